Context: an optimization exercise on an open-source flow, tuned for small area, a short achievable clock period and few clock cycles per item. The choices shown serve that exercise and are no tape-out recipe. RTL that was checked went through simulation tests only; none was proved equivalent to the original. The runs stand in the order in which they began. Some may have run side by side, so a run need not build on the results above it, and the first need not be the original design. Some runs may be left out. An edit can pass the tests and still lose a function that they never use. No functional check of the RTL was part of runs 3 to 11, 14, 15, 19, 20 and 24. Power figures rest on the tool's default switching activity, not on a simulated workload.

File: flow/config.mk
export PLATFORM = sky130hd
export DESIGN_NAME = frame_extractor
export DESIGN_NICKNAME = frame_extractor
export VERILOG_FILES = /design/flow/design.v
export SDC_FILE = /design/flow/constraint.sdc
export NUM_CORES = 4
export LEC_CHECK = 0
export CAP_MARGIN = 20
export CORE_MARGIN = 2
export CORE_UTILIZATION = 40
export PLACE_DENSITY = 0.6
export SLEW_MARGIN = 20
File: flow/constraint.sdc
create_clock -name core_clock -period 10.0 [get_ports {clk}]
set_input_delay 2.0000 -clock core_clock [delete_from_list [all_inputs] [get_ports {clk}]]
set_output_delay 2.0000 -clock core_clock [all_outputs]
set_load 0.01 [all_outputs]
File: flow/design.v
module frame_extractor (
    input  wire        clk,
    input  wire        rst,
    input  wire        start,
    input  wire [23:0] cfg_raw_len,
    input  wire [31:0] cfg_start_off,
    input  wire [15:0] cfg_payload_len,
    input  wire [31:0] cfg_expected_len,
    output wire        busy,
    input  wire        in_valid,
    output wire        in_ready,
    input  wire [31:0] in_data,
    output reg         out_valid,
    output reg  [31:0] out_data,
    output reg  [2:0]  out_count,
    output wire        done,
    output wire        res_ok,
    output wire [23:0] res_len
);
    localparam [1:0] S_IDLE = 2'd0, S_RUN = 2'd1, S_FINISH = 2'd2;
    reg [1:0]  state;
    reg [23:0] raw_len_q;
    reg [31:0] start_off_q;
    reg [15:0] payload_len_q;
    reg [31:0] expected_len_q;
    reg [31:0] wbuf;
    reg        wvalid;
    reg [1:0]  lane;
    reg [23:0] pos;           
    reg        copying;       
    reg [7:0]  win1, win0;    
    reg [1:0]  win_cnt;       
    reg [8:0]  next_seq;      
    reg [15:0] copy_cnt;      
    reg [23:0] out_len;       
    wire       running   = (state == S_RUN);
    wire       all_read  = (pos == raw_len_q);
    wire [7:0] cur_byte  = wbuf[8*lane +: 8];
    wire       do_byte   = running && wvalid && !all_read;
    wire       last_byte = (pos + 24'd1 == raw_len_q);
    wire [7:0] seq_byte  = next_seq[7:0];
    wire       tag_hit   = !next_seq[8] && (win_cnt == 2'd2) &&
                           (win1 == 8'h02) && (win0 == seq_byte) &&
                           (cur_byte == ~seq_byte);
    wire       skipping  = ({8'd0, pos} < start_off_q);
    assign busy     = running;
    assign in_ready = running && !all_read &&
                      (!wvalid || (lane == 2'd3 && !last_byte));
    assign done     = (state == S_FINISH);
    assign res_ok   = ({8'd0, out_len} == expected_len_q);
    assign res_len  = out_len;
    always @(posedge clk) begin
        if (rst) begin
            state     <= S_IDLE;
            wvalid    <= 1'b0;
            out_valid <= 1'b0;
        end else begin
            out_valid <= 1'b0;
            out_data  <= 32'd0;
            out_count <= 3'd0;
            case (state)
                S_IDLE, S_FINISH: begin
                    state <= S_IDLE;
                    if (start) begin
                        raw_len_q      <= cfg_raw_len;
                        start_off_q    <= cfg_start_off;
                        payload_len_q  <= cfg_payload_len;
                        expected_len_q <= cfg_expected_len;
                        pos            <= 24'd0;
                        wvalid         <= 1'b0;
                        lane           <= 2'd0;
                        copying        <= 1'b0;
                        win_cnt        <= 2'd0;
                        next_seq       <= 9'd1;
                        copy_cnt       <= 16'd0;
                        out_len        <= 24'd0;
                        state          <= S_RUN;
                    end
                end
                S_RUN: begin
                    if (all_read) begin
                        state <= S_FINISH;
                    end else begin
                        if (do_byte) begin
                            if (skipping) begin
                            end else if (copying) begin
                                out_valid <= 1'b1;
                                out_data  <= {24'd0, cur_byte};
                                out_count <= 3'd1;
                                out_len   <= out_len + 24'd1;
                                copy_cnt  <= copy_cnt + 16'd1;
                                if (copy_cnt + 16'd1 == payload_len_q) begin
                                    copying  <= 1'b0;
                                    next_seq <= next_seq + 9'd1;
                                    win_cnt  <= 2'd0;
                                end
                            end else if (tag_hit) begin
                                win_cnt  <= 2'd0;
                                copy_cnt <= 16'd0;
                                if (payload_len_q == 16'd0)
                                    next_seq <= next_seq + 9'd1;
                                else
                                    copying <= 1'b1;
                            end else begin
                                win1 <= win0;
                                win0 <= cur_byte;
                                if (win_cnt != 2'd2)
                                    win_cnt <= win_cnt + 2'd1;
                            end
                            pos  <= pos + 24'd1;
                            lane <= lane + 2'd1;
                            if (lane == 2'd3 || last_byte)
                                wvalid <= 1'b0;
                        end
                        if (in_valid && in_ready) begin
                            wbuf   <= in_data;
                            wvalid <= 1'b1;
                            lane   <= 2'd0;
                        end
                    end
                end
                default: state <= S_IDLE;
            endcase
        end
    end
endmodule
File: flow/run.sh
#!/bin/bash
# synth_recipe.tcl (not shown) runs the flow's synth.tcl, then flattens the netlist and writes it again
# the make line also repeats each setting of config.mk as NAME=value (left out here)
make -C /OpenROAD-flow-scripts/flow DESIGN_CONFIG=/design/flow/config.mk WORK_HOME=/design/flow/orfs CLKGATE_MAP_FILE= SYNTH_SCRIPT=/design/flow/synth_recipe.tcl finish
==> results of run 1 <==
==> stage by stage <==
step           hold slack, ps  worst slack [ps]  cells  utilization [%]
2_1_floorplan             449              2880    960                -
3_3_place_gp              458              4650   1473             47.6
3_5_place_dp              467              4580   1473             47.6
4_1_cts                   481              3960   1524             50.5
5_1_grt                   492              3770   1525             50.6
6_report                  481              3930   1526             50.6
==> metal layers <==
layer	part of all wire (%)	vias to the layer above
met1	45	3711
met5	0.050	-
li1	-	3739
met3	5.4	41
met2	47	201
met4	2.2	2
==> state kept, by name (all words and copies together) (netlist names), 8 cells and up <==
name	count
win0	8
raw_len_q	24
out_data	8
out_len	24
expected_len_q	32
payload_len_q	16
copy_cnt	16
win1	8
wbuf	32
pos	24
start_off_q	32
next_seq	9
==> power by group through the flow <==
stage,clock [mW],combinational (mW),sequential [mW]
2_1_floorplan,0,0.132,1.21
3_3_place_gp,0,0.216,1.23
3_5_place_dp,0,0.218,1.23
4_1_cts,1.00,0.219,1.21
5_1_grt,1.03,0.240,1.21
6_report,0.970,0.218,1.21
==> cells in the final DEF, fill, tap and decap left out, types with 29 or more instances in the layout <==
cell and count:
xor2_1 58, nand3_1 33, nand2_1 48, inv_1 39, nor2_1 92, ha_1 29
nand4_1 29, edfxtp_1 239, xnor2_1 80, clkdlybuf4s50_1 177
==> synthesized netlist by cell type (all sizes together) (2+ instances only) <==
| cell type | number | area share [%] |
|---|---|---|
| a211oi | 3 | 0.19 |
| nand2b | 4 | 0.21 |
| mux4 | 5 | 0.94 |
| mux2i | 3 | 0.25 |
| xnor3 | 8 | 1.5 |
| o211ai | 4 | 0.25 |
| a31o | 2 | 0.15 |
| xor2 | 58 | 4.2 |
| mux2 | 5 | 0.47 |
| or2 | 5 | 0.26 |
| nor3b | 3 | 0.19 |
| and2 | 7 | 0.37 |
| o2111ai | 3 | 0.22 |
| a41o | 3 | 0.25 |
| and4 | 2 | 0.15 |
| nor4 | 28 | 1.7 |
| a31oi | 4 | 0.21 |
| nor2 | 95 | 3.0 |
| xnor2 | 81 | 6.0 |
| dfxtp | 4 | 0.67 |
| nor2b | 9 | 0.47 |
| nand4 | 31 | 1.7 |
| or4 | 4 | 0.25 |
| or3 | 9 | 0.47 |
| inv | 39 | 1.2 |
| o21ai | 24 | 1.0 |
| nand2 | 48 | 1.5 |
| or4b | 2 | 0.17 |
| nor3 | 19 | 0.93 |
| o22ai | 2 | 0.10 |
| o21a | 2 | 0.13 |
| nand3b | 2 | 0.13 |
| nand3 | 37 | 1.8 |
| clkbuf | 14 | 0.46 |
| ha | 29 | 3.0 |
| a21oi | 27 | 1.1 |
| edfxtp | 239 | 60 |
| and3 | 6 | 0.36 |
| buf | 46 | 2.5 |
| nor4b | 2 | 0.15 |
| o211a | 3 | 0.25 |
==> final cells by class <==
| cell class | instances | area (µm²) | share of cell area, % |
|---|---|---|---|
| Antenna cell | 1 | 2.50 | 0.0167 |
| Timing Repair Buffer | 184 | 1840 | 12.3 |
| Clock buffer | 34 | 723 | 4.83 |
| Multi-Input combinational cell | 618 | 4350 | 29.1 |
| Clock inverter | 17 | 159 | 1.06 |
| Tap cell | 390 | 488 | 3.26 |
| Inverter | 39 | 146 | 0.978 |
| Sequential cell | 243 | 7260 | 48.5 |
==> path summary, 6_finish.rpt <==
path                                                  end  slack (ps)  cells after the start
worst max-delay path                             in_ready        3930                      9
worst min-delay path                    win1[7]$_DFFE_PP_         480                      0
worst max register to register  copy_cnt[9]$_SDFFCE_PN0P_        6080                      8
worst min register to register          win1[7]$_DFFE_PP_         480                      0
==> kinds of logic (layout without fill, tap and decap cells) <==
group / after synthesis / in the layout / share of synthesized area, %
simple gates: 315 / 315 / 14.0
mux: 13 / 13 / 1.66
xor+xnor: 148 / 148 / 11.9
fa+ha+maj: 29 / 29 / 3.03
compound gates: 87 / 87 / 4.63
buf+inv: 99 / 274 / 4.16
flops: 243 / 243 / 60.6
other cells: 1 / 27 / 0.0313
==> worst reg2reg max path: stages (launching register included) <==
cell,delay [ps]
edfxtp_1,560
ha_1,360
nand4_1,140
nor4_1,390
o21ai_0,230
o211ai_1,340
or3b_2,530
a21oi_1,290
and2_1,700
==> impl_metrics.env, run 1 <==
export IMPL_grtUsageMet2_pct=27.1
export IMPL_syn_avg_cell_area_um2=12.8
export IMPL_maxSlewViolCount=0
export IMPL_crit_arrival_ps=4070
export IMPL_power_frac_clock_pct=40.5
export IMPL_cts_tree="done"
export IMPL_clk_pin_slew_ps=60
export IMPL_die_y_um=177
export IMPL_cts_setup_buffers=0
export IMPL_vias=7694
export IMPL_drive_gt1_share_pct=7.49
export IMPL_crit_path_max_fanout=7
export IMPL_path_cells="ha_1 > nand3_1 > or4_1 > nor2_4 > mux2_2 > a31oi_1 > and3_4 > o22ai_1 > clkdlybuf4s50_1"
export IMPL_grt_max_degree=84
export IMPL_finalSetupViolations=0
export IMPL_start_util_pct=40.5
export IMPL_clk_path_buf_depth=3
export IMPL_grt_pass1_wl_um=40700
export IMPL_fin_crit_sh_pct=60.7
export IMPL_wl_per_cell_um=17.0
export IMPL_yosys_warnings=1
export IMPL_totalWireLength_um=26000
export IMPL_seq_power_share_pct=50.4
export IMPL_synthArstFlopShare_pct=0
export IMPL_grt_pass1_vias=7534
export IMPL_internal_power_mw=1.85
export IMPL_first_pass_iters=5
export IMPL_grtUsageTotal_pct=16.5
export IMPL_cpLargestDelayFamily="simple AND/OR/NAND/NOR gates"
export IMPL_synth_flop_cell="edfxtp_1"
export IMPL_critPathMaxStageDelay_ps=720
export IMPL_finalPower_mw=2.40
export IMPL_cts_buffers_inserted=28
export IMPL_critical_path_endpoint_type="output port"
export IMPL_cap_violations=0
export IMPL_hold_violations=0
export IMPL_postLayoutCellArea_um2=15000
export IMPL_min_period_ps=6070
export IMPL_pwr_share_comb_pct=9.1
export IMPL_swShare_pct=22.8
export IMPL_clk_latency_ps=560
export IMPL_hold_class="flip-flop to flip-flop"
export IMPL_start_kind="flip-flop"
export IMPL_synth_seq_cells=243
export IMPL_run_status="finished clean"
export IMPL_grt_use_met1_pct=22.6
export IMPL_die_width_um=177
export IMPL_grt_busiest_layer="met2"
export IMPL_holdCritStartpoint="win0[7]$_DFFE_PP_"
export IMPL_p_leak_nw=5.11
export IMPL_critPathSlowestCell="or4_1"
export IMPL_p_switching_mw=0.546
export IMPL_globalRouteOverflowTotal=0
export IMPL_ir_drop_uv=139
export IMPL_crit_required_ps=8000
export IMPL_clockRootBuffer="clkbuf_16"
export IMPL_cellPowerDensity_nw_per_um2=160
export IMPL_avgViaCountPerCell=5.04
export IMPL_path_class="flip-flop to output port"
export IMPL_h_tree_depth=1
export IMPL_row_count=63
export IMPL_core_area_um2=29600
export IMPL_hold_buffers=0
export IMPL_area_growth_pct=24.9
export IMPL_worstReg2RegStart="pos[20]$_SDFFCE_PN0P_"
export IMPL_cts_sinks=243
export IMPL_drcViolationCount=0
export IMPL_nets=1283
export IMPL_drtIter0Drc=396
export IMPL_portBuffers=177
export IMPL_fmax_mhz=165
export IMPL_die_area_um2=31400
export IMPL_tns_ps=0
export IMPL_crit_start="pos[0]$_SDFFCE_PN0P_"
export IMPL_path_buf_inv=1
export IMPL_synth_edf_count=239
export IMPL_synth_area_um2=12000
export IMPL_ys_types=70
export IMPL_seq_area_frac_synth_pct=60.6
export IMPL_netlist_instances=935
export IMPL_antenna_found_initial=2
export IMPL_ant_nets=0
export IMPL_rsz0062_at_grt="no"
export IMPL_nFillCells=2587
export IMPL_dpl_instance_area_um2=14100
export IMPL_worst_pin_slew_ps=813
export IMPL_hpwl_um=18900
export IMPL_gp_congestion=0.842
export IMPL_cts_resized=0
export IMPL_clock_skew_ps=25.8
export IMPL_slew_headroom_pct=45.8
export IMPL_ios=204
export IMPL_grtUsageMet3_pct=2.99
Testbench counts, summed over its fixed seeds: cycles 82,356, bytes 81,204.
==> inputs of run 2 (changes only) <==
==> flow/design.v (replaced) <==
module frame_extractor (
    input  wire        clk,
    input  wire        rst,
    input  wire        start,
    input  wire [23:0] cfg_raw_len,
    input  wire [31:0] cfg_start_off,
    input  wire [15:0] cfg_payload_len,
    input  wire [31:0] cfg_expected_len,
    output wire        busy,
    input  wire        in_valid,
    output wire        in_ready,
    input  wire [31:0] in_data,
    output reg         out_valid,
    output reg  [31:0] out_data,
    output reg  [2:0]  out_count,
    output wire        done,
    output wire        res_ok,
    output wire [23:0] res_len
);
    reg        busy_q;
    reg        rdy_q;
    reg        done_q;
    reg [15:0] plen_q;
    reg [23:0] exp_q;
    reg        exp_hi_q;      
    reg [23:0] rem_q;         
    reg [31:0] wbuf;          
    reg        wv_q;          
    reg [2:0]  wn_q;          
    reg        cs_q;          
    reg        copy_q;        
    reg [23:0] r_q;
    reg [15:0] win_q;         
    reg [1:0]  wcnt_q;
    reg [8:0]  seq_q;         
    reg [23:0] out_len;
    assign busy     = busy_q;
    assign in_ready = rdy_q;
    assign done     = done_q;
    assign res_len  = out_len;
    assign res_ok   = !exp_hi_q && (out_len == exp_q);
    wire accept = in_valid && rdy_q;
    wire more   = (rem_q[23:3] != 21'd0) || (rem_q[2] && rem_q[1:0] != 2'd0);  
    wire [47:0] win = {wbuf, win_q};
    wire [7:0]  sq  = seq_q[7:0];
    wire [8:0]  seq1 = seq_q + 9'd1;
    reg  [5:0] is02, isq, isnq;
    integer i;
    always @(*) begin
        for (i = 0; i < 6; i = i + 1) begin
            is02[i] = (win[8*i +: 8] == 8'h02);
            isq[i]  = (win[8*i +: 8] == sq);
            isnq[i] = (win[8*i +: 8] == ~sq);
        end
    end
    wire r_le4 = (r_q[23:3] == 21'd0) && (!r_q[2] || r_q[1:0] == 2'd0);
    wire cs_all = cs_q && !r_le4;               
    wire [2:0] fidx = cs_q ? (r_q[2:0] + 3'd2) : (3'd2 - {1'b0, wcnt_q});
    reg [3:0] cand;
    always @(*) begin
        for (i = 0; i < 4; i = i + 1)
            cand[i] = is02[i] && isq[i+1] && isnq[i+2] && (i[2:0] >= fidx);
    end
    wire [3:0] fits = {wn_q == 3'd4, wn_q >= 3'd3, wn_q >= 3'd2, 1'b1};
    wire [3:0] hit  = (cs_all || seq_q[8]) ? 4'd0 : (cand & fits);
    wire       found = |hit;
    wire [1:0] k = hit[0] ? 2'd0 : hit[1] ? 2'd1 : hit[2] ? 2'd2 : 2'd3;
    wire       plen0 = (plen_q == 16'd0);
    wire       hit2 = hit[0] && plen0 && (wn_q == 3'd4) && !seq1[8] &&
                      (win[31:24] == 8'h02) && (win[39:32] == seq1[7:0]) &&
                      (win[47:40] == ~seq1[7:0]);
    reg  [16:0] rnew;         
    always @(*) begin
        case (k)
            2'd0: rnew = {1'b0, plen_q} - 17'd3;
            2'd1: rnew = {1'b0, plen_q} - 17'd2;
            2'd2: rnew = {1'b0, plen_q} - 17'd1;
            default: rnew = {1'b0, plen_q};
        endcase
    end
    reg  [1:0] lo;
    reg  [2:0] cnt;
    always @(*) begin
        lo  = 2'd0;
        cnt = 3'd0;
        if (cs_q && copy_q) begin
            if (!r_le4) cnt = wn_q;
            else        cnt = (r_q[2:0] < wn_q) ? r_q[2:0] : wn_q;
        end
        if (found && k != 2'd3) begin
            lo = k + 2'd1;
            if (plen_q < 16'd4 && plen_q[2:0] < (wn_q - {1'b0, k} - 3'd1))
                cnt = plen_q[2:0];
            else
                cnt = wn_q - {1'b0, k} - 3'd1;
        end
    end
    reg        cs_n, copy_n;
    reg [23:0] r_n;
    reg [1:0]  wcnt_n;
    reg [8:0]  seq_n;
    always @(*) begin
        cs_n   = cs_q;
        copy_n = copy_q;
        r_n    = r_q - 24'd4;
        seq_n  = seq_q;
        wcnt_n = 2'd2;
        if (!cs_all) begin
            cs_n = 1'b0;
            wcnt_n = (fidx <= 3'd4) ? 2'd2 : (fidx == 3'd5) ? 2'd1 : 2'd0;
            if (found) begin
                seq_n = seq1;
                if (plen0) begin
                    if (hit2) begin
                        seq_n  = seq_q + 9'd2;
                        wcnt_n = 2'd0;
                    end else
                        wcnt_n = (k <= 2'd1) ? 2'd2 : (k == 2'd2) ? 2'd1 : 2'd0;
                end else if (!rnew[16] && rnew[15:0] != 16'd0) begin
                    cs_n   = 1'b1;
                    copy_n = 1'b1;
                    r_n    = {8'd0, rnew[15:0]};
                end else begin
                    wcnt_n = -rnew[1:0];
                end
            end
        end
    end
    wire [31:0] odata = wbuf >> {lo, 3'b000};
    wire [3:0]  ol_lo  = {1'b0, out_len[2:0]} + {1'b0, cnt};
    wire [20:0] ol_hi1 = out_len[23:3] + 21'd1;
    wire [23:0] ol_n   = {ol_lo[3] ? ol_hi1 : out_len[23:3], ol_lo[2:0]};
    always @(posedge clk) begin
        wbuf <= in_data;
        wn_q <= more ? 3'd4 : rem_q[2:0];
        out_data  <= odata;
        out_count <= cnt;
        if (rst) begin
            busy_q    <= 1'b0;
            rdy_q     <= 1'b0;
            done_q    <= 1'b0;
            wv_q      <= 1'b0;
            out_valid <= 1'b0;
        end else begin
            busy_q    <= busy_q ? rdy_q : start;
            done_q    <= busy_q && !rdy_q;
            wv_q      <= accept;
            out_valid <= wv_q && (cnt != 3'd0);
            if (!busy_q)
                rdy_q <= start && (cfg_raw_len != 24'd0);
            else if (accept)
                rdy_q <= more;
        end
        if (!busy_q) begin
            plen_q   <= cfg_payload_len;
            exp_q    <= cfg_expected_len[23:0];
            exp_hi_q <= (cfg_expected_len[31:24] != 8'd0);
            rem_q    <= cfg_raw_len;
            cs_q     <= 1'b1;
            copy_q   <= 1'b0;
            r_q      <= (cfg_start_off[31:24] != 8'd0) ? 24'hFFFFFF : cfg_start_off[23:0];
            wcnt_q   <= 2'd0;
            seq_q    <= 9'd1;
            out_len  <= 24'd0;
        end else begin
            if (accept)
                rem_q <= rem_q - 24'd4;
            if (wv_q) begin
                cs_q    <= cs_n;
                copy_q  <= copy_n;
                r_q     <= r_n;
                wcnt_q  <= wcnt_n;
                seq_q   <= seq_n;
                win_q   <= wbuf[31:16];
                out_len <= ol_n;
            end
        end
    end
endmodule
==> impl_metrics.env, run 2 <==
export IMPL_row_count=62
export IMPL_first_pass_iters=5
export IMPL_hold_buffers=0
export IMPL_h_tree_depth=1
export IMPL_cellPowerDensity_nw_per_um2=146
export IMPL_nets=1555
export IMPL_swShare_pct=23.5
export IMPL_ios=204
export IMPL_area_growth_pct=27.5
export IMPL_seq_power_share_pct=48.0
export IMPL_dp_cells=1750
export IMPL_die_width_um=174
export IMPL_path_class="flip-flop to flip-flop"
export IMPL_pwr_share_comb_pct=8.9
export IMPL_tns_ps=0
export IMPL_ys_top_cells_by_count="nor2_1, dfxtp_1, edfxtp_1"
export IMPL_die_y_um=174
export IMPL_yosysMostFrequentCell="nor2_1"
export IMPL_run_status="finished clean"
export IMPL_clock_skew_ps=17.7
export IMPL_crit_path_max_fanout=12
export IMPL_rsz0062_at_grt="no"
export IMPL_vias=9961
export IMPL_cts_sinks=217
export IMPL_yosys_warnings=1
export IMPL_seq_area_frac_synth_pct=46.6
export IMPL_grt_busiest_layer="met2"
export IMPL_hpwl_um=25300
export IMPL_crit_arrival_ps=7150
export IMPL_gp_congestion=0.967
export IMPL_top_regs="out_data (32), wbuf (32)"
export IMPL_synth_seq_cells=217
export IMPL_cap_violations=0
export IMPL_portBuffers=203
export IMPL_wl_per_cell_um=19.2
export IMPL_synthArstFlopShare_pct=0
export IMPL_antenna_found_initial=0
export IMPL_min_period_ps=6750
export IMPL_slew_headroom_pct=29.5
export IMPL_ir_drop_uv=133
export IMPL_cts_setup_buffers=0
export IMPL_hold_class="flip-flop to flip-flop"
export IMPL_netlist_instances=1214
export IMPL_finalSetupViolations=0
export IMPL_fmax_mhz=148
export IMPL_clk_pin_slew_ps=60
export IMPL_start_kind="flip-flop"
export IMPL_final_cell_mix="clkdlybuf4s50_1, nor2_1, dfxtp_1"
export IMPL_synth_edf_count=105
export IMPL_globalRouteOverflowTotal=0
export IMPL_p_switching_mw=0.505
export IMPL_die_area_um2=30300
export IMPL_grt_max_degree=96
export IMPL_core_area_um2=28600
export IMPL_internal_power_mw=1.65
export IMPL_maxSlewViolCount=0
export IMPL_p_leak_nw=5.05
export IMPL_yosysTopAreaCellShare_pct=27.2
export IMPL_final_cells=1797
export IMPL_clk_path_buf_depth=3
export IMPL_worst_pin_slew_ps=1050
export IMPL_whs_ps=487
export IMPL_crit_required_ps=10400
export IMPL_drcViolationCount=0
export IMPL_grtUsageMet3_pct=4.92
export IMPL_fin_crit_sh_pct=67.5
export IMPL_totalWireLength_um=34600
export IMPL_clk_latency_ps=550
export IMPL_drtIter0Drc=620
export IMPL_grt_pass1_wl_um=54700
export IMPL_antenna_diode_count=0
export IMPL_synth_flop_cell="dfxtp_1"
export IMPL_synth_area_um2=11600
export IMPL_ant_nets=0
export IMPL_grt_pass1_vias=9868
export IMPL_syn_avg_cell_area_um2=9.54
export IMPL_start_util_pct=40.5
export IMPL_cts_resized=0
export IMPL_power_frac_clock_pct=43.1
export IMPL_cts_tree="done"
export IMPL_clockRootBuffer="clkbuf_16"
export IMPL_synth_largest_area_cell="edfxtp_1"
export IMPL_hold_violations=0
export IMPL_grtUsageTotal_pct=22.6
export IMPL_critical_path_endpoint_type="flip-flop"
export IMPL_final_common_cell="clkdlybuf4s50_1"
export IMPL_grt_use_met1_pct=30.9
export IMPL_avgViaCountPerCell=5.54
export IMPL_drive_gt1_share_pct=6.09
export IMPL_grtUsageMet2_pct=36.0
export IMPL_ys_types=74
export IMPL_cts_buffers_inserted=25
export IMPL_yosys_top_cells_area="edfxtp_1, dfxtp_1, xnor2_1"
==> run 2: changes by cell type after synthesis, sizes merged, moves of 23 or more <==
cell	previous run	this run
dfxtp	4	112
buf	46	15
a21oi	27	66
edfxtp	239	105
nor4	28	51
clkbuf	14	43
nand2	48	96
mux2i	3	28
nor2	95	136
nor3	19	60
==> run 2: layout make-up <==
cell class,instances,area (µm²)
Fill cell,2642,13900
Multi-Input combinational cell,918,5880
Sequential cell,217,5400
Timing Repair Buffer,211,2100
Clock buffer,36,727
Tap cell,384,480
Clock inverter,10,108
Inverter,21,80.1
==> run 2: cell families (layout without fill, tap and decap cells) <==
family / after synthesis / in the layout / synth area share (%)
adders and majority gates: 21 / 21 / 2.46
buffers and inverters: 79 / 278 / 2.71
and+or+nand+nor: 538 / 538 / 24.6
muxes: 41 / 41 / 3.68
xor gates and xnor gates: 120 / 120 / 9.08
DFF: 217 / 217 / 46.6
AOI/OAI and AO/OA: 198 / 198 / 10.8
==> run 2: final timing paths <==
kind / startpoint / endpoint / slack, ps / cells past startpoint
min: rem_q[0]$_DFFE_PP_ / wn_q[0]$_SDFF_PP0_ / 490 / 1
max: r_q[12]$_DFFE_PP_ / out_len[18]$_SDFFE_PN0P_ / 3250 / 22
max reg2reg: r_q[12]$_DFFE_PP_ / out_len[18]$_SDFFE_PN0P_ / 3250 / 22
min reg2reg: rem_q[0]$_DFFE_PP_ / wn_q[0]$_SDFF_PP0_ / 490 / 1
==> run 2: stage by stage <==
stage / power (mW) / worst slack [ps] / util, % / cell area (µm²)
2_1_floorplan: 1.13 / 4030 / - / 11600
3_3_place_gp: 1.24 / 3460 / 48.6 / 13900
3_5_place_dp: 1.24 / 3250 / 48.6 / 13900
4_1_cts: 2.18 / 3230 / 51.5 / 14800
5_1_grt: 2.23 / 2750 / 51.6 / 14800
6_report: 2.15 / 3250 / 51.6 / 14800
==> run 2: routing by layer <==
layer | up-vias | wire length (µm)
met2 | 368 | 15600
met5 | - | 0
li1 | 4815 | -
met3 | 64 | 2660
met1 | 4714 | 15500
met4 | 0 | 838
==> run 2: critical path, cell delays in order (launching register included) <==
cell and delay (ps):
edfxtp_1 470, or4_4 610, or4_4 570, o21ai_2 300
nand2_1 340, a21oi_1 310, ha_1 190, inv_1 50
fa_1 380, xnor2_1 210, ha_1 270, nor2b_1 130
or4_1 490, o211ai_1 180, o21ai_0 220, ha_1 360
a21o_1 100, a21oi_1 50, nor2_1 310, nand4_1 410
or3_1 480, xor2_1 130, nor2_1 50
==> run 2: power by group through the flow <==
stage / Sequential (mW) / Clock (mW) / Combinational (mW)
3_3_place_gp: 1.05 / 0 / 0.190
3_5_place_dp: 1.05 / 0 / 0.191
5_1_grt: 1.04 / 0.983 / 0.209
4_1_cts: 1.03 / 0.952 / 0.193
6_report: 1.03 / 0.927 / 0.191
2_1_floorplan: 1.03 / 0 / 0.0978
Testbench counts for the RTL of run 2, summed over its fixed seeds: cycles 21,210, bytes 81,204.
==> inputs of run 3 (changes only) <==
==> flow/design.v (replaced) <==
module frame_extractor (
    input  wire        clk,
    input  wire        rst,
    input  wire        start,
    input  wire [23:0] cfg_raw_len,
    input  wire [31:0] cfg_start_off,
    input  wire [15:0] cfg_payload_len,
    input  wire [31:0] cfg_expected_len,
    output wire        busy,
    input  wire        in_valid,
    output wire        in_ready,
    input  wire [31:0] in_data,
    output reg         out_valid,
    output reg  [31:0] out_data,
    output reg  [2:0]  out_count,
    output wire        done,
    output wire        res_ok,
    output wire [23:0] res_len
);
    reg        busy_q;
    reg        rdy_q;
    reg        done_q;
    reg        res_ok_q;
    reg [15:0] plen_q;
    reg        exp_hi_q;      
    reg        skip_inf_q;    
    reg [23:0] rem_q;         
    reg [31:0] wbuf;          
    reg        wv_q;          
    reg [2:0]  wn_q;          
    reg        cs_q;
    reg        copy_q;
    reg [23:0] r_q;
    reg        rle4_q;        
    reg        ha_q, hb_q, hc_q;
    reg [8:0]  seq_q;         
    reg [23:0] out_len;       
    reg [23:0] dexp_q;        
    assign busy     = busy_q;
    assign in_ready = rdy_q;
    assign done     = done_q;
    assign res_len  = out_len;
    assign res_ok   = res_ok_q;
    wire accept   = in_valid && rdy_q;
    wire rem_gt4  = (rem_q[23:3] != 21'd0) || (rem_q[2] && rem_q[1:0] != 2'd0);
    wire rem_ge4  = (rem_q[23:2] != 22'd0);
    wire rem_gt8  = (rem_q[23:4] != 20'd0) || (rem_q[3] && rem_q[2:0] != 3'd0);
    wire rem_ge8  = (rem_q[23:3] != 21'd0);
    wire more     = wv_q ? rem_gt8 : rem_gt4;     
    wire big      = wv_q ? rem_ge8 : rem_ge4;     
    wire rem_nz   = (rem_q != 24'd0);
    wire [7:0] b0 = wbuf[7:0];
    wire [7:0] b1 = wbuf[15:8];
    wire [7:0] b2 = wbuf[23:16];
    wire [7:0] b3 = wbuf[31:24];
    wire [7:0] sq = seq_q[7:0];
    wire [8:0] seq1 = seq_q + 9'd1;
    wire e02_0 = (b0 == 8'h02), e02_1 = (b1 == 8'h02);
    wire e02_2 = (b2 == 8'h02), e02_3 = (b3 == 8'h02);
    wire eq0 = (b0 == sq), eq1 = (b1 == sq), eq2 = (b2 == sq), eq3 = (b3 == sq);
    wire en0 = (b0 == ~sq), en1 = (b1 == ~sq), en2 = (b2 == ~sq), en3 = (b3 == ~sq);
    wire e1q2 = (b2 == seq1[7:0]);
    wire e1q3 = (b3 == seq1[7:0]);
    wire e1n3 = (b3 == ~seq1[7:0]);
    wire wn2 = (wn_q >= 3'd2), wn3 = (wn_q >= 3'd3), wn4 = wn_q[2];
    wire cs_all = cs_q && !rle4_q;                
    wire srch   = !cs_all && !seq_q[8];
    wire r0     = (r_q[2:0] == 3'd0);
    wire rle1   = (r_q[2:1] == 2'd0);
    wire rle2   = !r_q[2] && !(r_q[1] && r_q[0]);
    wire rle3   = !r_q[2];
    wire hit0 = srch && ha_q && hb_q && en0;
    wire hit1 = srch && hc_q && eq0 && en1 && wn2;
    wire hit2 = srch && e02_0 && eq1 && en2 && wn3 && (!cs_q || r0);
    wire hit3 = srch && e02_1 && eq2 && en3 && wn4 && (!cs_q || rle1);
    wire f0 = hit0;
    wire f1 = hit1 && !hit0;
    wire f2 = hit2 && !hit0 && !hit1;
    wire f3 = hit3 && !hit0 && !hit1 && !hit2;
    wire found = hit0 || hit1 || hit2 || hit3;
    reg  plen0, plen_hz;                            
    wire [2:0] pl = plen_q[2:0];
    wire t2 = f0 && plen0 && wn4 && !seq1[8] && e02_1 && e1q2 && e1n3;
    wire [2:0] rmin = (r_q[2:0] < wn_q) ? r_q[2:0] : wn_q;
    wire [2:0] cnt_cs = (cs_q && copy_q) ? (rle4_q ? rmin : wn_q) : 3'd0;
    wire [2:0] av0 = wn_q - 3'd1;                   
    wire [2:0] av1 = wn2 ? wn_q - 3'd2 : 3'd0;      
    wire [2:0] av2 = wn3 ? wn_q - 3'd3 : 3'd0;      
    wire [2:0] c0 = (plen_hz && pl < av0) ? pl : av0;
    wire [2:0] c1 = (plen_hz && pl < av1) ? pl : av1;
    wire [2:0] c2 = (plen_hz && pl < av2) ? pl : av2;
    wire [2:0] cnt = cnt_cs | ({3{f0}} & c0) | ({3{f1}} & c1) | ({3{f2}} & c2);
    wire [31:0] odata;
    assign odata[7:0]   = f0 ? b1 : f1 ? b2 : f2 ? b3 : b0;
    assign odata[15:8]  = f0 ? b2 : (f1 || f2) ? b3 : b1;
    assign odata[23:16] = (f0 || f1 || f2) ? b3 : b2;
    assign odata[31:24] = b3;
    wire [1:0]  kk  = f0 ? 2'd0 : f1 ? 2'd1 : f2 ? 2'd2 : 2'd3;
    wire [2:0]  lo3 = {1'b0, plen_q[1:0]} - {1'b0, ~kk};
    wire [13:0] phi_m1 = plen_q[15:2] - 14'd1;
    wire [15:0] rnew = {lo3[2] ? phi_m1 : plen_q[15:2], lo3[1:0]};
    wire pgt0 = !plen_hz || pl > 3'd3;
    wire pgt1 = !plen_hz || pl > 3'd2;
    wire pgt2 = !plen_hz || pl > 3'd1;
    wire pgt3 = !plen0;
    wire cont = (f0 && pgt0) || (f1 && pgt1) || (f2 && pgt2) || (f3 && pgt3);
    wire ple0 = plen_hz;
    wire ple1 = plen_hz && pl != 3'd7;
    wire ple2 = plen_hz && !(pl[2] && pl[1]);
    wire ple3 = plen_hz && (!pl[2] || pl[1:0] == 2'd0);
    wire rle4_new = (f0 && ple0) || (f1 && ple1) || (f2 && ple2) || (f3 && ple3);
    wire [23:0] r_m4 = {r_q[23:2] - 22'd1, r_q[1:0]};
    wire r_le8 = (r_q[23:4] == 20'd0) && (!r_q[3] || r_q[2:0] == 3'd0);
    wire r_le4 = (r_q[23:3] == 21'd0) && (!r_q[2] || r_q[1:0] == 2'd0);
    wire p1 = (pl == 3'd1) && plen_hz;
    wire p2 = (pl == 3'd2) && plen_hz;
    wire qle2 = found ? (plen0 ? ((f0 && !t2) || f1) : (f0 && p1))
                      : (!cs_q || rle2);
    wire qle3 = found ? (plen0 ? ((f0 && !t2) || f1 || f2) : (f0 && (p1 || p2)) || (f1 && p1))
                      : (!cs_q || rle3);
    wire [3:0]  ol_lo  = {1'b0, out_len[2:0]} + {1'b0, cnt};
    wire [20:0] ol_hi1 = out_len[23:3] + 21'd1;
    wire [23:0] ol_n   = {ol_lo[3] ? ol_hi1 : out_len[23:3], ol_lo[2:0]};
    wire [3:0]  dx_lo  = {1'b0, dexp_q[2:0]} - {1'b0, cnt};
    wire [20:0] dx_hi1 = dexp_q[23:3] - 21'd1;
    wire [23:0] dx_n   = {dx_lo[3] ? dx_hi1 : dexp_q[23:3], dx_lo[2:0]};
    wire dx_hz = (dexp_q[23:3] == 21'd0);
    always @(posedge clk) begin
        wbuf      <= in_data;
        wn_q      <= big ? 3'd4 : {1'b0, rem_q[1:0]};
        out_data  <= odata;
        out_count <= cnt;
        if (rst) begin
            busy_q    <= 1'b0;
            rdy_q     <= 1'b0;
            done_q    <= 1'b0;
            wv_q      <= 1'b0;
            out_valid <= 1'b0;
        end else begin
            busy_q    <= busy_q ? rdy_q : start;
            done_q    <= busy_q && !rdy_q;
            wv_q      <= accept;
            out_valid <= wv_q && (cnt != 3'd0);
            if (!busy_q)
                rdy_q <= start;
            else if (accept)
                rdy_q <= more;
            else if (!rem_nz)
                rdy_q <= 1'b0;
        end
        plen0   <= (plen_q == 16'd0);
        plen_hz <= (plen_q[15:3] == 13'd0);
        if (!busy_q) begin
            plen_q     <= cfg_payload_len;
            dexp_q     <= cfg_expected_len[23:0];
            exp_hi_q   <= (cfg_expected_len[31:24] != 8'd0);
            rem_q      <= cfg_raw_len;
            cs_q       <= 1'b1;
            copy_q     <= 1'b0;
            r_q        <= cfg_start_off[23:0];
            skip_inf_q <= (cfg_start_off[31:24] != 8'd0);
            rle4_q     <= 1'b0;
            ha_q       <= 1'b0;
            hb_q       <= 1'b0;
            hc_q       <= 1'b0;
            seq_q      <= 9'd1;
            out_len    <= 24'd0;
        end else begin
            if (wv_q)
                rem_q <= rem_q - 24'd4;
            if (!wv_q) begin
                rle4_q   <= r_le4 && !skip_inf_q;
                res_ok_q <= !exp_hi_q && dx_hz && (dexp_q[2:0] == 3'd0);
            end else begin
                res_ok_q <= !exp_hi_q && dx_hz && (dexp_q[2:0] == cnt);
                out_len  <= ol_n;
                dexp_q   <= dx_n;
                if (cs_all) begin
                    r_q    <= r_m4;
                    rle4_q <= r_le8 && !skip_inf_q;
                    ha_q   <= 1'b0;
                    hb_q   <= 1'b0;
                    hc_q   <= 1'b0;
                end else begin
                    cs_q   <= found && cont;
                    copy_q <= 1'b1;
                    r_q    <= {8'd0, rnew};
                    rle4_q <= rle4_new;
                    ha_q   <= qle2 && e02_2;
                    hb_q   <= found ? e1q3 : eq3;
                    hc_q   <= qle3 && e02_3;
                    if (found)
                        seq_q <= t2 ? {seq_q[8:1] + 8'd1, seq_q[0]} : seq1;
                end
            end
        end
    end
endmodule
==> impl_metrics.env, run 3 <==
export IMPL_row_count=61
export IMPL_grt_pass1_wl_um=50000
export IMPL_run_status="finished clean"
export IMPL_crit_path_max_fanout=19
export IMPL_crit_required_ps=10380
export IMPL_antenna_diode_count=0
export IMPL_core_area_um2=27900
export IMPL_first_pass_iters=5
export IMPL_syn_avg_cell_area_um2=9.44
export IMPL_final_cell_mix="clkdlybuf4s50_1, dfxtp_1, nor2_1"
export IMPL_start_util_pct=40.7
export IMPL_synth_seq_cells=207
export IMPL_totalWireLength_um=32400
export IMPL_area_growth_pct=27.5
export IMPL_final_cells=1770
export IMPL_min_period_ps=5040
export IMPL_synth_largest_area_cell="edfxtp_1"
export IMPL_cts_setup_buffers=0
export IMPL_synth_area_um2=11400
export IMPL_die_width_um=172
export IMPL_clk_pin_slew_ps=60
export IMPL_hold_buffers=0
export IMPL_path_class="flip-flop to flip-flop"
export IMPL_hold_path_depth=1
export IMPL_seq_area_frac_synth_pct=44.5
export IMPL_globalRouteOverflowTotal=0
export IMPL_top_regs="out_data (32), wbuf (32)"
export IMPL_ir_drop_uv=93.6
export IMPL_cts_buffers_inserted=24
export IMPL_netlist_instances=1203
export IMPL_fin_crit_sh_pct=50.4
export IMPL_maxSlewViolCount=0
export IMPL_clockRootBuffer="clkbuf_16"
export IMPL_yosysTopAreaCellShare_pct=24.1
export IMPL_hpwl_um=23900
export IMPL_worst_pin_slew_ps=859
export IMPL_vias=9591
export IMPL_grtUsageMet3_pct=3.20
export IMPL_grt_busiest_layer="met2"
export IMPL_cts_resized=0
export IMPL_p_leak_nw=5.15
export IMPL_nets=1546
export IMPL_slew_headroom_pct=42.7
export IMPL_hold_class="flip-flop to flip-flop"
export IMPL_clock_skew_ps=14.0
export IMPL_clk_latency_ps=530
export IMPL_hold_violations=0
export IMPL_h_tree_depth=1
export IMPL_cts_tree="done"
export IMPL_grt_max_degree=92
export IMPL_cap_violations=0
export IMPL_critical_path_endpoint_type="flip-flop"
export IMPL_drtIter0Drc=618
export IMPL_cts_sinks=207
export IMPL_dp_cells=1725
export IMPL_tns_ps=0
export IMPL_grtUsageTotal_pct=21.5
export IMPL_synth_flop_cell="dfxtp_1"
export IMPL_r2r_worst_path_cells=14
export IMPL_ant_nets=0
export IMPL_die_y_um=172
export IMPL_ys_types=71
export IMPL_grtUsageMet2_pct=35.5
export IMPL_ios=204
export IMPL_finalPower_mw=2.11
export IMPL_finalSetupViolations=0
export IMPL_start_kind="flip-flop"
export IMPL_rsz0062_at_grt="no"
export IMPL_drcViolationCount=0
export IMPL_portBuffers=203
export IMPL_nFillCells=2624
export IMPL_ys_top_cells_by_count="dfxtp_1, nor2_1, nand2_1"
export IMPL_drive_gt1_share_pct=6.03
export IMPL_final_common_cell="clkdlybuf4s50_1"
export IMPL_avgViaCountPerCell=5.42
export IMPL_gp_congestion=0.879
export IMPL_yosys_top_cells_area="edfxtp_1, dfxtp_1, xor2_1"
export IMPL_clk_path_buf_depth=3
export IMPL_grt_pass1_vias=9349
export IMPL_cellPowerDensity_nw_per_um2=146
export IMPL_fmax_mhz=198
export IMPL_yosys_warnings=1
export IMPL_yosysMostFrequentCell="dfxtp_1"
export IMPL_crit_arrival_ps=5420
export IMPL_synthArstFlopShare_pct=0
export IMPL_wl_per_cell_um=18.3
export IMPL_die_area_um2=29700
export IMPL_antenna_found_initial=0
export IMPL_grt_use_met1_pct=28.9
export IMPL_synth_edf_count=91
[run 3: changes by cell type in the layout (fill, tap and decap cells not counted), sizes merged, moves of 12 or more]
cell    previous run  this run
edfxtp           105        91
nor3              60        34
inv               22        40
o31ai              3        15
o22ai             15         3
xor2              54        68
nor2             136       112
a211oi            23        10
[run 3: layout make-up]
type | count | area, µm² | share of cell area, %
clock inverters | 12 | 120 | 0.830
flip-flops and latches | 207 | 5060 | 34.9
clock buffers | 32 | 661 | 4.56
repair buffers | 211 | 2110 | 14.6
well taps | 378 | 473 | 3.27
multi-input cells | 889 | 5900 | 40.7
inverters | 41 | 154 | 1.06
[run 3: logic make-up after synthesis]
kind of cell | after synthesis | synth area share, %
xor gates and xnor gates | 123 | 9.49
AOI/OAI and AO/OA | 224 | 12.8
and+or+nand+nor | 469 | 21.9
muxes | 41 | 3.78
DFF | 207 | 44.5
adders and majority gates | 32 | 3.73
buffers and inverters | 107 | 3.75
[run 3: per-stage QoR]
stage	instance area, µm²	worst slack, ps	util, %	hold slack [ps]
2_1_floorplan	11400	5070	-	329
3_3_place_gp	13700	5130	49.1	478
3_5_place_dp	13700	5010	49.1	479
4_1_cts	14400	5000	51.9	483
5_1_grt	14500	4460	52.0	511
6_report	14500	4960	52.0	476
[run 3: metal layers]
metal | part of all wire (%) | wire length [µm]
met5 | 0 | 0
met4 | 3.2 | 1040
met3 | 5.6 | 1830
met2 | 46 | 15100
met1 | 45 | 14500
[run 3: where the power goes]
group	internal, mW	switching [mW]	leakage [nW]
clock network	0.515	0.352	0.383
registers	0.949	0.0659	1.88
logic	0.126	0.102	2.88
[run 3: final timing paths]
| path | start | endpoint | slack, ps |
|---|---|---|---|
| min reg2reg | plen_q[4]$_DFFE_PN_ | plen0$_DFF_P_ | 480 |
| max | seq_q[4]$_SDFFE_PN0P_ | out_len[23]$_SDFFE_PN0P_ | 4960 |
| min | plen_q[4]$_DFFE_PN_ | plen0$_DFF_P_ | 480 |
| max reg2reg | seq_q[4]$_SDFFE_PN0P_ | out_len[23]$_SDFFE_PN0P_ | 4960 |
[run 3: worst max-delay path, cell delays in order (launching register included)]
cell and delay [ps]:
dfxtp_1 850, xor2_1 260, or4b_1 510, or4b_1 660
or3_1 380, o21a_1 230, inv_1 110, ha_1 190
a21o_1 120, a21oi_1 130, nor4_1 680, nand2_1 280
nor3_1 280, xnor2_1 140, nor2_1 50
==> inputs of run 4 (changes only) <==
==> flow/flow/run.sh (new file) <==
#!/bin/bash
# Standard ORFS flow (standard.sh), with smaller port buffers and a
# leaner clock tree. Each tool's full log stays under orfs/logs; make's own
# output goes to flow_make.log.
set -euo pipefail
bash standard.sh \
  "BUFFER_PORTS_ARGS=-buffer_cell sky130_fd_sc_hd__buf_1" \
  "CTS_ARGS=-sink_clustering_enable -repair_clock_nets -buf_list sky130_fd_sc_hd__clkbuf_8 -dont_use_dummy_load" \
  finish > flow_make.log 2>&1
==> flow/standard.sh (new file) <==
#!/bin/bash
# synth_recipe.tcl (not shown) runs the flow's synth.tcl, then flattens the netlist and writes it again
# the make line also repeats each setting of config.mk as NAME=value (left out here)
make -C /OpenROAD-flow-scripts/flow DESIGN_CONFIG=/design/flow/config.mk WORK_HOME=/design/flow/orfs CLKGATE_MAP_FILE= SYNTH_SCRIPT=/design/flow/synth_recipe.tcl "${@:-finish}"
removed: flow/run.sh
==> impl_metrics.env, run 4 <==
export IMPL_final_util_pct=46.4
export IMPL_core_area_um2=27900
export IMPL_clk_pin_slew_ps=60
export IMPL_area_growth_pct=13.9
export IMPL_avgViaCountPerCell=5.51
export IMPL_tns_ps=0
export IMPL_hold_class="flip-flop to flip-flop"
export IMPL_final_common_cell="buf_1"
export IMPL_synth_compound_area_share_pct=12.8
export IMPL_syn_avg_cell_area_um2=9.44
export IMPL_gp_congestion=0.913
export IMPL_rr_endpoint="out_len[23]$_SDFFE_PN0P_"
export IMPL_wl_per_cell_um=18.1
export IMPL_clk_latency_ps=540
export IMPL_cap_violations=0
export IMPL_ant_nets=0
export IMPL_ys_types=71
export IMPL_row_count=61
export IMPL_cts_tree="done"
export IMPL_ys_top_cells_by_count="dfxtp_1, nor2_1, nand2_1"
export IMPL_crit_path_max_fanout=15
export IMPL_antenna_diode_count=0
export IMPL_vias=9717
export IMPL_yosys_top_cells_area="edfxtp_1, dfxtp_1, xor2_1"
export IMPL_yosys_warnings=1
export IMPL_crit_arrival_ps=5360
export IMPL_worst_pin_slew_ps=927
export IMPL_min_period_ps=4970
export IMPL_yosys_mux_area_fraction_pct=3.78
export IMPL_grtUsageTotal_pct=21.3
export IMPL_yosysMostFrequentCell="dfxtp_1"
export IMPL_seq_area_frac_synth_pct=44.5
export IMPL_crit_required_ps=10390
export IMPL_cts_resized=0
export IMPL_cts_setup_buffers=0
export IMPL_place_ws_ps=4990
export IMPL_clockRootBuffer="clkbuf_8"
export IMPL_h_tree_depth=2
export IMPL_synthXorXnorAreaFrac_pct=9.49
export IMPL_grt_pass1_wl_um=49000
export IMPL_drtIter0Drc=611
export IMPL_hpwl_um=23000
export IMPL_run_status="finished clean"
export IMPL_cts_buffers_inserted=38
export IMPL_critPathMaxStageDelay_ps=710
export IMPL_worstReg2RegStart="seq_q[6]$_SDFFE_PN0P_"
export IMPL_r2r_worst_path_cells=16
export IMPL_crit_path_end="out_len[23]$_SDFFE_PN0P_"
export IMPL_synthSimpleGateAreaFrac_pct=21.9
export IMPL_final_cells=1764
export IMPL_synth_comb_area_leader="simple AND/OR/NAND/NOR gates"
export IMPL_synth_seq_cells=207
export IMPL_synth_flop_cell="dfxtp_1"
export IMPL_path_cells="xor2_1 > or4b_1 > or3_4 > nor3_4 > nor3_1 > buf_4 > a21oi_2 > inv_1 > ha_1 > a21o_1 > a21oi_1 > nor4_1 > nand2_1 > nor3_1 > xnor2_1 > nor2_1"
export IMPL_antenna_found_initial=1
export IMPL_ir_drop_uv=99.8
export IMPL_whs_ps=485
export IMPL_globalRouteOverflowTotal=0
export IMPL_final_cell_mix="buf_1, dfxtp_1, nor2_1"
export IMPL_yosysTopAreaCellShare_pct=24.1
export IMPL_die_area_um2=29700
export IMPL_synth_largest_area_cell="edfxtp_1"
export IMPL_ios=204
export IMPL_die_width_um=172
export IMPL_die_y_um=172
export IMPL_dp_cells=1726
export IMPL_synthArstFlopShare_pct=0
export IMPL_rrSetupSlack_ps=5030
export IMPL_p_leak_nw=4.49
export IMPL_path_class="flip-flop to flip-flop"
export IMPL_finalSetupViolations=0
export IMPL_crit_start="seq_q[6]$_SDFFE_PN0P_"
export IMPL_grt_max_degree=88
export IMPL_critical_path_endpoint_type="flip-flop"
export IMPL_totalWireLength_um=32000
export IMPL_synth_area_um2=11400
export IMPL_critPathSlowestCell="dfxtp_1"
export IMPL_synthAdderAreaFrac_pct=3.73
export IMPL_drcViolationCount=0
export IMPL_nets=1560
export IMPL_start_kind="flip-flop"
export IMPL_fmax_mhz=201
export IMPL_slew_headroom_pct=37.7
export IMPL_clock_skew_ps=68.4
export IMPL_top_regs="out_data (32), wbuf (32)"
export IMPL_drive_gt1_share_pct=6.20
export IMPL_hold_buffers=0
export IMPL_hold_violations=0
export IMPL_portBuffers=203
export IMPL_cellPowerDensity_nw_per_um2=143
export IMPL_fin_crit_sh_pct=49.7
export IMPL_rsz0062_at_grt="no"
export IMPL_first_pass_iters=5
export IMPL_grt_pass1_vias=9023
export IMPL_netlist_instances=1203
export IMPL_crit_top_cell="nor3_1"
export IMPL_start_util_pct=40.7
export IMPL_synth_edf_count=91
export IMPL_clk_path_buf_depth=3
export IMPL_cts_sinks=207
export IMPL_fin_ws_ps=5030
export IMPL_maxSlewViolCount=0
==> run 4: cell counts after synthesis <==
Identical to the previous run, type by type.
==> run 4: logic make-up (layout without fill, tap and decap cells) <==
group,count (synthesis),in the layout
and+or+nand+nor,469,469
xor gates and xnor gates,123,123
muxes,41,41
buffers and inverters,107,290
AOI/OAI and AO/OA,224,224
adders and majority gates,32,32
DFF,207,207
==> run 4: layout make-up <==
class                           count  area (µm²)
Tap cell                          378         473
Timing Repair Buffer              211         822
Fill cell                        2770       14900
Sequential cell                   207        5060
Multi-Input combinational cell    889        5900
Inverter                           41         155
Clock buffer                       38         523
==> run 4: how the worst min path moves through the flow <==
stage | from | to | cells after the start
floorplan | wbuf[25]$_DFF_P_ | out_data[25]$_DFF_P_ | 0
global placement | plen_q[4]$_DFFE_PN_ | plen0$_DFF_P_ | 1
detailed placement | ha_q$_SDFFE_PN0P_ | ha_q$_SDFFE_PN0P_ | 2
CTS | plen_q[4]$_DFFE_PN_ | plen0$_DFF_P_ | 1
global route | rdy_q$_SDFFE_PP0P_ | wv_q$_SDFF_PP0_ | 2
finish | plen_q[4]$_DFFE_PN_ | plen0$_DFF_P_ | 1
==> run 4: per-stage QoR <==
stage                     cell area (µm²)  power, mW
after floorplan                     11400       1.13
after global placement              12400       1.21
after detailed placement            12400       1.21
after CTS                           12900       1.87
after global routing                12900       1.94
final                               12900       1.85
==> run 4: where the power goes <==
group / switching (mW) / internal, mW / total (mW)
combinational: 0.102 / 0.0797 / 0.181
sequential: 0.0658 / 0.951 / 1.02
clock: 0.319 / 0.335 / 0.653
total: 0.486 / 1.36 / 1.85
==> run 4: worst max-delay path, delay by kind of cell (launching register included) <==
kind / cells / cell delay [ps]
DFF: 1 / 710
buffers and inverters: 2 / 340
AOI/OAI and AO/OA: 3 / 410
and+or+nand+nor: 8 / 2610
adders and majority gates: 1 / 290
xor gates and xnor gates: 2 / 500
==> run 4: per-layer routing <==
| metal | GRT usage [%] | vias up | wire length [µm] |
|---|---|---|---|
| met5 | 0 | - | 0 |
| met4 | 8.26 | 0 | 1130 |
| met3 | 4.37 | 81 | 2340 |
| met2 | 33.8 | 363 | 14600 |
| met1 | 28.4 | 4559 | 13900 |
| li1 | - | 4714 | - |
==> inputs of run 5 (changes only) <==
--- a/flow/design.v
+++ b/flow/design.v
@@ -73,12 +73,12 @@
     wire hit1 = srch && hc_q && eq0 && en1 && wn2;
     wire hit2 = srch && e02_0 && eq1 && en2 && wn3 && (!cs_q || r0);
     wire hit3 = srch && e02_1 && eq2 && en3 && wn4 && (!cs_q || rle1);
+    reg  plen0, plen_hz;                            
     wire f0 = hit0;
-    wire f1 = hit1 && !hit0;
-    wire f2 = hit2 && !hit0 && !hit1;
-    wire f3 = hit3 && !hit0 && !hit1 && !hit2;
+    wire f1 = hit1;
+    wire f2 = hit2 && !hit0;
+    wire f3 = hit3 && !hit0 && !hit1;
     wire found = hit0 || hit1 || hit2 || hit3;
-    reg  plen0, plen_hz;                            
     wire [2:0] pl = plen_q[2:0];
     wire t2 = f0 && plen0 && wn4 && !seq1[8] && e02_1 && e1q2 && e1n3;
     wire [2:0] rmin = (r_q[2:0] < wn_q) ? r_q[2:0] : wn_q;
@@ -89,16 +89,21 @@
     wire [2:0] c0 = (plen_hz && pl < av0) ? pl : av0;
     wire [2:0] c1 = (plen_hz && pl < av1) ? pl : av1;
     wire [2:0] c2 = (plen_hz && pl < av2) ? pl : av2;
-    wire [2:0] cnt = cnt_cs | ({3{f0}} & c0) | ({3{f1}} & c1) | ({3{f2}} & c2);
+    wire sel_cs = !(f0 || f1 || f2);
+    wire [2:0] cnt = sel_cs ? cnt_cs : (({3{f0}} & c0) | ({3{f1}} & c1) | ({3{f2}} & c2));
     wire [31:0] odata;
     assign odata[7:0]   = f0 ? b1 : f1 ? b2 : f2 ? b3 : b0;
     assign odata[15:8]  = f0 ? b2 : (f1 || f2) ? b3 : b1;
     assign odata[23:16] = (f0 || f1 || f2) ? b3 : b2;
     assign odata[31:24] = b3;
-    wire [1:0]  kk  = f0 ? 2'd0 : f1 ? 2'd1 : f2 ? 2'd2 : 2'd3;
-    wire [2:0]  lo3 = {1'b0, plen_q[1:0]} - {1'b0, ~kk};
     wire [13:0] phi_m1 = plen_q[15:2] - 14'd1;
-    wire [15:0] rnew = {lo3[2] ? phi_m1 : plen_q[15:2], lo3[1:0]};
+    wire [2:0]  lo0 = {1'b0, plen_q[1:0]} - 3'd3;
+    wire [2:0]  lo1 = {1'b0, plen_q[1:0]} - 3'd2;
+    wire [2:0]  lo2 = {1'b0, plen_q[1:0]} - 3'd1;
+    wire [15:0] rn0 = {lo0[2] ? phi_m1 : plen_q[15:2], lo0[1:0]};
+    wire [15:0] rn1 = {lo1[2] ? phi_m1 : plen_q[15:2], lo1[1:0]};
+    wire [15:0] rn2 = {lo2[2] ? phi_m1 : plen_q[15:2], lo2[1:0]};
+    wire [15:0] rnew = f0 ? rn0 : f1 ? rn1 : f2 ? rn2 : plen_q;
     wire pgt0 = !plen_hz || pl > 3'd3;
     wire pgt1 = !plen_hz || pl > 3'd2;
     wire pgt2 = !plen_hz || pl > 3'd1;
@@ -118,13 +123,26 @@
                       : (!cs_q || rle2);
     wire qle3 = found ? (plen0 ? ((f0 && !t2) || f1 || f2) : (f0 && (p1 || p2)) || (f1 && p1))
                       : (!cs_q || rle3);
-    wire [3:0]  ol_lo  = {1'b0, out_len[2:0]} + {1'b0, cnt};
+    wire [3:0]  olc = {1'b0, out_len[2:0]} + {1'b0, cnt_cs};
+    wire [3:0]  ol0 = {1'b0, out_len[2:0]} + {1'b0, c0};
+    wire [3:0]  ol1 = {1'b0, out_len[2:0]} + {1'b0, c1};
+    wire [3:0]  ol2 = {1'b0, out_len[2:0]} + {1'b0, c2};
+    wire [3:0]  ol_lo = sel_cs ? olc : (({4{f0}} & ol0) | ({4{f1}} & ol1) | ({4{f2}} & ol2));
     wire [20:0] ol_hi1 = out_len[23:3] + 21'd1;
     wire [23:0] ol_n   = {ol_lo[3] ? ol_hi1 : out_len[23:3], ol_lo[2:0]};
-    wire [3:0]  dx_lo  = {1'b0, dexp_q[2:0]} - {1'b0, cnt};
+    wire [3:0]  dxc = {1'b0, dexp_q[2:0]} - {1'b0, cnt_cs};
+    wire [3:0]  dx0 = {1'b0, dexp_q[2:0]} - {1'b0, c0};
+    wire [3:0]  dx1 = {1'b0, dexp_q[2:0]} - {1'b0, c1};
+    wire [3:0]  dx2 = {1'b0, dexp_q[2:0]} - {1'b0, c2};
+    wire [3:0]  dx_lo = sel_cs ? dxc : (({4{f0}} & dx0) | ({4{f1}} & dx1) | ({4{f2}} & dx2));
     wire [20:0] dx_hi1 = dexp_q[23:3] - 21'd1;
     wire [23:0] dx_n   = {dx_lo[3] ? dx_hi1 : dexp_q[23:3], dx_lo[2:0]};
     wire dx_hz = (dexp_q[23:3] == 21'd0);
+    wire okc = (dexp_q[2:0] == cnt_cs);
+    wire ok0 = (dexp_q[2:0] == c0);
+    wire ok1 = (dexp_q[2:0] == c1);
+    wire ok2 = (dexp_q[2:0] == c2);
+    wire ok_lo = sel_cs ? okc : ((f0 && ok0) || (f1 && ok1) || (f2 && ok2));
     always @(posedge clk) begin
         wbuf      <= in_data;
         wn_q      <= big ? 3'd4 : {1'b0, rem_q[1:0]};
@@ -172,7 +190,7 @@
                 rle4_q   <= r_le4 && !skip_inf_q;
                 res_ok_q <= !exp_hi_q && dx_hz && (dexp_q[2:0] == 3'd0);
             end else begin
-                res_ok_q <= !exp_hi_q && dx_hz && (dexp_q[2:0] == cnt);
+                res_ok_q <= !exp_hi_q && dx_hz && ok_lo;
                 out_len  <= ol_n;
                 dexp_q   <= dx_n;
                 if (cs_all) begin
==> impl_metrics.env, run 5 <==
export IMPL_grtUsageTotal_pct=21.9
export IMPL_ant_nets=0
export IMPL_p_leak_nw=4.94
export IMPL_critPathSlowestCell="or4_1"
export IMPL_hold_path_depth=2
export IMPL_cts_sinks=207
export IMPL_place_ws_ps=5190
export IMPL_fin_ws_ps=5150
export IMPL_netlist_instances=1350
export IMPL_tns_ps=0
export IMPL_critPathMaxStageDelay_ps=680
export IMPL_min_to="ha_q$_SDFFE_PN0P_"
export IMPL_start_kind="flip-flop"
export IMPL_nets=1740
export IMPL_synth_seq_cells=207
export IMPL_start_util_pct=40.6
export IMPL_synth_area_um2=12400
export IMPL_avgViaCountPerCell=5.65
export IMPL_hold_violations=0
export IMPL_first_pass_iters=6
export IMPL_core_area_um2=30600
export IMPL_yosys_top_cells_area="edfxtp_1, dfxtp_1, ha_1"
export IMPL_yosys_warnings=1
export IMPL_finalSetupViolations=0
export IMPL_synth_largest_area_cell="edfxtp_1"
export IMPL_critical_path_endpoint_type="flip-flop"
export IMPL_internal_power_mw=1.37
export IMPL_die_width_um=180
export IMPL_worst_pin_slew_ps=1050
export IMPL_path_class="flip-flop to flip-flop"
export IMPL_drcViolationCount=0
export IMPL_grt_pass1_wl_um=57300
export IMPL_globalRouteOverflowTotal=0
export IMPL_path_cells="inv_1 > ha_1 > nor2b_1 > nand2b_1 > nand2_1 > ha_1 > o21ai_0 > a31oi_1 > nor2b_1 > mux2i_1 > ha_1 > a21o_1 > a21oi_1 > o32ai_1 > a21o_1 > nand3_2 > or4_1 > a21oi_1"
export IMPL_maxSlewViolCount=0
export IMPL_clockRootBuffer="clkbuf_8"
export IMPL_die_area_um2=32400
export IMPL_hold_buffers=0
export IMPL_crit_required_ps=10440
export IMPL_fin_crit_sh_pct=48.5
export IMPL_portBuffers=203
export IMPL_run_status="finished clean"
export IMPL_cts_buffers_inserted=37
export IMPL_dp_cells=1891
export IMPL_holdCritStartpoint="ha_q$_SDFFE_PN0P_"
export IMPL_final_cell_mix="buf_1, nor2_1, nand2_1"
export IMPL_grt_pass1_vias=10500
export IMPL_crit_start="wn_q[0]$_SDFF_PP0_"
export IMPL_p_switching_mw=0.495
export IMPL_rsz0062_at_grt="no"
export IMPL_drive_gt1_share_pct=5.94
export IMPL_totalWireLength_um=36300
export IMPL_cellPowerDensity_nw_per_um2=134
export IMPL_syn_avg_cell_area_um2=9.19
export IMPL_area_growth_pct=12.3
export IMPL_gp_congestion=0.887
export IMPL_clk_latency_ps=530
export IMPL_clock_skew_ps=45.6
export IMPL_ios=204
export IMPL_vias=10900
export IMPL_ir_drop_uv=77.6
export IMPL_final_common_cell="buf_1"
export IMPL_seq_power_share_pct=54.8
export IMPL_hold_class="flip-flop to flip-flop"
export IMPL_drtIter0Drc=791
export IMPL_slew_headroom_pct=29.3
export IMPL_top_regs="out_data (32), wbuf (32)"
export IMPL_wl_per_cell_um=18.8
export IMPL_cpLargestDelayFamily="simple AND/OR/NAND/NOR gates"
export IMPL_finalPower_mw=1.86
export IMPL_clk_pin_slew_ps=60
export IMPL_crit_arrival_ps=5290
export IMPL_clk_path_buf_depth=3
export IMPL_ys_types=81
export IMPL_fmax_mhz=206
export IMPL_multi_input_area_um2=6830
export IMPL_yosysTopAreaCellShare_pct=22.0
export IMPL_min_period_ps=4850
export IMPL_whs_ps=444
export IMPL_grt_max_degree=78
export IMPL_synthArstFlopShare_pct=0
export IMPL_rrSetupSlack_ps=5150
export IMPL_rr_endpoint="out_len[19]$_SDFFE_PN0P_"
export IMPL_synth_flop_cell="dfxtp_1"
export IMPL_final_cells=1930
export IMPL_regArea_um2=5060
export IMPL_crit_top_cell="ha_1"
export IMPL_row_count=64
export IMPL_pwr_share_comb_pct=10.9
export IMPL_antenna_found_initial=1
export IMPL_seq_area_frac_synth_pct=40.8
export IMPL_synth_edf_count=91
export IMPL_crit_path_max_fanout=34
export IMPL_yosysMostFrequentCell="nor2_1"
export IMPL_ys_top_cells_by_count="nor2_1, nand2_1, dfxtp_1"
export IMPL_cts_setup_buffers=0
export IMPL_worstReg2RegStart="wn_q[0]$_SDFF_PP0_"
export IMPL_cap_violations=0
export IMPL_h_tree_depth=2
export IMPL_cts_tree="done"
export IMPL_cts_resized=0
export IMPL_path_buf_inv=1
export IMPL_die_y_um=180
export IMPL_swShare_pct=26.6
export IMPL_nFillCells=3086
export IMPL_r2r_worst_path_cells=18
export IMPL_hpwl_um=26600
export IMPL_power_frac_clock_pct=34.4
==> run 5: tightest hold or removal path, cell delays in order (launching register included) <==
cell	delay, ps
dfxtp_1	320
nand2_1	40
o21ai_0	50
==> run 5: area by class of cell <==
class	count	share of cell area [%]
antenna	1	0.0180
clock buffer	37	3.66
inverter	47	1.27
multi-input combinational	1028	49.0
sequential	207	36.3
tap	396	3.56
timing repair buffer	214	6.16
==> run 5: worst max path at each step <==
stage                          endpoint  slack [ps]  depth (start not counted)
3_3_place_gp        dexp_q[3]$_DFFE_PP_        5310                         17
2_1_floorplan      dexp_q[10]$_DFFE_PP_        4980                         16
4_1_cts             dexp_q[4]$_DFFE_PP_        5130                         17
5_1_grt        out_len[14]$_SDFFE_PN0P_        4730                         18
3_5_place_dp       dexp_q[19]$_DFFE_PP_        5190                         17
6_report       out_len[19]$_SDFFE_PN0P_        5150                         18
==> run 5: power groups by stage <==
| stage | clock [mW] | combinational [mW] | sequential (mW) |
|---|---|---|---|
| 2_1_floorplan | 0 | 0.145 | 1.01 |
| 3_3_place_gp | 0 | 0.198 | 1.03 |
| 3_5_place_dp | 0 | 0.201 | 1.03 |
| 4_1_cts | 0.662 | 0.202 | 1.02 |
| 5_1_grt | 0.701 | 0.228 | 1.03 |
| 6_report | 0.640 | 0.202 | 1.02 |
==> run 5: stage by stage <==
| step | instance area [µm²] | util [%] |
|---|---|---|
| after floorplan | 12400 | - |
| after global placement | 13400 | 43.8 |
| after detailed placement | 13400 | 43.8 |
| after CTS | 13900 | 45.4 |
| final | 13900 | 45.5 |
| after global routing | 13900 | 45.5 |
==> run 5: per-layer routing <==
metal | global-route usage (%) | share of wire, %
met4 | 5.58 | 1.9
met2 | 34.9 | 46
met5 | 0 | 0
met3 | 4.99 | 7.6
met1 | 30.1 | 45
==> run 5: logic make-up (layout without fill, tap and decap cells) <==
family                     Yosys count  after routing  share of synthesized area (%)
and+or+nand+nor                    503            503                           21.5
AOI/OAI and AO/OA                  323            323                           16.4
DFF                                207            207                           40.8
buffers and inverters              115            298                           4.36
xor gates and xnor gates           111            111                           7.84
adders and majority gates           65             65                           7.04
muxes                               26             26                           2.15
other                                0              1                              0
==> inputs of run 6 (changes only) <==
--- a/flow/design.v
+++ b/flow/design.v
@@ -83,12 +83,12 @@
     wire t2 = f0 && plen0 && wn4 && !seq1[8] && e02_1 && e1q2 && e1n3;
     wire [2:0] rmin = (r_q[2:0] < wn_q) ? r_q[2:0] : wn_q;
     wire [2:0] cnt_cs = (cs_q && copy_q) ? (rle4_q ? rmin : wn_q) : 3'd0;
-    wire [2:0] av0 = wn_q - 3'd1;                   
-    wire [2:0] av1 = wn2 ? wn_q - 3'd2 : 3'd0;      
-    wire [2:0] av2 = wn3 ? wn_q - 3'd3 : 3'd0;      
-    wire [2:0] c0 = (plen_hz && pl < av0) ? pl : av0;
-    wire [2:0] c1 = (plen_hz && pl < av1) ? pl : av1;
-    wire [2:0] c2 = (plen_hz && pl < av2) ? pl : av2;
+    reg  [2:0] c0, c1, c2;
+    wire [2:0] wn_in = big ? 3'd4 : {1'b0, rem_q[1:0]};
+    wire [2:0] av0 = wn_in - 3'd1;
+    wire [2:0] av1 = (wn_in >= 3'd2) ? wn_in - 3'd2 : 3'd0;
+    wire [2:0] av2 = (wn_in >= 3'd3) ? wn_in - 3'd3 : 3'd0;
+    wire       plen_lt8 = (plen_q[15:3] == 13'd0);
     wire sel_cs = !(f0 || f1 || f2);
     wire [2:0] cnt = sel_cs ? cnt_cs : (({3{f0}} & c0) | ({3{f1}} & c1) | ({3{f2}} & c2));
     wire [31:0] odata;
@@ -145,7 +145,10 @@
     wire ok_lo = sel_cs ? okc : ((f0 && ok0) || (f1 && ok1) || (f2 && ok2));
     always @(posedge clk) begin
         wbuf      <= in_data;
-        wn_q      <= big ? 3'd4 : {1'b0, rem_q[1:0]};
+        wn_q      <= wn_in;
+        c0        <= (plen_lt8 && pl < av0) ? pl : av0;
+        c1        <= (plen_lt8 && pl < av1) ? pl : av1;
+        c2        <= (plen_lt8 && pl < av2) ? pl : av2;
         out_data  <= odata;
         out_count <= cnt;
         if (rst) begin
==> impl_metrics.env, run 6 <==
export IMPL_area_growth_pct=13.4
export IMPL_first_pass_iters=5
export IMPL_netlist_instances=1435
export IMPL_grtUsageTotal_pct=22.9
export IMPL_nFillCells=3244
export IMPL_ios=204
export IMPL_yosys_top_cells_area="edfxtp_1, dfxtp_1, ha_1"
export IMPL_slew_headroom_pct=27.5
export IMPL_yosys_warnings=1
export IMPL_min_to="ha_q$_SDFFE_PN0P_"
export IMPL_critPathMaxStageDelay_ps=860
export IMPL_regArea_um2=5240
export IMPL_start_kind="flip-flop"
export IMPL_drtIter0Drc=973
export IMPL_internal_power_mw=1.45
export IMPL_path_cells="xnor2_1 > or4_1 > or3_1 > o21ai_0 > o221a_2 > or3b_2 > a21oi_1"
export IMPL_crit_required_ps=10370
export IMPL_finalPower_mw=1.99
export IMPL_cts_tree="done"
export IMPL_cts_setup_buffers=0
export IMPL_rrSetupSlack_ps=5550
export IMPL_grtUsageMet2_pct=36.5
export IMPL_tns_ps=0
export IMPL_synth_flop_cell="dfxtp_1"
export IMPL_cts_buffers_inserted=42
export IMPL_worstReg2RegStart="seq_q[4]$_SDFFE_PN0P_"
export IMPL_r2r_worst_path_cells=7
export IMPL_antenna_diode_count=0
export IMPL_cts_resized=0
export IMPL_finalSetupViolations=0
export IMPL_min_period_ps=4450
export IMPL_grt_pass1_vias=11100
export IMPL_drcViolationCount=0
export IMPL_grtUsageMet3_pct=3.93
export IMPL_seq_power_share_pct=53.1
export IMPL_final_common_cell="buf_1"
export IMPL_ys_types=80
export IMPL_die_width_um=185
export IMPL_hpwl_um=28700
export IMPL_avgViaCountPerCell=5.76
export IMPL_grt_use_met1_pct=31.2
export IMPL_fin_ws_ps=5550
export IMPL_maxSlewViolCount=0
export IMPL_clk_latency_ps=560
export IMPL_gp_congestion=0.940
export IMPL_grt_pass1_wl_um=61300
export IMPL_vias=11900
export IMPL_clk_pin_slew_ps=50
export IMPL_rr_endpoint="out_len[4]$_SDFFE_PN0P_"
export IMPL_row_count=66
export IMPL_whs_ps=464
export IMPL_yosysMostFrequentCell="dfxtp_1"
export IMPL_top_regs="out_data (32), wbuf (32)"
export IMPL_synth_edf_count=91
export IMPL_pwr_share_comb_pct=11.2
export IMPL_final_util_pct=45.9
export IMPL_antenna_found_initial=0
export IMPL_swShare_pct=26.8
export IMPL_path_buf_inv=0
export IMPL_synth_seq_cells=216
export IMPL_die_area_um2=34300
export IMPL_multi_input_area_um2=7410
export IMPL_clockRootBuffer="clkbuf_8"
export IMPL_crit_arrival_ps=4820
export IMPL_ir_drop_uv=103
export IMPL_ant_nets=0
export IMPL_place_ws_ps=5720
export IMPL_worst_pin_slew_ps=1080
export IMPL_cap_violations=0
export IMPL_holdCritStartpoint="ha_q$_SDFFE_PN0P_"
export IMPL_h_tree_depth=2
export IMPL_yosysTopAreaCellShare_pct=20.8
export IMPL_run_status="finished clean"
export IMPL_critPathSlowestCell="dfxtp_1"
export IMPL_grt_max_degree=93
export IMPL_grt_busiest_layer="met2"
export IMPL_start_util_pct=40.5
export IMPL_die_y_um=185
export IMPL_clk_path_buf_depth=3
export IMPL_clock_skew_ps=73.4
export IMPL_synth_area_um2=13100
export IMPL_path_class="flip-flop to flip-flop"
export IMPL_syn_avg_cell_area_um2=9.14
export IMPL_nets=1821
export IMPL_p_leak_nw=5.07
export IMPL_fmax_mhz=225
export IMPL_cpLargestDelayFamily="simple AND/OR/NAND/NOR gates"
export IMPL_critical_path_endpoint_type="flip-flop"
export IMPL_core_area_um2=32400
export IMPL_wl_per_cell_um=19.4
export IMPL_seq_area_frac_synth_pct=39.9
export IMPL_cts_sinks=216
export IMPL_fin_crit_sh_pct=44.5
export IMPL_power_frac_clock_pct=35.8
export IMPL_final_cell_mix="buf_1, dfxtp_1, nor2_1"
export IMPL_portBuffers=203
export IMPL_hold_buffers=0
export IMPL_totalWireLength_um=39800
export IMPL_globalRouteOverflowTotal=0
export IMPL_ys_top_cells_by_count="dfxtp_1, nor2_1, a21oi_1"
export IMPL_crit_path_max_fanout=37
export IMPL_hold_class="flip-flop to flip-flop"
export IMPL_synthArstFlopShare_pct=0
export IMPL_rsz0062_at_grt="no"
export IMPL_hold_violations=0
export IMPL_p_switching_mw=0.533
export IMPL_drive_gt1_share_pct=6.56
export IMPL_synth_largest_area_cell="edfxtp_1"
export IMPL_hold_path_depth=2
export IMPL_cellPowerDensity_nw_per_um2=134
==> run 6: cells by family after synthesis <==
kind of cell / Yosys count / share of synthesized area, %
mux: 45 / 3.56
compound gates: 327 / 16.3
simple gates: 542 / 22.6
xor+xnor: 111 / 7.41
buf+inv: 131 / 3.83
other cells: 1 / 0.0286
flops: 216 / 39.9
fa+ha+maj: 62 / 6.37
==> run 6: layout make-up <==
| class | count | area share (%) |
|---|---|---|
| clock buffer | 42 | 3.89 |
| inverter | 52 | 1.31 |
| multi-input combinational | 1088 | 49.8 |
| sequential | 216 | 35.2 |
| tap | 442 | 3.72 |
| timing repair buffer | 219 | 6.01 |
==> run 6: worst min-delay path: stages, from the launching register on <==
cell and delay, ps:
dfxtp_1 310, nand2_1 50, o31ai_1 50
==> run 6: how the worst max path moves through the flow <==
stage	from	end	slack [ps]	depth (start not counted)
finish	seq_q[4]$_SDFFE_PN0P_	out_len[4]$_SDFFE_PN0P_	5550	7
global route	seq_q[4]$_SDFFE_PN0P_	out_len[20]$_SDFFE_PN0P_	5380	7
CTS	seq_q[4]$_SDFFE_PN0P_	out_len[4]$_SDFFE_PN0P_	5660	7
detailed placement	seq_q[4]$_SDFFE_PN0P_	out_len[4]$_SDFFE_PN0P_	5720	7
global placement	seq_q[4]$_SDFFE_PN0P_	out_len[4]$_SDFFE_PN0P_	5800	7
floorplan	r_q[1]$_DFFE_PP_	dexp_q[10]$_DFFE_PP_	5740	13
==> run 6: power groups by stage <==
stage               registers [mW]  logic (mW)  clock network (mW)
global placement              1.07       0.217                   0
floorplan                     1.05       0.160                   0
global route                  1.06       0.250               0.773
finish                        1.05       0.222               0.710
CTS                           1.05       0.223               0.735
detailed placement            1.07       0.221                   0
==> run 6: stage by stage <==
step | cells | instance area [µm²]
global route | 2059 | 14900
CTS | 2059 | 14900
floorplan | 1435 | 13100
detailed placement | 2017 | 14300
finish | 2059 | 14900
global placement | 2016 | 14300
==> run 6: layer usage <==
metal | wire length, µm | up-vias
li1 | - | 5686
met1 | 17900 | 5657
met2 | 18400 | 443
met3 | 2490 | 81
met4 | 1060 | 0
met5 | 0 | -
==> inputs of run 7 (changes only) <==
==> flow/flow/run.sh (replaced) <==
#!/bin/bash
# Standard ORFS flow (standard.sh), with smaller port buffers, a
# leaner clock tree and timing repair aimed below the clock period. Each
# tool's full log stays under orfs/logs; make's own output goes to
# flow_make.log.
set -euo pipefail
bash standard.sh \
  "BUFFER_PORTS_ARGS=-buffer_cell sky130_fd_sc_hd__buf_1" \
  "CTS_ARGS=-sink_clustering_enable -repair_clock_nets -buf_list sky130_fd_sc_hd__clkbuf_8 -dont_use_dummy_load" \
  SETUP_SLACK_MARGIN=6.5 \
  finish > flow_make.log 2>&1
==> impl_metrics.env, run 7 <==
export IMPL_fin_ws_ps=6540
export IMPL_slew_headroom_pct=22.0
export IMPL_area_growth_pct=15.6
export IMPL_ios=204
export IMPL_cts_tree="done"
export IMPL_yosys_mux_area_fraction_pct=3.56
export IMPL_seq_area_frac_synth_pct=39.9
export IMPL_start_kind="flip-flop"
export IMPL_ir_drop_uv=94.5
export IMPL_drcViolationCount=0
export IMPL_cpLargestDelayFamily="simple AND/OR/NAND/NOR gates"
export IMPL_yosys_top_cells_area="edfxtp_1, dfxtp_1, ha_1"
export IMPL_place_ws_ps=5770
export IMPL_ys_top_cells_by_count="dfxtp_1, nor2_1, a21oi_1"
export IMPL_cellPowerDensity_nw_per_um2=130
export IMPL_yosysTopAreaCellShare_pct=20.8
export IMPL_postLayoutCellArea_um2=15200
export IMPL_first_pass_iters=7
export IMPL_die_area_um2=34300
export IMPL_vias=11900
export IMPL_drtIter0Drc=996
export IMPL_r2r_worst_path_cells=7
export IMPL_totalWireLength_um=41000
export IMPL_grt_pass1_vias=11500
export IMPL_start_util_pct=40.5
export IMPL_fmax_mhz=289
export IMPL_avgViaCountPerCell=5.76
export IMPL_cts_sinks=216
export IMPL_run_status="finished clean"
export IMPL_synthSimpleGateAreaFrac_pct=22.6
export IMPL_clk_pin_slew_ps=50
export IMPL_synthArstFlopShare_pct=0
export IMPL_path_cells="or3b_2 > a22oi_1 > nand2_1 > or3_1 > nor2_1 > nand4_1 > a311oi_1"
export IMPL_grt_max_degree=74
export IMPL_final_cell_mix="buf_1, nor2_1, a21oi_1"
export IMPL_synth_flop_cell="dfxtp_1"
export IMPL_hold_violations=0
export IMPL_min_to="ha_q$_SDFFE_PN0P_"
export IMPL_h_tree_depth=2
export IMPL_crit_arrival_ps=3780
export IMPL_path_buf_inv=0
export IMPL_top_regs="out_data (32), wbuf (32)"
export IMPL_p_leak_nw=5.18
export IMPL_rrSetupSlack_ps=6540
export IMPL_netlist_instances=1435
export IMPL_die_width_um=185
export IMPL_antenna_found_initial=1
export IMPL_portBuffers=203
export IMPL_cap_violations=0
export IMPL_power_frac_clock_pct=34.6
export IMPL_dpl_instance_area_um2=14300
export IMPL_pwr_share_comb_pct=12.2
export IMPL_wl_per_cell_um=19.8
export IMPL_synthXorXnorAreaFrac_pct=7.41
export IMPL_finalSetupViolations=0
export IMPL_worstReg2RegStart="wbuf[17]$_DFF_P_"
export IMPL_synthAdderAreaFrac_pct=6.37
export IMPL_maxSlewViolCount=0
export IMPL_yosysMostFrequentCell="dfxtp_1"
export IMPL_tns_ps=0
export IMPL_row_count=66
export IMPL_seq_power_share_pct=53.2
export IMPL_synth_comb_area_leader="simple AND/OR/NAND/NOR gates"
export IMPL_synth_compound_area_share_pct=16.3
export IMPL_holdCritStartpoint="ha_q$_SDFFE_PN0P_"
export IMPL_internal_power_mw=1.44
export IMPL_syn_avg_cell_area_um2=9.14
export IMPL_synth_seq_cells=216
export IMPL_min_period_ps=3460
export IMPL_grtUsageTotal_pct=23.5
export IMPL_hold_buffers=0
export IMPL_clk_path_buf_depth=3
export IMPL_critPathSlowestCell="or3_1"
export IMPL_synth_edf_count=91
export IMPL_swShare_pct=27.0
export IMPL_die_y_um=185
export IMPL_crit_path_max_fanout=12
export IMPL_grt_pass1_wl_um=63200
export IMPL_nFillCells=3179
export IMPL_drive_gt1_share_pct=9.10
export IMPL_path_class="flip-flop to flip-flop"
export IMPL_globalRouteOverflowTotal=0
export IMPL_core_area_um2=32400
export IMPL_ant_nets=0
export IMPL_hpwl_um=28700
export IMPL_antenna_diode_count=0
export IMPL_cts_buffers_inserted=40
export IMPL_nets=1830
export IMPL_hold_path_depth=2
export IMPL_clock_skew_ps=49.6
export IMPL_clockRootBuffer="clkbuf_8"
export IMPL_hold_class="flip-flop to flip-flop"
export IMPL_critical_path_endpoint_type="flip-flop"
export IMPL_crit_start="wbuf[17]$_DFF_P_"
export IMPL_synth_area_um2=13100
export IMPL_crit_required_ps=10320
export IMPL_rr_endpoint="res_ok_q$_DFFE_PP_"
export IMPL_gp_congestion=0.947
export IMPL_synth_largest_area_cell="edfxtp_1"
export IMPL_final_common_cell="buf_1"
export IMPL_yosys_warnings=1
export IMPL_clk_latency_ps=540
export IMPL_fin_crit_sh_pct=34.6
export IMPL_critPathMaxStageDelay_ps=680
export IMPL_rsz0062_at_grt="no"
export IMPL_worst_pin_slew_ps=1160
export IMPL_p_switching_mw=0.533
export IMPL_ys_types=80
[run 7: changes by cell type in the layout (fill, tap and decap cells not counted), moves of 2 or more]
cell / change
or4_4: +4
dfxtp_4: +5
nor3_1: -5
buf_4: +5
dfxtp_1: -10
o21ai_4: +2
nor3_2: +3
clkbuf_8: -2
nor2_1: -3
nor3_4: +2
nor2_2: +3
dfxtp_2: +5
or4_1: -4
[run 7: cell families after synthesis]
group | after synthesis
xor+xnor | 111
mux | 45
fa+ha+maj | 62
compound gates | 327
other cells | 1
buf+inv | 131
flops | 216
simple gates | 542
[run 7: timing repair]
| item | in CTS | in global routing |
|---|---|---|
| endpoints found under the setup margin | 95 | 60 |
| gates resized for setup | 31 | 22 |
| endpoints found under the hold margin | 0 | 0 |
| setup buffers | 5 | 5 |
| pin swaps | 3 | 6 |
| gates cloned | 2 | 1 |
[run 7: worst register-to-register path, stage by stage, from the launching register on]
cell and delay (ps):
dfxtp_1 600, or3b_2 510, a22oi_1 180, nand2_1 220
or3_1 680, nor2_1 510, nand4_1 220, a311oi_1 360
[run 7: final cells by class]
| cell class | instances | area (µm²) | share of cell area (%) |
|---|---|---|---|
| clock buffer | 40 | 551 | 3.63 |
| tap | 442 | 553 | 3.65 |
| multi-input combinational | 1090 | 7580 | 50.0 |
| inverter | 52 | 200 | 1.32 |
| sequential | 216 | 5260 | 34.7 |
| timing repair buffer | 228 | 1020 | 6.72 |
[run 7: per-stage QoR]
stage | cells | utilization (%) | total power [mW] | hold WS (ps)
2_1_floorplan | 1435 | - | 1.20 | 329
3_3_place_gp | 2015 | 44.1 | 1.29 | 436
3_5_place_dp | 2015 | 44.1 | 1.29 | 450
4_1_cts | 2062 | 46.5 | 1.99 | 461
5_1_grt | 2068 | 46.9 | 2.07 | 496
6_report | 2068 | 46.9 | 1.98 | 463
[run 7: worst max-delay path by stage]
stage                                          end  slack [ps]  depth (start not counted)
after floorplan           out_len[10]$_SDFFE_PN0P_        6520                         14
after global placement     out_len[4]$_SDFFE_PN0P_        5920                          8
after detailed placement   out_len[4]$_SDFFE_PN0P_        5770                          8
after CTS                 out_len[18]$_SDFFE_PN0P_        6500                          8
after global routing         seq_q[5]$_SDFFE_PN0P_        6510                          9
final                           res_ok_q$_DFFE_PP_        6540                          7
[run 7: per-layer routing]
metal  track usage, %  vias to the layer above  wire length, µm
met1             31.4                     5596            17900
li1                 -                     5690                -
met3             4.48                      111             3150
met4             9.11                        0             1500
met5                0                        -                0
met2             37.5                      506            18500
[run 7: power groups by stage]
stage	Combinational, mW	Sequential [mW]	Clock [mW]
global placement	0.218	1.07	0
floorplan	0.160	1.04	0
detailed placement	0.221	1.07	0
global route	0.269	1.06	0.739
finish	0.241	1.05	0.684
CTS	0.237	1.05	0.704
==> inputs of run 8 (changes only) <==
==> flow/design.v: back to that of run 3 <==
==> impl_metrics.env, run 8 <==
export IMPL_run_status="finished clean"
export IMPL_fin_crit_sh_pct=38.5
export IMPL_synth_edf_count=91
export IMPL_grt_pass1_wl_um=49800
export IMPL_die_area_um2=29700
export IMPL_synth_flop_cell="dfxtp_1"
export IMPL_cellPowerDensity_nw_per_um2=132
export IMPL_crit_arrival_ps=4040
export IMPL_netlist_instances=1203
export IMPL_first_pass_iters=5
export IMPL_path_class="flip-flop to flip-flop"
export IMPL_nets=1615
export IMPL_yosysTopAreaCellShare_pct=24.1
export IMPL_cpLargestDelayFamily="compound AO/OA/AOI/OAI gates"
export IMPL_fmax_mhz=260
export IMPL_final_common_cell="buf_1"
export IMPL_hold_violations=0
export IMPL_hpwl_um=22700
export IMPL_h_tree_depth=2
export IMPL_totalWireLength_um=32600
export IMPL_synthArstFlopShare_pct=0
export IMPL_crit_path_max_fanout=6
export IMPL_drive_gt1_share_pct=16.7
export IMPL_critPathSlowestCell="dfxtp_4"
export IMPL_crit_top_cell="buf_6"
export IMPL_yosysMostFrequentCell="dfxtp_1"
export IMPL_regArea_um2=5100
export IMPL_core_area_um2=27900
export IMPL_worst_pin_slew_ps=1030
export IMPL_cap_violations=0
export IMPL_grt_pass1_vias=9287
export IMPL_wl_per_cell_um=17.9
export IMPL_final_cell_mix="buf_1, nor2_1, dfxtp_1"
export IMPL_clk_path_buf_depth=3
export IMPL_critPathMaxStageDelay_ps=360
export IMPL_multi_input_area_um2=6550
export IMPL_portBuffers=203
export IMPL_critical_path_endpoint_type="flip-flop"
export IMPL_clockRootBuffer="clkbuf_8"
export IMPL_path_buf_inv=6
export IMPL_drtIter0Drc=716
export IMPL_hold_class="flip-flop to flip-flop"
export IMPL_die_y_um=172
export IMPL_clk_pin_slew_ps=60
export IMPL_ys_top_cells_by_count="dfxtp_1, nor2_1, nand2_1"
export IMPL_clock_skew_ps=66.9
export IMPL_drcViolationCount=0
export IMPL_rsz0062_at_grt="yes"
export IMPL_die_width_um=172
export IMPL_path_cells="buf_6 > ha_4 > a211o_1 > buf_6 > nand2_4 > ha_4 > o31a_1 > o21ai_1 > and3b_2 > mux2i_4 > a21oi_4 > buf_6 > ha_4 > nor2b_4 > o21a_4 > o31ai_4 > buf_6 > buf_12 > buf_12"
export IMPL_slew_headroom_pct=31.3
export IMPL_yosys_warnings=1
export IMPL_seq_area_frac_synth_pct=44.5
export IMPL_cts_tree="done"
export IMPL_area_growth_pct=24.7
export IMPL_gp_congestion=0.929
export IMPL_synth_seq_cells=207
export IMPL_min_period_ps=3850
export IMPL_crit_required_ps=10190
export IMPL_top_regs="out_data (32), wbuf (32)"
export IMPL_tns_ps=0
export IMPL_grtUsageTotal_pct=21.4
export IMPL_avgViaCountPerCell=5.46
export IMPL_start_kind="flip-flop"
export IMPL_cts_sinks=207
export IMPL_finalSetupViolations=0
export IMPL_ios=204
export IMPL_ir_drop_uv=91.2
export IMPL_ant_nets=0
export IMPL_grt_max_degree=100
export IMPL_yosys_top_cells_area="edfxtp_1, dfxtp_1, xor2_1"
export IMPL_nFillCells=2606
export IMPL_clk_latency_ps=540
export IMPL_p_leak_nw=4.95
export IMPL_globalRouteOverflowTotal=0
export IMPL_vias=9932
export IMPL_antenna_found_initial=0
export IMPL_syn_avg_cell_area_um2=9.44
export IMPL_synth_area_um2=11400
export IMPL_ys_types=71
export IMPL_final_util_pct=50.8
export IMPL_row_count=61
export IMPL_synth_largest_area_cell="edfxtp_1"
export IMPL_maxSlewViolCount=0
export IMPL_start_util_pct=40.7
export IMPL_cts_buffers_inserted=38
==> run 8: changes by cell type in the layout (fill, tap and decap cells not counted), moves of 15 or more <==
| cell | previous run | this run |
|---|---|---|
| ha_1 | 53 | 16 |
| inv_1 | 49 | 34 |
| buf_6 | 1 | 18 |
| nor3_1 | 50 | 25 |
| o21ai_0 | 44 | 28 |
| a21oi_1 | 117 | 66 |
| or4_1 | 27 | 12 |
| buf_4 | 20 | 39 |
==> run 8: cell type report <==
type                    count  area share (%)
diodes                      1          0.0177
clock buffers              38            3.70
inverters                  41            1.12
multi-input cells         890            46.3
flip-flops and latches    207            36.0
well taps                 378            3.34
repair buffers            265            9.50
==> run 8: what timing repair did <==
item                                    CTS  global route
setup buffers                            33            23
endpoints found under the setup margin   66            64
pin swaps                                30            34
gates cloned                              2             0
endpoints found under the hold margin     0             0
hold buffers                              0             0
resized for setup                        87            62
==> run 8: stage by stage <==
stage / total power [mW] / cells / instance area, µm² / worst slack (ps) / hold WS, ps
4_1_cts: 1.88 / 1796 / 13700 / 6120 / 473
5_1_grt: 1.96 / 1819 / 14100 / 6010 / 497
3_5_place_dp: 1.21 / 1723 / 12500 / 4880 / 462
6_report: 1.86 / 1820 / 14200 / 6150 / 466
3_3_place_gp: 1.21 / 1723 / 12500 / 4900 / 460
2_1_floorplan: 1.14 / 1203 / 11500 / 6140 / 329
==> run 8: path summary, 6_finish.rpt <==
| path | from | end | slack (ps) | cells past startpoint |
|---|---|---|---|---|
| setup / recovery | wn_q[1]$_SDFF_PP0_ | dexp_q[12]$_DFFE_PP_ | 6150 | 19 |
| hold / removal | hb_q$_SDFFE_PN0P_ | hb_q$_SDFFE_PN0P_ | 470 | 2 |
| setup reg to reg | wn_q[1]$_SDFF_PP0_ | dexp_q[12]$_DFFE_PP_ | 6150 | 19 |
| hold reg to reg | hb_q$_SDFFE_PN0P_ | hb_q$_SDFFE_PN0P_ | 470 | 2 |
==> run 8: power breakdown <==
part	internal (mW)	switching [mW]	total, mW	leakage, nW
registers	0.949	0.0660	1.01	1.89
clock network	0.334	0.314	0.648	0.273
logic	0.0932	0.108	0.201	2.78
total	1.38	0.489	1.86	4.95
==> run 8: logic make-up after synthesis <==
logic type | after synthesis | share of synthesized area [%]
compound gates | 224 | 12.8
xor+xnor | 123 | 9.49
fa+ha+maj | 32 | 3.73
buf+inv | 107 | 3.75
flops | 207 | 44.5
mux | 41 | 3.78
simple gates | 469 | 21.9
==> run 8: worst register-to-register path: stages, from the launching register on <==
cell and delay (ps):
dfxtp_4 360, buf_6 130, ha_4 150, a211o_1 350, buf_6 150, nand2_4 80, ha_4 190, o31a_1 90
o21ai_1 100, and3b_2 260, mux2i_4 280, a21oi_4 90, buf_6 130, ha_4 210, nor2b_4 120, o21a_4 200
o31ai_4 220, buf_6 170, buf_12 110, buf_12 110
==> run 8: per-layer routing <==
| metal | track usage, % | wire (µm) |
|---|---|---|
| met1 | 28.0 | 14100 |
| met2 | 35.2 | 15500 |
| met3 | 4.10 | 2180 |
| met4 | 7.60 | 884 |
| met5 | 0 | 0 |
==> inputs of run 9 (changes only) <==
==> flow/design.v: back to that of run 6 <==
--- a/flow/flow/run.sh
+++ b/flow/flow/run.sh
@@ -7,5 +7,5 @@
 bash standard.sh \
   "BUFFER_PORTS_ARGS=-buffer_cell sky130_fd_sc_hd__buf_1" \
   "CTS_ARGS=-sink_clustering_enable -repair_clock_nets -buf_list sky130_fd_sc_hd__clkbuf_8 -dont_use_dummy_load" \
-  SETUP_SLACK_MARGIN=6.5 \
+  SETUP_SLACK_MARGIN=7.0 \
   finish > flow_make.log 2>&1
==> impl_metrics.env, run 9 <==
export IMPL_run_status="finished clean"
export IMPL_start_util_pct=40.5
export IMPL_ys_top_cells_by_count="dfxtp_1, nor2_1, a21oi_1"
export IMPL_clockRootBuffer="clkbuf_8"
export IMPL_holdCritStartpoint="rdy_q$_SDFFE_PP0P_"
export IMPL_nets=1964
export IMPL_final_cell_mix="buf_1, buf_4, nor2_1"
export IMPL_globalRouteOverflowTotal=0
export IMPL_ys_types=80
export IMPL_worst_pin_slew_ps=1030
export IMPL_gp_congestion=0.940
export IMPL_crit_arrival_ps=3580
export IMPL_wl_per_cell_um=20.4
export IMPL_cts_sinks=216
export IMPL_slew_headroom_pct=31.4
export IMPL_rr_endpoint="seq_q[3]$_SDFFE_PN0P_"
export IMPL_grt_pass1_wl_um=65600
export IMPL_hold_buffers=0
export IMPL_synthXorXnorAreaFrac_pct=7.41
export IMPL_fin_crit_sh_pct=31.3
export IMPL_avgViaCountPerCell=5.82
export IMPL_r2r_worst_path_cells=9
export IMPL_worstReg2RegStart="seq_q[4]$_SDFFE_PN0P_"
export IMPL_vias=12800
export IMPL_hold_violations=0
export IMPL_finalPower_mw=2.01
export IMPL_row_count=66
export IMPL_critical_path_endpoint_type="flip-flop"
export IMPL_p_leak_nw=6.40
export IMPL_synthArstFlopShare_pct=0
export IMPL_crit_required_ps=10440
export IMPL_cap_violations=0
export IMPL_synth_largest_area_cell="edfxtp_1"
export IMPL_die_area_um2=34300
export IMPL_ios=204
export IMPL_whs_ps=462
export IMPL_netlist_instances=1435
export IMPL_totalWireLength_um=44900
export IMPL_grtUsageMet2_pct=38.8
export IMPL_rrSetupSlack_ps=6870
export IMPL_hold_path_depth=1
export IMPL_h_tree_depth=2
export IMPL_seq_area_frac_synth_pct=39.9
export IMPL_drcViolationCount=0
export IMPL_hold_class="flip-flop to flip-flop"
export IMPL_synth_edf_count=91
export IMPL_clk_latency_ps=560
export IMPL_synth_seq_cells=216
export IMPL_ir_drop_uv=87.9
export IMPL_area_growth_pct=33.4
export IMPL_ant_nets=0
export IMPL_crit_path_max_fanout=4
export IMPL_min_to="done_q$_SDFF_PP0_"
export IMPL_final_common_cell="buf_1"
export IMPL_synthSimpleGateAreaFrac_pct=22.6
export IMPL_yosysMostFrequentCell="dfxtp_1"
export IMPL_hpwl_um=28500
export IMPL_path_class="flip-flop to flip-flop"
export IMPL_core_area_um2=32400
export IMPL_syn_avg_cell_area_um2=9.14
export IMPL_synth_comb_area_leader="simple AND/OR/NAND/NOR gates"
export IMPL_grtUsageTotal_pct=24.4
export IMPL_maxSlewViolCount=0
export IMPL_drive_gt1_share_pct=28.2
export IMPL_drtIter0Drc=1096
export IMPL_clk_path_buf_depth=3
export IMPL_portBuffers=203
export IMPL_clock_skew_ps=47.3
export IMPL_finalSetupViolations=0
export IMPL_yosysTopAreaCellShare_pct=20.8
export IMPL_grt_pass1_vias=12100
export IMPL_fmax_mhz=319
export IMPL_dp_cells=2017
export IMPL_top_regs="out_data (32), wbuf (32)"
export IMPL_grtUsageMet3_pct=5.27
export IMPL_first_pass_iters=6
export IMPL_synthAdderAreaFrac_pct=6.37
export IMPL_cellPowerDensity_nw_per_um2=115
export IMPL_yosys_top_cells_area="edfxtp_1, dfxtp_1, ha_1"
export IMPL_place_ws_ps=5860
export IMPL_grt_use_met1_pct=31.8
export IMPL_rsz0062_at_grt="yes"
export IMPL_synth_area_um2=13100
export IMPL_die_width_um=185
export IMPL_antenna_diode_count=0
export IMPL_yosys_mux_area_fraction_pct=3.56
export IMPL_die_y_um=185
export IMPL_cts_buffers_inserted=39
export IMPL_tns_ps=0
export IMPL_antenna_found_initial=0
export IMPL_grt_busiest_layer="met2"
export IMPL_clk_pin_slew_ps=70
export IMPL_final_cells=2202
export IMPL_grt_max_degree=102
export IMPL_fin_ws_ps=6870
export IMPL_cts_tree="done"
export IMPL_synth_flop_cell="dfxtp_1"
export IMPL_synth_compound_area_share_pct=16.3
export IMPL_yosys_warnings=1
export IMPL_min_period_ps=3130
export IMPL_start_kind="flip-flop"
[run 9: changes by cell type after synthesis, moves of 8 or more]
cell,delta
a221o_1,+9
ha_1,+25
nor3_1,+23
a31oi_1,+8
dfxtp_1,+9
xnor2_1,+9
or4_1,+19
xor2_1,-21
nor2_1,+11
clkbuf_1,+19
a21oi_1,+50
inv_1,+12
or3_1,+11
o31ai_1,+12
[run 9: cell type report]
type	count	area (µm²)
well taps	442	553
flip-flops and latches	216	5380
fillers	2946	14900
inverters	52	204
clock buffers	39	537
repair buffers	363	2570
multi-input cells	1090	8240
[run 9: logic make-up after synthesis]
family,after synthesis
xor+xnor,111
other cells,1
flops,216
compound gates,327
buf+inv,131
simple gates,542
fa+ha+maj,62
mux,45
[run 9: report_power, final]
part	switching (mW)	internal, mW	leakage (nW)
Clock	0.345	0.344	0.280
Sequential	0.0636	0.980	1.98
Combinational	0.148	0.130	4.14
Total	0.557	1.45	6.40
[run 9: how the worst max path moves through the flow]
| stage | from | endpoint | slack, ps |
|---|---|---|---|
| floorplan | rem_q[18]$_DFFE_PN_ | c0[2]$_DFF_P_ | 6870 |
| detailed placement | seq_q[4]$_SDFFE_PN0P_ | dexp_q[7]$_DFFE_PP_ | 5860 |
| global route | rem_q[19]$_DFFE_PN_ | c0[0]$_DFF_P_ | 6760 |
| CTS | rem_q[16]$_DFFE_PN_ | c0[1]$_DFF_P_ | 6840 |
| global placement | seq_q[4]$_SDFFE_PN0P_ | dexp_q[7]$_DFFE_PP_ | 5970 |
| finish | seq_q[4]$_SDFFE_PN0P_ | seq_q[3]$_SDFFE_PN0P_ | 6870 |
[run 9: per-stage QoR]
step	cell area [µm²]	utilization, %
5_1_grt	17500	54.0
6_report	17500	54.0
3_3_place_gp	14300	44.3
4_1_cts	16500	51.0
3_5_place_dp	14400	44.4
2_1_floorplan	13200	-
[run 9: per-layer routing]
layer  vias to the layer above  part of all wire [%]
met1                      6086                    43
met5                         -                     0
li1                       5979                     -
met2                       616                    45
met4                         0                   4.4
met3                       137                   7.9
[run 9: timing repair]
action | 4_1_cts | 5_1_grt
resized for setup | 251 | 129
pin swaps | 27 | 54
setup endpoints to repair | 175 | 159
setup buffers | 100 | 36
hold endpoints to repair | 0 | 0
gates cloned | 3 | 7
[run 9: critical path, cell delays in order (launching register included)]
cell and delay (ps):
dfxtp_4 350, buf_12 130, xnor2_4 120, buf_6 120, or4_4 520, or4_4 590, nor4_4 370, a21oi_2 130
or4_4 540, a21oi_2 130
==> inputs of run 10 (changes only) <==
--- a/flow/design.v
+++ b/flow/design.v
@@ -18,6 +18,7 @@
     output wire [23:0] res_len
 );
     reg        busy_q;
+    reg        busy_o;        
     reg        rdy_q;
     reg        done_q;
     reg        res_ok_q;
@@ -30,13 +31,14 @@
     reg [2:0]  wn_q;          
     reg        cs_q;
     reg        copy_q;
-    reg [23:0] r_q;
+    reg [23:0] r_q;           
+    reg [1:0]  o_q;
     reg        rle4_q;        
     reg        ha_q, hb_q, hc_q;
     reg [8:0]  seq_q;         
     reg [23:0] out_len;       
     reg [23:0] dexp_q;        
-    assign busy     = busy_q;
+    assign busy     = busy_o;
     assign in_ready = rdy_q;
     assign done     = done_q;
     assign res_len  = out_len;
@@ -65,10 +67,11 @@
     wire wn2 = (wn_q >= 3'd2), wn3 = (wn_q >= 3'd3), wn4 = wn_q[2];
     wire cs_all = cs_q && !rle4_q;                
     wire srch   = !cs_all && !seq_q[8];
-    wire r0     = (r_q[2:0] == 3'd0);
-    wire rle1   = (r_q[2:1] == 2'd0);
-    wire rle2   = !r_q[2] && !(r_q[1] && r_q[0]);
-    wire rle3   = !r_q[2];
+    wire [2:0] rc = r_q[2:0] - {1'b0, o_q};
+    wire r0     = (rc == 3'd0);
+    wire rle1   = (rc[2:1] == 2'd0);
+    wire rle2   = !rc[2] && !(rc[1] && rc[0]);
+    wire rle3   = !rc[2];
     wire hit0 = srch && ha_q && hb_q && en0;
     wire hit1 = srch && hc_q && eq0 && en1 && wn2;
     wire hit2 = srch && e02_0 && eq1 && en2 && wn3 && (!cs_q || r0);
@@ -81,7 +84,7 @@
     wire found = hit0 || hit1 || hit2 || hit3;
     wire [2:0] pl = plen_q[2:0];
     wire t2 = f0 && plen0 && wn4 && !seq1[8] && e02_1 && e1q2 && e1n3;
-    wire [2:0] rmin = (r_q[2:0] < wn_q) ? r_q[2:0] : wn_q;
+    wire [2:0] rmin = (rc < wn_q) ? rc : wn_q;
     wire [2:0] cnt_cs = (cs_q && copy_q) ? (rle4_q ? rmin : wn_q) : 3'd0;
     reg  [2:0] c0, c1, c2;
     wire [2:0] wn_in = big ? 3'd4 : {1'b0, rem_q[1:0]};
@@ -96,14 +99,7 @@
     assign odata[15:8]  = f0 ? b2 : (f1 || f2) ? b3 : b1;
     assign odata[23:16] = (f0 || f1 || f2) ? b3 : b2;
     assign odata[31:24] = b3;
-    wire [13:0] phi_m1 = plen_q[15:2] - 14'd1;
-    wire [2:0]  lo0 = {1'b0, plen_q[1:0]} - 3'd3;
-    wire [2:0]  lo1 = {1'b0, plen_q[1:0]} - 3'd2;
-    wire [2:0]  lo2 = {1'b0, plen_q[1:0]} - 3'd1;
-    wire [15:0] rn0 = {lo0[2] ? phi_m1 : plen_q[15:2], lo0[1:0]};
-    wire [15:0] rn1 = {lo1[2] ? phi_m1 : plen_q[15:2], lo1[1:0]};
-    wire [15:0] rn2 = {lo2[2] ? phi_m1 : plen_q[15:2], lo2[1:0]};
-    wire [15:0] rnew = f0 ? rn0 : f1 ? rn1 : f2 ? rn2 : plen_q;
+    wire [1:0]  onew = f0 ? 2'd3 : f1 ? 2'd2 : f2 ? 2'd1 : 2'd0;
     wire pgt0 = !plen_hz || pl > 3'd3;
     wire pgt1 = !plen_hz || pl > 3'd2;
     wire pgt2 = !plen_hz || pl > 3'd1;
@@ -115,8 +111,8 @@
     wire ple3 = plen_hz && (!pl[2] || pl[1:0] == 2'd0);
     wire rle4_new = (f0 && ple0) || (f1 && ple1) || (f2 && ple2) || (f3 && ple3);
     wire [23:0] r_m4 = {r_q[23:2] - 22'd1, r_q[1:0]};
-    wire r_le8 = (r_q[23:4] == 20'd0) && (!r_q[3] || r_q[2:0] == 3'd0);
-    wire r_le4 = (r_q[23:3] == 21'd0) && (!r_q[2] || r_q[1:0] == 2'd0);
+    wire r_le8 = (r_q[23:4] == 20'd0) && (r_q[3:0] <= {2'b10, o_q});
+    wire r_le4 = (r_q[23:3] == 21'd0) && (r_q[2:0] <= {1'b1, o_q});
     wire p1 = (pl == 3'd1) && plen_hz;
     wire p2 = (pl == 3'd2) && plen_hz;
     wire qle2 = found ? (plen0 ? ((f0 && !t2) || f1) : (f0 && p1))
@@ -153,12 +149,14 @@
         out_count <= cnt;
         if (rst) begin
             busy_q    <= 1'b0;
+            busy_o    <= 1'b0;
             rdy_q     <= 1'b0;
             done_q    <= 1'b0;
             wv_q      <= 1'b0;
             out_valid <= 1'b0;
         end else begin
             busy_q    <= busy_q ? rdy_q : start;
+            busy_o    <= busy_q ? rdy_q : start;
             done_q    <= busy_q && !rdy_q;
             wv_q      <= accept;
             out_valid <= wv_q && (cnt != 3'd0);
@@ -179,6 +177,7 @@
             cs_q       <= 1'b1;
             copy_q     <= 1'b0;
             r_q        <= cfg_start_off[23:0];
+            o_q        <= 2'd0;
             skip_inf_q <= (cfg_start_off[31:24] != 8'd0);
             rle4_q     <= 1'b0;
             ha_q       <= 1'b0;
@@ -205,7 +204,8 @@
                 end else begin
                     cs_q   <= found && cont;
                     copy_q <= 1'b1;
-                    r_q    <= {8'd0, rnew};
+                    r_q    <= {8'd0, plen_q};
+                    o_q    <= onew;
                     rle4_q <= rle4_new;
                     ha_q   <= qle2 && e02_2;
                     hb_q   <= found ? e1q3 : eq3;
--- a/flow/flow/run.sh
+++ b/flow/flow/run.sh
@@ -7,5 +7,5 @@
 bash standard.sh \
   "BUFFER_PORTS_ARGS=-buffer_cell sky130_fd_sc_hd__buf_1" \
   "CTS_ARGS=-sink_clustering_enable -repair_clock_nets -buf_list sky130_fd_sc_hd__clkbuf_8 -dont_use_dummy_load" \
-  SETUP_SLACK_MARGIN=7.0 \
+  SETUP_SLACK_MARGIN=6.0 \
   finish > flow_make.log 2>&1
==> impl_metrics.env, run 10 <==
export IMPL_synth_flop_cell="dfxtp_1"
export IMPL_synth_area_um2=12300
export IMPL_synthXorXnorAreaFrac_pct=8.30
export IMPL_die_width_um=180
export IMPL_synthSimpleGateAreaFrac_pct=20.5
export IMPL_r2r_worst_path_cells=20
export IMPL_h_tree_depth=2
export IMPL_ir_drop_uv=96.2
export IMPL_wl_per_cell_um=18.2
export IMPL_core_area_um2=30500
export IMPL_clk_latency_ps=530
export IMPL_first_pass_iters=7
export IMPL_rsz0062_at_grt="yes"
export IMPL_start_kind="flip-flop"
export IMPL_die_y_um=180
export IMPL_ys_types=79
export IMPL_grt_pass1_vias=10000
export IMPL_portBuffers=203
export IMPL_seq_area_frac_synth_pct=42.7
export IMPL_nFillCells=2955
export IMPL_rrSetupSlack_ps=6080
export IMPL_maxSlewViolCount=0
export IMPL_grtUsageTotal_pct=20.3
export IMPL_fin_crit_sh_pct=39.2
export IMPL_run_status="finished clean"
export IMPL_ys_top_cells_by_count="nor2_1, dfxtp_1, nand2_1"
export IMPL_holdCritStartpoint="hb_q$_SDFFE_PN0P_"
export IMPL_synth_largest_area_cell="edfxtp_1"
export IMPL_drtIter0Drc=793
export IMPL_syn_avg_cell_area_um2=9.43
export IMPL_yosysTopAreaCellShare_pct=22.1
export IMPL_synth_comb_area_leader="simple AND/OR/NAND/NOR gates"
export IMPL_ios=204
export IMPL_grt_pass1_wl_um=53300
export IMPL_cts_sinks=218
export IMPL_final_common_cell="buf_1"
export IMPL_min_to="hb_q$_SDFFE_PN0P_"
export IMPL_hold_path_depth=2
export IMPL_yosysMostFrequentCell="nor2_1"
export IMPL_clock_skew_ps=35.9
export IMPL_grt_max_degree=83
export IMPL_top_regs="out_data (32), wbuf (32)"
export IMPL_drive_gt1_share_pct=8.58
export IMPL_hold_class="flip-flop to flip-flop"
export IMPL_regArea_um2=5280
export IMPL_clk_path_buf_depth=3
export IMPL_hold_buffers=0
export IMPL_die_area_um2=32300
export IMPL_ant_nets=0
export IMPL_crit_required_ps=10360
export IMPL_yosys_warnings=1
export IMPL_yosys_mux_area_fraction_pct=3.29
export IMPL_final_cell_mix="buf_1, nor2_1, dfxtp_1"
export IMPL_crit_path_max_fanout=8
export IMPL_dp_cells=1840
export IMPL_synth_seq_cells=218
export IMPL_gp_congestion=0.887
export IMPL_yosys_top_cells_area="edfxtp_1, dfxtp_1, xnor2_1"
export IMPL_cap_violations=0
export IMPL_vias=10400
export IMPL_worst_pin_slew_ps=989
export IMPL_avgViaCountPerCell=5.49
export IMPL_cellPowerDensity_nw_per_um2=139
export IMPL_p_leak_nw=4.88
export IMPL_row_count=64
export IMPL_synth_compound_area_share_pct=14.7
export IMPL_start_util_pct=40.4
export IMPL_critical_path_endpoint_type="flip-flop"
export IMPL_netlist_instances=1309
export IMPL_crit_arrival_ps=4280
export IMPL_slew_headroom_pct=34.0
export IMPL_hold_violations=0
export IMPL_synthArstFlopShare_pct=0
export IMPL_multi_input_area_um2=6650
export IMPL_min_period_ps=3920
export IMPL_worstReg2RegStart="r_q[0]$_DFFE_PP_"
export IMPL_antenna_found_initial=2
export IMPL_clockRootBuffer="clkbuf_8"
export IMPL_finalSetupViolations=0
export IMPL_hpwl_um=24200
export IMPL_rr_endpoint="out_len[14]$_SDFFE_PN0P_"
export IMPL_tns_ps=0
export IMPL_area_growth_pct=14.2
export IMPL_whs_ps=462
export IMPL_path_class="flip-flop to flip-flop"
export IMPL_synthAdderAreaFrac_pct=6.12
export IMPL_cts_tree="done"
export IMPL_nets=1689
export IMPL_totalWireLength_um=34300
export IMPL_cts_buffers_inserted=41
export IMPL_clk_pin_slew_ps=50
export IMPL_fmax_mhz=255
export IMPL_final_cells=1890
export IMPL_globalRouteOverflowTotal=0
export IMPL_drcViolationCount=0
export IMPL_synth_edf_count=91
## run 10: final cells by class
cell class                      count  area share, %
Tap cell                          396           3.52
Inverter                           50           1.34
Multi-Input combinational cell    966           47.2
Sequential cell                   218           37.5
Timing Repair Buffer              217           6.45
Clock buffer                       41           4.00
Antenna cell                        2         0.0355
## run 10: worst max path at each step
stage | end | startpoint | depth (start not counted) | slack, ps
floorplan | dexp_q[10]$_DFFE_PP_ | r_q[0]$_DFFE_PP_ | 16 | 6230
global placement | dexp_q[3]$_DFFE_PP_ | r_q[0]$_DFFE_PP_ | 16 | 5570
detailed placement | dexp_q[6]$_DFFE_PP_ | r_q[0]$_DFFE_PP_ | 16 | 5400
CTS | dexp_q[23]$_DFFE_PP_ | r_q[0]$_DFFE_PP_ | 16 | 5990
global route | out_len[16]$_SDFFE_PN0P_ | r_q[0]$_DFFE_PP_ | 19 | 5820
finish | out_len[14]$_SDFFE_PN0P_ | r_q[0]$_DFFE_PP_ | 20 | 6080
## run 10: what timing repair did
item	CTS	global route
cloned	0	2
endpoints found under the setup margin	42	51
gates resized for setup	6	20
hold endpoints to repair	0	0
setup buffers	0	5
pin swaps	1	8
## run 10: layer usage
layer	share of wire, %	vias to the layer above	GRT usage, %
li1	-	5073	-
met1	46	4890	27.5
met2	46	338	32.6
met3	5.5	67	3.55
met4	2.6	0	7.06
met5	0	-	0
## run 10: kinds of logic after synthesis
| kind of cell | after synthesis |
|---|---|
| AND/OR/NAND/NOR | 489 |
| AO/OA/AOI/OAI | 264 |
| flip-flops | 218 |
| buffers and inverters | 127 |
| XOR/XNOR | 117 |
| adder cells (fa/ha/maj) | 55 |
| multiplexers | 38 |
| other | 1 |
## run 10: critical path: stages, from the launching register on
cell,delay (ps)
edfxtp_1,360
inv_1,70
ha_2,160
inv_2,40
fa_2,590
ha_4,210
a21boi_1,120
o21ai_1,120
nand3b_1,140
mux2i_1,160
nor2_1,200
ha_1,230
a21oi_2,60
nor2b_1,120
o22ai_1,100
or3_4,400
buf_12,160
buf_4,140
a211oi_2,190
xnor2_1,140
nor2_1,50
## run 10: where the power goes
group / switching (mW) / internal [mW] / leakage, nW / total [mW]
combinational: 0.107 / 0.0915 / 2.62 / 0.199
clock: 0.340 / 0.361 / 0.295 / 0.700
sequential: 0.0641 / 0.994 / 1.97 / 1.06
## run 10: through the flow
| stage | cell area [µm²] | power, mW | util (%) | worst slack (ps) |
|---|---|---|---|---|
| after floorplan | 12300 | 1.19 | - | 6230 |
| after global placement | 13300 | 1.26 | 43.7 | 5570 |
| after CTS | 13900 | 1.97 | 45.6 | 5990 |
| final | 14100 | 1.96 | 46.2 | 6080 |
| after global routing | 14100 | 2.04 | 46.2 | 5820 |
| after detailed placement | 13300 | 1.27 | 43.7 | 5400 |
==> inputs of run 11 (changes only) <==
--- a/flow/flow/run.sh
+++ b/flow/flow/run.sh
@@ -7,5 +7,5 @@
 bash standard.sh \
   "BUFFER_PORTS_ARGS=-buffer_cell sky130_fd_sc_hd__buf_1" \
   "CTS_ARGS=-sink_clustering_enable -repair_clock_nets -buf_list sky130_fd_sc_hd__clkbuf_8 -dont_use_dummy_load" \
-  SETUP_SLACK_MARGIN=6.0 \
+  SETUP_SLACK_MARGIN=6.5 \
   finish > flow_make.log 2>&1
==> impl_metrics.env, run 11 <==
export IMPL_finalSetupViolations=0
export IMPL_synthAdderAreaFrac_pct=6.12
export IMPL_antenna_found_initial=1
export IMPL_drive_gt1_share_pct=10.4
export IMPL_multi_input_area_um2=6790
export IMPL_gp_congestion=0.875
export IMPL_finalPower_mw=1.95
export IMPL_final_cells=1900
export IMPL_ant_nets=0
export IMPL_start_kind="flip-flop"
export IMPL_maxSlewViolCount=0
export IMPL_drcViolationCount=0
export IMPL_totalWireLength_um=35200
export IMPL_tns_ps=0
export IMPL_synthXorXnorAreaFrac_pct=8.30
export IMPL_whs_ps=460
export IMPL_synthArstFlopShare_pct=0
export IMPL_ir_drop_uv=87.4
export IMPL_clock_skew_ps=67.2
export IMPL_ys_top_cells_by_count="nor2_1, dfxtp_1, nand2_1"
export IMPL_h_tree_depth=2
export IMPL_clockRootBuffer="clkbuf_8"
export IMPL_die_y_um=180
export IMPL_core_area_um2=30500
export IMPL_top_regs="out_data (32), wbuf (32)"
export IMPL_slew_headroom_pct=33.8
export IMPL_crit_required_ps=10370
export IMPL_rsz0062_at_grt="yes"
export IMPL_regArea_um2=5290
export IMPL_hold_class="flip-flop to flip-flop"
export IMPL_vias=10600
export IMPL_crit_arrival_ps=4160
export IMPL_min_period_ps=3790
export IMPL_worst_pin_slew_ps=987
export IMPL_hpwl_um=24300
export IMPL_grt_pass1_wl_um=55000
export IMPL_first_pass_iters=5
export IMPL_cap_violations=0
export IMPL_wl_per_cell_um=18.5
export IMPL_area_growth_pct=15.7
export IMPL_start_util_pct=40.4
export IMPL_nFillCells=2967
export IMPL_yosys_warnings=1
export IMPL_ios=204
export IMPL_portBuffers=203
export IMPL_synth_comb_area_leader="simple AND/OR/NAND/NOR gates"
export IMPL_dp_cells=1843
export IMPL_synth_flop_cell="dfxtp_1"
export IMPL_hold_violations=0
export IMPL_crit_path_max_fanout=5
export IMPL_synth_largest_area_cell="edfxtp_1"
export IMPL_synth_edf_count=91
export IMPL_yosys_mux_area_fraction_pct=3.29
export IMPL_netlist_instances=1309
export IMPL_globalRouteOverflowTotal=0
export IMPL_synth_seq_cells=218
export IMPL_yosysMostFrequentCell="nor2_1"
export IMPL_synthSimpleGateAreaFrac_pct=20.5
export IMPL_final_common_cell="buf_1"
export IMPL_ys_types=79
export IMPL_avgViaCountPerCell=5.58
export IMPL_die_width_um=180
export IMPL_cts_sinks=218
export IMPL_nets=1700
export IMPL_die_area_um2=32300
export IMPL_grt_max_degree=89
export IMPL_clk_pin_slew_ps=50
export IMPL_yosys_top_cells_area="edfxtp_1, dfxtp_1, xnor2_1"
export IMPL_cts_buffers_inserted=41
export IMPL_clk_latency_ps=550
export IMPL_yosysTopAreaCellShare_pct=22.1
export IMPL_drtIter0Drc=805
export IMPL_p_leak_nw=4.95
export IMPL_critical_path_endpoint_type="flip-flop"
export IMPL_hold_buffers=0
export IMPL_grtUsageTotal_pct=20.9
export IMPL_cellPowerDensity_nw_per_um2=137
export IMPL_syn_avg_cell_area_um2=9.43
export IMPL_run_status="finished clean"
export IMPL_clk_path_buf_depth=3
export IMPL_seq_area_frac_synth_pct=42.7
export IMPL_grt_pass1_vias=10400
export IMPL_fin_crit_sh_pct=37.9
export IMPL_synth_compound_area_share_pct=14.7
export IMPL_fmax_mhz=264
export IMPL_cts_tree="done"
export IMPL_path_class="flip-flop to flip-flop"
export IMPL_final_cell_mix="buf_1, nor2_1, dfxtp_1"
export IMPL_synth_area_um2=12300
export IMPL_row_count=64
==> run 11: what timing repair did <==
action	4_1_cts	5_1_grt
pin swaps	12	9
endpoints found under the setup margin	69	70
setup buffers	4	5
gates resized for setup	33	19
cloned	5	1
==> run 11: final cells by class <==
class,count,area share (%)
Tap cell,396,3.47
Clock buffer,41,3.95
Inverter,50,1.36
Timing Repair Buffer,224,6.62
Multi-Input combinational cell,970,47.5
Sequential cell,218,37.0
Antenna cell,1,0.0175
==> run 11: critical path, stage by stage, from the launching register on <==
cell and delay (ps):
edfxtp_1 350, inv_1 60, ha_1 140, inv_2 50
fa_2 550, ha_1 220, a21boi_1 120, o21ai_1 120
nand3b_1 140, mux2i_1 190, nor2_1 80, ha_1 270
a21oi_1 60, nor2b_1 140, o22ai_2 110, or3_4 460
a2111oi_4 330, xnor2_1 160, nor2_1 50
==> run 11: cells by family (layout without fill, tap and decap cells) <==
kind of cell	Yosys count	count (layout)
AND/OR/NAND/NOR	489	495
AO/OA/AOI/OAI	264	264
flip-flops	218	218
buffers and inverters	127	315
XOR/XNOR	117	117
adder cells (fa/ha/maj)	55	55
multiplexers	38	38
other	1	2
==> run 11: path summary, 6_finish.rpt <==
path                startpoint                        to  slack [ps]  depth (start not counted)
max           r_q[0]$_DFFE_PP_  out_len[21]$_SDFFE_PN0P_        6210                         18
min          hb_q$_SDFFE_PN0P_         hb_q$_SDFFE_PN0P_         460                          2
max reg2reg   r_q[0]$_DFFE_PP_  out_len[21]$_SDFFE_PN0P_        6210                         18
min reg2reg  hb_q$_SDFFE_PN0P_         hb_q$_SDFFE_PN0P_         460                          2
==> run 11: where the power goes <==
| part | leakage (nW) | switching, mW | internal [mW] |
|---|---|---|---|
| combinational | 2.68 | 0.110 | 0.0931 |
| clock | 0.295 | 0.332 | 0.359 |
| sequential | 1.97 | 0.0630 | 0.993 |
| total | 4.95 | 0.504 | 1.45 |
==> run 11: metal layers <==
layer	routed length, µm	vias to the layer above	track usage (%)
met5	0	-	0
met4	1090	0	8.16
met3	2270	91	3.89
met2	16000	372	33.1
met1	15800	5035	28.4
li1	-	5108	-
==> run 11: stage by stage <==
stage / util [%] / worst slack (ps) / area [µm²]
4_1_cts: 46.3 / 6170 / 14100
6_report: 46.8 / 6210 / 14300
2_1_floorplan: - / 6450 / 12400
3_3_place_gp: 43.8 / 5810 / 13400
5_1_grt: 46.8 / 5980 / 14300
3_5_place_dp: 43.8 / 5730 / 13400
==> inputs of run 12 (changes only) <==
--- a/flow/design.v
+++ b/flow/design.v
@@ -33,6 +33,8 @@
     reg        copy_q;
     reg [23:0] r_q;           
     reg [1:0]  o_q;
+    reg [2:0]  rc_q;          
+    reg [2:0]  ccs_q;         
     reg        rle4_q;        
     reg        ha_q, hb_q, hc_q;
     reg [8:0]  seq_q;         
@@ -67,7 +69,7 @@
     wire wn2 = (wn_q >= 3'd2), wn3 = (wn_q >= 3'd3), wn4 = wn_q[2];
     wire cs_all = cs_q && !rle4_q;                
     wire srch   = !cs_all && !seq_q[8];
-    wire [2:0] rc = r_q[2:0] - {1'b0, o_q};
+    wire [2:0] rc = rc_q;
     wire r0     = (rc == 3'd0);
     wire rle1   = (rc[2:1] == 2'd0);
     wire rle2   = !rc[2] && !(rc[1] && rc[0]);
@@ -84,8 +86,7 @@
     wire found = hit0 || hit1 || hit2 || hit3;
     wire [2:0] pl = plen_q[2:0];
     wire t2 = f0 && plen0 && wn4 && !seq1[8] && e02_1 && e1q2 && e1n3;
-    wire [2:0] rmin = (rc < wn_q) ? rc : wn_q;
-    wire [2:0] cnt_cs = (cs_q && copy_q) ? (rle4_q ? rmin : wn_q) : 3'd0;
+    wire [2:0] cnt_cs = ccs_q;
     reg  [2:0] c0, c1, c2;
     wire [2:0] wn_in = big ? 3'd4 : {1'b0, rem_q[1:0]};
     wire [2:0] av0 = wn_in - 3'd1;
@@ -139,6 +140,22 @@
     wire ok1 = (dexp_q[2:0] == c1);
     wire ok2 = (dexp_q[2:0] == c2);
     wire ok_lo = sel_cs ? okc : ((f0 && ok0) || (f1 && ok1) || (f2 && ok2));
+    function [2:0] min3(input [2:0] a, input [2:0] b);
+        min3 = (a < b) ? a : b;
+    endfunction
+    wire       rle4_now = r_le4 && !skip_inf_q;
+    wire [2:0] rc_m4 = {~rc_q[2], rc_q[1:0]};
+    wire [2:0] x_hold = (cs_q && copy_q) ? (rle4_now ? min3(rc_q, wn_in) : wn_in) : 3'd0;
+    wire       rle4_all = r_le8 && !skip_inf_q;
+    wire [2:0] x_all  = copy_q ? (rle4_all ? min3(rc_m4, wn_in) : wn_in) : 3'd0;
+    wire [2:0] rcn0 = pl - 3'd3, rcn1 = pl - 3'd2, rcn2 = pl - 3'd1, rcn3 = pl;
+    wire [2:0] y0 = ple0 ? min3(rcn0, wn_in) : wn_in;
+    wire [2:0] y1 = ple1 ? min3(rcn1, wn_in) : wn_in;
+    wire [2:0] y2 = ple2 ? min3(rcn2, wn_in) : wn_in;
+    wire [2:0] y3 = ple3 ? min3(rcn3, wn_in) : wn_in;
+    wire [2:0] x_new = (f0 && pgt0) ? y0 : (f1 && pgt1) ? y1 : (f2 && pgt2) ? y2 :
+                       (f3 && pgt3) ? y3 : 3'd0;
+    wire [2:0] rc_new = f0 ? rcn0 : f1 ? rcn1 : f2 ? rcn2 : rcn3;
     always @(posedge clk) begin
         wbuf      <= in_data;
         wn_q      <= wn_in;
@@ -178,6 +195,8 @@
             copy_q     <= 1'b0;
             r_q        <= cfg_start_off[23:0];
             o_q        <= 2'd0;
+            rc_q       <= cfg_start_off[2:0];
+            ccs_q      <= 3'd0;
             skip_inf_q <= (cfg_start_off[31:24] != 8'd0);
             rle4_q     <= 1'b0;
             ha_q       <= 1'b0;
@@ -189,7 +208,8 @@
             if (wv_q)
                 rem_q <= rem_q - 24'd4;
             if (!wv_q) begin
-                rle4_q   <= r_le4 && !skip_inf_q;
+                rle4_q   <= rle4_now;
+                ccs_q    <= x_hold;
                 res_ok_q <= !exp_hi_q && dx_hz && (dexp_q[2:0] == 3'd0);
             end else begin
                 res_ok_q <= !exp_hi_q && dx_hz && ok_lo;
@@ -197,7 +217,9 @@
                 dexp_q   <= dx_n;
                 if (cs_all) begin
                     r_q    <= r_m4;
-                    rle4_q <= r_le8 && !skip_inf_q;
+                    rc_q   <= rc_m4;
+                    ccs_q  <= x_all;
+                    rle4_q <= rle4_all;
                     ha_q   <= 1'b0;
                     hb_q   <= 1'b0;
                     hc_q   <= 1'b0;
@@ -206,6 +228,8 @@
                     copy_q <= 1'b1;
                     r_q    <= {8'd0, plen_q};
                     o_q    <= onew;
+                    rc_q   <= rc_new;
+                    ccs_q  <= x_new;
                     rle4_q <= rle4_new;
                     ha_q   <= qle2 && e02_2;
                     hb_q   <= found ? e1q3 : eq3;
--- a/flow/flow/run.sh
+++ b/flow/flow/run.sh
@@ -7,5 +7,5 @@
 bash standard.sh \
   "BUFFER_PORTS_ARGS=-buffer_cell sky130_fd_sc_hd__buf_1" \
   "CTS_ARGS=-sink_clustering_enable -repair_clock_nets -buf_list sky130_fd_sc_hd__clkbuf_8 -dont_use_dummy_load" \
-  SETUP_SLACK_MARGIN=6.5 \
+  SETUP_SLACK_MARGIN=7.0 \
   finish > flow_make.log 2>&1
==> impl_metrics.env, run 12 <==
export IMPL_hpwl_um=26000
export IMPL_critical_path_endpoint_type="flip-flop"
export IMPL_drive_gt1_share_pct=19.9
export IMPL_clk_pin_slew_ps=50
export IMPL_fin_crit_sh_pct=32.1
export IMPL_ys_top_cells_by_count="dfxtp_1, nor2_1, nand2_1"
export IMPL_avgViaCountPerCell=5.61
export IMPL_hold_class="flip-flop to flip-flop"
export IMPL_worst_pin_slew_ps=894
export IMPL_rrSetupSlack_ps=6790
export IMPL_maxSlewViolCount=0
export IMPL_routed_wl_met3_um=2530
export IMPL_top_regs="out_data (32), wbuf (32)"
export IMPL_grt_max_degree=78
export IMPL_ios=204
export IMPL_seq_area_frac_synth_pct=42.5
export IMPL_tns_ps=0
export IMPL_nets=1849
export IMPL_ir_drop_uv=76.9
export IMPL_grtUsageTotal_pct=22.6
export IMPL_postLayoutCellArea_um2=15900
export IMPL_gp_congestion=0.949
export IMPL_portBuffers=203
export IMPL_drcViolationCount=0
export IMPL_p_switching_mw=0.552
export IMPL_final_common_cell="buf_1"
export IMPL_rsz0062_at_grt="yes"
export IMPL_pwr_share_comb_pct=13.0
export IMPL_die_y_um=183
export IMPL_synth_seq_cells=224
export IMPL_p_leak_nw=6.09
export IMPL_seq_power_share_pct=52.7
export IMPL_first_pass_iters=5
export IMPL_h_tree_depth=2
export IMPL_min_period_ps=3210
export IMPL_run_status="finished clean"
export IMPL_synth_edf_count=94
export IMPL_yosysTopAreaCellShare_pct=22.1
export IMPL_clockRootBuffer="clkbuf_8"
export IMPL_cts_tree="done"
export IMPL_antenna_found_initial=0
export IMPL_hold_violations=0
export IMPL_internal_power_mw=1.50
export IMPL_fmax_mhz=311
export IMPL_r2r_worst_path_cells=13
export IMPL_finalSetupViolations=0
export IMPL_holdCritStartpoint="wbuf[29]$_DFF_P_"
export IMPL_wl_per_cell_um=18.9
export IMPL_cts_buffers_inserted=41
export IMPL_synth_flop_cell="dfxtp_1"
export IMPL_crit_required_ps=10360
export IMPL_crit_path_max_fanout=4
export IMPL_rr_endpoint="ccs_q[0]$_SDFF_PN0_"
export IMPL_dp_cells=1922
export IMPL_clk_path_buf_depth=3
export IMPL_yosys_warnings=1
export IMPL_ant_nets=0
export IMPL_swShare_pct=26.9
export IMPL_path_class="flip-flop to flip-flop"
export IMPL_start_kind="flip-flop"
export IMPL_top_layer="met4"
export IMPL_cellPowerDensity_nw_per_um2=129
export IMPL_m1WireLength_um=17300
export IMPL_route_met2_wl_um=17900
export IMPL_whs_ps=463
export IMPL_die_area_um2=33400
export IMPL_vias=11500
export IMPL_final_util_pct=50.6
export IMPL_final_cells=2045
export IMPL_grt_pass1_vias=11000
export IMPL_synthArstFlopShare_pct=0
export IMPL_clock_skew_ps=59.2
export IMPL_synth_area_um2=12800
export IMPL_slew_headroom_pct=40.4
export IMPL_worstReg2RegStart="rem_q[12]$_DFFE_PN_"
export IMPL_cap_violations=0
export IMPL_ys_types=88
export IMPL_start_util_pct=40.6
export IMPL_min_to="out_data[29]$_DFF_P_"
export IMPL_antenna_diode_count=0
export IMPL_yosys_top_cells_area="edfxtp_1, dfxtp_1, ha_1"
export IMPL_power_frac_clock_pct=34.3
export IMPL_final_cell_mix="buf_1, nor2_1, nand2_1"
export IMPL_crit_arrival_ps=3570
export IMPL_row_count=65
export IMPL_globalRouteOverflowTotal=0
export IMPL_dpl_instance_area_um2=13900
export IMPL_area_growth_pct=24.6
export IMPL_hold_buffers=0
export IMPL_clk_latency_ps=540
export IMPL_die_width_um=183
export IMPL_cts_sinks=224
export IMPL_grt_pass1_wl_um=59600
export IMPL_synth_largest_area_cell="edfxtp_1"
export IMPL_syn_avg_cell_area_um2=9.24
export IMPL_core_area_um2=31500
export IMPL_hold_path_depth=0
export IMPL_netlist_instances=1382
export IMPL_drtIter0Drc=791
export IMPL_totalWireLength_um=38600
-- run 12: cell types whose count changed in the layout (fill, tap and decap cells not counted), moves of 16 or more --
cell / delta
o21ai_0: +31
dfxtp_1: -41
buf_1: -59
buf_6: +34
nand2_1: +26
dfxtp_4: +16
buf_4: +66
buf_2: +21
dfxtp_2: +28
-- run 12: worst max-delay path, stage by stage (launching register included) --
cell,delay [ps]
edfxtp_1,380
or4_4,590
nor4_4,290
nand3_4,140
clkinv_4,90
nand2_4,60
ha_4,240
a21boi_4,140
nor3b_2,180
a211o_1,160
a21o_1,140
o311ai_2,120
a222oi_1,340
o32ai_1,150
-- run 12: cell families (layout without fill, tap and decap cells) --
group | after synthesis | after routing | share of synthesized area [%]
xor gates and xnor gates | 110 | 110 | 7.54
and+or+nand+nor | 508 | 509 | 20.4
DFF | 224 | 224 | 42.5
muxes | 38 | 38 | 3.10
buffers and inverters | 126 | 385 | 3.83
AOI/OAI and AO/OA | 311 | 312 | 15.9
adders and majority gates | 64 | 64 | 6.74
other | 1 | 1 | 0.0294
-- run 12: stage by stage --
stage | worst slack, ps | power (mW)
2_1_floorplan | 6610 | 1.24
6_report | 6790 | 2.05
4_1_cts | 6760 | 2.07
3_5_place_dp | 5480 | 1.33
3_3_place_gp | 5570 | 1.33
5_1_grt | 6630 | 2.15
-- run 12: repair_timing --
item,4_1_cts,5_1_grt
setup buffers,45,33
endpoints found under the hold margin,0,0
gates resized for setup,177,56
endpoints found under the setup margin,152,102
cloned,4,0
pin swaps,20,12
-- run 12: how the worst max path moves through the flow --
stage / from / endpoint / slack (ps) / cells after the start
global route: rem_q[21]$_DFFE_PN_ / ccs_q[0]$_SDFF_PN0_ / 6630 / 13
detailed placement: cs_q$_SDFFE_PN1P_ / dexp_q[19]$_DFFE_PP_ / 5480 / 7
global placement: cs_q$_SDFFE_PN1P_ / dexp_q[17]$_DFFE_PP_ / 5570 / 7
CTS: rem_q[21]$_DFFE_PN_ / ccs_q[1]$_SDFF_PN0_ / 6760 / 13
floorplan: rem_q[12]$_DFFE_PN_ / ccs_q[1]$_SDFF_PN0_ / 6610 / 14
finish: rem_q[12]$_DFFE_PN_ / ccs_q[0]$_SDFF_PN0_ / 6790 / 13
-- run 12: power groups by stage --
stage	sequential [mW]	clock [mW]	combinational, mW
floorplan	1.08	0	0.161
finish	1.08	0.704	0.267
detailed placement	1.10	0	0.227
CTS	1.08	0.727	0.257
global placement	1.10	0	0.224
global route	1.09	0.763	0.296
-- run 12: layer usage --
metal  vias up  GRT usage (%)
met1      5443           30.2
met3        80           4.27
met2       417           37.0
met4         0           6.61
met5         -              0
li1       5542              -
-- run 12: final cells by class --
cell class / count / area (µm²)
clock buffer: 41 / 564
fill: 2991 / 15600
inverter: 52 / 205
multi-input combinational: 1034 / 7310
sequential: 224 / 5530
tap: 402 / 503
timing repair buffer: 292 / 1800
Testbench counts for the RTL of run 12, summed over its fixed seeds: cycles 21,210, bytes 81,204.
==> inputs of run 13 (changes only) <==
--- a/flow/flow/run.sh
+++ b/flow/flow/run.sh
@@ -7,5 +7,5 @@
 bash standard.sh \
   "BUFFER_PORTS_ARGS=-buffer_cell sky130_fd_sc_hd__buf_1" \
   "CTS_ARGS=-sink_clustering_enable -repair_clock_nets -buf_list sky130_fd_sc_hd__clkbuf_8 -dont_use_dummy_load" \
-  SETUP_SLACK_MARGIN=7.0 \
+  SETUP_SLACK_MARGIN=6.5 \
   finish > flow_make.log 2>&1
==> impl_metrics.env, run 13 <==
export IMPL_grtUsageTotal_pct=21.3
export IMPL_crit_path_max_fanout=4
export IMPL_clk_pin_slew_ps=60
export IMPL_cts_buffers_inserted=41
export IMPL_synth_largest_area_cell="edfxtp_1"
export IMPL_yosys_top_cells_area="edfxtp_1, dfxtp_1, ha_1"
export IMPL_ys_top_cells_by_count="dfxtp_1, nor2_1, nand2_1"
export IMPL_p_leak_nw=5.48
export IMPL_hpwl_um=26000
export IMPL_core_area_um2=31500
export IMPL_critPathSlowestCell="or4_4"
export IMPL_synth_compound_area_share_pct=15.9
export IMPL_route_met2_wl_um=16500
export IMPL_syn_avg_cell_area_um2=9.24
export IMPL_avgViaCountPerCell=5.60
export IMPL_critical_path_endpoint_type="flip-flop"
export IMPL_cts_sinks=224
export IMPL_clockRootBuffer="clkbuf_8"
export IMPL_path_class="flip-flop to flip-flop"
export IMPL_run_status="finished clean"
export IMPL_seq_area_frac_synth_pct=42.5
export IMPL_crit_arrival_ps=3760
export IMPL_ant_nets=0
export IMPL_clk_latency_ps=550
export IMPL_yosys_warnings=1
export IMPL_place_ws_ps=5340
export IMPL_routed_wl_met3_um=2460
export IMPL_drive_gt1_share_pct=8.90
export IMPL_antenna_found_initial=0
export IMPL_cap_violations=0
export IMPL_finalPower_mw=2.02
export IMPL_hold_violations=0
export IMPL_netlist_instances=1382
export IMPL_synth_edf_count=94
export IMPL_ys_types=88
export IMPL_ios=204
export IMPL_row_count=65
export IMPL_slew_headroom_pct=43.6
export IMPL_clk_path_buf_depth=3
export IMPL_synth_flop_cell="dfxtp_1"
export IMPL_m1WireLength_um=16800
export IMPL_crit_top_cell="nor3_2"
export IMPL_fmax_mhz=295
export IMPL_final_common_cell="buf_1"
export IMPL_ir_drop_uv=74.6
export IMPL_nets=1791
export IMPL_path_cells="or4_4 > nor4_4 > nand3_4 > clkinvlp_4 > nand2_4 > ha_4 > a21boi_2 > nor3_2 > nor3_2 > o2111ai_1 > o311ai_2 > a222oi_1 > o32ai_1"
export IMPL_maxSlewViolCount=0
export IMPL_finalSetupViolations=0
export IMPL_cellPowerDensity_nw_per_um2=137
export IMPL_hold_class="flip-flop to flip-flop"
export IMPL_vias=11100
export IMPL_die_width_um=183
export IMPL_area_growth_pct=16.0
export IMPL_grt_pass1_wl_um=56800
export IMPL_antenna_diode_count=0
export IMPL_synthSimpleGateAreaFrac_pct=20.4
export IMPL_first_pass_iters=5
export IMPL_synth_area_um2=12800
export IMPL_gp_congestion=0.923
export IMPL_crit_required_ps=10360
export IMPL_grt_pass1_vias=10600
export IMPL_cpLargestDelayFamily="simple AND/OR/NAND/NOR gates"
export IMPL_clock_skew_ps=58.3
export IMPL_h_tree_depth=2
export IMPL_grt_max_degree=77
export IMPL_final_cell_mix="buf_1, nor2_1, nand2_1"
export IMPL_rsz0062_at_grt="yes"
export IMPL_start_kind="flip-flop"
export IMPL_totalWireLength_um=36600
export IMPL_die_y_um=183
export IMPL_final_cells=1987
export IMPL_drtIter0Drc=797
export IMPL_portBuffers=203
export IMPL_path_buf_inv=1
export IMPL_globalRouteOverflowTotal=0
export IMPL_synth_comb_area_leader="simple AND/OR/NAND/NOR gates"
export IMPL_dp_cells=1922
export IMPL_yosysTopAreaCellShare_pct=22.1
export IMPL_tns_ps=0
export IMPL_synth_seq_cells=224
export IMPL_dpl_instance_area_um2=13800
export IMPL_postLayoutCellArea_um2=14800
export IMPL_drcViolationCount=0
export IMPL_top_layer="met4"
export IMPL_top_regs="out_data (32), wbuf (32)"
export IMPL_die_area_um2=33400
export IMPL_wl_per_cell_um=18.4
export IMPL_whs_ps=470
export IMPL_final_util_pct=47.1
export IMPL_min_period_ps=3390
export IMPL_yosys_mux_area_fraction_pct=3.10
export IMPL_worst_pin_slew_ps=839
export IMPL_cts_tree="done"
export IMPL_synthXorXnorAreaFrac_pct=7.54
export IMPL_start_util_pct=40.6
export IMPL_critPathMaxStageDelay_ps=590
export IMPL_synthArstFlopShare_pct=0
export IMPL_fin_crit_sh_pct=33.9
export IMPL_fin_ws_ps=6610
export IMPL_synthAdderAreaFrac_pct=6.74
run 13: layout make-up:
type                    instances  area (µm²)
multi-input cells            1034        7080
clock buffers                  41         564
well taps                     402         503
inverters                      52         205
repair buffers                234        1030
fillers                      3090       16700
flip-flops and latches        224        5440
run 13: logic make-up (layout without fill, tap and decap cells):
kind of cell,count (synthesis),in the layout
xor gates and xnor gates,110,110
and+or+nand+nor,508,509
buffers and inverters,126,327
other,1,1
AOI/OAI and AO/OA,311,312
adders and majority gates,64,64
muxes,38,38
DFF,224,224
run 13: routing by layer:
layer,vias up,GRT usage (%)
li1,5416,-
met1,5244,29.1
met2,400,34.1
met3,74,4.15
met4,0,6.97
met5,-,0
run 13: final timing paths:
kind / to / startpoint / slack [ps] / cells past startpoint
setup / recovery: ccs_q[0]$_SDFF_PN0_ / rem_q[8]$_DFFE_PN_ / 6610 / 13
hold / removal: hc_q$_SDFFE_PN0P_ / hc_q$_SDFFE_PN0P_ / 470 / 1
setup reg to reg: ccs_q[0]$_SDFF_PN0_ / rem_q[8]$_DFFE_PN_ / 6610 / 13
hold reg to reg: hc_q$_SDFFE_PN0P_ / hc_q$_SDFFE_PN0P_ / 470 / 1
run 13: report_power, final:
group | internal, mW | leakage (nW) | switching [mW]
Clock | 0.360 | 0.295 | 0.336
Sequential | 1.02 | 2.03 | 0.0686
Combinational | 0.108 | 3.15 | 0.130
run 13: what timing repair did:
| item | 4_1_cts | 5_1_grt |
|---|---|---|
| endpoints found under the hold margin | 0 | 0 |
| gates resized for setup | 29 | 13 |
| setup buffers | 12 | 10 |
| endpoints found under the setup margin | 50 | 38 |
| pin swaps | 11 | 10 |
| cloned | 0 | 2 |
| hold buffers | 0 | 0 |
run 13: worst reg2reg max path: cells and delay by family (launching register included):
| family | cells | cell delay [ps] |
|---|---|---|
| adder cells (fa/ha/maj) | 1 | 260 |
| AO/OA/AOI/OAI | 5 | 1070 |
| buffers and inverters | 1 | 150 |
| AND/OR/NAND/NOR | 6 | 1370 |
| flip-flops | 1 | 390 |
==> inputs of run 14 (changes only) <==
--- a/flow/design.v
+++ b/flow/design.v
@@ -26,6 +26,8 @@
     reg        exp_hi_q;      
     reg        skip_inf_q;    
     reg [23:0] rem_q;         
+    reg        rge4_q;        
+    reg        rgt4_q;        
     reg [31:0] wbuf;          
     reg        wv_q;          
     reg [2:0]  wn_q;          
@@ -38,6 +40,9 @@
     reg        rle4_q;        
     reg        ha_q, hb_q, hc_q;
     reg [8:0]  seq_q;         
+    reg [8:0]  seq1_q;        
+    reg        rle8_q;        
+    reg        plen_lt16;     
     reg [23:0] out_len;       
     reg [23:0] dexp_q;        
     assign busy     = busy_o;
@@ -46,19 +51,19 @@
     assign res_len  = out_len;
     assign res_ok   = res_ok_q;
     wire accept   = in_valid && rdy_q;
-    wire rem_gt4  = (rem_q[23:3] != 21'd0) || (rem_q[2] && rem_q[1:0] != 2'd0);
-    wire rem_ge4  = (rem_q[23:2] != 22'd0);
     wire rem_gt8  = (rem_q[23:4] != 20'd0) || (rem_q[3] && rem_q[2:0] != 3'd0);
     wire rem_ge8  = (rem_q[23:3] != 21'd0);
-    wire more     = wv_q ? rem_gt8 : rem_gt4;     
-    wire big      = wv_q ? rem_ge8 : rem_ge4;     
-    wire rem_nz   = (rem_q != 24'd0);
+    wire more     = rgt4_q;                       
+    wire big      = rge4_q;                       
+    wire rem_nz   = rge4_q || (rem_q[1:0] != 2'd0);
+    wire cfg_ge4  = (cfg_raw_len[23:2] != 22'd0);
+    wire cfg_gt4  = (cfg_raw_len[23:3] != 21'd0) || (cfg_raw_len[2] && cfg_raw_len[1:0] != 2'd0);
     wire [7:0] b0 = wbuf[7:0];
     wire [7:0] b1 = wbuf[15:8];
     wire [7:0] b2 = wbuf[23:16];
     wire [7:0] b3 = wbuf[31:24];
     wire [7:0] sq = seq_q[7:0];
-    wire [8:0] seq1 = seq_q + 9'd1;
+    wire [8:0] seq1 = seq1_q;
     wire e02_0 = (b0 == 8'h02), e02_1 = (b1 == 8'h02);
     wire e02_2 = (b2 == 8'h02), e02_3 = (b3 == 8'h02);
     wire eq0 = (b0 == sq), eq1 = (b1 == sq), eq2 = (b2 == sq), eq3 = (b3 == sq);
@@ -145,8 +150,12 @@
     endfunction
     wire       rle4_now = r_le4 && !skip_inf_q;
     wire [2:0] rc_m4 = {~rc_q[2], rc_q[1:0]};
-    wire [2:0] x_hold = (cs_q && copy_q) ? (rle4_now ? min3(rc_q, wn_in) : wn_in) : 3'd0;
-    wire       rle4_all = r_le8 && !skip_inf_q;
+    wire [2:0] x_hold = (cs_q && copy_q) ? (rle4_q ? min3(rc_q, wn_in) : wn_in) : 3'd0;
+    wire       rle4_all = rle8_q;
+    wire       r_le12 = (r_q[23:4] == 20'd0) && (r_q[3:0] <= {2'b11, o_q});
+    wire [3:0] p4 = plen_q[3:0];
+    wire       rle8_new = plen_lt16 && ((f0 && p4 <= 4'd11) || (f1 && p4 <= 4'd10) ||
+                                        (f2 && p4 <= 4'd9) || (f3 && p4 <= 4'd8));
     wire [2:0] x_all  = copy_q ? (rle4_all ? min3(rc_m4, wn_in) : wn_in) : 3'd0;
     wire [2:0] rcn0 = pl - 3'd3, rcn1 = pl - 3'd2, rcn2 = pl - 3'd1, rcn3 = pl;
     wire [2:0] y0 = ple0 ? min3(rcn0, wn_in) : wn_in;
@@ -185,12 +194,16 @@
                 rdy_q <= 1'b0;
         end
         plen0   <= (plen_q == 16'd0);
+        plen_lt16 <= (plen_q[15:4] == 12'd0);
         plen_hz <= (plen_q[15:3] == 13'd0);
         if (!busy_q) begin
             plen_q     <= cfg_payload_len;
             dexp_q     <= cfg_expected_len[23:0];
             exp_hi_q   <= (cfg_expected_len[31:24] != 8'd0);
             rem_q      <= cfg_raw_len;
+            rge4_q     <= cfg_ge4;
+            rgt4_q     <= cfg_gt4;
+            rle8_q     <= 1'b0;
             cs_q       <= 1'b1;
             copy_q     <= 1'b0;
             r_q        <= cfg_start_off[23:0];
@@ -203,12 +216,17 @@
             hb_q       <= 1'b0;
             hc_q       <= 1'b0;
             seq_q      <= 9'd1;
+            seq1_q     <= 9'd2;
             out_len    <= 24'd0;
         end else begin
-            if (wv_q)
-                rem_q <= rem_q - 24'd4;
+            if (accept) begin
+                rem_q  <= rem_q - 24'd4;
+                rge4_q <= rem_ge8;
+                rgt4_q <= rem_gt8;
+            end
             if (!wv_q) begin
                 rle4_q   <= rle4_now;
+                rle8_q   <= r_le8 && !skip_inf_q;
                 ccs_q    <= x_hold;
                 res_ok_q <= !exp_hi_q && dx_hz && (dexp_q[2:0] == 3'd0);
             end else begin
@@ -220,6 +238,7 @@
                     rc_q   <= rc_m4;
                     ccs_q  <= x_all;
                     rle4_q <= rle4_all;
+                    rle8_q <= r_le12 && !skip_inf_q;
                     ha_q   <= 1'b0;
                     hb_q   <= 1'b0;
                     hc_q   <= 1'b0;
@@ -231,11 +250,15 @@
                     rc_q   <= rc_new;
                     ccs_q  <= x_new;
                     rle4_q <= rle4_new;
+                    rle8_q <= rle8_new;
                     ha_q   <= qle2 && e02_2;
                     hb_q   <= found ? e1q3 : eq3;
                     hc_q   <= qle3 && e02_3;
                     if (found)
-                        seq_q <= t2 ? {seq_q[8:1] + 8'd1, seq_q[0]} : seq1;
+                        begin
+                            seq_q  <= t2 ? seq1_q + 9'd1 : seq1_q;
+                            seq1_q <= t2 ? seq1_q + 9'd2 : seq1_q + 9'd1;
+                        end
                 end
             end
         end
==> impl_metrics.env, run 14 <==
export IMPL_run_status="finished clean"
export IMPL_rr_endpoint="rc_q[1]$_DFFE_PP_"
export IMPL_critical_path_endpoint_type="flip-flop"
export IMPL_globalRouteOverflowTotal=0
export IMPL_portBuffers=203
export IMPL_synth_edf_count=96
export IMPL_place_ws_ps=5960
export IMPL_wl_per_cell_um=18.9
export IMPL_final_util_pct=45.7
export IMPL_cts_tree="done"
export IMPL_grt_max_degree=92
export IMPL_first_pass_iters=6
export IMPL_fin_crit_sh_pct=34.0
export IMPL_ios=204
export IMPL_dpl_instance_area_um2=14900
export IMPL_core_area_um2=34300
export IMPL_grtUsageTotal_pct=22.3
export IMPL_worstReg2RegStart="seq_q[7]$_SDFFE_PN0P_"
export IMPL_die_area_um2=36100
export IMPL_postLayoutCellArea_um2=15700
export IMPL_maxSlewViolCount=0
export IMPL_hold_path_depth=2
export IMPL_cpLargestDelayFamily="simple AND/OR/NAND/NOR gates"
export IMPL_min_period_ps=3400
export IMPL_tns_ps=0
export IMPL_die_y_um=190
export IMPL_crit_required_ps=10300
export IMPL_m1WireLength_um=18600
export IMPL_synth_largest_area_cell="edfxtp_1"
export IMPL_crit_path_max_fanout=8
export IMPL_hold_violations=0
export IMPL_rsz0062_at_grt="no"
export IMPL_regArea_um2=5710
export IMPL_synth_seq_cells=237
export IMPL_path_cells="xnor2_1 > or4_4 > or4_4 > nor2_1 > a2111oi_0 > a221oi_1 > o22ai_1"
export IMPL_grt_pass1_vias=11400
export IMPL_yosys_top_cells_area="edfxtp_1, dfxtp_1, ha_1"
export IMPL_routed_wl_met3_um=2990
export IMPL_final_cells=2157
export IMPL_dp_cells=2101
export IMPL_whs_ps=466
export IMPL_cap_violations=0
export IMPL_top_layer="met4"
export IMPL_crit_top_cell="or4_4"
export IMPL_multi_input_area_um2=7600
export IMPL_path_class="flip-flop to flip-flop"
export IMPL_p_leak_nw=5.57
export IMPL_min_to="o_q[0]$_SDFFE_PN0P_"
export IMPL_ir_drop_uv=82.1
export IMPL_hold_buffers=0
export IMPL_route_met2_wl_um=18200
export IMPL_nets=1920
export IMPL_ys_types=78
export IMPL_fin_ws_ps=6600
export IMPL_cellPowerDensity_nw_per_um2=135
export IMPL_hold_class="flip-flop to flip-flop"
export IMPL_netlist_instances=1514
export IMPL_holdCritStartpoint="o_q[0]$_SDFFE_PN0P_"
export IMPL_finalPower_mw=2.11
export IMPL_grt_pass1_wl_um=63600
export IMPL_final_cell_mix="buf_1, nand2_1, dfxtp_1"
export IMPL_clock_skew_ps=66.8
export IMPL_ys_top_cells_by_count="dfxtp_1, nand2_1, nor2_1"
export IMPL_seq_area_frac_synth_pct=41.2
export IMPL_synth_flop_cell="dfxtp_1"
export IMPL_antenna_diode_count=0
export IMPL_yosysTopAreaCellShare_pct=20.8
export IMPL_avgViaCountPerCell=5.66
export IMPL_drive_gt1_share_pct=7.76
export IMPL_synthArstFlopShare_pct=0
export IMPL_cts_sinks=237
export IMPL_clk_path_buf_depth=3
export IMPL_start_util_pct=40.4
export IMPL_clk_pin_slew_ps=60
export IMPL_clockRootBuffer="clkbuf_8"
export IMPL_r2r_worst_path_cells=7
export IMPL_rrSetupSlack_ps=6600
export IMPL_area_growth_pct=13.3
export IMPL_drcViolationCount=0
export IMPL_hpwl_um=29700
export IMPL_yosys_warnings=1
export IMPL_crit_arrival_ps=3700
export IMPL_ant_nets=0
export IMPL_critPathSlowestCell="or4_4"
export IMPL_clk_latency_ps=570
export IMPL_vias=12200
export IMPL_gp_congestion=0.904
export IMPL_antenna_found_initial=0
export IMPL_die_width_um=190
export IMPL_critPathMaxStageDelay_ps=610
export IMPL_start_kind="flip-flop"
export IMPL_finalSetupViolations=0
export IMPL_final_common_cell="buf_1"
export IMPL_path_buf_inv=0
export IMPL_synth_area_um2=13800
export IMPL_worst_pin_slew_ps=952
export IMPL_h_tree_depth=2
export IMPL_drtIter0Drc=958
export IMPL_slew_headroom_pct=36.5
export IMPL_nFillCells=3410
export IMPL_syn_avg_cell_area_um2=9.14
export IMPL_cts_buffers_inserted=43
export IMPL_row_count=68
export IMPL_totalWireLength_um=40800
export IMPL_fmax_mhz=294
export IMPL_top_regs="out_data (32), wbuf (32)"
[run 14: layer usage]
| layer | track usage (%) | vias to the layer above |
|---|---|---|
| li1 | - | 5916 |
| met1 | 31.5 | 5777 |
| met2 | 34.7 | 454 |
| met3 | 4.43 | 69 |
| met4 | 6.35 | 0 |
| met5 | 0 | - |
[run 14: how the worst max path moves through the flow]
stage,startpoint,to,slack [ps],cells past startpoint
floorplan,cs_q$_SDFFE_PN1P_,dexp_q[10]$_DFFE_PP_,6630,10
global placement,seq_q[7]$_SDFFE_PN0P_,dexp_q[10]$_DFFE_PP_,6050,8
detailed placement,seq_q[7]$_SDFFE_PN0P_,dexp_q[10]$_DFFE_PP_,5960,8
CTS,rge4_q$_DFFE_PP_,c2[1]$_DFF_P_,6530,14
global route,seq_q[7]$_SDFFE_PN0P_,rc_q[1]$_DFFE_PP_,6530,7
finish,seq_q[7]$_SDFFE_PN0P_,rc_q[1]$_DFFE_PP_,6600,7
[run 14: final cells by class]
class                      count  area share (%)
tap                          455            3.63
multi-input combinational   1131            48.4
timing repair buffer         231            6.27
inverter                      60            1.48
clock buffer                  43            3.77
sequential                   237            36.4
[run 14: logic make-up after synthesis]
family | after synthesis | synth area share, %
mux | 35 | 2.64
compound gates | 351 | 16.5
buf+inv | 146 | 4.34
xor+xnor | 105 | 6.70
simple gates | 563 | 21.3
flops | 237 | 41.2
other cells | 1 | 0.0271
fa+ha+maj | 76 | 7.30
[run 14: where the power goes]
part	internal [mW]	switching [mW]
registers	1.07	0.0590
logic	0.101	0.135
clock network	0.377	0.365
[run 14: worst min-delay path, stage by stage, from the launching register on]
cell and delay, ps:
dfxtp_1 310, nand2_1 50, a21oi_1 50
[run 14: timing repair]
action                     in CTS  in global routing
hold endpoints to repair        0                  0
setup buffers                   0                 12
resized for setup               6                 10
setup endpoints to repair      25                 56
==> inputs of run 15 (changes only) <==
--- a/flow/flow/run.sh
+++ b/flow/flow/run.sh
@@ -7,5 +7,5 @@
 bash standard.sh \
   "BUFFER_PORTS_ARGS=-buffer_cell sky130_fd_sc_hd__buf_1" \
   "CTS_ARGS=-sink_clustering_enable -repair_clock_nets -buf_list sky130_fd_sc_hd__clkbuf_8 -dont_use_dummy_load" \
-  SETUP_SLACK_MARGIN=6.5 \
+  SETUP_SLACK_MARGIN=6.5 TNS_END_PERCENT=0 \
   finish > flow_make.log 2>&1
--- a/flow/config.mk
+++ b/flow/config.mk
@@ -7,6 +7,6 @@
 export LEC_CHECK = 0
 export CAP_MARGIN = 20
 export CORE_MARGIN = 2
-export CORE_UTILIZATION = 40
-export PLACE_DENSITY = 0.6
+export CORE_UTILIZATION = 55
+export PLACE_DENSITY = 0.7
 export SLEW_MARGIN = 20
==> impl_metrics.env, run 15 <==
export IMPL_top_regs="out_data (32), wbuf (32)"
export IMPL_grt_pass1_vias=11500
export IMPL_clk_latency_ps=550
export IMPL_vias=12200
export IMPL_grt_use_met1_pct=42.2
export IMPL_synth_area_um2=13800
export IMPL_ios=204
export IMPL_portBuffers=203
export IMPL_place_ws_ps=5730
export IMPL_h_tree_depth=2
export IMPL_final_common_cell="buf_1"
export IMPL_start_util_pct=55.4
export IMPL_die_y_um=163
export IMPL_worst_pin_slew_ps=1080
export IMPL_slew_headroom_pct=27.7
export IMPL_synth_edf_count=96
export IMPL_r2r_worst_path_cells=8
export IMPL_avgViaCountPerCell=6.03
export IMPL_cpLargestDelayFamily="simple AND/OR/NAND/NOR gates"
export IMPL_path_cells="xor2_1 > or4_1 > or4_4 > or2_2 > nand3_4 > o21ai_2 > o21ai_4 > buf_4"
export IMPL_rr_endpoint="dexp_q[16]$_DFFE_PP_"
export IMPL_drive_gt1_share_pct=6.91
export IMPL_synth_flop_cell="dfxtp_1"
export IMPL_antenna_found_initial=0
export IMPL_cts_sinks=237
export IMPL_antenna_diode_count=0
export IMPL_hpwl_um=28400
export IMPL_clk_path_buf_depth=3
export IMPL_critical_path_endpoint_type="flip-flop"
export IMPL_postLayoutCellArea_um2=15400
export IMPL_grt_max_degree=103
export IMPL_rrSetupSlack_ps=6530
export IMPL_die_width_um=163
export IMPL_ant_nets=0
export IMPL_cts_buffers_inserted=43
export IMPL_rsz0062_at_grt="yes"
export IMPL_fmax_mhz=288
export IMPL_whs_ps=458
export IMPL_hold_class="flip-flop to flip-flop"
export IMPL_finalPower_mw=2.10
export IMPL_path_buf_inv=1
export IMPL_crit_arrival_ps=3730
export IMPL_clock_skew_ps=52.7
export IMPL_synth_seq_cells=237
export IMPL_ys_top_cells_by_count="dfxtp_1, nand2_1, nor2_1"
export IMPL_yosys_top_cells_area="edfxtp_1, dfxtp_1, ha_1"
export IMPL_wl_per_cell_um=19.5
export IMPL_clockRootBuffer="clkbuf_8"
export IMPL_clk_pin_slew_ps=50
export IMPL_grt_busiest_layer="met2"
export IMPL_grtUsageMet3_pct=7.08
export IMPL_worstReg2RegStart="seq_q[6]$_SDFFE_PN0P_"
export IMPL_ir_drop_uv=100
export IMPL_die_area_um2=26400
export IMPL_yosysTopAreaCellShare_pct=20.8
export IMPL_grtUsageTotal_pct=29.6
export IMPL_netlist_instances=1514
export IMPL_finalSetupViolations=0
export IMPL_final_cell_mix="buf_1, nand2_1, dfxtp_1"
export IMPL_drcViolationCount=0
export IMPL_crit_required_ps=10250
export IMPL_path_class="flip-flop to flip-flop"
export IMPL_min_period_ps=3470
export IMPL_crit_path_end="dexp_q[16]$_DFFE_PP_"
export IMPL_p_leak_nw=5.53
export IMPL_row_count=58
export IMPL_fin_ws_ps=6530
export IMPL_critPathSlowestCell="or4_1"
export IMPL_synthArstFlopShare_pct=0
export IMPL_syn_avg_cell_area_um2=9.14
export IMPL_nets=1911
export IMPL_cellPowerDensity_nw_per_um2=136
export IMPL_drtIter0Drc=1172
export IMPL_path_depth=8
export IMPL_crit_start="seq_q[6]$_SDFFE_PN0P_"
export IMPL_gp_congestion=0.951
export IMPL_dpl_instance_area_um2=14800
export IMPL_totalWireLength_um=39500
export IMPL_seq_area_frac_synth_pct=41.2
export IMPL_synth_largest_area_cell="edfxtp_1"
export IMPL_grt_pass1_wl_um=61900
export IMPL_first_pass_iters=5
export IMPL_crit_path_max_fanout=17
export IMPL_ys_types=78
export IMPL_area_growth_pct=11.6
export IMPL_maxSlewViolCount=0
export IMPL_cap_violations=0
export IMPL_run_status="finished clean"
export IMPL_cts_tree="done"
export IMPL_grtUsageMet2_pct=44.9
export IMPL_core_area_um2=25000
export IMPL_globalRouteOverflowTotal=0
export IMPL_yosys_warnings=1
export IMPL_fin_crit_sh_pct=34.7
export IMPL_critPathMaxStageDelay_ps=650
export IMPL_hold_violations=0
export IMPL_start_kind="flip-flop"
export IMPL_tns_ps=0
run 15: tightest hold or removal path: cells and delay by family (launching register included):
| family | cells | cell delay (ps) |
|---|---|---|
| and+or+nand+nor | 1 | 50 |
| DFF | 1 | 310 |
| AOI/OAI and AO/OA | 1 | 50 |
run 15: how the worst min path moves through the flow:
stage | start | cells after the start | to | slack (ps)
finish | o_q[1]$_SDFFE_PN0P_ | 2 | o_q[1]$_SDFFE_PN0P_ | 460
global route | o_q[1]$_SDFFE_PN0P_ | 2 | o_q[1]$_SDFFE_PN0P_ | 480
CTS | o_q[1]$_SDFFE_PN0P_ | 2 | o_q[1]$_SDFFE_PN0P_ | 460
detailed placement | o_q[1]$_SDFFE_PN0P_ | 2 | o_q[1]$_SDFFE_PN0P_ | 450
global placement | o_q[1]$_SDFFE_PN0P_ | 2 | o_q[1]$_SDFFE_PN0P_ | 440
floorplan | wbuf[24]$_DFF_P_ | 0 | out_data[24]$_DFF_P_ | 330
run 15: final cells by class:
| type | instances | area (µm²) |
|---|---|---|
| inverters | 60 | 229 |
| repair buffers | 221 | 907 |
| fillers | 2238 | 9520 |
| clock buffers | 43 | 592 |
| multi-input cells | 1132 | 7600 |
| flip-flops and latches | 237 | 5710 |
| well taps | 330 | 413 |
run 15: report_power, final:
part	internal (mW)	switching, mW
registers	1.07	0.0654
clock network	0.378	0.360
logic	0.0979	0.127
total	1.55	0.553
run 15: through the flow:
stage	utilization, %	cells
detailed placement	59.1	1974
finish	61.9	2023
CTS	61.8	2022
global route	61.9	2023
floorplan	-	1514
global placement	59.1	1974
run 15: metal layers:
layer | share of wire, % | wire, µm | vias up
met4 | 2.6 | 1010 | 0
li1 | - | - | 5906
met5 | 0 | 0 | -
met3 | 9.3 | 3660 | 80
met2 | 44 | 17500 | 528
met1 | 44 | 17300 | 5692
run 15: what timing repair did:
action / CTS / global route
hold buffers: 0 / 0
setup buffers: 4 / 0
pin swaps: 2 / 0
cloned: 1 / 0
resized for setup: 5 / 5
setup endpoints to repair: 30 / 53
run 15: cell families after synthesis:
group / share of synthesized area (%)
and+or+nand+nor: 21.3
AOI/OAI and AO/OA: 16.5
DFF: 41.2
buffers and inverters: 4.34
xor gates and xnor gates: 6.70
adders and majority gates: 7.30
muxes: 2.64
other: 0.0271
==> inputs of run 16 (changes only) <==
--- a/flow/design.v
+++ b/flow/design.v
@@ -40,7 +40,6 @@
     reg        rle4_q;        
     reg        ha_q, hb_q, hc_q;
     reg [8:0]  seq_q;         
-    reg [8:0]  seq1_q;        
     reg        rle8_q;        
     reg        plen_lt16;     
     reg [23:0] out_len;       
@@ -63,7 +62,7 @@
     wire [7:0] b2 = wbuf[23:16];
     wire [7:0] b3 = wbuf[31:24];
     wire [7:0] sq = seq_q[7:0];
-    wire [8:0] seq1 = seq1_q;
+    wire [8:0] seq1 = seq_q + 9'd1;
     wire e02_0 = (b0 == 8'h02), e02_1 = (b1 == 8'h02);
     wire e02_2 = (b2 == 8'h02), e02_3 = (b3 == 8'h02);
     wire eq0 = (b0 == sq), eq1 = (b1 == sq), eq2 = (b2 == sq), eq3 = (b3 == sq);
@@ -216,7 +215,6 @@
             hb_q       <= 1'b0;
             hc_q       <= 1'b0;
             seq_q      <= 9'd1;
-            seq1_q     <= 9'd2;
             out_len    <= 24'd0;
         end else begin
             if (accept) begin
@@ -255,10 +253,7 @@
                     hb_q   <= found ? e1q3 : eq3;
                     hc_q   <= qle3 && e02_3;
                     if (found)
-                        begin
-                            seq_q  <= t2 ? seq1_q + 9'd1 : seq1_q;
-                            seq1_q <= t2 ? seq1_q + 9'd2 : seq1_q + 9'd1;
-                        end
+                        seq_q <= t2 ? {seq_q[8:1] + 8'd1, seq_q[0]} : seq1;
                 end
             end
         end
--- a/flow/flow/run.sh
+++ b/flow/flow/run.sh
@@ -7,5 +7,5 @@
 bash standard.sh \
   "BUFFER_PORTS_ARGS=-buffer_cell sky130_fd_sc_hd__buf_1" \
   "CTS_ARGS=-sink_clustering_enable -repair_clock_nets -buf_list sky130_fd_sc_hd__clkbuf_8 -dont_use_dummy_load" \
-  SETUP_SLACK_MARGIN=6.5 TNS_END_PERCENT=0 \
+  SETUP_SLACK_MARGIN=6.5 \
   finish > flow_make.log 2>&1
--- a/flow/config.mk
+++ b/flow/config.mk
@@ -7,6 +7,6 @@
 export LEC_CHECK = 0
 export CAP_MARGIN = 20
 export CORE_MARGIN = 2
-export CORE_UTILIZATION = 55
-export PLACE_DENSITY = 0.7
+export CORE_UTILIZATION = 40
+export PLACE_DENSITY = 0.6
 export SLEW_MARGIN = 20
==> impl_metrics.env, run 16 <==
export IMPL_yosysMostFrequentCell="nand2_1"
export IMPL_fin_crit_sh_pct=33.2
export IMPL_hpwl_um=27000
export IMPL_synth_area_um2=13000
export IMPL_fin_ws_ps=6680
export IMPL_ys_types=77
export IMPL_clock_skew_ps=62.3
export IMPL_drcViolationCount=0
export IMPL_crit_arrival_ps=3770
export IMPL_final_common_cell="buf_1"
export IMPL_min_period_ps=3320
export IMPL_maxSlewViolCount=0
export IMPL_start_util_pct=40.9
export IMPL_top_layer="met5"
export IMPL_place_ws_ps=5890
export IMPL_portBuffers=203
export IMPL_routed_wl_met3_um=3030
export IMPL_final_cells=2036
export IMPL_drive_gt1_share_pct=6.62
export IMPL_nFillCells=3078
export IMPL_core_area_um2=31800
export IMPL_regArea_um2=5530
export IMPL_totalWireLength_um=36900
export IMPL_nets=1816
export IMPL_run_status="finished clean"
export IMPL_synth_largest_area_cell="edfxtp_1"
export IMPL_antenna_diode_count=0
export IMPL_seq_area_frac_synth_pct=42.5
export IMPL_hold_violations=0
export IMPL_die_width_um=184
export IMPL_row_count=65
export IMPL_yosys_top_cells_area="edfxtp_1, dfxtp_1, ha_1"
export IMPL_clk_latency_ps=570
export IMPL_grtUsageTotal_pct=21.4
export IMPL_m1WireLength_um=16700
export IMPL_critical_path_endpoint_type="flip-flop"
export IMPL_clk_path_buf_depth=3
export IMPL_vias=11200
export IMPL_final_cell_mix="buf_1, nand2_1, nor2_1"
export IMPL_multi_input_area_um2=7060
export IMPL_globalRouteOverflowTotal=0
export IMPL_first_pass_iters=5
export IMPL_path_class="flip-flop to flip-flop"
export IMPL_synth_seq_cells=228
export IMPL_syn_avg_cell_area_um2=9.25
export IMPL_grt_pass1_wl_um=57300
export IMPL_cts_tree="done"
export IMPL_p_leak_nw=5.40
export IMPL_die_area_um2=33900
export IMPL_netlist_instances=1405
export IMPL_fmax_mhz=301
export IMPL_crit_path_max_fanout=12
export IMPL_finalPower_mw=2.04
export IMPL_dpl_instance_area_um2=14100
export IMPL_die_y_um=184
export IMPL_start_kind="flip-flop"
export IMPL_grt_max_degree=80
export IMPL_tns_ps=0
export IMPL_finalSetupViolations=0
export IMPL_dp_cells=1989
export IMPL_avgViaCountPerCell=5.52
export IMPL_route_met2_wl_um=16000
export IMPL_grt_pass1_vias=10600
export IMPL_gp_congestion=0.931
export IMPL_ios=204
export IMPL_antenna_found_initial=2
export IMPL_clk_pin_slew_ps=50
export IMPL_rsz0062_at_grt="yes"
export IMPL_yosysTopAreaCellShare_pct=22.2
export IMPL_hold_class="flip-flop to flip-flop"
export IMPL_worst_pin_slew_ps=1010
export IMPL_synth_edf_count=96
export IMPL_slew_headroom_pct=32.5
export IMPL_cap_violations=0
export IMPL_synth_flop_cell="dfxtp_1"
export IMPL_ys_top_cells_by_count="nand2_1, nor2_1, dfxtp_1"
export IMPL_ir_drop_uv=83.8
export IMPL_yosys_warnings=1
export IMPL_area_growth_pct=14.0
export IMPL_postLayoutCellArea_um2=14800
export IMPL_synthArstFlopShare_pct=0
export IMPL_crit_required_ps=10450
export IMPL_whs_ps=471
export IMPL_drtIter0Drc=985
export IMPL_top_regs="out_data (32), wbuf (32)"
export IMPL_cts_buffers_inserted=42
export IMPL_final_util_pct=46.6
export IMPL_wl_per_cell_um=18.1
export IMPL_clockRootBuffer="clkbuf_8"
export IMPL_cellPowerDensity_nw_per_um2=138
export IMPL_h_tree_depth=2
export IMPL_cts_sinks=228
export IMPL_ant_nets=0
==> run 16: cell types whose count changed in the layout (fill, tap and decap cells not counted), moves of 8 or more <==
cell,previous run,this run
nand3_1,44,28
o31ai_1,25,5
a22oi_1,4,14
and4_1,9,1
nor2_1,123,134
mux2i_1,23,44
nand2b_1,19,38
or4_1,21,8
a21oi_1,110,94
xor2_1,48,38
inv_1,58,50
dfxtp_1,140,127
xnor2_1,56,73
==> run 16: kinds of logic (layout without fill, tap and decap cells) <==
group / after synthesis / after routing / share of synthesized area [%]
simple gates: 528 / 528 / 20.2
fa+ha+maj: 73 / 73 / 7.49
mux: 54 / 54 / 4.26
buf+inv: 121 / 317 / 3.69
flops: 228 / 228 / 42.5
other cells: 1 / 1 / 0.0289
compound gates: 289 / 289 / 14.3
xor+xnor: 111 / 111 / 7.48
==> run 16: what timing repair did <==
| item | 4_1_cts | 5_1_grt |
|---|---|---|
| hold buffers | 0 | 0 |
| setup buffers | 0 | 5 |
| setup endpoints to repair | 60 | 55 |
| gates resized for setup | 10 | 8 |
| pin swaps | 0 | 2 |
==> run 16: report_power, final <==
| part | total [mW] | internal, mW | switching, mW |
|---|---|---|---|
| Sequential | 1.10 | 1.04 | 0.0633 |
| Clock | 0.719 | 0.368 | 0.350 |
| Combinational | 0.222 | 0.0954 | 0.126 |
| Total | 2.04 | 1.50 | 0.540 |
==> run 16: cell type report <==
cell class              count  area share (%)
flip-flops and latches    228            37.4
multi-input cells        1056            47.6
inverters                  55            1.43
well taps                 435            3.67
clock buffers              42            3.90
repair buffers            220            6.01
==> run 16: worst max-delay path: stages, from the launching register on <==
cell,delay [ps]
dfxtp_1,600
xor2_1,250
nand4b_1,210
or4_4,620
nor4_1,290
and4_2,430
mux2i_1,160
or4_1,500
a21oi_1,150
==> run 16: metal layers <==
| metal | vias to the layer above | global-route usage, % |
|---|---|---|
| li1 | 5455 | - |
| met1 | 5259 | 29.8 |
| met2 | 428 | 32.5 |
| met3 | 88 | 4.94 |
| met4 | 4 | 7.33 |
| met5 | - | 0 |
==> run 16: path summary, 6_finish.rpt <==
path	startpoint	to	slack (ps)	cells after the start
setup / recovery	seq_q[7]$_SDFFE_PN0P_	seq_q[6]$_SDFFE_PN0P_	6680	8
hold / removal	wbuf[31]$_DFF_P_	out_data[31]$_DFF_P_	470	0
setup reg to reg	seq_q[7]$_SDFFE_PN0P_	seq_q[6]$_SDFFE_PN0P_	6680	8
hold reg to reg	wbuf[31]$_DFF_P_	out_data[31]$_DFF_P_	470	0
Testbench counts for the RTL of run 16, summed over its fixed seeds: cycles 21,210, bytes 81,204.
==> inputs of run 17 (changes only) <==
--- a/flow/flow/run.sh
+++ b/flow/flow/run.sh
@@ -7,5 +7,5 @@
 bash standard.sh \
   "BUFFER_PORTS_ARGS=-buffer_cell sky130_fd_sc_hd__buf_1" \
   "CTS_ARGS=-sink_clustering_enable -repair_clock_nets -buf_list sky130_fd_sc_hd__clkbuf_8 -dont_use_dummy_load" \
-  SETUP_SLACK_MARGIN=6.5 \
+  SETUP_SLACK_MARGIN=6.8 \
   finish > flow_make.log 2>&1
==> impl_metrics.env, run 17 <==
export IMPL_final_cell_mix="buf_1, nand2_1, nor2_1"
export IMPL_gp_congestion=0.921
export IMPL_cellPowerDensity_nw_per_um2=134
export IMPL_yosysTopAreaCellShare_pct=22.2
export IMPL_crit_arrival_ps=3650
export IMPL_top_regs="out_data (32), wbuf (32)"
export IMPL_nFillCells=3066
export IMPL_r2r_worst_path_cells=8
export IMPL_cts_buffers_inserted=42
export IMPL_wl_per_cell_um=18.1
export IMPL_synthArstFlopShare_pct=0
export IMPL_final_util_pct=48.1
export IMPL_crit_path_max_fanout=12
export IMPL_drcViolationCount=0
export IMPL_die_y_um=184
export IMPL_first_pass_iters=5
export IMPL_vias=11400
export IMPL_cap_violations=0
export IMPL_critical_path_endpoint_type="flip-flop"
export IMPL_start_kind="flip-flop"
export IMPL_ys_top_cells_by_count="nand2_1, nor2_1, dfxtp_1"
export IMPL_grtUsageMet3_pct=5.47
export IMPL_portBuffers=203
export IMPL_globalRouteOverflowTotal=0
export IMPL_rrSetupSlack_ps=6820
export IMPL_worstReg2RegStart="rc_q[1]$_DFFE_PP_"
export IMPL_grt_max_degree=80
export IMPL_synth_area_um2=13000
export IMPL_ir_drop_uv=91.2
export IMPL_core_area_um2=31800
export IMPL_grtUsageMet2_pct=33.3
export IMPL_final_common_cell="buf_1"
export IMPL_nets=1854
export IMPL_tns_ps=0
export IMPL_hpwl_um=27100
export IMPL_critPathMaxStageDelay_ps=620
export IMPL_ant_nets=0
export IMPL_netlist_instances=1405
export IMPL_area_growth_pct=17.8
export IMPL_min_period_ps=3180
export IMPL_row_count=65
export IMPL_whs_ps=468
export IMPL_fin_crit_sh_pct=31.8
export IMPL_hold_violations=0
export IMPL_synth_flop_cell="dfxtp_1"
export IMPL_antenna_found_initial=1
export IMPL_hold_buffers=0
export IMPL_hold_class="flip-flop to flip-flop"
export IMPL_cts_sinks=228
export IMPL_path_class="flip-flop to flip-flop"
export IMPL_slew_headroom_pct=30.9
export IMPL_drive_gt1_share_pct=11.0
export IMPL_cts_tree="done"
export IMPL_critPathSlowestCell="or4_4"
export IMPL_clock_skew_ps=59.0
export IMPL_h_tree_depth=2
export IMPL_maxSlewViolCount=0
export IMPL_grtUsageTotal_pct=21.8
export IMPL_synth_seq_cells=228
export IMPL_seq_area_frac_synth_pct=42.5
export IMPL_clk_path_buf_depth=3
export IMPL_min_to="ha_q$_SDFFE_PN0P_"
export IMPL_die_width_um=184
export IMPL_grt_busiest_layer="met2"
export IMPL_ios=204
export IMPL_synth_edf_count=96
export IMPL_totalWireLength_um=37500
export IMPL_fmax_mhz=314
export IMPL_drtIter0Drc=985
export IMPL_antenna_diode_count=0
export IMPL_p_leak_nw=5.65
export IMPL_finalSetupViolations=0
export IMPL_start_util_pct=40.9
export IMPL_run_status="finished clean"
export IMPL_grt_pass1_wl_um=58300
export IMPL_postLayoutCellArea_um2=15300
export IMPL_path_cells="o31a_1 > nor4_1 > o2111ai_1 > or4_4 > a41oi_4 > nand3_2 > or4_1 > a21oi_1"
export IMPL_grt_use_met1_pct=30.0
export IMPL_worst_pin_slew_ps=1030
export IMPL_holdCritStartpoint="ha_q$_SDFFE_PN0P_"
export IMPL_rr_endpoint="seq_q[6]$_SDFFE_PN0P_"
export IMPL_final_cells=2074
export IMPL_dpl_instance_area_um2=14100
export IMPL_clk_latency_ps=570
export IMPL_yosysMostFrequentCell="nand2_1"
export IMPL_yosys_warnings=1
export IMPL_yosys_top_cells_area="edfxtp_1, dfxtp_1, ha_1"
export IMPL_clk_pin_slew_ps=50
export IMPL_ys_types=77
export IMPL_clockRootBuffer="clkbuf_8"
export IMPL_die_area_um2=33900
export IMPL_hold_path_depth=2
export IMPL_grt_pass1_vias=10800
export IMPL_avgViaCountPerCell=5.52
export IMPL_rsz0062_at_grt="yes"
export IMPL_crit_required_ps=10470
export IMPL_synth_largest_area_cell="edfxtp_1"
export IMPL_syn_avg_cell_area_um2=9.25
export IMPL_dp_cells=1988
==> run 17: cell type report <==
| type | instances | area (µm²) | area share, % |
|---|---|---|---|
| multi-input combinational | 1057 | 7210 | 47.1 |
| sequential | 228 | 5560 | 36.3 |
| timing repair buffer | 257 | 1200 | 7.86 |
| clock buffer | 42 | 578 | 3.78 |
| tap | 435 | 544 | 3.56 |
| inverter | 55 | 211 | 1.38 |
==> run 17: worst max-delay path, delay by kind of cell (launching register included) <==
family | cells | cell delay, ps
simple gates | 4 | 1430
compound gates | 4 | 1220
flops | 1 | 460
==> run 17: logic make-up after synthesis <==
logic type                 synth area share, %
muxes                                     4.26
DFF                                       42.5
and+or+nand+nor                           20.2
adders and majority gates                 7.49
other                                   0.0289
buffers and inverters                     3.69
AOI/OAI and AO/OA                         14.3
xor gates and xnor gates                  7.48
==> run 17: stage by stage <==
step / power (mW) / setup WS, ps
3_3_place_gp: 1.33 / 6180
4_1_cts: 2.06 / 6760
5_1_grt: 2.14 / 6760
6_report: 2.04 / 6820
2_1_floorplan: 1.25 / 6930
3_5_place_dp: 1.34 / 6050
==> run 17: how the worst max path moves through the flow <==
stage / startpoint / endpoint / slack (ps) / cells after the start
after global placement: seq_q[3]$_SDFFE_PN0P_ / out_len[8]$_SDFFE_PN0P_ / 6180 / 11
after floorplan: seq_q[0]$_SDFFE_PN1P_ / dexp_q[10]$_DFFE_PP_ / 6930 / 10
after CTS: rc_q[1]$_DFFE_PP_ / seq_q[7]$_SDFFE_PN0P_ / 6760 / 8
after detailed placement: seq_q[0]$_SDFFE_PN1P_ / dexp_q[1]$_DFFE_PP_ / 6050 / 8
after global routing: seq_q[0]$_SDFFE_PN1P_ / seq_q[6]$_SDFFE_PN0P_ / 6760 / 9
final: rc_q[1]$_DFFE_PP_ / seq_q[6]$_SDFFE_PN0P_ / 6820 / 8
==> run 17: power by group <==
part	total, mW	switching, mW	internal [mW]
Clock	0.714	0.346	0.368
Sequential	1.10	0.0623	1.04
Combinational	0.229	0.131	0.0983
==> run 17: routing by layer <==
layer	share of wire, %	wire [µm]	vias up
met4	2.9	1080	2
met5	0.035	13	-
li1	-	-	5520
met3	8.6	3210	88
met1	44	16500	5396
met2	45	16700	440
==> run 17: repair_timing <==
action / 4_1_cts / 5_1_grt
pin swaps: 4 / 16
resized for setup: 31 / 39
setup endpoints to repair: 105 / 79
cloned: 1 / 0
setup buffers: 9 / 34
==> inputs of run 18 (changes only) <==
--- a/flow/flow/run.sh
+++ b/flow/flow/run.sh
@@ -6,6 +6,6 @@
 set -euo pipefail
 bash standard.sh \
   "BUFFER_PORTS_ARGS=-buffer_cell sky130_fd_sc_hd__buf_1" \
-  "CTS_ARGS=-sink_clustering_enable -repair_clock_nets -buf_list sky130_fd_sc_hd__clkbuf_8 -dont_use_dummy_load" \
+  "CTS_ARGS=-sink_clustering_enable -repair_clock_nets -buf_list sky130_fd_sc_hd__clkbuf_8 -sink_clustering_size 16 -sink_clustering_max_diameter 70 -dont_use_dummy_load" \
   SETUP_SLACK_MARGIN=6.8 \
   finish > flow_make.log 2>&1
==> impl_metrics.env, run 18 <==
export IMPL_path_class="flip-flop to flip-flop"
export IMPL_critPathMaxStageDelay_ps=630
export IMPL_crit_required_ps=10470
export IMPL_path_buf_inv=1
export IMPL_first_pass_iters=6
export IMPL_hold_buffers=0
export IMPL_fin_ws_ps=6730
export IMPL_hpwl_um=27100
export IMPL_start_kind="flip-flop"
export IMPL_die_width_um=184
export IMPL_final_util_pct=47.7
export IMPL_drcViolationCount=0
export IMPL_place_ws_ps=6050
export IMPL_synthXorXnorAreaFrac_pct=7.48
export IMPL_synthSimpleGateAreaFrac_pct=20.2
export IMPL_crit_start="wbuf[8]$_DFF_P_"
export IMPL_finalPower_mw=1.82
export IMPL_globalRouteOverflowTotal=0
export IMPL_clk_latency_ps=550
export IMPL_ir_drop_uv=89.9
export IMPL_core_area_um2=31800
export IMPL_postLayoutCellArea_um2=15200
export IMPL_nFillCells=3081
export IMPL_r2r_worst_path_cells=9
export IMPL_grt_use_met1_pct=30.0
export IMPL_cts_tree="done"
export IMPL_die_y_um=184
export IMPL_ios=204
export IMPL_finalSetupViolations=0
export IMPL_avgViaCountPerCell=5.54
export IMPL_synthArstFlopShare_pct=0
export IMPL_critPathSlowestCell="or4_4"
export IMPL_synth_area_um2=13000
export IMPL_cts_buffers_inserted=21
export IMPL_wl_per_cell_um=18.3
export IMPL_min_period_ps=3270
export IMPL_synth_comb_area_leader="simple AND/OR/NAND/NOR gates"
export IMPL_final_cells=2057
export IMPL_totalWireLength_um=37600
export IMPL_fin_crit_sh_pct=32.7
export IMPL_grtUsageMet3_pct=4.66
export IMPL_grt_pass1_wl_um=57800
export IMPL_clockRootBuffer="clkbuf_8"
export IMPL_yosysMostFrequentCell="nand2_1"
export IMPL_maxSlewViolCount=0
export IMPL_dp_cells=1988
export IMPL_synthAdderAreaFrac_pct=7.49
export IMPL_p_leak_nw=5.52
export IMPL_ys_top_cells_by_count="nand2_1, nor2_1, dfxtp_1"
export IMPL_worstReg2RegStart="wbuf[8]$_DFF_P_"
export IMPL_yosys_warnings=1
export IMPL_clock_skew_ps=44.1
export IMPL_antenna_found_initial=1
export IMPL_worst_pin_slew_ps=1020
export IMPL_cpLargestDelayFamily="simple AND/OR/NAND/NOR gates"
export IMPL_crit_path_max_fanout=6
export IMPL_final_cell_mix="buf_1, nand2_1, nor2_1"
export IMPL_vias=11400
export IMPL_synth_flop_cell="dfxtp_1"
export IMPL_grt_busiest_layer="met2"
export IMPL_dpl_instance_area_um2=14100
export IMPL_hold_path_depth=2
export IMPL_critical_path_endpoint_type="flip-flop"
export IMPL_cellPowerDensity_nw_per_um2=120
export IMPL_final_common_cell="buf_1"
export IMPL_slew_headroom_pct=31.7
export IMPL_hold_class="flip-flop to flip-flop"
export IMPL_drive_gt1_share_pct=11.0
export IMPL_portBuffers=203
export IMPL_fmax_mhz=306
export IMPL_grt_pass1_vias=10600
export IMPL_syn_avg_cell_area_um2=9.25
export IMPL_seq_area_frac_synth_pct=42.5
export IMPL_start_util_pct=40.9
export IMPL_drtIter0Drc=881
export IMPL_rsz0062_at_grt="yes"
export IMPL_synth_compound_area_share_pct=14.3
export IMPL_grt_max_degree=80
export IMPL_top_regs="out_data (32), wbuf (32)"
export IMPL_die_area_um2=33900
export IMPL_clk_pin_slew_ps=90
export IMPL_hold_violations=0
export IMPL_whs_ps=473
export IMPL_row_count=65
export IMPL_cts_sinks=228
export IMPL_synth_edf_count=96
export IMPL_netlist_instances=1405
export IMPL_antenna_diode_count=0
export IMPL_synth_seq_cells=228
export IMPL_yosysTopAreaCellShare_pct=22.2
export IMPL_grtUsageMet2_pct=33.6
export IMPL_run_status="finished clean"
export IMPL_area_growth_pct=16.7
export IMPL_nets=1837
export IMPL_clk_path_buf_depth=3
export IMPL_tns_ps=0
export IMPL_path_depth=9
export IMPL_ys_types=77
export IMPL_h_tree_depth=1
export IMPL_yosys_mux_area_fraction_pct=4.26
export IMPL_synth_largest_area_cell="edfxtp_1"
export IMPL_crit_arrival_ps=3740
export IMPL_yosys_top_cells_area="edfxtp_1, dfxtp_1, ha_1"
export IMPL_gp_congestion=0.921
export IMPL_grtUsageTotal_pct=21.4
export IMPL_cap_violations=0
export IMPL_path_cells="or3b_4 > a2111oi_4 > nand4_1 > or4_4 > buf_4 > a41oi_4 > nand3_2 > or4_1 > a21oi_1"
export IMPL_holdCritStartpoint="ha_q$_SDFFE_PN0P_"
export IMPL_ant_nets=0
[run 18: cell counts after synthesis]
No cell type changed its count.
[run 18: final cells by class]
cell class              instances  area [µm²]  share of cell area, %
multi-input cells            1058        7290                   48.1
flip-flops and latches        228        5580                   36.8
repair buffers                260        1250                   8.25
well taps                     435         544                   3.59
clock buffers                  21         289                   1.91
inverters                      55         211                   1.39
[run 18: power breakdown]
part | leakage, nW | internal (mW) | switching, mW
Combinational | 3.30 | 0.100 | 0.132
Clock | 0.151 | 0.188 | 0.303
Sequential | 2.07 | 1.03 | 0.0619
Total | 5.52 | 1.32 | 0.497
[run 18: per-layer routing]
layer	part of all wire, %	up-vias
li1	-	5488
met1	44	5393
met2	45	450
met3	8.8	72
met4	2.4	2
met5	0.035	-
[run 18: kinds of logic after synthesis]
logic type	Yosys count
AO/OA/AOI/OAI	289
XOR/XNOR	111
adder cells (fa/ha/maj)	73
buffers and inverters	121
flip-flops	228
multiplexers	54
other	1
AND/OR/NAND/NOR	528
[run 18: tightest hold or removal path: cells and delay by family, from the launching register on]
family / cells / cell delay (ps)
DFF: 1 / 340
and+or+nand+nor: 1 / 50
AOI/OAI and AO/OA: 1 / 60
[run 18: final timing paths]
kind / endpoint / slack (ps)
max reg2reg: seq_q[6]$_SDFFE_PN0P_ / 6730
min reg2reg: ha_q$_SDFFE_PN0P_ / 470
min: ha_q$_SDFFE_PN0P_ / 470
max: seq_q[6]$_SDFFE_PN0P_ / 6730
[run 18: timing repair]
item | CTS | global route
gates resized for setup | 34 | 54
pin swaps | 5 | 11
gates cloned | 1 | 3
setup buffers | 7 | 37
endpoints found under the setup margin | 107 | 80
==> inputs of run 19 (changes only) <==
--- a/flow/design.v
+++ b/flow/design.v
@@ -124,26 +124,14 @@
                       : (!cs_q || rle2);
     wire qle3 = found ? (plen0 ? ((f0 && !t2) || f1 || f2) : (f0 && (p1 || p2)) || (f1 && p1))
                       : (!cs_q || rle3);
-    wire [3:0]  olc = {1'b0, out_len[2:0]} + {1'b0, cnt_cs};
-    wire [3:0]  ol0 = {1'b0, out_len[2:0]} + {1'b0, c0};
-    wire [3:0]  ol1 = {1'b0, out_len[2:0]} + {1'b0, c1};
-    wire [3:0]  ol2 = {1'b0, out_len[2:0]} + {1'b0, c2};
-    wire [3:0]  ol_lo = sel_cs ? olc : (({4{f0}} & ol0) | ({4{f1}} & ol1) | ({4{f2}} & ol2));
+    wire [3:0]  ol_lo  = {1'b0, out_len[2:0]} + {1'b0, cnt};
     wire [20:0] ol_hi1 = out_len[23:3] + 21'd1;
     wire [23:0] ol_n   = {ol_lo[3] ? ol_hi1 : out_len[23:3], ol_lo[2:0]};
-    wire [3:0]  dxc = {1'b0, dexp_q[2:0]} - {1'b0, cnt_cs};
-    wire [3:0]  dx0 = {1'b0, dexp_q[2:0]} - {1'b0, c0};
-    wire [3:0]  dx1 = {1'b0, dexp_q[2:0]} - {1'b0, c1};
-    wire [3:0]  dx2 = {1'b0, dexp_q[2:0]} - {1'b0, c2};
-    wire [3:0]  dx_lo = sel_cs ? dxc : (({4{f0}} & dx0) | ({4{f1}} & dx1) | ({4{f2}} & dx2));
+    wire [3:0]  dx_lo  = {1'b0, dexp_q[2:0]} - {1'b0, cnt};
     wire [20:0] dx_hi1 = dexp_q[23:3] - 21'd1;
     wire [23:0] dx_n   = {dx_lo[3] ? dx_hi1 : dexp_q[23:3], dx_lo[2:0]};
     wire dx_hz = (dexp_q[23:3] == 21'd0);
-    wire okc = (dexp_q[2:0] == cnt_cs);
-    wire ok0 = (dexp_q[2:0] == c0);
-    wire ok1 = (dexp_q[2:0] == c1);
-    wire ok2 = (dexp_q[2:0] == c2);
-    wire ok_lo = sel_cs ? okc : ((f0 && ok0) || (f1 && ok1) || (f2 && ok2));
+    wire ok_lo = (dexp_q[2:0] == cnt);             
     function [2:0] min3(input [2:0] a, input [2:0] b);
         min3 = (a < b) ? a : b;
     endfunction
--- a/flow/flow/run.sh
+++ b/flow/flow/run.sh
@@ -7,5 +7,5 @@
 bash standard.sh \
   "BUFFER_PORTS_ARGS=-buffer_cell sky130_fd_sc_hd__buf_1" \
   "CTS_ARGS=-sink_clustering_enable -repair_clock_nets -buf_list sky130_fd_sc_hd__clkbuf_8 -sink_clustering_size 16 -sink_clustering_max_diameter 70 -dont_use_dummy_load" \
-  SETUP_SLACK_MARGIN=6.8 \
+  SETUP_SLACK_MARGIN=6.0 \
   finish > flow_make.log 2>&1
==> impl_metrics.env, run 19 <==
export IMPL_hold_violations=0
export IMPL_yosys_warnings=1
export IMPL_critPathSlowestCell="or4_4"
export IMPL_cts_tree="done"
export IMPL_antenna_diode_count=0
export IMPL_fmax_mhz=258
export IMPL_run_status="finished clean"
export IMPL_ios=204
export IMPL_ys_top_cells_by_count="nor2_1, dfxtp_1, nand2_1"
export IMPL_whs_ps=466
export IMPL_row_count=64
export IMPL_avgViaCountPerCell=5.59
export IMPL_syn_avg_cell_area_um2=9.45
export IMPL_netlist_instances=1325
export IMPL_hpwl_um=25900
export IMPL_first_pass_iters=5
export IMPL_area_growth_pct=14.8
export IMPL_top_regs="out_data (32), wbuf (32)"
export IMPL_grt_use_met1_pct=29.4
export IMPL_ir_drop_uv=105
export IMPL_cts_sinks=228
export IMPL_p_leak_nw=5.03
export IMPL_min_period_ps=3870
export IMPL_crit_arrival_ps=4360
export IMPL_grtUsageTotal_pct=21.3
export IMPL_cpLargestDelayFamily="simple AND/OR/NAND/NOR gates"
export IMPL_dpl_instance_area_um2=13600
export IMPL_yosysTopAreaCellShare_pct=23.0
export IMPL_clockRootBuffer="clkbuf_8"
export IMPL_worst_pin_slew_ps=937
export IMPL_synthArstFlopShare_pct=0
export IMPL_final_common_cell="buf_1"
export IMPL_antenna_found_initial=0
export IMPL_path_class="flip-flop to flip-flop"
export IMPL_wl_per_cell_um=18.8
export IMPL_grt_pass1_vias=10100
export IMPL_path_buf_inv=1
export IMPL_drcViolationCount=0
export IMPL_postLayoutCellArea_um2=14400
export IMPL_h_tree_depth=1
export IMPL_synth_area_um2=12500
export IMPL_slew_headroom_pct=37.3
export IMPL_grtUsageMet3_pct=4.03
export IMPL_vias=10700
export IMPL_tns_ps=0
export IMPL_crit_required_ps=10490
export IMPL_die_area_um2=32700
export IMPL_yosysMostFrequentCell="nor2_1"
export IMPL_crit_top_cell="nor2_4"
export IMPL_seq_area_frac_synth_pct=44.1
export IMPL_crit_path_max_fanout=4
export IMPL_path_cells="or4b_4 > or4_4 > nor2_4 > nor2_4 > mux2_4 > mux2i_4 > inv_2 > ha_1 > a21o_1 > a21oi_4 > nor3_2 > and2_4 > nand3_4 > or3_4 > a21oi_2"
export IMPL_globalRouteOverflowTotal=0
export IMPL_cellPowerDensity_nw_per_um2=125
export IMPL_drtIter0Drc=758
export IMPL_drive_gt1_share_pct=11.2
export IMPL_final_util_pct=46.8
export IMPL_fin_crit_sh_pct=38.7
export IMPL_core_area_um2=30700
export IMPL_start_kind="flip-flop"
export IMPL_grtUsageMet2_pct=34.8
export IMPL_grt_busiest_layer="met2"
export IMPL_ys_types=76
export IMPL_die_width_um=181
export IMPL_critPathMaxStageDelay_ps=580
export IMPL_totalWireLength_um=36000
export IMPL_finalSetupViolations=0
export IMPL_final_cell_mix="buf_1, nor2_1, dfxtp_1"
export IMPL_cap_violations=0
export IMPL_nets=1712
export IMPL_synth_seq_cells=228
export IMPL_portBuffers=203
export IMPL_maxSlewViolCount=0
export IMPL_die_y_um=181
export IMPL_start_util_pct=40.7
export IMPL_cts_buffers_inserted=20
export IMPL_synth_edf_count=96
export IMPL_clk_latency_ps=550
export IMPL_clock_skew_ps=51.9
export IMPL_hold_class="flip-flop to flip-flop"
export IMPL_yosys_top_cells_area="edfxtp_1, dfxtp_1, xnor2_1"
export IMPL_grt_pass1_wl_um=56000
export IMPL_gp_congestion=0.876
export IMPL_hold_buffers=0
export IMPL_synth_largest_area_cell="edfxtp_1"
export IMPL_synth_flop_cell="dfxtp_1"
export IMPL_clk_pin_slew_ps=100
export IMPL_grt_max_degree=90
export IMPL_critical_path_endpoint_type="flip-flop"
export IMPL_ant_nets=0
export IMPL_rsz0062_at_grt="yes"
export IMPL_nFillCells=2993
export IMPL_clk_path_buf_depth=3
==> run 19: cell count changes in the layout (fill, tap and decap cells not counted), moves of 15 or more <==
cell      before  now
nand2_1      139   99
nand2b_1      38   10
mux2i_1       44   24
ha_1          64   46
nand3b_1       6   23
or3b_2         2   17
==> run 19: per-stage QoR <==
step	instances	power [mW]	setup slack, ps
CTS	1890	1.81	6000
floorplan	1325	1.24	6010
global route	1917	1.88	5940
finish	1917	1.79	6130
global placement	1861	1.32	4930
detailed placement	1862	1.32	4800
==> run 19: power by group <==
part           switching, mW  leakage, nW  internal, mW
Combinational          0.115         2.83        0.0920
Sequential            0.0671         2.06          1.03
Clock                  0.306        0.144         0.180
==> run 19: cells by family after synthesis <==
logic type,share of synthesized area [%]
other,0.0299
DFF,44.1
xor gates and xnor gates,8.25
AOI/OAI and AO/OA,13.8
muxes,3.62
adders and majority gates,5.02
buffers and inverters,3.84
and+or+nand+nor,21.3
==> run 19: final cells by class <==
class | count | area [µm²] | area share, %
clock buffers | 20 | 275 | 1.91
inverters | 46 | 181 | 1.26
multi-input cells | 983 | 6760 | 47.0
flip-flops and latches | 228 | 5570 | 38.7
well taps | 396 | 495 | 3.45
repair buffers | 244 | 1100 | 7.67
==> run 19: worst paths after layout <==
check	startpoint	depth (start not counted)	end	slack (ps)
hold reg to reg	ha_q$_SDFFE_PN0P_	2	ha_q$_SDFFE_PN0P_	470
setup reg to reg	wbuf[6]$_DFF_P_	15	out_len[22]$_SDFFE_PN0P_	6130
hold / removal	ha_q$_SDFFE_PN0P_	2	ha_q$_SDFFE_PN0P_	470
setup / recovery	wbuf[6]$_DFF_P_	15	out_len[22]$_SDFFE_PN0P_	6130
==> run 19: metal layers <==
layer	wire length [µm]	vias to the layer above	share of wire (%)
met5	0	-	0
met4	707	0	2.0
met3	2330	53	6.5
met2	16900	329	47
met1	16000	5151	45
li1	-	5189	-
==> run 19: repair_timing <==
| item | CTS | global route |
|---|---|---|
| setup buffers | 6 | 26 |
| gates resized for setup | 39 | 34 |
| gates cloned | 2 | 0 |
| pin swaps | 9 | 15 |
| endpoints found under the hold margin | 0 | 0 |
| endpoints found under the setup margin | 47 | 42 |
==> run 19: worst reg2reg max path, cell delays in order (launching register included) <==
cell,delay (ps)
dfxtp_4,360
or4b_4,550
or4_4,580
nor2_4,150
nor2_4,70
mux2_4,310
mux2i_4,200
inv_2,90
ha_1,280
a21o_1,150
a21oi_4,80
nor3_2,210
and2_4,210
nand3_4,80
or3_4,340
a21oi_2,130
==> inputs of run 20 (changes only) <==
--- a/flow/flow/run.sh
+++ b/flow/flow/run.sh
@@ -7,5 +7,5 @@
 bash standard.sh \
   "BUFFER_PORTS_ARGS=-buffer_cell sky130_fd_sc_hd__buf_1" \
   "CTS_ARGS=-sink_clustering_enable -repair_clock_nets -buf_list sky130_fd_sc_hd__clkbuf_8 -sink_clustering_size 16 -sink_clustering_max_diameter 70 -dont_use_dummy_load" \
-  SETUP_SLACK_MARGIN=6.0 \
+  SETUP_SLACK_MARGIN=6.5 \
   finish > flow_make.log 2>&1
==> impl_metrics.env, run 20 <==
export IMPL_crit_arrival_ps=4080
export IMPL_grtUsageTotal_pct=21.7
export IMPL_clock_skew_ps=81.8
export IMPL_yosys_warnings=1
export IMPL_die_width_um=181
export IMPL_whs_ps=462
export IMPL_run_status="finished clean"
export IMPL_grt_max_degree=83
export IMPL_swShare_pct=27.2
export IMPL_nets=1724
export IMPL_start_kind="flip-flop"
export IMPL_ir_drop_uv=115
export IMPL_portBuffers=203
export IMPL_totalWireLength_um=36800
export IMPL_crit_top_cell="buf_6"
export IMPL_path_buf_inv=4
export IMPL_ios=204
export IMPL_path_class="flip-flop to flip-flop"
export IMPL_top_regs="out_data (32), wbuf (32)"
export IMPL_p_switching_mw=0.493
export IMPL_cap_violations=0
export IMPL_netlist_instances=1325
export IMPL_fin_ws_ps=6160
export IMPL_worst_pin_slew_ps=1060
export IMPL_final_common_cell="buf_1"
export IMPL_synth_seq_cells=228
export IMPL_dp_cells=1861
export IMPL_synthArstFlopShare_pct=0
export IMPL_power_frac_clock_pct=27.3
export IMPL_crit_path_max_fanout=6
export IMPL_yosysMostFrequentCell="nor2_1"
export IMPL_h_tree_depth=1
export IMPL_hold_class="flip-flop to flip-flop"
export IMPL_clk_pin_slew_ps=110
export IMPL_postLayoutCellArea_um2=14600
export IMPL_maxSlewViolCount=0
export IMPL_core_area_um2=30700
export IMPL_die_y_um=181
export IMPL_critPathMaxStageDelay_ps=580
export IMPL_clk_latency_ps=570
export IMPL_nFillCells=3006
export IMPL_seq_area_frac_synth_pct=44.1
export IMPL_slew_headroom_pct=29.0
export IMPL_seq_power_share_pct=60.5
export IMPL_crit_required_ps=10240
export IMPL_drive_gt1_share_pct=12.5
export IMPL_fin_crit_sh_pct=38.4
export IMPL_internal_power_mw=1.32
export IMPL_final_cell_mix="buf_1, nor2_1, dfxtp_1"
export IMPL_syn_avg_cell_area_um2=9.45
export IMPL_min_period_ps=3840
export IMPL_final_util_pct=47.6
export IMPL_gp_congestion=0.888
export IMPL_critical_path_endpoint_type="flip-flop"
export IMPL_yosys_top_cells_area="edfxtp_1, dfxtp_1, xnor2_1"
export IMPL_p_leak_nw=5.13
export IMPL_hpwl_um=25800
export IMPL_place_ws_ps=5120
export IMPL_drcViolationCount=0
export IMPL_finalSetupViolations=0
export IMPL_cellPowerDensity_nw_per_um2=124
export IMPL_ant_nets=0
export IMPL_hold_violations=0
export IMPL_wl_per_cell_um=19.1
export IMPL_yosysTopAreaCellShare_pct=23.0
export IMPL_finalPower_mw=1.81
export IMPL_grt_pass1_vias=10400
export IMPL_cts_tree="done"
export IMPL_area_growth_pct=16.9
export IMPL_synth_largest_area_cell="edfxtp_1"
export IMPL_cts_buffers_inserted=21
export IMPL_clockRootBuffer="clkbuf_8"
export IMPL_avgViaCountPerCell=5.63
export IMPL_row_count=64
export IMPL_start_util_pct=40.7
export IMPL_first_pass_iters=6
export IMPL_tns_ps=0
export IMPL_cts_sinks=228
export IMPL_clk_path_buf_depth=3
export IMPL_fmax_mhz=261
export IMPL_die_area_um2=32700
export IMPL_dpl_instance_area_um2=13600
export IMPL_path_cells="or4b_4 > or4_4 > nor2_4 > nor2_4 > mux2_4 > mux2i_4 > buf_6 > buf_6 > ha_4 > nor2b_4 > o21a_4 > buf_6 > o31ai_4 > buf_6"
export IMPL_synth_area_um2=12500
export IMPL_drtIter0Drc=758
export IMPL_vias=10900
export IMPL_antenna_found_initial=1
export IMPL_synth_edf_count=96
export IMPL_synth_flop_cell="dfxtp_1"
export IMPL_rsz0062_at_grt="yes"
export IMPL_final_cells=1930
export IMPL_critPathSlowestCell="or4_4"
export IMPL_pwr_share_comb_pct=12.2
export IMPL_cpLargestDelayFamily="simple AND/OR/NAND/NOR gates"
export IMPL_grt_pass1_wl_um=57200
export IMPL_ys_types=76
export IMPL_ys_top_cells_by_count="nor2_1, dfxtp_1, nand2_1"
export IMPL_globalRouteOverflowTotal=0
## run 20: final timing paths
check / startpoint / to / slack (ps) / cells past startpoint
worst max-delay path: wbuf[7]$_DFF_P_ / dexp_q[5]$_DFFE_PP_ / 6160 / 14
worst min-delay path: hb_q$_SDFFE_PN0P_ / hb_q$_SDFFE_PN0P_ / 460 / 2
worst max register to register: wbuf[7]$_DFF_P_ / dexp_q[5]$_DFFE_PP_ / 6160 / 14
worst min register to register: hb_q$_SDFFE_PN0P_ / hb_q$_SDFFE_PN0P_ / 460 / 2
## run 20: kinds of logic after synthesis
logic type | share of synthesized area, %
simple gates | 21.3
compound gates | 13.8
flops | 44.1
xor+xnor | 8.25
buf+inv | 3.84
fa+ha+maj | 5.02
mux | 3.62
other cells | 0.0299
## run 20: cell type report
class / count / area [µm²] / share of cell area (%)
multi-input cells: 982 / 6820 / 46.6
flip-flops and latches: 228 / 5570 / 38.0
repair buffers: 256 / 1280 / 8.75
well taps: 396 / 495 / 3.39
clock buffers: 21 / 289 / 1.97
inverters: 46 / 183 / 1.25
diodes: 1 / 2.50 / 0.0171
## run 20: worst register-to-register path, cell delays in order, from the launching register on
cell and delay [ps]:
dfxtp_4 360, or4b_4 560, or4_4 580, nor2_4 150
nor2_4 70, mux2_4 330, mux2i_4 200, buf_6 130
buf_6 90, ha_4 190, nor2b_4 120, o21a_4 200
buf_6 130, o31ai_4 220, buf_6 170
## run 20: what timing repair did
| action | in CTS | in global routing |
|---|---|---|
| hold buffers | 0 | 0 |
| pin swaps | 19 | 19 |
| cloned | 2 | 0 |
| resized for setup | 50 | 31 |
| setup buffers | 37 | 7 |
| setup endpoints to repair | 59 | 50 |
## run 20: routing by layer
| metal | GRT usage, % | routed length [µm] | vias to the layer above |
|---|---|---|---|
| li1 | - | - | 5197 |
| met1 | 29.7 | 16100 | 5196 |
| met2 | 35.3 | 17000 | 399 |
| met3 | 3.97 | 2740 | 70 |
| met4 | 6.18 | 924 | 2 |
| met5 | 0 | 16 | - |
## run 20: power by group through the flow
stage,registers [mW],logic (mW),clock network [mW]
2_1_floorplan,1.10,0.141,0
3_3_place_gp,1.12,0.194,0
3_5_place_dp,1.12,0.198,0
4_1_cts,1.10,0.215,0.511
5_1_grt,1.11,0.248,0.545
6_report,1.10,0.222,0.495
==> inputs of run 21 (changes only) <==
--- a/flow/design.v
+++ b/flow/design.v
@@ -124,14 +124,26 @@
                       : (!cs_q || rle2);
     wire qle3 = found ? (plen0 ? ((f0 && !t2) || f1 || f2) : (f0 && (p1 || p2)) || (f1 && p1))
                       : (!cs_q || rle3);
-    wire [3:0]  ol_lo  = {1'b0, out_len[2:0]} + {1'b0, cnt};
+    wire [3:0]  olc = {1'b0, out_len[2:0]} + {1'b0, cnt_cs};
+    wire [3:0]  ol0 = {1'b0, out_len[2:0]} + {1'b0, c0};
+    wire [3:0]  ol1 = {1'b0, out_len[2:0]} + {1'b0, c1};
+    wire [3:0]  ol2 = {1'b0, out_len[2:0]} + {1'b0, c2};
+    wire [3:0]  ol_lo = sel_cs ? olc : (({4{f0}} & ol0) | ({4{f1}} & ol1) | ({4{f2}} & ol2));
     wire [20:0] ol_hi1 = out_len[23:3] + 21'd1;
     wire [23:0] ol_n   = {ol_lo[3] ? ol_hi1 : out_len[23:3], ol_lo[2:0]};
-    wire [3:0]  dx_lo  = {1'b0, dexp_q[2:0]} - {1'b0, cnt};
+    wire [3:0]  dxc = {1'b0, dexp_q[2:0]} - {1'b0, cnt_cs};
+    wire [3:0]  dx0 = {1'b0, dexp_q[2:0]} - {1'b0, c0};
+    wire [3:0]  dx1 = {1'b0, dexp_q[2:0]} - {1'b0, c1};
+    wire [3:0]  dx2 = {1'b0, dexp_q[2:0]} - {1'b0, c2};
+    wire [3:0]  dx_lo = sel_cs ? dxc : (({4{f0}} & dx0) | ({4{f1}} & dx1) | ({4{f2}} & dx2));
     wire [20:0] dx_hi1 = dexp_q[23:3] - 21'd1;
     wire [23:0] dx_n   = {dx_lo[3] ? dx_hi1 : dexp_q[23:3], dx_lo[2:0]};
     wire dx_hz = (dexp_q[23:3] == 21'd0);
-    wire ok_lo = (dexp_q[2:0] == cnt);             
+    wire okc = (dexp_q[2:0] == cnt_cs);
+    wire ok0 = (dexp_q[2:0] == c0);
+    wire ok1 = (dexp_q[2:0] == c1);
+    wire ok2 = (dexp_q[2:0] == c2);
+    wire ok_lo = sel_cs ? okc : ((f0 && ok0) || (f1 && ok1) || (f2 && ok2));
     function [2:0] min3(input [2:0] a, input [2:0] b);
         min3 = (a < b) ? a : b;
     endfunction
==> impl_metrics.env, run 21 <==
export IMPL_run_status="finished clean"
export IMPL_netlist_instances=1405
export IMPL_clk_latency_ps=560
export IMPL_avgViaCountPerCell=5.53
export IMPL_cts_buffers_inserted=21
export IMPL_ios=204
export IMPL_grtUsageTotal_pct=21.0
export IMPL_drcViolationCount=0
export IMPL_clock_skew_ps=63.2
export IMPL_fin_crit_sh_pct=33.5
export IMPL_grt_pass1_vias=10400
export IMPL_tns_ps=0
export IMPL_hold_violations=0
export IMPL_path_class="flip-flop to flip-flop"
export IMPL_yosysMostFrequentCell="nand2_1"
export IMPL_seq_area_frac_synth_pct=42.5
export IMPL_min_to="out_data[31]$_DFF_P_"
export IMPL_yosys_mux_area_fraction_pct=4.26
export IMPL_row_count=65
export IMPL_gp_congestion=0.931
export IMPL_antenna_found_initial=2
export IMPL_start_kind="flip-flop"
export IMPL_rrSetupSlack_ps=6650
export IMPL_final_util_pct=45.7
export IMPL_die_y_um=184
export IMPL_grt_max_degree=80
export IMPL_maxSlewViolCount=0
export IMPL_hold_class="flip-flop to flip-flop"
export IMPL_die_width_um=184
export IMPL_final_cell_mix="buf_1, nand2_1, nor2_1"
export IMPL_area_growth_pct=11.9
export IMPL_yosys_top_cells_area="edfxtp_1, dfxtp_1, ha_1"
export IMPL_synth_largest_area_cell="edfxtp_1"
export IMPL_drive_gt1_share_pct=5.44
export IMPL_drtIter0Drc=1046
export IMPL_clockRootBuffer="clkbuf_8"
export IMPL_cellPowerDensity_nw_per_um2=125
export IMPL_postLayoutCellArea_um2=14500
export IMPL_core_area_um2=31800
export IMPL_final_common_cell="buf_1"
export IMPL_whs_ps=466
export IMPL_rsz0062_at_grt="no"
export IMPL_hold_buffers=0
export IMPL_hold_path_depth=0
export IMPL_synthXorXnorAreaFrac_pct=7.48
export IMPL_clk_path_buf_depth=3
export IMPL_portBuffers=203
export IMPL_hpwl_um=27000
export IMPL_rr_endpoint="seq_q[6]$_SDFFE_PN0P_"
export IMPL_synth_comb_area_leader="simple AND/OR/NAND/NOR gates"
export IMPL_crit_arrival_ps=3800
export IMPL_min_period_ps=3350
export IMPL_die_area_um2=33900
export IMPL_synthArstFlopShare_pct=0
export IMPL_antenna_diode_count=0
export IMPL_start_util_pct=40.9
export IMPL_clk_pin_slew_ps=100
export IMPL_cap_violations=0
export IMPL_synth_flop_cell="dfxtp_1"
export IMPL_critical_path_endpoint_type="flip-flop"
export IMPL_finalSetupViolations=0
export IMPL_place_ws_ps=5890
export IMPL_nets=1797
export IMPL_holdCritStartpoint="wbuf[31]$_DFF_P_"
export IMPL_crit_path_max_fanout=12
export IMPL_cts_sinks=228
export IMPL_r2r_worst_path_cells=8
export IMPL_totalWireLength_um=36700
export IMPL_yosysTopAreaCellShare_pct=22.2
export IMPL_fin_ws_ps=6650
export IMPL_dpl_instance_area_um2=14100
export IMPL_ys_types=77
export IMPL_first_pass_iters=5
export IMPL_fmax_mhz=298
export IMPL_synthSimpleGateAreaFrac_pct=20.2
export IMPL_synth_edf_count=96
export IMPL_slew_headroom_pct=32.4
export IMPL_grt_pass1_wl_um=56600
export IMPL_syn_avg_cell_area_um2=9.25
export IMPL_yosys_warnings=1
export IMPL_synth_seq_cells=228
export IMPL_wl_per_cell_um=18.2
export IMPL_p_leak_nw=5.25
export IMPL_synthAdderAreaFrac_pct=7.49
export IMPL_synth_area_um2=13000
export IMPL_crit_required_ps=10450
export IMPL_globalRouteOverflowTotal=0
export IMPL_cts_tree="done"
export IMPL_worstReg2RegStart="rle4_q$_SDFF_PN0_"
export IMPL_ir_drop_uv=84.9
export IMPL_ys_top_cells_by_count="nand2_1, nor2_1, dfxtp_1"
export IMPL_worst_pin_slew_ps=1010
export IMPL_ant_nets=0
export IMPL_top_regs="out_data (32), wbuf (32)"
export IMPL_vias=11200
export IMPL_synth_compound_area_share_pct=14.3
export IMPL_h_tree_depth=1
run 21: cell count changes in the layout (fill, tap and decap cells not counted), moves of 9 or more:
cell / delta
nand2_1: +44
o22ai_1: +9
buf_4: -16
mux2i_1: +21
inv_1: +12
dfxtp_1: +11
xor2_1: -12
a21oi_1: +11
nand2b_1: +28
nor3_1: +9
ha_1: +22
nand3b_1: -17
buf_6: -13
or3b_2: -15
run 21: area by class of cell:
class / instances / area [µm²]
repair buffers: 222 / 905
fillers: 3102 / 17300
clock buffers: 21 / 289
well taps: 435 / 544
multi-input cells: 1056 / 7060
inverters: 55 / 211
flip-flops and latches: 228 / 5530
run 21: what timing repair did:
item,CTS,global route
pin swaps,0,2
setup buffers,0,7
endpoints found under the setup margin,61,53
gates cloned,0,0
gates resized for setup,11,6
run 21: kinds of logic after synthesis:
kind of cell    count (synthesis)
mux                            54
flops                         228
simple gates                  528
other cells                     1
fa+ha+maj                      73
xor+xnor                      111
buf+inv                       121
compound gates                289
run 21: metal layers:
metal / GRT usage (%) / part of all wire (%)
met5: 0 / 0.074
met4: 6.24 / 2.8
met3: 3.91 / 7.8
met2: 32.2 / 44
met1: 30.1 / 46
run 21: power breakdown:
group,internal (mW),switching [mW]
clock network,0.188,0.307
logic,0.0962,0.128
registers,1.04,0.0627
total,1.32,0.498
run 21: per-stage QoR:
| step | power (mW) | instances |
|---|---|---|
| after floorplan | 1.25 | 1405 |
| after global placement | 1.33 | 1989 |
| after detailed placement | 1.34 | 1989 |
| after CTS | 1.83 | 2010 |
| after global routing | 1.91 | 2017 |
| final | 1.82 | 2017 |
run 21: worst max-delay path by stage:
stage | start | to | slack (ps) | cells after the start
final | rle4_q$_SDFF_PN0_ | seq_q[6]$_SDFFE_PN0P_ | 6650 | 8
after global routing | rle4_q$_SDFF_PN0_ | seq_q[6]$_SDFFE_PN0P_ | 6500 | 8
after CTS | rle4_q$_SDFF_PN0_ | seq_q[6]$_SDFFE_PN0P_ | 6510 | 8
after detailed placement | seq_q[0]$_SDFFE_PN1P_ | dexp_q[9]$_DFFE_PP_ | 5890 | 8
after global placement | seq_q[0]$_SDFFE_PN1P_ | dexp_q[8]$_DFFE_PP_ | 5950 | 8
after floorplan | seq_q[0]$_SDFFE_PN1P_ | dexp_q[10]$_DFFE_PP_ | 6590 | 10
run 21: worst max-delay path: stages, from the launching register on:
cell and delay, ps:
dfxtp_1 490, nor2b_1 160, or3_1 430, or4_4 650
nor4_1 280, and4_2 430, mux2i_1 160, or4_1 500
a21oi_1 150
Testbench counts for the RTL of run 21, summed over its fixed seeds: cycles 21,210, bytes 81,204.
==> inputs of run 22 (changes only) <==
==> flow/flow/run.sh (replaced) <==
#!/bin/bash
# Standard ORFS flow (standard.sh), with smaller port buffers, a
# leaner clock tree and timing repair aimed below the clock period. Each
# tool's full log stays under orfs/logs; make's own output goes to
# flow_make.log.
set -euo pipefail
bash standard.sh \
  "BUFFER_PORTS_ARGS=-buffer_cell sky130_fd_sc_hd__buf_1" \
  "CTS_ARGS=-sink_clustering_enable -repair_clock_nets -buf_list sky130_fd_sc_hd__clkbuf_16 -sink_clustering_size 28 -sink_clustering_max_diameter 70 -dont_use_dummy_load" \
  SETUP_SLACK_MARGIN=6.5 \
  finish > flow_make.log 2>&1
==> impl_metrics.env, run 22 <==
export IMPL_run_status="finished clean"
export IMPL_synth_largest_area_cell="edfxtp_1"
export IMPL_hpwl_um=27000
export IMPL_final_cell_mix="buf_1, nand2_1, nor2_1"
export IMPL_fin_ws_ps=6690
export IMPL_cts_buffers_inserted=20
export IMPL_seq_area_frac_synth_pct=42.5
export IMPL_hold_buffers=0
export IMPL_rsz0062_at_grt="no"
export IMPL_drtIter0Drc=1057
export IMPL_ios=204
export IMPL_path_cells="nor2b_1 > or3_1 > or4_4 > nor4_1 > and4_2 > mux2i_1 > or4_1 > a21oi_1"
export IMPL_netlist_instances=1405
export IMPL_first_pass_iters=5
export IMPL_syn_avg_cell_area_um2=9.25
export IMPL_die_width_um=184
export IMPL_final_common_cell="buf_1"
export IMPL_clockRootBuffer="clkbuf_16"
export IMPL_vias=11100
export IMPL_top_layer="met5"
export IMPL_fmax_mhz=302
export IMPL_routed_wl_met3_um=3050
export IMPL_row_count=65
export IMPL_cts_tree="done"
export IMPL_ys_top_cells_by_count="nand2_1, nor2_1, dfxtp_1"
export IMPL_crit_required_ps=10420
export IMPL_gp_congestion=0.931
export IMPL_wl_per_cell_um=18.2
export IMPL_totalWireLength_um=36600
export IMPL_yosys_top_cells_area="edfxtp_1, dfxtp_1, ha_1"
export IMPL_top_regs="out_data (32), wbuf (32)"
export IMPL_m1WireLength_um=16500
export IMPL_clk_path_buf_depth=3
export IMPL_portBuffers=203
export IMPL_yosysTopAreaCellShare_pct=22.2
export IMPL_grt_max_degree=80
export IMPL_finalSetupViolations=0
export IMPL_hold_violations=0
export IMPL_drive_gt1_share_pct=5.38
export IMPL_cpLargestDelayFamily="simple AND/OR/NAND/NOR gates"
export IMPL_critPathMaxStageDelay_ps=650
export IMPL_hold_class="flip-flop to flip-flop"
export IMPL_synthArstFlopShare_pct=0
export IMPL_die_area_um2=33900
export IMPL_avgViaCountPerCell=5.52
export IMPL_antenna_found_initial=2
export IMPL_cellPowerDensity_nw_per_um2=136
export IMPL_grt_pass1_wl_um=56800
export IMPL_clk_pin_slew_ps=70
export IMPL_nets=1796
export IMPL_cts_sinks=228
export IMPL_clk_latency_ps=520
export IMPL_antenna_diode_count=0
export IMPL_crit_arrival_ps=3730
export IMPL_synth_flop_cell="dfxtp_1"
export IMPL_dpl_instance_area_um2=14100
export IMPL_grtUsageTotal_pct=21.1
export IMPL_p_leak_nw=5.35
export IMPL_path_class="flip-flop to flip-flop"
export IMPL_min_period_ps=3310
export IMPL_synth_edf_count=96
export IMPL_cap_violations=0
export IMPL_h_tree_depth=1
export IMPL_postLayoutCellArea_um2=14700
export IMPL_area_growth_pct=13.5
export IMPL_tns_ps=0
export IMPL_crit_path_max_fanout=12
export IMPL_synth_seq_cells=228
export IMPL_ant_nets=0
export IMPL_ys_types=77
export IMPL_final_util_pct=46.4
export IMPL_globalRouteOverflowTotal=0
export IMPL_fin_crit_sh_pct=33.1
export IMPL_route_met2_wl_um=16100
export IMPL_start_util_pct=40.9
export IMPL_synth_area_um2=13000
export IMPL_yosysMostFrequentCell="nand2_1"
export IMPL_worst_pin_slew_ps=1000
export IMPL_critical_path_endpoint_type="flip-flop"
export IMPL_maxSlewViolCount=0
export IMPL_start_kind="flip-flop"
export IMPL_core_area_um2=31800
export IMPL_path_buf_inv=0
export IMPL_grt_pass1_vias=10400
export IMPL_critPathSlowestCell="or4_4"
export IMPL_place_ws_ps=5890
export IMPL_die_y_um=184
export IMPL_yosys_warnings=1
export IMPL_ir_drop_uv=100
export IMPL_slew_headroom_pct=32.9
export IMPL_clock_skew_ps=48.0
export IMPL_drcViolationCount=0
## run 22: cell counts after synthesis
Identical to the previous run, type by type.
## run 22: timing repair
action / in CTS / in global routing
gates resized for setup: 11 / 6
endpoints found under the hold margin: 0 / 0
endpoints found under the setup margin: 60 / 54
pin swaps: 0 / 2
setup buffers: 0 / 7
## run 22: logic make-up (layout without fill, tap and decap cells)
logic type | count (synthesis) | after routing | share of synthesized area (%)
xor gates and xnor gates | 111 | 111 | 7.48
buffers and inverters | 121 | 297 | 3.69
other | 1 | 1 | 0.0289
DFF | 228 | 228 | 42.5
muxes | 54 | 54 | 4.26
and+or+nand+nor | 528 | 528 | 20.2
adders and majority gates | 73 | 73 | 7.49
AOI/OAI and AO/OA | 289 | 289 | 14.3
## run 22: path summary, 6_finish.rpt
check,start,end,slack [ps],depth (start not counted)
max reg2reg,rle4_q$_SDFF_PN0_,seq_q[6]$_SDFFE_PN0P_,6690,8
min reg2reg,wbuf[31]$_DFF_P_,out_data[31]$_DFF_P_,470,0
max,rle4_q$_SDFF_PN0_,seq_q[6]$_SDFFE_PN0P_,6690,8
min,wbuf[31]$_DFF_P_,out_data[31]$_DFF_P_,470,0
## run 22: power breakdown
| group | leakage [nW] | switching (mW) | internal (mW) |
|---|---|---|---|
| logic | 3.04 | 0.128 | 0.0961 |
| clock network | 0.246 | 0.326 | 0.353 |
| registers | 2.06 | 0.0625 | 1.04 |
## run 22: final cells by class
type | count | area [µm²]
sequential | 228 | 5530
fill | 3080 | 17100
timing repair buffer | 222 | 905
tap | 435 | 544
clock buffer | 20 | 500
inverter | 55 | 211
multi-input combinational | 1056 | 7060
## run 22: stage by stage
stage	hold WS [ps]	std cells	total power, mW
2_1_floorplan	329	1405	1.25
3_3_place_gp	459	1989	1.33
3_5_place_dp	468	1989	1.34
4_1_cts	474	2009	2.02
5_1_grt	485	2016	2.09
6_report	471	2016	2.00
## run 22: routing by layer
metal	track usage [%]	vias to the layer above
met5	0	-
met4	6.82	4
met3	3.85	62
met2	32.3	398
met1	30.1	5264
li1	-	5409
==> inputs of run 23 (changes only) <==
==> flow/flow/run.sh (replaced) <==
#!/bin/bash
# Standard ORFS flow (standard.sh), with smaller port buffers, a
# leaner clock tree and timing repair aimed below the clock period. Each
# tool's full log stays under orfs/logs; make's own output goes to
# flow_make.log.
set -euo pipefail
bash standard.sh \
  "BUFFER_PORTS_ARGS=-buffer_cell sky130_fd_sc_hd__buf_1" \
  "CTS_ARGS=-sink_clustering_enable -repair_clock_nets -buf_list sky130_fd_sc_hd__clkbuf_8 -sink_clustering_size 16 -sink_clustering_max_diameter 70 -dont_use_dummy_load" \
  SETUP_SLACK_MARGIN=6.7 \
  finish > flow_make.log 2>&1
==> impl_metrics.env, run 23 <==
export IMPL_area_growth_pct=14.7
export IMPL_swShare_pct=27.6
export IMPL_min_period_ps=3220
export IMPL_p_switching_mw=0.503
export IMPL_worstReg2RegStart="rc_q[2]$_DFFE_PP_"
export IMPL_yosys_top_cells_area="edfxtp_1, dfxtp_1, ha_1"
export IMPL_clockRootBuffer="clkbuf_8"
export IMPL_portBuffers=203
export IMPL_critical_path_endpoint_type="flip-flop"
export IMPL_ys_top_cells_by_count="nand2_1, nor2_1, dfxtp_1"
export IMPL_p_leak_nw=5.43
export IMPL_synth_flop_cell="dfxtp_1"
export IMPL_syn_avg_cell_area_um2=9.25
export IMPL_clock_skew_ps=47.7
export IMPL_synth_largest_area_cell="edfxtp_1"
export IMPL_crit_path_max_fanout=10
export IMPL_top_regs="out_data (32), wbuf (32)"
export IMPL_r2r_worst_path_cells=9
export IMPL_ir_drop_uv=68.0
export IMPL_core_area_um2=31800
export IMPL_rrSetupSlack_ps=6780
export IMPL_final_util_pct=46.8
export IMPL_drtIter0Drc=918
export IMPL_seq_area_frac_synth_pct=42.5
export IMPL_final_cells=2044
export IMPL_hold_class="flip-flop to flip-flop"
export IMPL_netlist_instances=1405
export IMPL_finalSetupViolations=0
export IMPL_ys_types=77
export IMPL_gp_congestion=0.942
export IMPL_maxSlewViolCount=0
export IMPL_start_util_pct=40.9
export IMPL_hold_path_depth=2
export IMPL_min_to="ha_q$_SDFFE_PN0P_"
export IMPL_totalWireLength_um=37700
export IMPL_slew_headroom_pct=29.3
export IMPL_grtUsageTotal_pct=21.6
export IMPL_nFillCells=3083
export IMPL_run_status="finished clean"
export IMPL_hold_buffers=0
export IMPL_globalRouteOverflowTotal=0
export IMPL_dpl_instance_area_um2=14100
export IMPL_crit_required_ps=10470
export IMPL_clk_latency_ps=550
export IMPL_cts_buffers_inserted=21
export IMPL_power_frac_clock_pct=27.2
export IMPL_internal_power_mw=1.32
export IMPL_synth_edf_count=96
export IMPL_yosysMostFrequentCell="nand2_1"
export IMPL_final_common_cell="buf_1"
export IMPL_synth_area_um2=13000
export IMPL_first_pass_iters=5
export IMPL_synthArstFlopShare_pct=0
export IMPL_h_tree_depth=1
export IMPL_antenna_diode_count=0
export IMPL_synth_seq_cells=228
export IMPL_start_kind="flip-flop"
export IMPL_row_count=65
export IMPL_grt_pass1_vias=10700
export IMPL_finalPower_mw=1.83
export IMPL_antenna_found_initial=2
export IMPL_tns_ps=0
export IMPL_fmax_mhz=311
export IMPL_cellPowerDensity_nw_per_um2=123
export IMPL_avgViaCountPerCell=5.54
export IMPL_hold_violations=0
export IMPL_cts_tree="done"
export IMPL_grt_max_degree=73
export IMPL_rsz0062_at_grt="yes"
export IMPL_cap_violations=0
export IMPL_path_class="flip-flop to flip-flop"
export IMPL_fin_ws_ps=6780
export IMPL_postLayoutCellArea_um2=14900
export IMPL_die_y_um=184
export IMPL_cts_sinks=228
export IMPL_pwr_share_comb_pct=12.7
export IMPL_yosysTopAreaCellShare_pct=22.2
export IMPL_die_area_um2=33900
export IMPL_worst_pin_slew_ps=1060
export IMPL_ant_nets=0
export IMPL_ios=204
export IMPL_yosys_warnings=1
export IMPL_wl_per_cell_um=18.4
export IMPL_clk_path_buf_depth=3
export IMPL_nets=1824
export IMPL_clk_pin_slew_ps=100
export IMPL_holdCritStartpoint="ha_q$_SDFFE_PN0P_"
export IMPL_drive_gt1_share_pct=8.51
export IMPL_drcViolationCount=0
export IMPL_seq_power_share_pct=60.1
export IMPL_dp_cells=1989
export IMPL_hpwl_um=27100
export IMPL_final_cell_mix="buf_1, nand2_1, nor2_1"
export IMPL_rr_endpoint="seq_q[7]$_SDFFE_PN0P_"
export IMPL_die_width_um=184
export IMPL_whs_ps=468
export IMPL_crit_arrival_ps=3690
export IMPL_fin_crit_sh_pct=32.2
export IMPL_place_ws_ps=6120
export IMPL_grt_pass1_wl_um=58000
export IMPL_vias=11300
==> run 23: cells by family (layout without fill, tap and decap cells) <==
logic type,count (synthesis),after routing,share of synthesized area (%)
adders and majority gates,73,73,7.49
muxes,54,54,4.26
DFF,228,228,42.5
AOI/OAI and AO/OA,289,290,14.3
other,1,1,0.0289
buffers and inverters,121,324,3.69
and+or+nand+nor,528,528,20.2
xor gates and xnor gates,111,111,7.48
==> run 23: metal layers <==
| metal | routed length [µm] | GRT usage, % | up-vias |
|---|---|---|---|
| met4 | 1010 | 6.40 | 2 |
| met1 | 16700 | 29.7 | 5307 |
| li1 | - | - | 5466 |
| met5 | 14 | 0 | - |
| met2 | 16700 | 34.4 | 462 |
| met3 | 3220 | 4.52 | 79 |
==> run 23: area by class of cell <==
| cell class | count | area (µm²) | area share (%) |
|---|---|---|---|
| Clock buffer | 21 | 289 | 1.94 |
| Inverter | 55 | 214 | 1.44 |
| Multi-Input combinational cell | 1057 | 7170 | 48.1 |
| Sequential cell | 228 | 5550 | 37.3 |
| Tap cell | 435 | 544 | 3.65 |
| Timing Repair Buffer | 248 | 1130 | 7.59 |
==> run 23: critical path: stages (launching register included) <==
cell and delay (ps):
edfxtp_1 510, o31a_1 320, nor4_1 180, o2111ai_1 300, or4_4 600, a41oi_4 390
buf_6 150, o2111ai_2 170, or3_4 370, a21oi_2 130
==> run 23: what timing repair did <==
item	in CTS	in global routing
pin swaps	2	9
resized for setup	20	34
gates cloned	0	1
setup endpoints to repair	89	65
setup buffers	4	29
==> run 23: worst max path at each step <==
stage / endpoint / depth (start not counted) / startpoint
CTS: seq_q[6]$_SDFFE_PN0P_ / 8 / cs_q$_SDFFE_PN1P_
finish: seq_q[7]$_SDFFE_PN0P_ / 9 / rc_q[2]$_DFFE_PP_
global placement: dexp_q[9]$_DFFE_PP_ / 8 / seq_q[0]$_SDFFE_PN1P_
global route: seq_q[7]$_SDFFE_PN0P_ / 10 / rc_q[2]$_DFFE_PP_
floorplan: dexp_q[10]$_DFFE_PP_ / 10 / seq_q[0]$_SDFFE_PN1P_
detailed placement: dexp_q[0]$_DFFE_PP_ / 8 / seq_q[0]$_SDFFE_PN1P_
==> run 23: power by group through the flow <==
stage                     registers, mW  clock network (mW)  logic [mW]
after global routing               1.11               0.549       0.259
final                              1.10               0.497       0.231
after floorplan                    1.10                   0       0.150
after detailed placement           1.12                   0       0.217
after global placement             1.12                   0       0.214
after CTS                          1.10               0.520       0.226
==> inputs of run 24 (changes only) <==
--- a/flow/design.v
+++ b/flow/design.v
@@ -40,6 +40,7 @@
     reg        rle4_q;        
     reg        ha_q, hb_q, hc_q;
     reg [8:0]  seq_q;         
+    reg [8:0]  seqb_q;        
     reg        rle8_q;        
     reg        plen_lt16;     
     reg [23:0] out_len;       
@@ -63,13 +64,15 @@
     wire [7:0] b3 = wbuf[31:24];
     wire [7:0] sq = seq_q[7:0];
     wire [8:0] seq1 = seq_q + 9'd1;
+    wire [7:0] sqb = seqb_q[7:0];
+    wire [8:0] seqb1 = seqb_q + 9'd1;
     wire e02_0 = (b0 == 8'h02), e02_1 = (b1 == 8'h02);
     wire e02_2 = (b2 == 8'h02), e02_3 = (b3 == 8'h02);
-    wire eq0 = (b0 == sq), eq1 = (b1 == sq), eq2 = (b2 == sq), eq3 = (b3 == sq);
-    wire en0 = (b0 == ~sq), en1 = (b1 == ~sq), en2 = (b2 == ~sq), en3 = (b3 == ~sq);
-    wire e1q2 = (b2 == seq1[7:0]);
-    wire e1q3 = (b3 == seq1[7:0]);
-    wire e1n3 = (b3 == ~seq1[7:0]);
+    wire eq0 = (b0 == sq), eq1 = (b1 == sq), eq2 = (b2 == sqb), eq3 = (b3 == sqb);
+    wire en0 = (b0 == ~sq), en1 = (b1 == ~sq), en2 = (b2 == ~sqb), en3 = (b3 == ~sqb);
+    wire e1q2 = (b2 == seqb1[7:0]);
+    wire e1q3 = (b3 == seqb1[7:0]);
+    wire e1n3 = (b3 == ~seqb1[7:0]);
     wire wn2 = (wn_q >= 3'd2), wn3 = (wn_q >= 3'd3), wn4 = wn_q[2];
     wire cs_all = cs_q && !rle4_q;                
     wire srch   = !cs_all && !seq_q[8];
@@ -89,7 +92,7 @@
     wire f3 = hit3 && !hit0 && !hit1;
     wire found = hit0 || hit1 || hit2 || hit3;
     wire [2:0] pl = plen_q[2:0];
-    wire t2 = f0 && plen0 && wn4 && !seq1[8] && e02_1 && e1q2 && e1n3;
+    wire t2 = f0 && plen0 && wn4 && !seqb1[8] && e02_1 && e1q2 && e1n3;
     wire [2:0] cnt_cs = ccs_q;
     reg  [2:0] c0, c1, c2;
     wire [2:0] wn_in = big ? 3'd4 : {1'b0, rem_q[1:0]};
@@ -181,7 +184,7 @@
             out_valid <= 1'b0;
         end else begin
             busy_q    <= busy_q ? rdy_q : start;
-            busy_o    <= busy_q ? rdy_q : start;
+            busy_o    <= busy_o ? rdy_q : start;
             done_q    <= busy_q && !rdy_q;
             wv_q      <= accept;
             out_valid <= wv_q && (cnt != 3'd0);
@@ -215,6 +218,7 @@
             hb_q       <= 1'b0;
             hc_q       <= 1'b0;
             seq_q      <= 9'd1;
+            seqb_q     <= 9'd1;
             out_len    <= 24'd0;
         end else begin
             if (accept) begin
@@ -252,8 +256,10 @@
                     ha_q   <= qle2 && e02_2;
                     hb_q   <= found ? e1q3 : eq3;
                     hc_q   <= qle3 && e02_3;
-                    if (found)
-                        seq_q <= t2 ? {seq_q[8:1] + 8'd1, seq_q[0]} : seq1;
+                    if (found) begin
+                        seq_q  <= t2 ? {seq_q[8:1] + 8'd1, seq_q[0]} : seq1;
+                        seqb_q <= t2 ? {seqb_q[8:1] + 8'd1, seqb_q[0]} : seqb1;
+                    end
                 end
             end
         end
==> impl_metrics.env, run 24 <==
export IMPL_ios=204
export IMPL_fmax_mhz=309
export IMPL_die_width_um=188
export IMPL_vias=11400
export IMPL_hold_class="flip-flop to flip-flop"
export IMPL_h_tree_depth=1
export IMPL_yosysTopAreaCellShare_pct=21.3
export IMPL_portBuffers=203
export IMPL_path_cells="ha_2 > nor3b_1 > o221ai_1 > nor3_1 > nand4_1 > nor4b_4 > buf_6 > mux2_2 > or4_1 > a21oi_1"
export IMPL_start_util_pct=40.5
export IMPL_final_common_cell="buf_1"
export IMPL_path_buf_inv=1
export IMPL_area_growth_pct=12.2
export IMPL_ys_top_cells_by_count="dfxtp_1, nor2_1, nand2_1"
export IMPL_drtIter0Drc=688
export IMPL_yosysMostFrequentCell="dfxtp_1"
export IMPL_slew_headroom_pct=29.3
export IMPL_worstReg2RegStart="seqb_q[1]$_SDFFE_PN0P_"
export IMPL_regArea_um2=5740
export IMPL_min_period_ps=3240
export IMPL_clk_latency_ps=590
export IMPL_grt_pass1_wl_um=59600
export IMPL_rrSetupSlack_ps=6760
export IMPL_dp_cells=2049
export IMPL_ys_types=79
export IMPL_crit_arrival_ps=3700
export IMPL_row_count=67
export IMPL_critical_path_endpoint_type="flip-flop"
export IMPL_avgViaCountPerCell=5.48
export IMPL_p_leak_nw=5.27
export IMPL_holdCritStartpoint="plen_lt16$_DFF_P_"
export IMPL_grt_max_degree=77
export IMPL_hold_buffers=0
export IMPL_tns_ps=0
export IMPL_clk_pin_slew_ps=100
export IMPL_yosys_warnings=1
export IMPL_syn_avg_cell_area_um2=9.28
export IMPL_cts_tree="done"
export IMPL_top_regs="out_data (32), wbuf (32)"
export IMPL_clockRootBuffer="clkbuf_8"
export IMPL_cts_sinks=238
export IMPL_rsz0062_at_grt="yes"
export IMPL_die_area_um2=35300
export IMPL_grt_pass1_vias=10900
export IMPL_antenna_diode_count=0
export IMPL_synth_largest_area_cell="edfxtp_1"
export IMPL_route_met2_wl_um=17200
export IMPL_globalRouteOverflowTotal=0
export IMPL_p_switching_mw=0.521
export IMPL_synth_edf_count=96
export IMPL_die_y_um=188
export IMPL_cpLargestDelayFamily="simple AND/OR/NAND/NOR gates"
export IMPL_grtUsageTotal_pct=20.9
export IMPL_crit_path_max_fanout=10
export IMPL_final_cell_mix="buf_1, nor2_1, dfxtp_1"
export IMPL_crit_required_ps=10460
export IMPL_synthArstFlopShare_pct=0
export IMPL_synth_area_um2=13500
export IMPL_antenna_found_initial=3
export IMPL_whs_ps=459
export IMPL_core_area_um2=33400
export IMPL_cap_violations=0
export IMPL_final_util_pct=45.4
export IMPL_routed_wl_met3_um=2120
export IMPL_fin_crit_sh_pct=32.4
export IMPL_crit_start="seqb_q[1]$_SDFFE_PN0P_"
export IMPL_clk_path_buf_depth=3
export IMPL_path_class="flip-flop to flip-flop"
export IMPL_drcViolationCount=0
export IMPL_finalPower_mw=1.91
export IMPL_critPathMaxStageDelay_ps=440
export IMPL_ant_nets=0
export IMPL_nets=1854
export IMPL_wl_per_cell_um=18.3
export IMPL_nFillCells=3363
export IMPL_finalSetupViolations=0
export IMPL_m1WireLength_um=17700
export IMPL_drive_gt1_share_pct=6.78
export IMPL_worst_pin_slew_ps=1060
export IMPL_internal_power_mw=1.39
export IMPL_seq_area_frac_synth_pct=42.4
export IMPL_multi_input_area_um2=7380
export IMPL_maxSlewViolCount=0
export IMPL_yosys_top_cells_area="edfxtp_1, dfxtp_1, ha_1"
export IMPL_totalWireLength_um=38100
export IMPL_hold_violations=0
export IMPL_hpwl_um=27300
export IMPL_final_cells=2085
export IMPL_cts_buffers_inserted=24
export IMPL_synth_seq_cells=238
export IMPL_start_kind="flip-flop"
export IMPL_pwr_share_comb_pct=12.2
export IMPL_synth_flop_cell="dfxtp_1"
export IMPL_run_status="finished clean"
export IMPL_gp_congestion=0.944
export IMPL_top_layer="met5"
export IMPL_clock_skew_ps=60.1
export IMPL_first_pass_iters=5
export IMPL_netlist_instances=1456
export IMPL_power_frac_clock_pct=28.4
export IMPL_critPathSlowestCell="dfxtp_2"
export IMPL_cellPowerDensity_nw_per_um2=126
export IMPL_swShare_pct=27.3
export IMPL_ir_drop_uv=102
export IMPL_seq_power_share_pct=59.4
[run 24: tightest hold or removal path, cell delays in order (launching register included)]
cell and delay, ps:
dfxtp_1 300, nand2_1 50, o22ai_1 60
[run 24: final cells by class]
type                    instances  area share (%)
well taps                     448            3.70
multi-input cells            1095            48.7
repair buffers                226            6.17
inverters                      54            1.37
flip-flops and latches        238            37.9
clock buffers                  24            2.18
[run 24: metal layers]
| metal | global-route usage [%] | vias up |
|---|---|---|
| li1 | - | 5645 |
| met1 | 29.1 | 5400 |
| met2 | 33.5 | 322 |
| met3 | 3.63 | 62 |
| met4 | 5.94 | 4 |
| met5 | 0 | - |
[run 24: metrics by stage]
stage | area (µm²) | worst slack [ps]
2_1_floorplan | 13500 | 6960
3_3_place_gp | 14600 | 6320
3_5_place_dp | 14600 | 6210
4_1_cts | 15000 | 6660
5_1_grt | 15200 | 6610
6_report | 15200 | 6760
[run 24: worst paths after layout]
check	end	cells past startpoint
hold reg to reg	rle8_q$_SDFF_PN0_	2
setup reg to reg	seqb_q[6]$_SDFFE_PN0P_	10
setup / recovery	seqb_q[6]$_SDFFE_PN0P_	10
hold / removal	rle8_q$_SDFF_PN0_	2
[run 24: power by group through the flow]
stage          registers (mW)  clock network (mW)  logic [mW]
6_report                 1.14               0.542       0.234
5_1_grt                  1.14               0.603       0.263
4_1_cts                  1.14               0.565       0.231
3_5_place_dp             1.16                   0       0.223
3_3_place_gp             1.16                   0       0.220
2_1_floorplan            1.14                   0       0.152
[run 24: cells by family after synthesis]
group | Yosys count | synth area share [%]
muxes | 48 | 3.74
DFF | 238 | 42.4
AOI/OAI and AO/OA | 328 | 15.3
other | 1 | 0.0278
and+or+nand+nor | 528 | 19.9
adders and majority gates | 75 | 7.39
xor gates and xnor gates | 114 | 7.39
buffers and inverters | 124 | 3.79
[run 24: timing repair]
action                                  CTS  global route
pin swaps                                 2             2
setup buffers                             3             7
resized for setup                        12            16
endpoints found under the setup margin   54            48
cloned                                    1             1
==> inputs of run 25 (changes only) <==
--- a/flow/design.v
+++ b/flow/design.v
@@ -40,7 +40,7 @@
     reg        rle4_q;        
     reg        ha_q, hb_q, hc_q;
     reg [8:0]  seq_q;         
-    reg [8:0]  seqb_q;        
+    reg        srch_q, m2_q, m3_q;
     reg        rle8_q;        
     reg        plen_lt16;     
     reg [23:0] out_len;       
@@ -64,27 +64,23 @@
     wire [7:0] b3 = wbuf[31:24];
     wire [7:0] sq = seq_q[7:0];
     wire [8:0] seq1 = seq_q + 9'd1;
-    wire [7:0] sqb = seqb_q[7:0];
-    wire [8:0] seqb1 = seqb_q + 9'd1;
     wire e02_0 = (b0 == 8'h02), e02_1 = (b1 == 8'h02);
     wire e02_2 = (b2 == 8'h02), e02_3 = (b3 == 8'h02);
-    wire eq0 = (b0 == sq), eq1 = (b1 == sq), eq2 = (b2 == sqb), eq3 = (b3 == sqb);
-    wire en0 = (b0 == ~sq), en1 = (b1 == ~sq), en2 = (b2 == ~sqb), en3 = (b3 == ~sqb);
-    wire e1q2 = (b2 == seqb1[7:0]);
-    wire e1q3 = (b3 == seqb1[7:0]);
-    wire e1n3 = (b3 == ~seqb1[7:0]);
+    wire eq0 = (b0 == sq), eq1 = (b1 == sq), eq2 = (b2 == sq), eq3 = (b3 == sq);
+    wire en0 = (b0 == ~sq), en1 = (b1 == ~sq), en2 = (b2 == ~sq), en3 = (b3 == ~sq);
+    wire e1q2 = (b2 == seq1[7:0]);
+    wire e1q3 = (b3 == seq1[7:0]);
+    wire e1n3 = (b3 == ~seq1[7:0]);
     wire wn2 = (wn_q >= 3'd2), wn3 = (wn_q >= 3'd3), wn4 = wn_q[2];
     wire cs_all = cs_q && !rle4_q;                
-    wire srch   = !cs_all && !seq_q[8];
+    wire srch   = srch_q;
     wire [2:0] rc = rc_q;
-    wire r0     = (rc == 3'd0);
-    wire rle1   = (rc[2:1] == 2'd0);
     wire rle2   = !rc[2] && !(rc[1] && rc[0]);
     wire rle3   = !rc[2];
     wire hit0 = srch && ha_q && hb_q && en0;
     wire hit1 = srch && hc_q && eq0 && en1 && wn2;
-    wire hit2 = srch && e02_0 && eq1 && en2 && wn3 && (!cs_q || r0);
-    wire hit3 = srch && e02_1 && eq2 && en3 && wn4 && (!cs_q || rle1);
+    wire hit2 = m2_q && e02_0 && eq1 && en2 && wn3;
+    wire hit3 = m3_q && e02_1 && eq2 && en3 && wn4;
     reg  plen0, plen_hz;                            
     wire f0 = hit0;
     wire f1 = hit1;
@@ -92,7 +88,7 @@
     wire f3 = hit3 && !hit0 && !hit1;
     wire found = hit0 || hit1 || hit2 || hit3;
     wire [2:0] pl = plen_q[2:0];
-    wire t2 = f0 && plen0 && wn4 && !seqb1[8] && e02_1 && e1q2 && e1n3;
+    wire t2 = f0 && plen0 && wn4 && !seq1[8] && e02_1 && e1q2 && e1n3;
     wire [2:0] cnt_cs = ccs_q;
     reg  [2:0] c0, c1, c2;
     wire [2:0] wn_in = big ? 3'd4 : {1'b0, rem_q[1:0]};
@@ -167,6 +163,12 @@
     wire [2:0] x_new = (f0 && pgt0) ? y0 : (f1 && pgt1) ? y1 : (f2 && pgt2) ? y2 :
                        (f3 && pgt3) ? y3 : 3'd0;
     wire [2:0] rc_new = f0 ? rcn0 : f1 ? rcn1 : f2 ? rcn2 : rcn3;
+    wire [8:0] seq2 = {seq_q[8:1] + 8'd1, seq_q[0]};
+    wire       cs_new = found && cont;
+    wire       sq8_new = found ? (t2 ? seq2[8] : seq1[8]) : seq_q[8];
+    wire       srch_h = !(cs_q && !rle4_now) && !seq_q[8];
+    wire       srch_a = rle4_all && !seq_q[8];
+    wire       srch_n = !(cs_new && !rle4_new) && !sq8_new;
     always @(posedge clk) begin
         wbuf      <= in_data;
         wn_q      <= wn_in;
@@ -184,7 +186,7 @@
             out_valid <= 1'b0;
         end else begin
             busy_q    <= busy_q ? rdy_q : start;
-            busy_o    <= busy_o ? rdy_q : start;
+            busy_o    <= busy_q ? rdy_q : start;
             done_q    <= busy_q && !rdy_q;
             wv_q      <= accept;
             out_valid <= wv_q && (cnt != 3'd0);
@@ -218,7 +220,9 @@
             hb_q       <= 1'b0;
             hc_q       <= 1'b0;
             seq_q      <= 9'd1;
-            seqb_q     <= 9'd1;
+            srch_q     <= 1'b0;
+            m2_q       <= 1'b0;
+            m3_q       <= 1'b0;
             out_len    <= 24'd0;
         end else begin
             if (accept) begin
@@ -228,6 +232,9 @@
             end
             if (!wv_q) begin
                 rle4_q   <= rle4_now;
+                srch_q   <= srch_h;
+                m2_q     <= srch_h && (!cs_q || rc_q == 3'd0);
+                m3_q     <= srch_h && (!cs_q || rc_q[2:1] == 2'd0);
                 rle8_q   <= r_le8 && !skip_inf_q;
                 ccs_q    <= x_hold;
                 res_ok_q <= !exp_hi_q && dx_hz && (dexp_q[2:0] == 3'd0);
@@ -240,6 +247,9 @@
                     rc_q   <= rc_m4;
                     ccs_q  <= x_all;
                     rle4_q <= rle4_all;
+                    srch_q <= srch_a;
+                    m2_q   <= srch_a && (rc_m4 == 3'd0);
+                    m3_q   <= srch_a && (rc_m4[2:1] == 2'd0);
                     rle8_q <= r_le12 && !skip_inf_q;
                     ha_q   <= 1'b0;
                     hb_q   <= 1'b0;
@@ -252,14 +262,15 @@
                     rc_q   <= rc_new;
                     ccs_q  <= x_new;
                     rle4_q <= rle4_new;
+                    srch_q <= srch_n;
+                    m2_q   <= srch_n && (!cs_new || rc_new == 3'd0);
+                    m3_q   <= srch_n && (!cs_new || rc_new[2:1] == 2'd0);
                     rle8_q <= rle8_new;
                     ha_q   <= qle2 && e02_2;
                     hb_q   <= found ? e1q3 : eq3;
                     hc_q   <= qle3 && e02_3;
-                    if (found) begin
-                        seq_q  <= t2 ? {seq_q[8:1] + 8'd1, seq_q[0]} : seq1;
-                        seqb_q <= t2 ? {seqb_q[8:1] + 8'd1, seqb_q[0]} : seqb1;
-                    end
+                    if (found)
+                        seq_q <= t2 ? seq2 : seq1;
                 end
             end
         end
--- a/flow/flow/run.sh
+++ b/flow/flow/run.sh
@@ -7,5 +7,5 @@
 bash standard.sh \
   "BUFFER_PORTS_ARGS=-buffer_cell sky130_fd_sc_hd__buf_1" \
   "CTS_ARGS=-sink_clustering_enable -repair_clock_nets -buf_list sky130_fd_sc_hd__clkbuf_8 -sink_clustering_size 16 -sink_clustering_max_diameter 70 -dont_use_dummy_load" \
-  SETUP_SLACK_MARGIN=6.7 \
+  SETUP_SLACK_MARGIN=6.5 \
   finish > flow_make.log 2>&1
==> impl_metrics.env, run 25 <==
export IMPL_run_status="finished clean"
export IMPL_clk_pin_slew_ps=90
export IMPL_grt_pass1_wl_um=59000
export IMPL_synth_seq_cells=231
export IMPL_avgViaCountPerCell=5.60
export IMPL_yosysMostFrequentCell="nor2_1"
export IMPL_min_period_ps=3390
export IMPL_rsz0062_at_grt="yes"
export IMPL_m1WireLength_um=17100
export IMPL_grtUsageTotal_pct=21.7
export IMPL_vias=11400
export IMPL_start_kind="flip-flop"
export IMPL_crit_required_ps=10420
export IMPL_crit_arrival_ps=3820
export IMPL_globalRouteOverflowTotal=0
export IMPL_h_tree_depth=1
export IMPL_dpl_instance_area_um2=14300
export IMPL_clk_path_buf_depth=3
export IMPL_critical_path_endpoint_type="flip-flop"
export IMPL_finalPower_mw=1.85
export IMPL_ys_types=83
export IMPL_antenna_diode_count=0
export IMPL_synth_area_um2=13200
export IMPL_cts_buffers_inserted=22
export IMPL_totalWireLength_um=38000
export IMPL_top_layer="met4"
export IMPL_die_width_um=186
export IMPL_cellPowerDensity_nw_per_um2=125
export IMPL_hold_violations=0
export IMPL_gp_congestion=0.971
export IMPL_fin_ws_ps=6610
export IMPL_p_leak_nw=5.19
export IMPL_rr_endpoint="ccs_q[1]$_SDFF_PN0_"
export IMPL_worst_pin_slew_ps=1030
export IMPL_drcViolationCount=0
export IMPL_antenna_found_initial=0
export IMPL_drive_gt1_share_pct=6.94
export IMPL_clk_latency_ps=550
export IMPL_fin_crit_sh_pct=33.9
export IMPL_area_growth_pct=12.1
export IMPL_path_class="flip-flop to flip-flop"
export IMPL_ir_drop_uv=78.7
export IMPL_nets=1799
export IMPL_final_common_cell="buf_1"
export IMPL_core_area_um2=32500
export IMPL_clockRootBuffer="clkbuf_8"
export IMPL_postLayoutCellArea_um2=14800
export IMPL_syn_avg_cell_area_um2=9.37
export IMPL_r2r_worst_path_cells=12
export IMPL_ys_top_cells_by_count="nor2_1, dfxtp_1, a21oi_1"
export IMPL_wl_per_cell_um=18.8
export IMPL_seq_area_frac_synth_pct=42.3
export IMPL_netlist_instances=1408
export IMPL_nFillCells=3235
export IMPL_hold_class="flip-flop to flip-flop"
export IMPL_top_regs="out_data (32), wbuf (32)"
export IMPL_finalSetupViolations=0
export IMPL_drtIter0Drc=958
export IMPL_cts_tree="done"
export IMPL_final_cell_mix="buf_1, nor2_1, dfxtp_1"
export IMPL_synth_largest_area_cell="edfxtp_1"
export IMPL_synth_flop_cell="dfxtp_1"
export IMPL_ios=204
export IMPL_rrSetupSlack_ps=6610
export IMPL_start_util_pct=40.5
export IMPL_fmax_mhz=295
export IMPL_synth_edf_count=96
export IMPL_worstReg2RegStart="plen_q[1]$_DFFE_PN_"
export IMPL_place_ws_ps=5970
export IMPL_cts_sinks=231
export IMPL_crit_path_max_fanout=12
export IMPL_holdCritStartpoint="ha_q$_SDFFE_PN0P_"
export IMPL_grt_pass1_vias=10900
export IMPL_hpwl_um=27500
export IMPL_yosysTopAreaCellShare_pct=21.9
export IMPL_slew_headroom_pct=31.5
export IMPL_hold_path_depth=2
export IMPL_yosys_warnings=1
export IMPL_ant_nets=0
export IMPL_die_y_um=186
export IMPL_maxSlewViolCount=0
export IMPL_row_count=66
export IMPL_route_met2_wl_um=17100
export IMPL_grt_max_degree=76
export IMPL_synthArstFlopShare_pct=0
export IMPL_die_area_um2=34400
export IMPL_portBuffers=203
export IMPL_min_to="ha_q$_SDFFE_PN0P_"
export IMPL_tns_ps=0
export IMPL_routed_wl_met3_um=2780
export IMPL_yosys_top_cells_area="edfxtp_1, dfxtp_1, ha_1"
export IMPL_cap_violations=0
export IMPL_clock_skew_ps=44.4
export IMPL_first_pass_iters=5
[run 25: changes by cell type in the layout (fill, tap and decap cells not counted), sizes merged, moves of 6 or more]
cell and delta:
dfxtp -7, a22o +6, o31ai +11, nor2 +8, a21oi +10, nor3 -8, xnor2 -13, nand4b -6
xor2 +7, or4 +6, nand2 -41, nor4 -6
[run 25: repair_timing]
action,in CTS,in global routing
setup endpoints to repair,51,60
pin swaps,1,0
hold buffers,0,0
setup buffers,0,12
gates resized for setup,12,15
[run 25: logic make-up (layout without fill, tap and decap cells)]
family	Yosys count	after routing	share of synthesized area [%]
buffers and inverters	125	301	3.88
and+or+nand+nor	480	480	19.1
adders and majority gates	73	73	7.38
other	1	1	0.0284
AOI/OAI and AO/OA	342	342	16.2
xor gates and xnor gates	108	108	7.17
muxes	48	48	3.82
DFF	231	231	42.3
[run 25: through the flow]
step	hold slack [ps]	util, %	instances
finish	470	45.4	2026
global route	500	45.4	2026
CTS	467	45.0	2014
detailed placement	448	43.9	1992
global placement	438	43.9	1992
floorplan	329	-	1408
[run 25: critical path, cell delays in order (launching register included)]
cell and delay [ps]:
edfxtp_1 650, inv_1 380, ha_1 230, inv_1 60
ha_1 320, inv_1 60, ha_1 300, a2111oi_2 570
nand2b_1 130, nand2_1 80, o21ai_0 90, a221oi_1 300
o22ai_1 100
[run 25: where the power goes]
part | leakage (nW) | internal (mW) | total [mW] | switching [mW]
clock | 0.158 | 0.196 | 0.509 | 0.313
sequential | 2.09 | 1.05 | 1.11 | 0.0646
combinational | 2.95 | 0.0986 | 0.225 | 0.127
[run 25: worst max path at each step]
stage / depth (start not counted) / from / slack [ps] / to
after floorplan: 12 / plen_q[1]$_DFFE_PN_ / 6820 / ccs_q[1]$_SDFF_PN0_
after global placement: 8 / seq_q[4]$_SDFFE_PN0P_ / 6080 / out_len[4]$_SDFFE_PN0P_
after detailed placement: 8 / seq_q[4]$_SDFFE_PN0P_ / 5970 / out_len[4]$_SDFFE_PN0P_
after CTS: 12 / plen_q[0]$_DFFE_PN_ / 6500 / ccs_q[1]$_SDFF_PN0_
after global routing: 12 / plen_q[1]$_DFFE_PN_ / 6300 / ccs_q[1]$_SDFF_PN0_
final: 12 / plen_q[1]$_DFFE_PN_ / 6610 / ccs_q[1]$_SDFF_PN0_
[run 25: layout make-up]
cell class                 count  area (µm²)  share of cell area, %
clock buffer                  22         303                   2.05
inverter                      55         214                   1.45
multi-input combinational   1052        7180                   48.6
sequential                   231        5600                   37.8
tap                          442         553                   3.74
timing repair buffer         224         940                   6.35
[run 25: per-layer routing]
metal  track usage (%)  vias to the layer above
li1                  -                     5496
met1              30.3                     5390
met2              34.1                      402
met3              3.80                       63
met4              6.55                        0
met5                 0                        -
Testbench counts for the RTL of run 25, summed over its fixed seeds: cycles 21,210, bytes 81,204.
==> inputs of run 26 (changes only) <==
--- a/flow/flow/run.sh
+++ b/flow/flow/run.sh
@@ -7,5 +7,5 @@
 bash standard.sh \
   "BUFFER_PORTS_ARGS=-buffer_cell sky130_fd_sc_hd__buf_1" \
   "CTS_ARGS=-sink_clustering_enable -repair_clock_nets -buf_list sky130_fd_sc_hd__clkbuf_8 -sink_clustering_size 16 -sink_clustering_max_diameter 70 -dont_use_dummy_load" \
-  SETUP_SLACK_MARGIN=6.5 \
+  SETUP_SLACK_MARGIN=6.7 \
   finish > flow_make.log 2>&1
==> impl_metrics.env, run 26 <==
export IMPL_run_status="finished clean"
export IMPL_rsz0062_at_grt="yes"
export IMPL_top_regs="out_data (32), wbuf (32)"
export IMPL_p_switching_mw=0.508
export IMPL_die_y_um=186
export IMPL_vias=11300
export IMPL_worstReg2RegStart="wbuf[31]$_DFF_P_"
export IMPL_fmax_mhz=308
export IMPL_critPathMaxStageDelay_ps=480
export IMPL_nets=1797
export IMPL_crit_required_ps=8000
export IMPL_clk_latency_ps=570
export IMPL_seq_power_share_pct=60.0
export IMPL_worst_pin_slew_ps=1030
export IMPL_power_frac_clock_pct=27.6
export IMPL_rrSetupSlack_ps=6840
export IMPL_h_tree_depth=1
export IMPL_slew_headroom_pct=30.9
export IMPL_netlist_instances=1408
export IMPL_ys_types=83
export IMPL_path_class="flip-flop to output port"
export IMPL_tns_ps=0
export IMPL_start_kind="flip-flop"
export IMPL_yosys_warnings=1
export IMPL_postLayoutCellArea_um2=14800
export IMPL_grt_pass1_vias=11000
export IMPL_grtUsageTotal_pct=21.9
export IMPL_path_buf_inv=1
export IMPL_hold_path_depth=2
export IMPL_crit_path_max_fanout=6
export IMPL_syn_avg_cell_area_um2=9.37
export IMPL_cts_buffers_inserted=22
export IMPL_synth_edf_count=96
export IMPL_clockRootBuffer="clkbuf_8"
export IMPL_grt_pass1_wl_um=59600
export IMPL_synth_seq_cells=231
export IMPL_critPathSlowestCell="dfxtp_1"
export IMPL_ir_drop_uv=78.8
export IMPL_cap_violations=0
export IMPL_internal_power_mw=1.34
export IMPL_portBuffers=203
export IMPL_antenna_found_initial=0
export IMPL_antenna_diode_count=0
export IMPL_p_leak_nw=5.18
export IMPL_swShare_pct=27.4
export IMPL_area_growth_pct=12.5
export IMPL_r2r_worst_path_cells=10
export IMPL_critical_path_endpoint_type="output port"
export IMPL_die_area_um2=34400
export IMPL_hpwl_um=27500
export IMPL_finalSetupViolations=0
export IMPL_maxSlewViolCount=0
export IMPL_min_period_ps=3250
export IMPL_die_width_um=186
export IMPL_seq_area_frac_synth_pct=42.3
export IMPL_dp_cells=1992
export IMPL_first_pass_iters=5
export IMPL_ant_nets=0
export IMPL_rr_endpoint="m2_q$_SDFF_PN0_"
export IMPL_synth_largest_area_cell="edfxtp_1"
export IMPL_drive_gt1_share_pct=7.46
export IMPL_drtIter0Drc=915
export IMPL_dpl_instance_area_um2=14300
export IMPL_globalRouteOverflowTotal=0
export IMPL_avgViaCountPerCell=5.60
export IMPL_yosysMostFrequentCell="nor2_1"
export IMPL_clk_pin_slew_ps=100
export IMPL_yosysTopAreaCellShare_pct=21.9
export IMPL_whs_ps=472
export IMPL_final_cells=2024
export IMPL_crit_arrival_ps=1250
export IMPL_final_util_pct=45.6
export IMPL_clk_path_buf_depth=3
export IMPL_clock_skew_ps=42.2
export IMPL_synthArstFlopShare_pct=0
export IMPL_start_util_pct=40.5
export IMPL_final_common_cell="buf_1"
export IMPL_drcViolationCount=0
export IMPL_nFillCells=3224
export IMPL_synth_flop_cell="dfxtp_1"
export IMPL_hold_buffers=0
export IMPL_final_cell_mix="buf_1, nor2_1, dfxtp_1"
export IMPL_grt_max_degree=76
export IMPL_gp_congestion=0.971
export IMPL_row_count=66
export IMPL_yosys_top_cells_area="edfxtp_1, dfxtp_1, ha_1"
export IMPL_core_area_um2=32500
export IMPL_hold_violations=0
export IMPL_min_to="ha_q$_SDFFE_PN0P_"
export IMPL_cts_sinks=231
export IMPL_holdCritStartpoint="ha_q$_SDFFE_PN0P_"
export IMPL_synth_area_um2=13200
export IMPL_totalWireLength_um=38100
export IMPL_cts_tree="done"
export IMPL_cellPowerDensity_nw_per_um2=125
export IMPL_ios=204
export IMPL_ys_top_cells_by_count="nor2_1, dfxtp_1, a21oi_1"
export IMPL_hold_class="flip-flop to flip-flop"
export IMPL_fin_crit_sh_pct=32.5
export IMPL_pwr_share_comb_pct=12.3
export IMPL_path_cells="buf_1"
export IMPL_wl_per_cell_um=18.8
export IMPL_cpLargestDelayFamily="flip-flops"
==> run 26: how the worst max path moves through the flow <==
stage | depth (start not counted) | slack [ps] | from | end
after floorplan | 12 | 6820 | plen_q[1]$_DFFE_PN_ | ccs_q[1]$_SDFF_PN0_
after global placement | 8 | 6080 | seq_q[4]$_SDFFE_PN0P_ | out_len[4]$_SDFFE_PN0P_
after detailed placement | 8 | 5970 | seq_q[4]$_SDFFE_PN0P_ | out_len[4]$_SDFFE_PN0P_
after CTS | 1 | 6700 | out_len[2]$_SDFFE_PN0P_ | res_len[2]
after global routing | 9 | 6640 | seq_q[1]$_SDFFE_PN0P_ | seq_q[6]$_SDFFE_PN0P_
final | 1 | 6750 | out_len[1]$_SDFFE_PN0P_ | res_len[1]
==> run 26: final cells by class <==
| cell class | instances | area, µm² | area share, % |
|---|---|---|---|
| clock buffers | 22 | 303 | 2.04 |
| inverters | 55 | 215 | 1.45 |
| multi-input cells | 1053 | 7240 | 48.8 |
| flip-flops and latches | 231 | 5610 | 37.8 |
| well taps | 442 | 553 | 3.73 |
| repair buffers | 221 | 917 | 6.18 |
==> run 26: cell families (layout without fill, tap and decap cells) <==
family	Yosys count	count (layout)	synth area share (%)
simple gates	480	480	19.1
compound gates	342	343	16.2
flops	231	231	42.3
buf+inv	125	298	3.88
xor+xnor	108	108	7.17
fa+ha+maj	73	73	7.38
mux	48	48	3.82
other cells	1	1	0.0284
==> run 26: repair_timing <==
action	CTS	global route
setup buffers	4	5
setup endpoints to repair	64	57
gates resized for setup	23	19
pin swaps	1	2
cloned	1	0
==> run 26: power by group through the flow <==
stage	Combinational (mW)	Clock, mW	Sequential (mW)
4_1_cts	0.225	0.530	1.11
3_3_place_gp	0.213	0	1.13
2_1_floorplan	0.150	0	1.11
3_5_place_dp	0.215	0	1.13
5_1_grt	0.257	0.564	1.12
6_report	0.228	0.511	1.11
==> run 26: through the flow <==
step                      power [mW]  setup slack (ps)
final                           1.85              6750
after global routing            1.94              6640
after CTS                       1.87              6700
after detailed placement        1.35              5970
after global placement          1.35              6080
after floorplan                 1.26              6820
==> run 26: metal layers <==
layer	vias to the layer above	track usage [%]	wire length, µm
met3	73	4.15	2910
met2	404	34.5	16900
li1	5494	-	-
met1	5356	30.4	17200
met4	0	6.61	1070
met5	-	0	0
==> inputs of run 27 (changes only) <==
--- a/flow/flow/run.sh
+++ b/flow/flow/run.sh
@@ -7,5 +7,5 @@
 bash standard.sh \
   "BUFFER_PORTS_ARGS=-buffer_cell sky130_fd_sc_hd__buf_1" \
   "CTS_ARGS=-sink_clustering_enable -repair_clock_nets -buf_list sky130_fd_sc_hd__clkbuf_8 -sink_clustering_size 16 -sink_clustering_max_diameter 70 -dont_use_dummy_load" \
-  SETUP_SLACK_MARGIN=6.7 \
+  SETUP_SLACK_MARGIN=7.0 \
   finish > flow_make.log 2>&1
==> impl_metrics.env, run 27 <==
export IMPL_run_status="finished clean"
export IMPL_syn_avg_cell_area_um2=9.37
export IMPL_grt_max_degree=69
export IMPL_top_regs="out_data (32), wbuf (32)"
export IMPL_synth_area_um2=13200
export IMPL_crit_path_max_fanout=1
export IMPL_hpwl_um=27500
export IMPL_drive_gt1_share_pct=18.0
export IMPL_routed_wl_met3_um=2780
export IMPL_cts_tree="done"
export IMPL_rsz0062_at_grt="yes"
export IMPL_critical_path_endpoint_type="output port"
export IMPL_worst_pin_slew_ps=1050
export IMPL_hold_class="flip-flop to flip-flop"
export IMPL_crit_start="res_ok_q$_DFFE_PP_"
export IMPL_cellPowerDensity_nw_per_um2=117
export IMPL_yosysTopAreaCellShare_pct=21.9
export IMPL_vias=11500
export IMPL_synth_seq_cells=231
export IMPL_ys_types=83
export IMPL_nets=1843
export IMPL_antenna_diode_count=0
export IMPL_hold_violations=0
export IMPL_fin_crit_sh_pct=31.0
export IMPL_first_pass_iters=7
export IMPL_m1WireLength_um=17500
export IMPL_cts_sinks=231
export IMPL_core_area_um2=32500
export IMPL_clock_skew_ps=59.4
export IMPL_clk_path_buf_depth=3
export IMPL_start_kind="flip-flop"
export IMPL_gp_congestion=0.954
export IMPL_synth_flop_cell="dfxtp_1"
export IMPL_yosys_top_cells_area="edfxtp_1, dfxtp_1, ha_1"
export IMPL_maxSlewViolCount=0
export IMPL_worstReg2RegStart="wbuf[26]$_DFF_P_"
export IMPL_min_period_ps=3100
export IMPL_path_buf_inv=1
export IMPL_route_met2_wl_um=18000
export IMPL_final_cell_mix="buf_1, nor2_1, a21oi_1"
export IMPL_path_cells="buf_6"
export IMPL_start_util_pct=40.5
export IMPL_place_ws_ps=6020
export IMPL_antenna_found_initial=1
export IMPL_finalSetupViolations=0
export IMPL_top_layer="met5"
export IMPL_critPathMaxStageDelay_ps=400
export IMPL_regArea_um2=5710
export IMPL_netlist_instances=1408
export IMPL_grt_pass1_wl_um=60100
export IMPL_cts_buffers_inserted=21
export IMPL_clk_pin_slew_ps=110
export IMPL_tns_ps=0
export IMPL_drtIter0Drc=816
export IMPL_cap_violations=0
export IMPL_yosys_warnings=1
export IMPL_row_count=66
export IMPL_fin_ws_ps=6900
export IMPL_die_area_um2=34400
export IMPL_grt_pass1_vias=11000
export IMPL_holdCritStartpoint="ha_q$_SDFFE_PN0P_"
export IMPL_synthArstFlopShare_pct=0
export IMPL_die_width_um=186
export IMPL_fmax_mhz=323
export IMPL_ir_drop_uv=102
export IMPL_h_tree_depth=1
export IMPL_ant_nets=0
export IMPL_path_class="flip-flop to output port"
export IMPL_final_common_cell="buf_1"
export IMPL_clk_latency_ps=560
export IMPL_yosysMostFrequentCell="nor2_1"
export IMPL_ios=204
export IMPL_die_y_um=186
export IMPL_nFillCells=3106
export IMPL_crit_required_ps=8000
export IMPL_crit_arrival_ps=1100
export IMPL_wl_per_cell_um=19.0
export IMPL_synth_largest_area_cell="edfxtp_1"
export IMPL_slew_headroom_pct=30.1
export IMPL_avgViaCountPerCell=5.55
export IMPL_synth_edf_count=96
export IMPL_totalWireLength_um=39300
export IMPL_area_growth_pct=20.1
export IMPL_p_leak_nw=5.74
export IMPL_hold_buffers=0
export IMPL_grtUsageTotal_pct=22.1
export IMPL_clockRootBuffer="clkbuf_8"
export IMPL_critPathSlowestCell="edfxtp_1"
export IMPL_multi_input_area_um2=7430
export IMPL_globalRouteOverflowTotal=0
export IMPL_drcViolationCount=0
export IMPL_portBuffers=203
export IMPL_ys_top_cells_by_count="nor2_1, dfxtp_1, a21oi_1"
export IMPL_cpLargestDelayFamily="flip-flops"
export IMPL_seq_area_frac_synth_pct=42.3
[run 27: cell counts after synthesis]
Identical to the previous run, type by type.
[run 27: where the power goes]
part	internal [mW]	switching (mW)	total (mW)	leakage, nW
logic	0.110	0.136	0.247	3.48
clock network	0.188	0.316	0.504	0.151
registers	1.04	0.0614	1.10	2.11
total	1.34	0.514	1.85	5.74
[run 27: per-stage QoR]
| stage | total power, mW | hold WS, ps | utilization [%] | std cells | cell area (µm²) |
|---|---|---|---|---|---|
| CTS | 1.86 | 463 | 47.2 | 2042 | 15300 |
| finish | 1.85 | 460 | 48.7 | 2070 | 15800 |
| global route | 1.94 | 481 | 48.7 | 2070 | 15800 |
| floorplan | 1.26 | 329 | - | 1408 | 13200 |
| detailed placement | 1.35 | 447 | 43.8 | 1990 | 14300 |
| global placement | 1.34 | 435 | 43.8 | 1990 | 14300 |
[run 27: cell type report]
cell class / count / area share, %
clock buffers: 21 / 1.82
well taps: 442 / 3.49
inverters: 55 / 1.37
flip-flops and latches: 231 / 36.0
repair buffers: 266 / 10.4
multi-input cells: 1055 / 46.9
[run 27: final timing paths]
check / to / slack [ps] / cells after the start
min: ha_q$_SDFFE_PN0P_ / 460 / 2
max reg2reg: srch_q$_SDFF_PN0_ / 7080 / 9
max: res_ok / 6900 / 1
min reg2reg: ha_q$_SDFFE_PN0P_ / 460 / 2
[run 27: kinds of logic (layout without fill, tap and decap cells)]
logic type / Yosys count / after routing / share of synthesized area [%]
multiplexers: 48 / 48 / 3.82
AND/OR/NAND/NOR: 480 / 482 / 19.1
AO/OA/AOI/OAI: 342 / 343 / 16.2
XOR/XNOR: 108 / 108 / 7.17
other: 1 / 1 / 0.0284
adder cells (fa/ha/maj): 73 / 73 / 7.38
buffers and inverters: 125 / 342 / 3.88
flip-flops: 231 / 231 / 42.3
[run 27: repair_timing]
action	CTS	global route
setup endpoints to repair	176	149
cloned	1	2
pin swaps	3	11
setup buffers	30	26
resized for setup	190	58
[run 27: routing by layer]
metal / vias to the layer above / global-route usage [%]
li1: 5576 / -
met1: 5453 / 30.9
met2: 397 / 35.4
met3: 64 / 3.78
met4: 2 / 5.89
met5: - / 0
==> inputs of run 28 (changes only) <==
--- a/flow/flow/run.sh
+++ b/flow/flow/run.sh
@@ -7,5 +7,5 @@
 bash standard.sh \
   "BUFFER_PORTS_ARGS=-buffer_cell sky130_fd_sc_hd__buf_1" \
   "CTS_ARGS=-sink_clustering_enable -repair_clock_nets -buf_list sky130_fd_sc_hd__clkbuf_8 -sink_clustering_size 16 -sink_clustering_max_diameter 70 -dont_use_dummy_load" \
-  SETUP_SLACK_MARGIN=7.0 \
+  SETUP_SLACK_MARGIN=6.8 \
   finish > flow_make.log 2>&1
==> impl_metrics.env, run 28 <==
export IMPL_synthArstFlopShare_pct=0
export IMPL_wl_per_cell_um=18.8
export IMPL_synthXorXnorAreaFrac_pct=7.17
export IMPL_top_regs="out_data (32), wbuf (32)"
export IMPL_nets=1803
export IMPL_clockRootBuffer="clkbuf_8"
export IMPL_worstReg2RegStart="seq_q[7]$_SDFFE_PN0P_"
export IMPL_grtUsageTotal_pct=22.0
export IMPL_fmax_mhz=318
export IMPL_start_kind="flip-flop"
export IMPL_h_tree_depth=1
export IMPL_die_area_um2=34400
export IMPL_drive_gt1_share_pct=9.38
export IMPL_portBuffers=203
export IMPL_drcViolationCount=0
export IMPL_ys_top_cells_by_count="nor2_1, dfxtp_1, a21oi_1"
export IMPL_area_growth_pct=13.3
export IMPL_synth_compound_area_share_pct=16.2
export IMPL_rrSetupSlack_ps=6910
export IMPL_syn_avg_cell_area_um2=9.37
export IMPL_critPathMaxStageDelay_ps=400
export IMPL_final_cell_mix="buf_1, nor2_1, a21oi_1"
export IMPL_clk_latency_ps=550
export IMPL_yosys_mux_area_fraction_pct=3.82
export IMPL_die_width_um=186
export IMPL_critical_path_endpoint_type="output port"
export IMPL_path_buf_inv=1
export IMPL_fin_crit_sh_pct=31.5
export IMPL_finalPower_mw=1.85
export IMPL_vias=11400
export IMPL_grt_pass1_vias=11000
export IMPL_holdCritStartpoint="ha_q$_SDFFE_PN0P_"
export IMPL_crit_path_max_fanout=6
export IMPL_clock_skew_ps=42.3
export IMPL_path_class="flip-flop to output port"
export IMPL_run_status="finished clean"
export IMPL_first_pass_iters=5
export IMPL_yosys_top_cells_area="edfxtp_1, dfxtp_1, ha_1"
export IMPL_avgViaCountPerCell=5.60
export IMPL_min_to="ha_q$_SDFFE_PN0P_"
export IMPL_synth_seq_cells=231
export IMPL_die_y_um=186
export IMPL_tns_ps=0
export IMPL_hold_path_depth=2
export IMPL_rr_endpoint="dexp_q[13]$_DFFE_PP_"
export IMPL_cts_buffers_inserted=22
export IMPL_slew_headroom_pct=30.9
export IMPL_path_depth=1
export IMPL_cts_sinks=231
export IMPL_final_common_cell="buf_1"
export IMPL_maxSlewViolCount=0
export IMPL_globalRouteOverflowTotal=0
export IMPL_yosys_warnings=1
export IMPL_critPathSlowestCell="dfxtp_2"
export IMPL_synthSimpleGateAreaFrac_pct=19.1
export IMPL_clk_path_buf_depth=3
export IMPL_p_leak_nw=5.23
export IMPL_gp_congestion=0.971
export IMPL_cpLargestDelayFamily="flip-flops"
export IMPL_synth_comb_area_leader="simple AND/OR/NAND/NOR gates"
export IMPL_crit_start="out_len[0]$_SDFFE_PN0P_"
export IMPL_worst_pin_slew_ps=1030
export IMPL_core_area_um2=32500
export IMPL_hpwl_um=27500
export IMPL_rsz0062_at_grt="yes"
export IMPL_seq_area_frac_synth_pct=42.3
export IMPL_ir_drop_uv=78.5
export IMPL_totalWireLength_um=38300
export IMPL_synthAdderAreaFrac_pct=7.38
export IMPL_netlist_instances=1408
export IMPL_drtIter0Drc=1008
export IMPL_ios=204
export IMPL_synth_area_um2=13200
export IMPL_finalSetupViolations=0
export IMPL_synth_edf_count=96
export IMPL_crit_arrival_ps=1150
export IMPL_hold_violations=0
export IMPL_cts_tree="done"
export IMPL_yosysMostFrequentCell="nor2_1"
export IMPL_ant_nets=0
export IMPL_yosysTopAreaCellShare_pct=21.9
export IMPL_min_period_ps=3150
export IMPL_antenna_diode_count=0
export IMPL_clk_pin_slew_ps=100
export IMPL_hold_buffers=0
export IMPL_path_cells="buf_1"
export IMPL_antenna_found_initial=0
export IMPL_r2r_worst_path_cells=7
export IMPL_synth_largest_area_cell="edfxtp_1"
export IMPL_row_count=66
export IMPL_start_util_pct=40.5
export IMPL_hold_class="flip-flop to flip-flop"
export IMPL_grt_max_degree=76
export IMPL_ys_types=83
export IMPL_synth_flop_cell="dfxtp_1"
export IMPL_crit_required_ps=8000
export IMPL_cap_violations=0
export IMPL_grt_pass1_wl_um=59700
export IMPL_cellPowerDensity_nw_per_um2=124
-- run 28: cell count changes in the layout (fill, tap and decap cells not counted), moves of 4 or more --
cell     previous run  this run
dfxtp_2            34        23
dfxtp_4            22         8
buf_4              55        23
buf_12              4         0
dfxtp_1            79       104
buf_2              21         2
xor2_1             45        49
buf_6              46         0
buf_1             139       200
xor2_2              4         0
-- run 28: repair_timing --
item	CTS	global route
setup buffers	8	7
resized for setup	41	33
cloned	1	0
pin swaps	2	3
setup endpoints to repair	79	60
-- run 28: layout make-up --
class                   instances  area (µm²)
fillers                      3220       17600
multi-input cells            1053        7260
flip-flops and latches        231        5640
repair buffers                227         966
well taps                     442         553
clock buffers                  22         303
inverters                      55         215
-- run 28: through the flow --
stage	instances	setup slack, ps	hold slack, ps	cell area (µm²)	util [%]
after CTS	2023	6780	467	14800	45.4
after global routing	2030	6800	500	14900	45.9
after detailed placement	1992	5970	448	14300	43.9
final	2030	6850	468	14900	45.9
after global placement	1992	6080	438	14300	43.9
after floorplan	1408	6820	329	13200	-
-- run 28: worst max-delay path by stage --
stage	end	slack, ps
4_1_cts	out_len[11]$_SDFFE_PN0P_	6780
5_1_grt	in_ready	6800
2_1_floorplan	ccs_q[1]$_SDFF_PN0_	6820
6_report	res_len[0]	6850
3_3_place_gp	out_len[4]$_SDFFE_PN0P_	6080
3_5_place_dp	out_len[4]$_SDFFE_PN0P_	5970
-- run 28: routing by layer --
metal	global-route usage (%)	share of wire (%)	vias to the layer above
met5	0	0	-
met3	4.09	8.0	73
met2	34.7	44	427
li1	-	-	5499
met4	6.30	3.0	0
met1	30.6	45	5360
-- run 28: kinds of logic after synthesis --
group           after synthesis
compound gates              342
simple gates                480
flops                       231
buf+inv                     125
mux                          48
other cells                   1
fa+ha+maj                    73
xor+xnor                    108
-- run 28: power by group --
part           total (mW)  leakage [nW]  switching, mW  internal, mW
combinational       0.231          2.97          0.132        0.0997
clock               0.511         0.158          0.315         0.196
sequential           1.11          2.10         0.0615          1.05
total                1.85          5.23          0.508          1.34
==> inputs of run 29 (changes only) <==
--- a/flow/flow/run.sh
+++ b/flow/flow/run.sh
@@ -7,5 +7,5 @@
 bash standard.sh \
   "BUFFER_PORTS_ARGS=-buffer_cell sky130_fd_sc_hd__buf_1" \
   "CTS_ARGS=-sink_clustering_enable -repair_clock_nets -buf_list sky130_fd_sc_hd__clkbuf_8 -sink_clustering_size 16 -sink_clustering_max_diameter 70 -dont_use_dummy_load" \
-  SETUP_SLACK_MARGIN=6.8 \
+  SETUP_SLACK_MARGIN=6.9 \
   finish > flow_make.log 2>&1
==> impl_metrics.env, run 29 <==
export IMPL_portBuffers=203
export IMPL_netlist_instances=1408
export IMPL_place_ws_ps=6010
export IMPL_grt_max_degree=69
export IMPL_finalSetupViolations=0
export IMPL_p_switching_mw=0.510
export IMPL_first_pass_iters=6
export IMPL_cap_violations=0
export IMPL_fmax_mhz=322
export IMPL_ios=204
export IMPL_critical_path_endpoint_type="output port"
export IMPL_tns_ps=0
export IMPL_die_area_um2=34400
export IMPL_vias=11500
export IMPL_drtIter0Drc=868
export IMPL_seq_area_frac_synth_pct=42.3
export IMPL_hold_buffers=0
export IMPL_nets=1827
export IMPL_hpwl_um=27200
export IMPL_grt_pass1_wl_um=59000
export IMPL_synth_largest_area_cell="edfxtp_1"
export IMPL_rr_endpoint="dexp_q[10]$_DFFE_PP_"
export IMPL_slew_headroom_pct=31.0
export IMPL_ir_drop_uv=75.7
export IMPL_swShare_pct=27.6
export IMPL_clk_pin_slew_ps=80
export IMPL_row_count=66
export IMPL_hold_class="flip-flop to flip-flop"
export IMPL_synth_edf_count=96
export IMPL_synth_flop_cell="dfxtp_1"
export IMPL_start_util_pct=40.5
export IMPL_cts_sinks=231
export IMPL_clk_latency_ps=580
export IMPL_clk_path_buf_depth=3
export IMPL_start_kind="flip-flop"
export IMPL_critPathMaxStageDelay_ps=420
export IMPL_crit_arrival_ps=1100
export IMPL_core_area_um2=32500
export IMPL_h_tree_depth=1
export IMPL_totalWireLength_um=38400
export IMPL_wl_per_cell_um=18.7
export IMPL_worstReg2RegStart="wbuf[3]$_DFF_P_"
export IMPL_area_growth_pct=16.3
export IMPL_pwr_share_comb_pct=12.8
export IMPL_r2r_worst_path_cells=9
export IMPL_hold_violations=0
export IMPL_crit_required_ps=8000
export IMPL_whs_ps=463
export IMPL_rsz0062_at_grt="yes"
export IMPL_clock_skew_ps=74.4
export IMPL_globalRouteOverflowTotal=0
export IMPL_die_y_um=186
export IMPL_finalPower_mw=1.85
export IMPL_rrSetupSlack_ps=6990
export IMPL_drcViolationCount=0
export IMPL_cts_buffers_inserted=22
export IMPL_yosys_top_cells_area="edfxtp_1, dfxtp_1, ha_1"
export IMPL_top_regs="out_data (32), wbuf (32)"
export IMPL_ys_types=83
export IMPL_die_width_um=186
export IMPL_p_leak_nw=5.48
export IMPL_cts_tree="done"
export IMPL_antenna_found_initial=0
export IMPL_maxSlewViolCount=0
export IMPL_yosysMostFrequentCell="nor2_1"
export IMPL_ys_top_cells_by_count="nor2_1, dfxtp_1, a21oi_1"
export IMPL_avgViaCountPerCell=5.59
export IMPL_holdCritStartpoint="hc_q$_SDFFE_PN0P_"
export IMPL_final_util_pct=47.1
export IMPL_path_depth=1
export IMPL_min_period_ps=3100
export IMPL_cellPowerDensity_nw_per_um2=121
export IMPL_min_to="hc_q$_SDFFE_PN0P_"
export IMPL_gp_congestion=0.959
export IMPL_yosysTopAreaCellShare_pct=21.9
export IMPL_drive_gt1_share_pct=13.2
export IMPL_worst_pin_slew_ps=1030
export IMPL_synth_seq_cells=231
export IMPL_synth_area_um2=13200
export IMPL_yosys_warnings=1
export IMPL_syn_avg_cell_area_um2=9.37
export IMPL_grtUsageTotal_pct=21.7
export IMPL_path_class="flip-flop to output port"
export IMPL_path_buf_inv=1
export IMPL_synthArstFlopShare_pct=0
export IMPL_crit_path_max_fanout=1
export IMPL_path_cells="clkbuf_2"
export IMPL_fin_crit_sh_pct=31.0
export IMPL_antenna_diode_count=0
export IMPL_critPathSlowestCell="edfxtp_1"
export IMPL_clockRootBuffer="clkbuf_8"
export IMPL_run_status="finished clean"
export IMPL_fin_ws_ps=6900
export IMPL_internal_power_mw=1.34
export IMPL_ant_nets=0
export IMPL_seq_power_share_pct=59.7
export IMPL_final_common_cell="buf_1"
export IMPL_cpLargestDelayFamily="flip-flops"
export IMPL_grt_pass1_vias=10800
export IMPL_hold_path_depth=2
export IMPL_final_cell_mix="buf_1, nor2_1, a21oi_1"
export IMPL_power_frac_clock_pct=27.5
## run 29: cell types whose count changed in the layout (fill, tap and decap cells not counted), moves of 2 or more
cell | previous run | this run
nor4_2 | 4 | 6
dfxtp_4 | 8 | 17
buf_4 | 23 | 45
nor4_1 | 33 | 31
buf_2 | 2 | 12
buf_1 | 200 | 175
dfxtp_1 | 104 | 96
buf_6 | 0 | 15
## run 29: timing repair
action | in CTS | in global routing
pin swaps | 3 | 7
gates cloned | 1 | 0
gates resized for setup | 104 | 36
endpoints found under the setup margin | 134 | 67
setup buffers | 29 | 12
## run 29: worst max-delay path by stage
stage	start	slack [ps]	endpoint
after floorplan	wbuf[1]$_DFF_P_	6910	dexp_q[10]$_DFFE_PP_
after global placement	seq_q[4]$_SDFFE_PN0P_	6150	out_len[4]$_SDFFE_PN0P_
after detailed placement	seq_q[4]$_SDFFE_PN0P_	6010	out_len[4]$_SDFFE_PN0P_
after CTS	res_ok_q$_DFFE_PP_	6880	res_ok
after global routing	res_ok_q$_DFFE_PP_	6870	res_ok
final	res_ok_q$_DFFE_PP_	6900	res_ok
## run 29: through the flow
step | cells | cell area [µm²]
floorplan | 1408 | 13200
global placement | 1990 | 14300
detailed placement | 1990 | 14300
CTS | 2042 | 15100
global route | 2054 | 15300
finish | 2054 | 15300
## run 29: cell families after synthesis
| family | share of synthesized area (%) |
|---|---|
| other cells | 0.0284 |
| flops | 42.3 |
| simple gates | 19.1 |
| fa+ha+maj | 7.38 |
| buf+inv | 3.88 |
| mux | 3.82 |
| compound gates | 16.2 |
| xor+xnor | 7.17 |
## run 29: metal layers
metal  share of wire [%]  GRT usage, %  up-vias
met2                  45          34.3      407
met5                   0             0        -
met1                  46          31.2     5474
met4                 2.2          5.51        0
li1                    -             -     5550
met3                 7.0          3.11       54
## run 29: layout make-up
cell class / count / area (µm²)
Fill cell: 3209 / 17200
Multi-Input combinational cell: 1053 / 7320
Inverter: 55 / 219
Timing Repair Buffer: 251 / 1270
Clock buffer: 22 / 303
Tap cell: 442 / 553
Sequential cell: 231 / 5680
## run 29: power groups by stage
| stage | logic (mW) | clock network (mW) | registers, mW |
|---|---|---|---|
| floorplan | 0.150 | 0 | 1.11 |
| global placement | 0.210 | 0 | 1.14 |
| detailed placement | 0.213 | 0 | 1.14 |
| CTS | 0.231 | 0.528 | 1.11 |
| global route | 0.266 | 0.557 | 1.11 |
| finish | 0.237 | 0.510 | 1.11 |

what the ideal ports hide:
No port has a modelled driver above. Below, the same layouts with a new extraction and two added sets of constraints.
Step 1 (the two cells are an assumption about what drives the block):
set clk [get_ports {clk}]
set_driving_cell -lib_cell sky130_fd_sc_hd__clkbuf_16 $clk
set_driving_cell -lib_cell sky130_fd_sc_hd__buf_2 [delete_from_list [all_inputs] $clk]
Step 2 also shifts input and output timing later by t, the mid clock arrival at the registers, as if the neighbouring blocks saw the same clock.
a / b / c = ideal / step 1 / step 2; a / b = the first two.
| run | shift t [ns] | slack for setup (ns) | worst hold slack (ns) | clock arrival spread, ns | worst slew at a driven data input, ns |
|---|---|---|---|---|---|
| run 1 | 0.597 | 3.928 / 3.878 / 4.475 | 0.481 / 0.481 / 0.481 | 0.026 / 0.026 | 0.09 |
| run 2 | 0.589 | 3.249 / 3.249 / 3.249 | 0.487 / 0.487 / 0.487 | 0.018 / 0.018 | 0.07 |
| run 3 | 0.574 | 4.962 / 4.962 / 4.962 | 0.476 / 0.476 / 0.476 | 0.014 / 0.014 | 0.07 |
| run 4 | 0.551 | 5.034 / 5.034 / 5.034 | 0.485 / 0.485 / 0.485 | 0.069 / 0.069 | 0.06 |
| run 5 | 0.560 | 5.146 / 5.146 / 5.146 | 0.444 / 0.444 / 0.444 | 0.046 / 0.046 | 0.08 |
| run 6 | 0.575 | 5.555 / 5.555 / 5.555 | 0.464 / 0.464 / 0.464 | 0.073 / 0.074 | 0.08 |
| run 7 | 0.562 | 6.538 / 6.538 / 6.538 | 0.463 / 0.463 / 0.463 | 0.049 / 0.050 | 0.06 |
| run 8 | 0.549 | 6.151 / 6.151 / 6.151 | 0.466 / 0.466 / 0.466 | 0.067 / 0.067 | 0.07 |
| run 9 | 0.583 | 6.867 / 6.821 / 6.867 | 0.462 / 0.462 / 0.462 | 0.047 / 0.048 | 0.08 |
| run 10 | 0.557 | 6.085 / 6.085 / 6.085 | 0.462 / 0.462 / 0.462 | 0.040 / 0.041 | 0.07 |
| run 11 | 0.562 | 6.206 / 6.206 / 6.206 | 0.460 / 0.460 / 0.460 | 0.067 / 0.067 | 0.08 |
| run 12 | 0.559 | 6.790 / 6.790 / 6.790 | 0.463 / 0.463 / 0.463 | 0.059 / 0.059 | 0.06 |
| run 13 | 0.562 | 6.605 / 6.566 / 6.605 | 0.470 / 0.470 / 0.470 | 0.058 / 0.058 | 0.06 |
| run 14 | 0.591 | 6.602 / 6.602 / 6.602 | 0.466 / 0.466 / 0.466 | 0.067 / 0.067 | 0.06 |
| run 15 | 0.571 | 6.527 / 6.515 / 6.527 | 0.458 / 0.458 / 0.458 | 0.053 / 0.053 | 0.05 |
| run 16 | 0.585 | 6.677 / 6.676 / 6.549 | 0.471 / 0.471 / 0.471 | 0.062 / 0.063 | 0.06 |
| run 17 | 0.583 | 6.819 / 6.813 / 6.589 | 0.468 / 0.468 / 0.468 | 0.060 / 0.060 | 0.07 |
| run 18 | 0.576 | 6.734 / 6.734 / 6.567 | 0.473 / 0.473 / 0.473 | 0.047 / 0.047 | 0.07 |
| run 19 | 0.576 | 6.128 / 6.128 / 6.128 | 0.466 / 0.466 / 0.466 | 0.052 / 0.052 | 0.07 |
| run 20 | 0.578 | 6.165 / 6.165 / 6.165 | 0.462 / 0.462 / 0.462 | 0.081 / 0.082 | 0.08 |
| run 21 | 0.572 | 6.649 / 6.649 / 6.564 | 0.466 / 0.466 / 0.466 | 0.064 / 0.063 | 0.06 |
| run 22 | 0.549 | 6.688 / 6.688 / 6.573 | 0.471 / 0.471 / 0.471 | 0.048 / 0.048 | 0.06 |
| run 23 | 0.578 | 6.785 / 6.751 / 6.524 | 0.468 / 0.468 / 0.468 | 0.052 / 0.052 | 0.07 |
| run 24 | 0.608 | 6.763 / 6.729 / 6.606 | 0.459 / 0.459 / 0.459 | 0.060 / 0.060 | 0.07 |
| run 25 | 0.591 | 6.608 / 6.608 / 6.557 | 0.470 / 0.470 / 0.470 | 0.070 / 0.070 | 0.06 |
| run 26 | 0.589 | 6.753 / 6.704 / 6.554 | 0.472 / 0.472 / 0.472 | 0.071 / 0.071 | 0.06 |
| run 27 | 0.582 | 6.900 / 6.850 / 6.544 | 0.460 / 0.460 / 0.460 | 0.060 / 0.060 | 0.07 |
| run 28 | 0.591 | 6.851 / 6.802 / 6.550 | 0.468 / 0.468 / 0.468 | 0.073 / 0.073 | 0.06 |
| run 29 | 0.598 | 6.896 / 6.845 / 6.587 | 0.463 / 0.463 / 0.463 | 0.075 / 0.074 | 0.06 |
After both steps setup and hold are still met in every run listed. For run 27, which loses most, drivers alone change the setup slack by -0.050 ns; drivers and shift together by -0.356 ns.
